From an optimization exercise on the open Yosys and OpenROAD flow, aimed at small area, a short achievable clock period and few clock cycles per item; shortcuts taken in it are not production practice. At most, simulation tests tie the RTL to the original design; equivalence was not proved. The runs stand in the order in which they began. Some may have run side by side, so a run need not build on the results above it, and the first need not be the original design. The series may have gaps, and a smaller design here may also do less where the tests do not look. The RTL of runs 4 and 5 was laid out without a check of its function. Power and IR drop assume default switching activity.

$ cat flow/config.mk
export PLATFORM = sky130hd
export DESIGN_NAME = audio_sequencer_timing_fsm
export DESIGN_NICKNAME = audio_sequencer_timing_fsm
export VERILOG_FILES = /design/flow/design.v
export SDC_FILE = /design/flow/constraint.sdc
export NUM_CORES = 4
export LEC_CHECK = 0
export CAP_MARGIN = 20
export CORE_MARGIN = 2
export CORE_UTILIZATION = 40
export PLACE_DENSITY = 0.6
export SLEW_MARGIN = 20
$ cat flow/constraint.sdc
create_clock -name core_clock -period 14.0 [get_ports {clk}]
set_input_delay 2.8000 -clock core_clock [delete_from_list [all_inputs] [get_ports {clk}]]
set_output_delay 2.8000 -clock core_clock [all_outputs]
set_load 0.01 [all_outputs]
$ cat flow/design.v
module timing_fsm (
    input  wire        clk,
    input  wire        rst,
    input  wire        advance,
    input  wire [11:0] spt_i,
    input  wire [4:0]  loop_bars_i,
    output reg  [3:0]  bar,
    output reg  [6:0]  tick,
    output wire        tick_start
);
    localparam [6:0] BAR_LEN = 7'd72;
    reg [11:0] sot;    
    assign tick_start = (sot == 12'd0);
    always @(posedge clk) begin
        if (rst) begin
            bar  <= 4'd0;
            tick <= 7'd0;
            sot  <= 12'd0;
        end else if (advance) begin
            if (sot + 12'd1 == spt_i) begin
                sot <= 12'd0;
                if (tick + 7'd1 == BAR_LEN) begin
                    tick <= 7'd0;
                    if ({1'b0, bar} + 5'd1 == loop_bars_i)
                        bar <= 4'd0;
                    else
                        bar <= bar + 4'd1;
                end else begin
                    tick <= tick + 7'd1;
                end
            end else begin
                sot <= sot + 12'd1;
            end
        end
    end
endmodule
module ring_ctrl (
    input  wire       clk,
    input  wire       rst,
    input  wire       start_i,
    input  wire       complete_i,
    input  wire       frame_done,      
    output reg  [1:0] filling,
    output reg        prefill,         
    output reg        started,         
    output wire       ring_full,
    output reg  [4:0] frame_idx,
    output reg        stream_start_o,
    output wire [1:0] stream_slot_o
);
    localparam [4:0] LAST_FRAME = 5'd31;
    localparam [1:0] LAST_SLOT  = 2'd3;
    reg [1:0] playing;
    assign ring_full     = (filling == playing);
    assign stream_slot_o = playing;
    always @(posedge clk) begin
        if (rst) begin
            frame_idx <= 5'd0;
            filling   <= 2'd0;
            prefill   <= 1'b1;
        end else if (frame_done) begin
            frame_idx <= frame_idx + 5'd1;
            if (frame_idx == LAST_FRAME) begin
                filling <= filling + 2'd1;
                if (filling == LAST_SLOT)
                    prefill <= 1'b0;
            end
        end
    end
    always @(posedge clk) begin
        if (rst) begin
            playing        <= LAST_SLOT;
            started        <= 1'b0;
            stream_start_o <= 1'b0;
        end else begin
            stream_start_o <= 1'b0;
            if (!started) begin
                if (start_i && !prefill) begin
                    started        <= 1'b1;
                    playing        <= playing + 2'd1;
                    stream_start_o <= 1'b1;
                end
            end else if (complete_i) begin
                playing        <= playing + 2'd1;
                stream_start_o <= 1'b1;
            end
        end
    end
endmodule
module voice_bank (
    input  wire        clk,
    input  wire        rst,
    input  wire        trig_en,
    input  wire [2:0]  trig_v,
    input  wire [7:0]  trig_sym,
    input  wire        step_en,
    input  wire [2:0]  step_v,
    input  wire [17:0] smp_i,
    input  wire [95:0] len_i,
    input  wire [2:0]  rd_v,
    output wire [11:0] pos_rd,
    input  wire [2:0]  emph_v,
    output wire [6:0]  emph_rd
);
    localparam N_VOICES  = 6;
    localparam EMPH_STEP = 12;
    reg [11:0] pos  [0:N_VOICES-1];
    reg [6:0]  emph [0:N_VOICES-1];
    wire       is_hit = (trig_sym >= 8'h31) && (trig_sym <= 8'h39);
    wire [3:0] level  = trig_sym[3:0] - 4'd1;
    wire [2:0]  step_k   = smp_i[3*step_v +: 3];
    wire [11:0] step_len = len_i[12*step_k +: 12];
    integer v;
    always @(posedge clk) begin
        if (rst) begin
            for (v = 0; v < N_VOICES; v = v + 1) begin
                pos[v]  <= 12'd0;
                emph[v] <= 7'd0;
            end
        end else begin
            if (trig_en && is_hit) begin
                pos[trig_v]  <= 12'd1;
                emph[trig_v] <= level * EMPH_STEP;
            end
            if (step_en && pos[step_v] != 12'd0) begin
                if (pos[step_v] + 12'd1 == step_len)
                    pos[step_v] <= 12'd0;
                else
                    pos[step_v] <= pos[step_v] + 12'd1;
            end
        end
    end
    assign pos_rd  = pos[rd_v];
    assign emph_rd = emph[emph_v];
endmodule
module emphasis_gain_multiplier (
    input  wire [6:0]         emph,
    input  wire [7:0]         volume,
    input  wire [5:0]         pan,
    input  wire signed [15:0] s,
    output wire signed [31:0] p_l,
    output wire signed [31:0] p_r
);
    localparam [5:0] PAN_MAX = 6'd32;
    wire        [8:0]  gain = {2'b00, emph} + {1'b0, volume};
    wire signed [25:0] gs   = $signed({1'b0, gain}) * s;
    assign p_l = gs * $signed({1'b0, pan});
    assign p_r = gs * $signed({1'b0, PAN_MAX - pan});
endmodule
module mixer_acc (
    input  wire               clk,
    input  wire               clear,
    input  wire               add,
    input  wire signed [31:0] p_l,
    input  wire signed [31:0] p_r,
    output wire [31:0]        word
);
    reg signed [31:0] acc_l;
    reg signed [31:0] acc_r;
    always @(posedge clk) begin
        if (clear) begin
            acc_l <= 32'sd0;
            acc_r <= 32'sd0;
        end else if (add) begin
            acc_l <= acc_l + p_l;
            acc_r <= acc_r + p_r;
        end
    end
    assign word = {acc_l[30:15], acc_r[30:15]};
endmodule
module audio_sequencer_timing_fsm (
    input  wire        clk,
    input  wire        rst,             
    input  wire [11:0] spt_i,           
    input  wire [4:0]  loop_bars_i,     
    input  wire [35:0] pan_i,           
    input  wire [47:0] vol_i,           
    input  wire [17:0] smp_i,           
    input  wire [95:0] len_i,           
    input  wire        start_i,
    input  wire        complete_i,
    output wire        stream_start_o,
    output wire [1:0]  stream_slot_o,
    output wire        ring_we_o,
    output wire [1:0]  ring_slot_o,
    output wire [4:0]  ring_frame_o,
    output wire [31:0] ring_wdata_o,
    output wire        song_re_o,
    output wire [3:0]  song_b_o,
    input  wire [2:0]  song_d_i,
    output wire        pat_re_o,
    output wire [2:0]  pat_p_o,
    output wire [2:0]  pat_v_o,
    output wire [6:0]  pat_t_o,
    input  wire [7:0]  pat_d_i,
    output wire        samp_re_o,
    output wire [2:0]  samp_k_o,
    output wire [11:0] samp_i_o,
    input  wire [15:0] samp_d_i
);
    localparam N_VOICES = 6;
    wire       frame_done;       
    wire [1:0] filling;
    wire       prefill;
    wire       started;
    wire       ring_full;
    ring_ctrl u_ring (
        .clk            (clk),
        .rst            (rst),
        .start_i        (start_i),
        .complete_i     (complete_i),
        .frame_done     (frame_done),
        .filling        (filling),
        .prefill        (prefill),
        .started        (started),
        .ring_full      (ring_full),
        .frame_idx      (ring_frame_o),
        .stream_start_o (stream_start_o),
        .stream_slot_o  (stream_slot_o)
    );
    wire [3:0]  bar;
    wire [6:0]  tick;
    wire        tick_start;
    timing_fsm u_timing (
        .clk         (clk),
        .rst         (rst),
        .advance     (frame_done),
        .spt_i       (spt_i),
        .loop_bars_i (loop_bars_i),
        .bar         (bar),
        .tick        (tick),
        .tick_start  (tick_start)
    );
    localparam [2:0] S_CHECK = 3'd0,    
                     S_SONG  = 3'd1,    
                     S_PAT   = 3'd2,    
                     S_PATW  = 3'd3,    
                     S_MIX   = 3'd4,    
                     S_MIXW  = 3'd5,    
                     S_WRITE = 3'd6;    
    reg  [2:0] state;
    reg  [2:0] vcnt;           
    reg  [2:0] pat_sel;        
    reg        pat_vld;        
    reg        mix_vld;        
    reg  [2:0] vprev;          
    wire mid_slot = (ring_frame_o != 5'd0);
    wire may_fill = prefill || mid_slot || (started && !ring_full);
    wire [2:0] first_state = tick_start ? S_SONG : S_MIX;
    always @(posedge clk) begin
        if (rst) begin
            state   <= S_CHECK;
            vcnt    <= 3'd0;
            pat_sel <= 3'd0;
            pat_vld <= 1'b0;
            mix_vld <= 1'b0;
            vprev   <= 3'd0;
        end else begin
            pat_vld <= 1'b0;
            mix_vld <= 1'b0;
            vprev   <= vcnt;
            case (state)
                S_CHECK: begin
                    vcnt <= 3'd0;
                    if (may_fill)
                        state <= first_state;
                end
                S_SONG: begin
                    state <= S_PAT;
                    vcnt  <= 3'd0;
                end
                S_PAT: begin
                    if (vcnt == 3'd0)
                        pat_sel <= song_d_i;
                    pat_vld <= 1'b1;
                    if (vcnt == N_VOICES - 1) begin
                        state <= S_PATW;
                        vcnt  <= 3'd0;
                    end else begin
                        vcnt <= vcnt + 3'd1;
                    end
                end
                S_PATW: begin
                    state <= S_MIX;
                    vcnt  <= 3'd0;
                end
                S_MIX: begin
                    mix_vld <= 1'b1;
                    if (vcnt == N_VOICES - 1) begin
                        state <= S_MIXW;
                        vcnt  <= 3'd0;
                    end else begin
                        vcnt <= vcnt + 3'd1;
                    end
                end
                S_MIXW: begin
                    state <= S_WRITE;
                end
                S_WRITE: begin
                    vcnt  <= 3'd0;
                    state <= S_CHECK;
                end
                default: state <= S_CHECK;
            endcase
        end
    end
    assign frame_done = (state == S_WRITE);
    wire [2:0] pat_grid = (state == S_PAT && vcnt == 3'd0) ? song_d_i : pat_sel;
    assign song_re_o = (state == S_SONG);
    assign song_b_o  = bar;
    assign pat_re_o  = (state == S_PAT);
    assign pat_p_o  = pat_grid;
    assign pat_v_o  = vcnt;
    assign pat_t_o  = tick;
    wire [11:0] pos_cur;
    wire [6:0]  emph_prev;
    voice_bank u_voices (
        .clk       (clk),
        .rst       (rst),
        .trig_en   (pat_vld),
        .trig_v    (vprev),
        .trig_sym  (pat_d_i),
        .step_en   (state == S_MIX),
        .step_v    (vcnt),
        .smp_i     (smp_i),
        .len_i     (len_i),
        .rd_v      (vcnt),
        .pos_rd    (pos_cur),
        .emph_v    (vprev),
        .emph_rd   (emph_prev)
    );
    assign samp_re_o = (state == S_MIX);
    assign samp_k_o  = smp_i[3*vcnt +: 3];
    assign samp_i_o = pos_cur;
    wire signed [31:0] prod_l;
    wire signed [31:0] prod_r;
    emphasis_gain_multiplier u_gain (
        .emph   (emph_prev),
        .volume (vol_i[8*vprev +: 8]),
        .pan    (pan_i[6*vprev +: 6]),
        .s      (samp_d_i),
        .p_l    (prod_l),
        .p_r    (prod_r)
    );
    wire [31:0] frame_word;
    mixer_acc u_mix (
        .clk   (clk),
        .clear (state == S_CHECK || state == S_WRITE),
        .add   (mix_vld),
        .p_l   (prod_l),
        .p_r   (prod_r),
        .word  (frame_word)
    );
    assign ring_we_o    = frame_done;
    assign ring_slot_o  = filling;
    assign ring_wdata_o = frame_word;
endmodule
$ cat flow/run.sh
#!/bin/bash
# synth_recipe.tcl (not shown) runs the flow's synth.tcl, then flattens the netlist and writes it again
# the make line also repeats each setting of config.mk as NAME=value (left out here)
make -C /OpenROAD-flow-scripts/flow DESIGN_CONFIG=/design/flow/config.mk WORK_HOME=/design/flow/orfs CLKGATE_MAP_FILE= SYNTH_SCRIPT=/design/flow/synth_recipe.tcl finish
==> qor.txt, run 1 <==
Setup crit end kind: flip-flop
net count reported at finish: 4486
first-pass GRT wire length: 138000 µm
Cells after Synth: 3336
hpwl dp: 69600 µm
flops & latches, synth: 250
Post-synth EDFFs: 136
post-route ant nets: 0
Final Cell Area: 0.0365 mm²
Core Footprint: 0.0761 mm²
Root Buffer: clkbuf_16
# port buffers: 323
vias in the first global route: 25200
placed insts: 4644
synth-to-layout area growth: 18.6%
Skew-Pair Late Insertion Delay: 0.61 ns
met2 WL: 42600 µm
Met3 Wirelength: 5270 µm
Worst-path clk slew: 0.06 ns
drc violations: 0
synth unique cells: 76
Fin Hold WS: 0.462 ns
Mapped Area: 0.0308 mm²
Worst EP required: 14.54 ns
max_cap viols: 0
Yosys warning total: 5
DP Area: 0.0354 mm²
critical path fanouts, max: 14
reg-to-reg slack, setup: 2.11 ns
initial antenna violation count: 1
Post-synth ARST share: 0%
GRT Overall Usage: 22.3%
Detailed Route WL: 86300 µm
DR iter-0 viols: 1514
largest net degree at the start of global routing: 57
CP max-delay cell: fa_1
residual overflow from global routing: 0
Vias/cell: 5.10
die width: 281 µm
via count: 24000
setup repair after global routing missed its margin: no
routability cong.: 0.945
Die Y: 281 µm
final setup skew: 0.0205 ns
CTS tree: done
fin crit share: 95.5%
Initial Util: 40.4%
Largest stage delay, worst path: 0.57 ns
Boundary Pins: 324
mean area per synthesized cell: 9.22 µm²
critical path type: input pin to flip-flop
ratio of cells with drive above 1 in the final layout: 7.60%
number of diodes: 0
Final setup viols: 0
Seq/Total Area, Yosys: 20.7%
Max Buffers Root-to-Sink: 3
Top cell by count, worst path: fa_1
Fin. Hold Viols: 0
clk sink count: 250
die area: 0.0791 mm²
Worst EP arrival: 13.90 ns
H-tree depth: 1
drt wl/cell: 18.3 µm
first-pass detailed-route iteration total: 5
highest routed layer: met5
final non-filler cell total: 4702
worst hold path class: flip-flop to flip-flop
M1 wire length: 35700 µm
Post-synth top flop: edfxtp_1
Setup crit start kind: input pin
CTS buffer count: 31
fmax: 0.0748 GHz
Slew @ Worst Pin: 1.09 ns
status: complete, no violations
num rows: 101
max_slew headroom: 27.1%
minimum clock period: 13.37 ns
Pins Over Slew Limit: 0
-- path summary, 6_finish.rpt --
kind / from / to / cells after the start
max: vol_i[10] / u_mix.acc_r[30]$_SDFFE_PP0P_ / 49
min: u_mix.acc_r[6]$_SDFFE_PP0P_ / u_mix.acc_r[6]$_SDFFE_PP0P_ / 2
max reg2reg: vprev[1]$_SDFF_PP0_ / u_mix.acc_r[30]$_SDFFE_PP0P_ / 48
min reg2reg: u_mix.acc_r[6]$_SDFFE_PP0P_ / u_mix.acc_r[6]$_SDFFE_PP0P_ / 2
-- worst max-delay path: cells and delay by family --
family	cells	cell delay [ns]
AOI/OAI and AO/OA	16	2.27
xor gates and xnor gates	2	0.56
and+or+nand+nor	6	1.13
buffers and inverters	10	1.17
adders and majority gates	13	5.54
muxes	2	0.44
-- Yosys cell counts, types with 7 or more instances --
cell,instances,area [µm²]
buf_4,42,315
mux2_2,12,135
and2_1,76,475
o21bai_1,19,143
buf_2,14,70.1
nand2b_1,50,313
edfxtp_1,136,4080
nor4_1,9,56.3
ha_1,207,2590
nor3_1,65,325
o31ai_1,15,113
clkbuf_1,88,330
xnor2_1,110,963
a21o_1,39,293
o211ai_1,7,52.6
inv_1,552,2070
nand3_1,48,240
fa_1,386,7730
or2_2,12,75.1
nor2_1,406,1520
a21oi_1,128,641
and3_1,9,56.3
buf_1,21,78.8
dfxtp_1,114,2280
nand4_1,21,131
or2_1,7,43.8
nand2_1,252,946
o21ai_0,72,360
mux4_2,52,1170
or3_1,17,106
nor3b_1,8,60.1
a211oi_1,10,75.1
nor2b_1,51,319
xor2_1,54,473
a31oi_1,13,81.3
o21a_1,13,97.6
mux2i_1,121,1210
-- cell usage in the layout (no fill, tap or decap), types with 10 or more instances in the layout --
| cell | count |
|---|---|
| inv_1 | 551 |
| nor2_1 | 405 |
| fa_1 | 386 |
| clkdlybuf4s50_1 | 322 |
| nand2_1 | 252 |
| ha_1 | 207 |
| edfxtp_1 | 136 |
| a21oi_1 | 124 |
| buf_4 | 123 |
| mux2i_1 | 121 |
| dfxtp_1 | 111 |
| xnor2_1 | 108 |
| and2_1 | 76 |
| o21ai_0 | 69 |
| nor3_1 | 65 |
| mux4_2 | 52 |
| xor2_1 | 52 |
| nor2b_1 | 51 |
| nand2b_1 | 50 |
| nand3_1 | 48 |
| a21o_1 | 39 |
| clkbuf_16 | 31 |
| nand4_1 | 21 |
| o21bai_1 | 19 |
| or3_1 | 17 |
| o31ai_1 | 15 |
| o21a_1 | 13 |
| a31oi_1 | 13 |
| mux2_2 | 12 |
| or2_2 | 12 |
| a211oi_1 | 10 |
-- metrics by stage --
step | worst slack, ns | util, % | TNS (ns)
2_1_floorplan | 0.714 | - | 0
3_3_place_gp | 0.0342 | 46.6 | 0
3_5_place_dp | -0.104 | 46.6 | -0.104
4_1_cts | 0.556 | 47.9 | 0
5_1_grt | 0.0146 | 48.0 | 0
6_report | 0.635 | 48.0 | 0
-- flip-flops by register name (all words and copies together), names as in the netlist, 4 cells and up, named ones only --
signal,flops
u_mix.acc_l,31
u_mix.acc_r,31
u_ring.frame_idx,5
u_timing.bar,4
u_timing.sot,12
u_timing.tick,7
u_voices.emph,40
u_voices.pos,96
-- repair_timing --
item,4_1_cts,5_1_grt
hold buffers,0,0
endpoints found under the setup margin,0,7
setup buffers,0,0
resized for setup,0,5
-- kinds of logic after synthesis --
family | count (synthesis) | share of synthesized area (%)
simple gates | 1047 | 15.6
buf+inv | 729 | 9.60
fa+ha+maj | 593 | 33.5
compound gates | 362 | 7.32
flops | 250 | 20.7
mux | 188 | 8.31
xor+xnor | 167 | 4.87
-- layer usage --
| metal | vias to the layer above | global-route usage, % |
|---|---|---|
| met2 | 736 | 39.4 |
| met5 | - | 0 |
| met3 | 120 | 3.33 |
| li1 | 11300 | - |
| met4 | 2 | 6.48 |
| met1 | 11800 | 28.0 |
-- cell type report --
cell class,count,area [µm²]
Sequential cell,250,6370
Inverter,559,2100
Timing Repair Buffer,448,4190
Tap cell,1030,1290
Clock buffer,39,816
Multi-Input combinational cell,2357,21500
Clock inverter,19,221
Fill cell,7401,39600
Testbench counts, summed over its fixed seeds: cycles 147,680, frames 16,384.
Power of run 1 is left out: the tool's default activity adds up to more than one toggle a clock period on the data nets, which glitch-free logic cannot reach.
==> inputs of run 2 (changes only) <==
==> flow/design.v (replaced) <==
module timing_fsm (
    input  wire        clk,
    input  wire        rst,
    input  wire        advance,
    input  wire [11:0] spt_i,
    input  wire [4:0]  loop_bars_i,
    output reg  [3:0]  bar,
    output reg  [6:0]  tick,
    output reg         tick_start
);
    localparam [6:0] BAR_LEN = 7'd72;
    reg [11:0] sot;    
    always @(posedge clk) begin
        if (rst) begin
            bar        <= 4'd0;
            tick       <= 7'd0;
            sot        <= 12'd0;
            tick_start <= 1'b1;
        end else if (advance) begin
            if (sot + 12'd1 == spt_i) begin
                sot        <= 12'd0;
                tick_start <= 1'b1;
                if (tick == BAR_LEN - 7'd1) begin
                    tick <= 7'd0;
                    if ({1'b0, bar} + 5'd1 == loop_bars_i)
                        bar <= 4'd0;
                    else
                        bar <= bar + 4'd1;
                end else begin
                    tick <= tick + 7'd1;
                end
            end else begin
                sot        <= sot + 12'd1;
                tick_start <= 1'b0;
            end
        end
    end
endmodule
module ring_ctrl (
    input  wire       clk,
    input  wire       rst,
    input  wire       start_i,
    input  wire       complete_i,
    input  wire       issue,           
    output wire       may_issue,       
    input  wire       frame_done,      
    output reg  [1:0] filling,
    output reg  [4:0] frame_idx,
    output reg        stream_start_o,
    output wire [1:0] stream_slot_o
);
    reg [4:0] i_frame;
    reg [1:0] i_slot;
    reg       i_prefill;
    reg       prefill;
    reg       started;
    reg [1:0] playing;
    assign stream_slot_o = playing;
    assign may_issue = (i_frame != 5'd0) || i_prefill ||
                       (started && (i_slot != playing));
    always @(posedge clk) begin
        if (rst) begin
            i_frame   <= 5'd0;
            i_slot    <= 2'd0;
            i_prefill <= 1'b1;
        end else if (issue) begin
            i_frame <= i_frame + 5'd1;
            if (i_frame == 5'd31) begin
                i_slot <= i_slot + 2'd1;
                if (i_slot == 2'd3)
                    i_prefill <= 1'b0;
            end
        end
    end
    always @(posedge clk) begin
        if (rst) begin
            frame_idx <= 5'd0;
            filling   <= 2'd0;
            prefill   <= 1'b1;
        end else if (frame_done) begin
            frame_idx <= frame_idx + 5'd1;
            if (frame_idx == 5'd31) begin
                filling <= filling + 2'd1;
                if (filling == 2'd3)
                    prefill <= 1'b0;
            end
        end
    end
    always @(posedge clk) begin
        if (rst) begin
            playing        <= 2'd3;
            started        <= 1'b0;
            stream_start_o <= 1'b0;
        end else begin
            stream_start_o <= 1'b0;
            if (!started) begin
                if (start_i && !prefill) begin
                    started        <= 1'b1;
                    playing        <= playing + 2'd1;
                    stream_start_o <= 1'b1;
                end
            end else if (complete_i) begin
                playing        <= playing + 2'd1;
                stream_start_o <= 1'b1;
            end
        end
    end
endmodule
module voice_bank (
    input  wire        clk,
    input  wire        rst,
    input  wire        trig_en,
    input  wire [2:0]  trig_v,
    input  wire [3:0]  trig_lvl,
    input  wire        step_en,
    input  wire [2:0]  step_v,
    input  wire [17:0] smp_i,
    input  wire [95:0] len_i,
    output wire [11:0] pos_rd,
    output wire [3:0]  lvl_rd,
    output wire [2:0]  k_rd,
    output wire [5:0]  act,
    output wire [5:0]  in_i
);
    localparam N_VOICES = 6;
    reg [11:0] pos  [0:N_VOICES-1];
    reg [3:0]  lvl  [0:N_VOICES-1];
    reg [5:0]  act_r;
    reg [5:0]  in_r;
    assign act  = act_r;
    assign in_i = in_r;
    wire [2:0]  rd_v     = trig_en ? trig_v : step_v;
    assign k_rd   = smp_i[3*rd_v +: 3];
    assign pos_rd = pos[rd_v];
    assign lvl_rd = lvl[rd_v];
    wire [11:0] step_len = len_i[12*k_rd +: 12];
    wire [11:0] pos_inc  = pos_rd + 12'd1;
    wire        wrap     = (pos_inc == step_len);
    integer v;
    always @(posedge clk) begin
        if (rst) begin
            for (v = 0; v < N_VOICES; v = v + 1) begin
                pos[v] <= 12'd0;
                lvl[v] <= 4'd0;
            end
            act_r <= 6'd0;
            in_r  <= 6'd0;
        end else if (trig_en) begin
            pos[trig_v]   <= 12'd1;
            lvl[trig_v]   <= trig_lvl;
            act_r[trig_v] <= 1'b1;
            in_r[trig_v]  <= 1'b0;
        end else if (step_en) begin
            if (act_r[step_v]) begin
                pos[step_v]   <= wrap ? 12'd0 : pos_inc;
                act_r[step_v] <= !wrap;
            end else begin
                in_r[step_v]  <= 1'b1;
            end
        end
    end
endmodule
module emphasis_gain_multiplier (
    input  wire        clk,
    input  wire [3:0]  lvl,        
    input  wire [7:0]  volume,     
    input  wire        neg,        
    input  wire        zero,       
    input  wire [15:0] s,          
    input  wire [5:0]  pan,        
    output reg  [24:0] gs,         
    output reg  [29:0] pl          
);
    reg  signed [9:0]  gain2;
    reg  signed [9:0]  gain3;
    reg  signed [15:0] s3;
    reg         [5:0]  pan3;
    reg  signed [24:0] gs4;
    reg         [5:0]  pan4;
    wire [8:0] gain_u = {1'b0, lvl, 3'b000} + {2'b00, lvl, 2'b00} + {1'b0, volume};
    always @(posedge clk) begin
        gain2 <= zero ? 10'sd0 : neg ? -$signed({1'b0, gain_u}) : $signed({1'b0, gain_u});
        gain3 <= gain2;
        s3    <= s;
        pan3  <= pan;
        gs4   <= gain3 * s3;
        pan4  <= pan3;
        gs    <= gs4;
        pl    <= gs4 * $signed({1'b0, pan4});
    end
endmodule
module mixer_acc (
    input  wire        clk,
    input  wire        rst,
    input  wire        vld,        
    input  wire        from_i,     
    input  wire        to_i,       
    input  wire        last,       
    input  wire [24:0] gs,
    input  wire [29:0] pl,
    output reg         we,
    output reg  [31:0] word
);
    reg [30:0] f_l;
    reg [25:0] f_s;
    reg [30:0] i_l;
    reg [25:0] i_s;
    reg        wr;
    wire [30:0] base_l = from_i ? i_l : f_l;
    wire [25:0] base_s = from_i ? i_s : f_s;
    wire [30:0] n_l = base_l + {pl[29], pl};
    wire [25:0] n_s = base_s + {gs[24], gs};
    wire [30:0] r = {f_s, 5'b00000} - f_l;
    always @(posedge clk) begin
        if (rst) begin
            i_l <= 31'd0;
            i_s <= 26'd0;
            wr  <= 1'b0;
            we  <= 1'b0;
        end else begin
            if (vld) begin
                f_l <= n_l;
                f_s <= n_s;
                if (to_i) begin
                    i_l <= n_l;
                    i_s <= n_s;
                end
            end
            wr <= vld && last;
            we <= wr;
        end
        if (wr)
            word <= {f_l[30:15], r[30:15]};
    end
endmodule
module audio_sequencer_timing_fsm (
    input  wire        clk,
    input  wire        rst,             
    input  wire [11:0] spt_i,           
    input  wire [4:0]  loop_bars_i,     
    input  wire [35:0] pan_i,           
    input  wire [47:0] vol_i,           
    input  wire [17:0] smp_i,           
    input  wire [95:0] len_i,           
    input  wire        start_i,
    input  wire        complete_i,
    output wire        stream_start_o,
    output wire [1:0]  stream_slot_o,
    output wire        ring_we_o,
    output wire [1:0]  ring_slot_o,
    output wire [4:0]  ring_frame_o,
    output wire [31:0] ring_wdata_o,
    output reg         song_re_o,
    output wire [3:0]  song_b_o,
    input  wire [2:0]  song_d_i,
    output reg         pat_re_o,
    output reg  [2:0]  pat_p_o,
    output reg  [2:0]  pat_v_o,
    output wire [6:0]  pat_t_o,
    input  wire [7:0]  pat_d_i,
    output reg         samp_re_o,
    output reg  [2:0]  samp_k_o,
    output reg  [11:0] samp_i_o,
    input  wire [15:0] samp_d_i
);
    wire frame_issue;
    wire may_issue;
    ring_ctrl u_ring (
        .clk            (clk),
        .rst            (rst),
        .start_i        (start_i),
        .complete_i     (complete_i),
        .issue          (frame_issue),
        .may_issue      (may_issue),
        .frame_done     (ring_we_o),
        .filling        (ring_slot_o),
        .frame_idx      (ring_frame_o),
        .stream_start_o (stream_start_o),
        .stream_slot_o  (stream_slot_o)
    );
    wire [3:0] bar;
    wire [6:0] tick;
    wire       tick_start;
    timing_fsm u_timing (
        .clk         (clk),
        .rst         (rst),
        .advance     (frame_issue),
        .spt_i       (spt_i),
        .loop_bars_i (loop_bars_i),
        .bar         (bar),
        .tick        (tick),
        .tick_start  (tick_start)
    );
    assign song_b_o = bar;
    assign pat_t_o  = tick;
    localparam [2:0] S_IDLE  = 3'd0,    
                     S_FRAME = 3'd1,    
                     S_SONG  = 3'd2,    
                     S_SDAT  = 3'd3,    
                     S_PAT   = 3'd4,    
                     S_TRIG  = 3'd5,    
                     S_START = 3'd6;    
    reg  [2:0] state;
    reg  [5:0] pend;           
    reg        pr_vld;         
    reg  [2:0] pr_v;
    reg        pd_vld;         
    reg  [2:0] pd_v;
    reg  [7:0] pd;
    wire       pd_hit = (pd[7:4] == 4'h3) && (pd[3:0] != 4'h0) && (pd[3:0] <= 4'h9);
    wire [3:0] pd_lvl = pd[3:0] - 4'd1;
    wire       trig   = pd_vld && pd_hit;
    wire [5:0]  act;
    wire [5:0]  in_i;
    wire [11:0] pos_rd;
    wire [3:0]  lvl_rd;
    wire [2:0]  k_rd;
    wire        starting = (state == S_IDLE && may_issue && !tick_start) ||
                           (state == S_START);
    wire        in_frame = (state == S_FRAME);
    wire        issuing  = starting || in_frame;
    wire [5:0]  mask     = in_frame ? pend : ~in_i;
    wire [5:0]  m_new    = mask & ~act;
    wire [5:0]  m_sel    = (m_new != 6'd0) ? m_new : mask;
    wire [5:0]  one      = m_sel & (~m_sel + 6'd1);
    wire [5:0]  rest     = mask & ~one;
    wire [2:0]  sel_v    = {one[4] | one[5], one[2] | one[3], one[1] | one[3] | one[5]};
    wire        has_item = (mask != 6'd0);
    wire        sel_act  = |(one & act);
    assign frame_issue = starting;
    voice_bank u_voices (
        .clk      (clk),
        .rst      (rst),
        .trig_en  (trig),
        .trig_v   (pd_v),
        .trig_lvl (pd_lvl),
        .step_en  (issuing && has_item),
        .step_v   (sel_v),
        .smp_i    (smp_i),
        .len_i    (len_i),
        .pos_rd   (pos_rd),
        .lvl_rd   (lvl_rd),
        .k_rd     (k_rd),
        .act      (act),
        .in_i     (in_i)
    );
    wire sub = trig && in_i[pd_v];    
    reg        t1_vld, t1_from, t1_to, t1_last, t1_neg, t1_zero;
    reg  [2:0] t1_v;
    reg  [3:0] t1_lvl;
    always @(posedge clk) begin
        if (rst) begin
            state     <= S_IDLE;
            pend      <= 6'd0;
            song_re_o <= 1'b0;
            pat_re_o  <= 1'b0;
            pat_v_o   <= 3'd0;
            pat_p_o   <= 3'd0;
            pr_vld    <= 1'b0;
            pd_vld    <= 1'b0;
            samp_re_o <= 1'b0;
            t1_vld    <= 1'b0;
        end else begin
            song_re_o <= 1'b0;
            pr_vld    <= pat_re_o;
            pr_v      <= pat_v_o;
            pd_vld    <= pr_vld;
            pd_v      <= pr_v;
            pd        <= pat_d_i;
            samp_re_o <= 1'b0;
            t1_vld    <= 1'b0;
            case (state)
                S_IDLE: begin
                    if (may_issue && tick_start) begin
                        song_re_o <= 1'b1;
                        state     <= S_SONG;
                    end
                end
                S_SONG: state <= S_SDAT;
                S_SDAT: begin
                    pat_p_o  <= song_d_i;
                    pat_re_o <= 1'b1;
                    pat_v_o  <= 3'd0;
                    state    <= S_PAT;
                end
                S_PAT: begin
                    if (pat_v_o == 3'd5) begin
                        pat_re_o <= 1'b0;
                        state    <= S_TRIG;
                    end else begin
                        pat_v_o <= pat_v_o + 3'd1;
                    end
                end
                S_TRIG: begin
                    if (pd_vld && pd_v == 3'd5)
                        state <= S_START;
                end
                default: ;
            endcase
            if (issuing) begin
                pend      <= rest;
                state     <= (rest == 6'd0) ? S_IDLE : S_FRAME;
                samp_re_o <= has_item;
                t1_vld    <= 1'b1;
                t1_from   <= starting;
                t1_to     <= has_item && !sel_act;
                t1_last   <= (rest == 6'd0);
                t1_neg    <= 1'b0;
                t1_zero   <= !has_item;
                t1_v      <= sel_v;
                t1_lvl    <= lvl_rd;
            end else if (sub) begin
                samp_re_o <= 1'b1;
                t1_vld    <= 1'b1;
                t1_from   <= 1'b1;
                t1_to     <= 1'b1;
                t1_last   <= 1'b0;
                t1_neg    <= 1'b1;
                t1_zero   <= 1'b0;
                t1_v      <= pd_v;
                t1_lvl    <= lvl_rd;
            end
            samp_k_o <= k_rd;
            samp_i_o <= pos_rd;
        end
    end
    reg        t2_vld, t2_from, t2_to, t2_last;
    reg  [2:0] t2_v;
    reg        t3_vld, t3_from, t3_to, t3_last;
    reg        t4_vld, t4_from, t4_to, t4_last;
    reg        t5_vld, t5_from, t5_to, t5_last;
    always @(posedge clk) begin
        if (rst) begin
            t2_vld <= 1'b0;
            t3_vld <= 1'b0;
            t4_vld <= 1'b0;
            t5_vld <= 1'b0;
        end else begin
            t2_vld <= t1_vld;
            t3_vld <= t2_vld;
            t4_vld <= t3_vld;
            t5_vld <= t4_vld;
        end
        {t2_from, t2_to, t2_last, t2_v} <= {t1_from, t1_to, t1_last, t1_v};
        {t3_from, t3_to, t3_last} <= {t2_from, t2_to, t2_last};
        {t4_from, t4_to, t4_last} <= {t3_from, t3_to, t3_last};
        {t5_from, t5_to, t5_last} <= {t4_from, t4_to, t4_last};
    end
    wire [24:0] gs;
    wire [29:0] pl;
    emphasis_gain_multiplier u_gain (
        .clk    (clk),
        .lvl    (t1_lvl),
        .volume (vol_i[8*t1_v +: 8]),
        .neg    (t1_neg),
        .zero   (t1_zero),
        .s      (samp_d_i),
        .pan    (pan_i[6*t2_v +: 6]),
        .gs     (gs),
        .pl     (pl)
    );
    mixer_acc u_mix (
        .clk    (clk),
        .rst    (rst),
        .vld    (t5_vld),
        .from_i (t5_from),
        .to_i   (t5_to),
        .last   (t5_last),
        .gs     (gs),
        .pl     (pl),
        .we     (ring_we_o),
        .word   (ring_wdata_o)
    );
endmodule
==> run 2 against run 1 <==
Effect of this change:
- clock skew grew 0.022 ns
- register-to-register slack gained 5.0 ns
- synthesized cell count grew 7.8%
- highest routed layer is now met4
- sequential share of layout area grew 14 points
- critical endpoint is now u_voices.pos[7][11]$_DFFE_PP_
- critical path depth shrank 30
- critical path type is now flip-flop to flip-flop
- final area grew 17%
- area after synthesis grew 17%
==> qor.txt, run 2 <==
Final Cell Area: 0.0426 mm²
number of diodes: 0
max_cap viols: 0
Setup crit start kind: flip-flop
sequential share of power: 22.4%
max_slew headroom: 24.3%
r2r endpoint: u_voices.pos[7][11]$_DFFE_PP_
critical path type: flip-flop to flip-flop
Final setup viols: 0
Internal: 0.00581 W
routability cong.: 0.885
top flop regs: u_voices.pos (96), u_mix.word (32), u_voices.lvl (32)
CTS resizes: 0
Setup Buffers After CTS: 0
via count: 26500
fin crit share: 49.3%
Detailed Route WL: 89700 µm
die area: 0.0926 mm²
Worst EP arrival: 7.20 ns
Synth area leaders: edfxtp_1, dfxtp_1, fa_1
fmax: 0.145 GHz
DP Area: 0.0404 mm²
Hold Crit Depth: 0
CTS buffer count: 66
final setup skew: 0.0423 ns
synth-to-layout area growth: 18.1%
vias in the first global route: 27700
synth unique cells: 87
die width: 304 µm
Post-synth ARST share: 0%
leakage: 17.6 nW
hold buffers post-CTS: 0
Comb pwr share: 60.7%
drt wl/cell: 17.6 µm
Pins Over Slew Limit: 0
most frequent cells in the layout: nand2_1, clkdlybuf4s50_1, inv_1, dfxtp_1, edfxtp_1
H-tree depth: 3
Boundary Pins: 324
Setup crit end kind: flip-flop
first-pass GRT wire length: 148000 µm
clock power share: 17.0%
Post-synth top flop: dfxtp_1
NetSw: 0.00427 W
Cells after Synth: 3597
Critical R2R Launch: state[2]$_SDFFE_PP0P_
flops & latches, synth: 541
first-pass detailed-route iteration total: 5
count leader, synth: nand2_1
DR iter-0 viols: 1390
setup repair after global routing missed its margin: no
Synth top cells by count: nand2_1, dfxtp_1, inv_1
largest area contributor in the netlist: edfxtp_1
power density relative to cell area: 237 mW/mm²
clk sink count: 541
Post-synth EDFFs: 258
Fin. Hold Viols: 0
launch point of the worst hold path: t3_last$_DFF_P_
hpwl dp: 66100 µm
net count reported at finish: 4586
Slew @ Worst Pin: 1.13 ns
Reg2Reg Depth: 19
Max Buffers Root-to-Sink: 3
total power: 0.0101 W
residual overflow from global routing: 0
Core Footprint: 0.0897 mm²
Worst-path clk slew: 0.06 ns
Biggest register: u_voices.pos
Mapped Area: 0.0361 mm²
largest net degree at the start of global routing: 71
CTS tree: done
Net Sw Frac: 42.4%
Die Y: 304 µm
max FFs per register: 96
worst hold path class: flip-flop to flip-flop
Initial Util: 40.2%
Vias/cell: 5.20
Yosys warning total: 6
Worst EP required: 14.30 ns
num rows: 110
reg-to-reg slack, setup: 7.10 ns
mean area per synthesized cell: 10.0 µm²
initial antenna violation count: 0
commonest non-fill, non-tap cell in the layout: nand2_1
minimum clock period: 6.90 ns
Hold Path Sink: t4_last$_DFF_P_
ratio of cells with drive above 1 in the final layout: 6.42%
post-route ant nets: 0
status: complete, no violations
GRT Overall Usage: 19.8%
total negative slack: 0 ns
critical path fanouts, max: 70
drc violations: 0
Seq/Total Area, Yosys: 37.2%
fill cell count: 8516
Root Buffer: clkbuf_16
Skew-Pair Late Insertion Delay: 0.63 ns
post-synth top area share: 21.5%
peak supply drop: 0.000285 V
# port buffers: 323
==> run 2: power groups by stage <==
stage	sequential [W]	clock, W	combinational, W
3_5_place_dp	0.00229	0	0.00620
6_report	0.00225	0.00171	0.00611
2_1_floorplan	0.00214	0	0.00495
5_1_grt	0.00229	0.00182	0.00709
4_1_cts	0.00226	0.00176	0.00624
3_3_place_gp	0.00229	0	0.00613
==> run 2: worst max-delay path by stage <==
stage | to | from | cells after the start
global placement | u_voices.pos[5][7]$_DFFE_PP_ | smp_i[15] | 13
detailed placement | u_voices.pos[7][11]$_DFFE_PP_ | smp_i[15] | 13
CTS | u_voices.pos[7][11]$_DFFE_PP_ | state[2]$_SDFFE_PP0P_ | 18
global route | u_voices.pos[5][3]$_DFFE_PP_ | state[2]$_SDFFE_PP0P_ | 19
floorplan | u_mix.f_l[0]$_DFFE_PP_ | rst | 3
finish | u_voices.pos[7][11]$_DFFE_PP_ | state[2]$_SDFFE_PP0P_ | 19
==> run 2: cell type report <==
class	count	area, µm²	area share, %
multi-input cells	2619	21000	49.2
inverters	286	1070	2.52
clock inverters	36	333	0.781
well taps	1176	1470	3.45
clock buffers	86	1840	4.33
flip-flops and latches	541	13400	31.5
repair buffers	356	3480	8.17
==> run 2: routing by layer <==
metal | global-route usage [%] | wire [µm] | vias up
met5 | 0 | 0 | -
met4 | 6.14 | 2400 | 0
met3 | 2.60 | 2850 | 165
met2 | 36.8 | 47500 | 478
met1 | 23.5 | 37000 | 13000
li1 | - | - | 12900
==> run 2: worst max-delay path, cell delays in order (launching register included) <==
cell      delay (ns)
dfxtp_1         0.63
nor3b_2         0.14
inv_2           0.42
a211oi_2        0.22
nor4_4          0.58
a21oi_1         0.17
a32oi_1         0.23
buf_4           0.25
a21o_1          0.29
buf_4           0.37
mux2i_1         0.32
inv_2           0.07
nor2_1          0.87
a22oi_1         0.28
a22o_1          0.30
a22oi_1         0.21
nand4_2         0.28
nor2_4          0.14
buf_4           0.61
nor2_1          0.18
==> run 2: kinds of logic after synthesis <==
family                     after synthesis  share of synthesized area [%]
AOI/OAI and AO/OA                      536                           9.53
muxes                                  205                           6.38
buffers and inverters                  437                           4.80
adders and majority gates              470                           21.2
xor gates and xnor gates               192                           4.66
DFF                                    541                           37.2
and+or+nand+nor                       1216                           16.2
==> run 2: metrics by stage <==
stage	cells	utilization, %	worst slack, ns	hold WS (ns)
2_1_floorplan	3597	-	7.80	0.310
3_3_place_gp	4978	45.0	7.14	0.310
3_5_place_dp	4978	45.0	7.08	0.312
4_1_cts	5100	47.5	7.19	0.323
5_1_grt	5100	47.5	6.51	0.331
6_report	5100	47.5	7.10	0.319
Testbench counts for the RTL of run 2, summed over its fixed seeds: cycles 18,896, frames 16,384.
==> inputs of run 3 (changes only) <==
==> flow/design.v (replaced) <==
module timing_fsm (
    input  wire        clk,
    input  wire        rst,
    input  wire        advance,
    input  wire [11:0] spt_i,
    input  wire [4:0]  loop_bars_i,
    output reg  [3:0]  bar,
    output reg  [6:0]  tick,
    output reg         tick_start
);
    localparam [6:0] BAR_LEN = 7'd72;
    reg [11:0] sot;    
    always @(posedge clk) begin
        if (rst) begin
            bar        <= 4'd0;
            tick       <= 7'd0;
            sot        <= 12'd0;
            tick_start <= 1'b1;
        end else if (advance) begin
            if (sot + 12'd1 == spt_i) begin
                sot        <= 12'd0;
                tick_start <= 1'b1;
                if (tick == BAR_LEN - 7'd1) begin
                    tick <= 7'd0;
                    if ({1'b0, bar} + 5'd1 == loop_bars_i)
                        bar <= 4'd0;
                    else
                        bar <= bar + 4'd1;
                end else begin
                    tick <= tick + 7'd1;
                end
            end else begin
                sot        <= sot + 12'd1;
                tick_start <= 1'b0;
            end
        end
    end
endmodule
module ring_ctrl (
    input  wire       clk,
    input  wire       rst,
    input  wire       start_i,
    input  wire       complete_i,
    input  wire       issue,           
    output wire       may_issue,       
    input  wire       frame_done,      
    output reg  [1:0] filling,
    output reg  [4:0] frame_idx,
    output reg        stream_start_o,
    output wire [1:0] stream_slot_o
);
    reg [4:0] i_frame;
    reg [1:0] i_slot;
    reg       i_prefill;
    reg       prefill;
    reg       started;
    reg [1:0] playing;
    assign stream_slot_o = playing;
    assign may_issue = (i_frame != 5'd0) || i_prefill ||
                       (started && (i_slot != playing));
    always @(posedge clk) begin
        if (rst) begin
            i_frame   <= 5'd0;
            i_slot    <= 2'd0;
            i_prefill <= 1'b1;
        end else if (issue) begin
            i_frame <= i_frame + 5'd1;
            if (i_frame == 5'd31) begin
                i_slot <= i_slot + 2'd1;
                if (i_slot == 2'd3)
                    i_prefill <= 1'b0;
            end
        end
    end
    always @(posedge clk) begin
        if (rst) begin
            frame_idx <= 5'd0;
            filling   <= 2'd0;
            prefill   <= 1'b1;
        end else if (frame_done) begin
            frame_idx <= frame_idx + 5'd1;
            if (frame_idx == 5'd31) begin
                filling <= filling + 2'd1;
                if (filling == 2'd3)
                    prefill <= 1'b0;
            end
        end
    end
    always @(posedge clk) begin
        if (rst) begin
            playing        <= 2'd3;
            started        <= 1'b0;
            stream_start_o <= 1'b0;
        end else begin
            stream_start_o <= 1'b0;
            if (!started) begin
                if (start_i && !prefill) begin
                    started        <= 1'b1;
                    playing        <= playing + 2'd1;
                    stream_start_o <= 1'b1;
                end
            end else if (complete_i) begin
                playing        <= playing + 2'd1;
                stream_start_o <= 1'b1;
            end
        end
    end
endmodule
module voice_bank (
    input  wire        clk,
    input  wire        rst,
    input  wire        issue,       
    input  wire        init,        
    input  wire        trig_en,     
    input  wire [2:0]  trig_v,
    input  wire [3:0]  trig_lvl,
    input  wire        sub_en,      
    input  wire [17:0] smp_i,
    input  wire [95:0] len_i,
    output wire        item_last,   
    output wire        item_null,   
    output wire        item_new,    
    output wire [2:0]  item_v,      
    output wire [3:0]  item_lvl,
    output wire        trig_in_i,   
    output reg         samp_re_o,
    output reg  [2:0]  samp_k_o,
    output reg  [11:0] samp_i_o
);
    reg [11:0] pos [0:5];
    reg [3:0]  lvl [0:5];
    reg [5:0]  act;
    reg [5:0]  in_i;
    reg [5:0]  nxt;
    reg [5:0]  pend;
    reg        u_vld;       
    reg [5:0]  u_oh;
    reg [11:0] lenr;
    function [5:0] lowest;
        input [5:0] m;
        lowest = m & (~m + 6'd1);
    endfunction
    function [2:0] enc;
        input [5:0] oh;
        enc = {oh[4] | oh[5], oh[2] | oh[3], oh[1] | oh[3] | oh[5]};
    endfunction
    wire [11:0] pos_inc = samp_i_o + 12'd1;
    wire        wrap    = (pos_inc == lenr);
    wire [5:0]  act_cur = u_vld ? ((act & ~u_oh) | (wrap ? 6'd0 : u_oh)) : act;
    wire [5:0]  t_oh     = 6'd1 << trig_v;
    wire [5:0]  sel      = sub_en ? t_oh : nxt;
    wire        fwd      = u_vld && ((u_oh & nxt) != 6'd0);
    wire        cur_act  = (nxt & act_cur) != 6'd0;
    reg  [11:0] pos_sel;
    reg  [3:0]  lvl_sel;
    reg  [2:0]  k_sel;
    integer v;
    always @(*) begin
        pos_sel = 12'd0;
        lvl_sel = 4'd0;
        k_sel   = 3'd0;
        for (v = 0; v < 6; v = v + 1) begin
            pos_sel = pos_sel | (pos[v] & {12{nxt[v]}});
            lvl_sel = lvl_sel | (lvl[v] & {4{sel[v]}});
            k_sel   = k_sel | (smp_i[3*v +: 3] & {3{sel[v]}});
        end
    end
    wire [11:0] addr    = !cur_act ? 12'd0 : fwd ? pos_inc : pos_sel;
    wire [11:0] len_sel = len_i[12*k_sel +: 12];
    wire [5:0] rest = pend & ~nxt;
    assign item_last = (rest == 6'd0);
    assign item_null = (nxt == 6'd0);
    assign item_new  = !cur_act;
    assign item_v    = enc(sel);
    assign item_lvl  = lvl_sel;
    assign trig_in_i = (in_i & t_oh) != 6'd0;
    wire [5:0] in_next = (issue && !cur_act) ? (in_i | nxt) : in_i;
    wire [5:0] unc     = (issue && cur_act) ? nxt : 6'd0;
    wire [5:0] mask    = (issue && !item_last) ? rest : ~in_next;
    wire [5:0] grp_a   = mask & ~act_cur & ~unc;
    wire [5:0] grp_b   = mask & unc;
    wire [5:0] grp_c   = mask & act_cur & ~unc;
    wire [5:0] choice  = (grp_a != 6'd0) ? lowest(grp_a) :
                         (grp_b != 6'd0) ? grp_b : lowest(grp_c);
    always @(posedge clk) begin
        if (rst) begin
            act       <= 6'd0;
            in_i      <= 6'd0;
            lvl[0] <= 4'd0; lvl[1] <= 4'd0; lvl[2] <= 4'd0;
            lvl[3] <= 4'd0; lvl[4] <= 4'd0; lvl[5] <= 4'd0;
            nxt       <= 6'd0;
            pend      <= 6'd0;
            u_vld     <= 1'b0;
            samp_re_o <= 1'b0;
        end else begin
            u_vld     <= 1'b0;
            samp_re_o <= 1'b0;
            if (u_vld) begin
                act <= act_cur;
                for (v = 0; v < 6; v = v + 1)
                    if (u_oh[v])
                        pos[v] <= wrap ? 12'd0 : pos_inc;
            end
            if (trig_en) begin
                pos[trig_v]  <= 12'd1;
                lvl[trig_v]  <= trig_lvl;
                act[trig_v]  <= 1'b1;
                in_i[trig_v] <= 1'b0;
            end
            if (issue || init) begin
                nxt  <= choice;
                pend <= mask;
                in_i <= in_next;
            end
            if (issue) begin
                samp_re_o <= !item_null;
                u_vld     <= cur_act;
                u_oh      <= nxt;
            end
            if (sub_en)
                samp_re_o <= 1'b1;
        end
        samp_k_o <= k_sel;
        samp_i_o <= sub_en ? 12'd0 : addr;
        lenr     <= len_sel;
    end
endmodule
module emphasis_gain_multiplier (
    input  wire        clk,
    input  wire [2:0]  v1,         
    input  wire [3:0]  lvl1,       
    input  wire        neg1,       
    input  wire        zero1,      
    input  wire [47:0] vol_i,
    input  wire [15:0] s,          
    output reg  [24:0] gs          
);
    reg  [7:0] vol2;
    reg  [3:0] lvl2;
    reg        neg2;
    reg        zero2;
    always @(posedge clk) begin
        vol2  <= vol_i[8*v1 +: 8];
        lvl2  <= lvl1;
        neg2  <= neg1;
        zero2 <= zero1;
    end
    wire [8:0]  gain = {1'b0, lvl2, 3'b000} + {2'b00, lvl2, 2'b00} + {1'b0, vol2};
    wire [10:0] gb   = {1'b0, gain, 1'b0};
    reg  [4:0]  d_neg, d_one, d_two;
    reg  [15:0] s3;
    integer i;
    always @(posedge clk) begin
        for (i = 0; i < 5; i = i + 1) begin
            d_neg[i] <= (gb[2*i+2] ^ neg2) && !zero2;
            d_one[i] <= (gb[2*i+1] ^ gb[2*i]) && !zero2;
            d_two[i] <= ((gb[2*i +: 3] == 3'b011) || (gb[2*i +: 3] == 3'b100)) && !zero2;
        end
        s3 <= s;
    end
    wire [24:0] row [0:4];
    wire [24:0] fix;
    genvar g;
    generate
        for (g = 0; g < 5; g = g + 1) begin : rows
            wire [16:0] mag = d_one[g] ? {s3[15], s3} : d_two[g] ? {s3, 1'b0} : 17'd0;
            wire [16:0] sm  = mag ^ {17{d_neg[g]}};
            assign row[g] = {{8{1'b0}}, ~sm[16], sm[15:0]} << (2 * g);
        end
    endgenerate
    assign fix = 25'h0AB0000 | {16'd0, d_neg[4], 1'b0, d_neg[3], 1'b0,
                                d_neg[2], 1'b0, d_neg[1], 1'b0, d_neg[0]};
    function [49:0] csa;
        input [24:0] x, y, z;
        csa = {((x & y) | (x & z) | (y & z)) << 1, x ^ y ^ z};
    endfunction
    wire [49:0] l1a = csa(row[0], row[1], row[2]);
    wire [49:0] l1b = csa(row[3], row[4], fix);
    wire [49:0] l2  = csa(l1a[24:0], l1a[49:25], l1b[24:0]);
    wire [49:0] l3  = csa(l2[24:0], l2[49:25], l1b[49:25]);
    always @(posedge clk)
        gs <= l3[24:0] + l3[49:25];
endmodule
module mixer_acc (
    input  wire        clk,
    input  wire        rst,
    input  wire [2:0]  v3,         
    input  wire [35:0] pan_i,
    input  wire        vld,        
    input  wire        from_i,     
    input  wire        to_i,       
    input  wire        last,       
    input  wire [24:0] gs,
    output reg         we,
    output reg  [31:0] word
);
    wire [5:0] pan = pan_i[6*v3 +: 6];
    reg  [2:0] p_neg, p_one, p_two;
    always @(posedge clk) begin
        p_neg[0] <= pan[1];
        p_one[0] <= pan[0];
        p_two[0] <= pan[1] && !pan[0];
        p_neg[1] <= pan[3];
        p_one[1] <= pan[2] ^ pan[1];
        p_two[1] <= (pan[3:1] == 3'b011) || (pan[3:1] == 3'b100);
        p_neg[2] <= 1'b0;
        p_one[2] <= pan[4] ^ pan[3];
        p_two[2] <= (pan[4] && pan[3]) || pan[5];
    end
    reg  [30:0] f_l;
    reg  [25:0] f_s;
    reg  [30:0] i_l;
    reg  [25:0] i_s;
    reg         i_ok;      
    reg         wr;
    wire        use_i  = from_i && i_ok;
    wire [30:0] base_l = from_i ? (use_i ? i_l : 31'd0) : f_l;
    wire [25:0] base_s = from_i ? (use_i ? i_s : 26'd0) : f_s;
    wire [30:0] row [0:2];
    genvar g;
    generate
        for (g = 0; g < 3; g = g + 1) begin : rows
            wire [25:0] mag = p_one[g] ? {gs[24], gs} : p_two[g] ? {gs, 1'b0} : 26'd0;
            wire [25:0] sm  = mag ^ {26{p_neg[g]}};
            assign row[g] = {{4{1'b0}}, ~sm[25], sm[24:0]} << (2 * g);
        end
    endgenerate
    wire [30:0] fix = 31'h56000000 | {28'd0, p_neg[1], 1'b0, p_neg[0]};
    function [61:0] csa;
        input [30:0] x, y, z;
        csa = {((x & y) | (x & z) | (y & z)) << 1, x ^ y ^ z};
    endfunction
    wire [61:0] l1 = csa(row[0], row[1], row[2]);
    wire [61:0] l2 = csa(l1[30:0], l1[61:31], fix);
    wire [61:0] l3 = csa(l2[30:0], l2[61:31], base_l);
    wire [30:0] n_l = l3[30:0] + l3[61:31];
    wire [25:0] n_s = base_s + {gs[24], gs};
    wire [30:0] r = {f_s, 5'b00000} - f_l;
    always @(posedge clk) begin
        if (rst) begin
            i_ok <= 1'b0;
            wr   <= 1'b0;
            we   <= 1'b0;
        end else begin
            if (vld && to_i)
                i_ok <= 1'b1;
            wr <= vld && last;
            we <= wr;
        end
        if (vld) begin
            f_l <= n_l;
            f_s <= n_s;
            if (to_i) begin
                i_l <= n_l;
                i_s <= n_s;
            end
        end
        if (wr)
            word <= {f_l[30:15], r[30:15]};
    end
endmodule
module audio_sequencer_timing_fsm (
    input  wire        clk,
    input  wire        rst,             
    input  wire [11:0] spt_i,           
    input  wire [4:0]  loop_bars_i,     
    input  wire [35:0] pan_i,           
    input  wire [47:0] vol_i,           
    input  wire [17:0] smp_i,           
    input  wire [95:0] len_i,           
    input  wire        start_i,
    input  wire        complete_i,
    output wire        stream_start_o,
    output wire [1:0]  stream_slot_o,
    output wire        ring_we_o,
    output wire [1:0]  ring_slot_o,
    output wire [4:0]  ring_frame_o,
    output wire [31:0] ring_wdata_o,
    output reg         song_re_o,
    output wire [3:0]  song_b_o,
    input  wire [2:0]  song_d_i,
    output reg         pat_re_o,
    output reg  [2:0]  pat_p_o,
    output reg  [2:0]  pat_v_o,
    output wire [6:0]  pat_t_o,
    input  wire [7:0]  pat_d_i,
    output wire        samp_re_o,
    output wire [2:0]  samp_k_o,
    output wire [11:0] samp_i_o,
    input  wire [15:0] samp_d_i
);
    wire frame_start;
    wire may_issue;
    ring_ctrl u_ring (
        .clk            (clk),
        .rst            (rst),
        .start_i        (start_i),
        .complete_i     (complete_i),
        .issue          (frame_start),
        .may_issue      (may_issue),
        .frame_done     (ring_we_o),
        .filling        (ring_slot_o),
        .frame_idx      (ring_frame_o),
        .stream_start_o (stream_start_o),
        .stream_slot_o  (stream_slot_o)
    );
    wire [3:0] bar;
    wire [6:0] tick;
    wire       tick_start;
    timing_fsm u_timing (
        .clk         (clk),
        .rst         (rst),
        .advance     (frame_start),
        .spt_i       (spt_i),
        .loop_bars_i (loop_bars_i),
        .bar         (bar),
        .tick        (tick),
        .tick_start  (tick_start)
    );
    assign song_b_o = bar;
    assign pat_t_o  = tick;
    localparam [2:0] S_IDLE  = 3'd0,    
                     S_FRAME = 3'd1,    
                     S_SONG  = 3'd2,    
                     S_SDAT  = 3'd3,    
                     S_PAT   = 3'd4,    
                     S_TRIG  = 3'd5,    
                     S_INIT  = 3'd6,    
                     S_FIRST = 3'd7;    
    reg  [2:0] state;
    reg        pr_vld;         
    reg  [2:0] pr_v;
    reg        pd_vld;         
    reg  [2:0] pd_v;
    reg  [7:0] pd;
    wire       pd_hit = (pd[7:4] == 4'h3) && (pd[3:0] != 4'h0) && (pd[3:0] <= 4'h9);
    wire [3:0] pd_lvl = pd[3:0] - 4'd1;
    wire       trig   = pd_vld && pd_hit;
    assign frame_start = (state == S_IDLE && may_issue && !tick_start) ||
                         (state == S_FIRST);
    wire   issue       = frame_start || (state == S_FRAME);
    wire       item_last, item_null, item_new, trig_in_i;
    wire [2:0] item_v;
    wire [3:0] item_lvl;
    wire       sub = trig && trig_in_i;    
    voice_bank u_voices (
        .clk       (clk),
        .rst       (rst),
        .issue     (issue),
        .init      (state == S_INIT),
        .trig_en   (trig),
        .trig_v    (pd_v),
        .trig_lvl  (pd_lvl),
        .sub_en    (sub),
        .smp_i     (smp_i),
        .len_i     (len_i),
        .item_last (item_last),
        .item_null (item_null),
        .item_new  (item_new),
        .item_v    (item_v),
        .item_lvl  (item_lvl),
        .trig_in_i (trig_in_i),
        .samp_re_o (samp_re_o),
        .samp_k_o  (samp_k_o),
        .samp_i_o  (samp_i_o)
    );
    reg        t1_vld, t1_from, t1_to, t1_last, t1_neg, t1_zero;
    reg  [2:0] t1_v;
    reg  [3:0] t1_lvl;
    always @(posedge clk) begin
        if (rst) begin
            state     <= S_IDLE;
            song_re_o <= 1'b0;
            pat_re_o  <= 1'b0;
            pat_v_o   <= 3'd0;
            pat_p_o   <= 3'd0;
            pr_vld    <= 1'b0;
            pd_vld    <= 1'b0;
            t1_vld    <= 1'b0;
        end else begin
            song_re_o <= 1'b0;
            pr_vld    <= pat_re_o;
            pd_vld    <= pr_vld;
            t1_vld    <= issue || sub;
            case (state)
                S_IDLE: begin
                    if (may_issue && tick_start) begin
                        song_re_o <= 1'b1;
                        state     <= S_SONG;
                    end
                end
                S_SONG: state <= S_SDAT;
                S_SDAT: begin
                    pat_p_o  <= song_d_i;
                    pat_re_o <= 1'b1;
                    pat_v_o  <= 3'd0;
                    state    <= S_PAT;
                end
                S_PAT: begin
                    if (pat_v_o == 3'd5) begin
                        pat_re_o <= 1'b0;
                        state    <= S_TRIG;
                    end else begin
                        pat_v_o <= pat_v_o + 3'd1;
                    end
                end
                S_TRIG: begin
                    if (pd_vld && pd_v == 3'd5)
                        state <= S_INIT;
                end
                S_INIT: state <= S_FIRST;
                default: ;
            endcase
            if (issue)
                state <= item_last ? S_IDLE : S_FRAME;
        end
        pr_v    <= pat_v_o;
        pd_v    <= pr_v;
        pd      <= pat_d_i;
        t1_from <= frame_start || sub;
        t1_to   <= sub || (item_new && !item_null);
        t1_last <= issue && item_last;
        t1_neg  <= sub;
        t1_zero <= issue && item_null;
        t1_v    <= item_v;
        t1_lvl  <= item_lvl;
    end
    reg        t2_vld, t2_from, t2_to, t2_last;
    reg  [2:0] t2_v;
    reg        t3_vld, t3_from, t3_to, t3_last;
    reg  [2:0] t3_v;
    reg        t4_vld, t4_from, t4_to, t4_last;
    always @(posedge clk) begin
        if (rst) begin
            t2_vld <= 1'b0;
            t3_vld <= 1'b0;
            t4_vld <= 1'b0;
        end else begin
            t2_vld <= t1_vld;
            t3_vld <= t2_vld;
            t4_vld <= t3_vld;
        end
        {t2_from, t2_to, t2_last, t2_v} <= {t1_from, t1_to, t1_last, t1_v};
        {t3_from, t3_to, t3_last, t3_v} <= {t2_from, t2_to, t2_last, t2_v};
        {t4_from, t4_to, t4_last}       <= {t3_from, t3_to, t3_last};
    end
    wire [24:0] gs;
    emphasis_gain_multiplier u_gain (
        .clk    (clk),
        .v1     (t1_v),
        .lvl1   (t1_lvl),
        .neg1   (t1_neg),
        .zero1  (t1_zero),
        .vol_i  (vol_i),
        .s      (samp_d_i),
        .gs     (gs)
    );
    mixer_acc u_mix (
        .clk    (clk),
        .rst    (rst),
        .v3     (t3_v),
        .pan_i  (pan_i),
        .vld    (t4_vld),
        .from_i (t4_from),
        .to_i   (t4_to),
        .last   (t4_last),
        .gs     (gs),
        .we     (ring_we_o),
        .word   (ring_wdata_o)
    );
endmodule
--- a/flow/config.mk
+++ b/flow/config.mk
@@ -5,6 +5,7 @@
 export SDC_FILE = /design/flow/constraint.sdc
 export NUM_CORES = 4
 export LEC_CHECK = 0
+export ABC_CLOCK_PERIOD_IN_PS = 4000
 export CAP_MARGIN = 20
 export CORE_MARGIN = 2
 export CORE_UTILIZATION = 40
==> run 3 against run 2 <==
Effect of this change:
- still clean on timing, DRC and antenna
- maximum frequency up 15%
- critical endpoint is now u_mix.f_l[30]$_DFFE_PP_
- first-iteration DRC count decreased by 2.7%
- area after synthesis shrank 16%
- die area shrank 16%
- largest cell class unchanged
- flip-flop and latch count fell by 57
- highest routed layer unchanged
==> qor.txt, run 3 <==
Setup crit end kind: flip-flop
Post-synth ARST share: 0%
largest net degree at the start of global routing: 59
Reg2Reg Depth: 20
mean area per synthesized cell: 9.46 µm²
Detailed Route WL: 79300 µm
hold buffers post-CTS: 0
fmax: 0.166 GHz
Worst EP required: 14.33 ns
Worst-path clk slew: 0.06 ns
setup repair after global routing missed its margin: no
hpwl dp: 58400 µm
Critical R2R Launch: u_mix.p_one[0]$_DFF_P_
routability cong.: 0.839
die width: 280 µm
CTS tree: done
Synth area leaders: dfxtp_1, edfxtp_1, ha_1
crit path from: u_mix.p_one[0]$_DFF_P_
Post-synth top flop: dfxtp_1
ratio of cells with drive above 1 in the final layout: 5.28%
max FFs per register: 72
critical path type: flip-flop to flip-flop
count leader, synth: nor2_1
Worst EP arrival: 6.34 ns
Mapped Area: 0.0304 mm²
Crit path max-delay family: compound AO/OA/AOI/OAI gates
critical path fanouts, max: 29
via count: 23500
drt wl/cell: 17.7 µm
largest area contributor in the netlist: dfxtp_1
Max Buffers Root-to-Sink: 3
GRT Overall Usage: 20.0%
first-pass GRT wire length: 126000 µm
DR iter-0 viols: 1352
Largest stage delay, worst path: 1.00 ns
max_cap viols: 0
Fin. Hold Viols: 0
launch point of the worst hold path: t2_to$_DFF_P_
Setup crit start kind: flip-flop
vias in the first global route: 22800
Slew @ Worst Pin: 1.12 ns
synth unique cells: 77
fill cell count: 7131
commonest non-fill, non-tap cell in the layout: nor2_1
most frequent cells in the layout: nor2_1, clkdlybuf4s50_1, dfxtp_1, inv_1, ha_1
Vias/cell: 5.24
post-synth top area share: 20.3%
first-pass detailed-route iteration total: 6
Final setup viols: 0
flops & latches, synth: 484
CTS buffer count: 55
top flop regs: u_voices.pos (72), u_mix.word (32)
CP Buf/Inv Count: 3
Synth top cells by count: nor2_1, dfxtp_1, inv_1
Initial Util: 40.2%
Seq/Total Area, Yosys: 37.7%
Core Footprint: 0.0756 mm²
Hold Crit Depth: 0
Die Y: 280 µm
worst hold path class: flip-flop to flip-flop
CP max-delay cell: dfxtp_1
post-route ant nets: 0
# port buffers: 323
Setup Buffers After CTS: 0
initial antenna violation count: 2
Boundary Pins: 324
total negative slack: 0 ns
net count reported at finish: 4009
synth-to-layout area growth: 20.0%
clk sink count: 484
Post-synth EDFFs: 176
Biggest register: u_voices.pos
Yosys warning total: 6
Root Buffer: clkbuf_16
Skew-Pair Late Insertion Delay: 0.65 ns
CTS resizes: 0
num rows: 101
status: complete, no violations
drc violations: 0
residual overflow from global routing: 0
max_slew headroom: 24.9%
cell count along the critical path: 20
crit path cell chain: nor2b_1 > buf_4 > a22oi_1 > xnor2_1 > fa_1 > ha_1 > inv_1 > fa_1 > inv_1 > ha_1 > o21ai_0 > nor2_1 > o41ai_1 > a31oi_1 > a211o_1 > and3_1 > nor3_1 > nor3_1 > o211ai_1 > nand3_1
final setup skew: 0.0597 ns
fin crit share: 42.9%
H-tree depth: 2
Pins Over Slew Limit: 0
Cells after Synth: 3213
die area: 0.0782 mm²
minimum clock period: 6.01 ns
-- run 3: cell count changes in the layout (fill, tap and decap cells not counted), moves of 82 or more --
cell	delta
nor2_1	+107
edfxtp_1	-82
fa_1	-141
and2_1	-160
a22oi_1	+150
nand2_1	-242
-- run 3: metrics by stage --
stage,std cells,setup WS (ns),hold slack [ns],area [µm²],utilization [%]
after floorplan,3213,9.04,0.310,30400,-
after global placement,4381,8.23,0.311,34500,45.6
after detailed placement,4381,8.16,0.313,34500,45.6
after CTS,4485,8.09,0.327,36500,48.3
after global routing,4486,7.57,0.329,36500,48.3
final,4486,7.99,0.326,36500,48.3
-- run 3: path summary, 6_finish.rpt --
path	end	slack, ns
worst max-delay path	u_mix.f_l[30]$_DFFE_PP_	7.99
worst min-delay path	t3_to$_DFF_P_	0.33
worst max register to register	u_mix.f_l[30]$_DFFE_PP_	7.99
worst min register to register	t3_to$_DFF_P_	0.33
-- run 3: final cells by class --
cell class | instances | area (µm²) | share of cell area (%)
antenna | 1 | 2.50 | 0.00686
clock buffer | 71 | 1550 | 4.25
clock inverter | 33 | 439 | 1.20
inverter | 277 | 1040 | 2.85
multi-input combinational | 2290 | 17300 | 47.5
sequential | 484 | 11500 | 31.4
tap | 978 | 1220 | 3.35
timing repair buffer | 352 | 3450 | 9.45
-- run 3: worst register-to-register path, delay by kind of cell (launching register included) --
| kind | cells | cell delay, ns |
|---|---|---|
| xor gates and xnor gates | 1 | 0.16 |
| AOI/OAI and AO/OA | 6 | 1.66 |
| buffers and inverters | 3 | 0.33 |
| adders and majority gates | 4 | 1.51 |
| DFF | 1 | 1.00 |
| and+or+nand+nor | 6 | 1.04 |
-- run 3: kinds of logic after synthesis --
family,count (synthesis),share of synthesized area (%)
XOR/XNOR,290,8.68
AND/OR/NAND/NOR,857,13.1
multiplexers,131,4.96
buffers and inverters,439,5.48
flip-flops,484,37.7
AO/OA/AOI/OAI,709,15.3
adder cells (fa/ha/maj),303,14.8
-- run 3: per-layer routing --
layer  global-route usage (%)  share of wire [%]  vias to the layer above
met5                        0                  0                        -
met4                     5.20                2.2                        0
met3                     2.50                4.7                      110
met2                     34.6                 49                      550
met1                     26.4                 44                    11200
li1                         -                  -                    11700
Testbench counts for the RTL of run 3, summed over its fixed seeds: cycles 18,904, frames 16,384.
Power of run 3 is not shown: default switching activity piles up to over one toggle a cycle in this logic, so the estimate is an artifact.
==> inputs of run 4 (changes only) <==
--- a/flow/design.v
+++ b/flow/design.v
@@ -9,31 +9,40 @@
     output reg         tick_start
 );
     localparam [6:0] BAR_LEN = 7'd72;
-    reg [11:0] sot;    
+    reg [11:0] sot;         
+    reg        sot_last;    
+    reg        tick_last;   
+    reg        bar_last;    
+    wire tick_wrap = advance && sot_last;
+    wire bar_wrap  = tick_wrap && tick_last;
+    wire sl_hold = (sot + 12'd1 == spt_i);
+    wire sl_step = sot_last ? (spt_i == 12'd1) : (sot + 12'd2 == spt_i);
+    wire bl_hold = ({1'b0, bar} + 5'd1 == loop_bars_i);
+    wire bl_step = bar_last ? (loop_bars_i == 5'd1) : ({1'b0, bar} + 5'd2 == loop_bars_i);
     always @(posedge clk) begin
         if (rst) begin
             bar        <= 4'd0;
             tick       <= 7'd0;
             sot        <= 12'd0;
             tick_start <= 1'b1;
+            tick_last  <= 1'b0;
         end else if (advance) begin
-            if (sot + 12'd1 == spt_i) begin
-                sot        <= 12'd0;
-                tick_start <= 1'b1;
-                if (tick == BAR_LEN - 7'd1) begin
+            tick_start <= sot_last;
+            if (sot_last) begin
+                sot       <= 12'd0;
+                tick_last <= (tick == BAR_LEN - 7'd2);
+                if (tick_last) begin
                     tick <= 7'd0;
-                    if ({1'b0, bar} + 5'd1 == loop_bars_i)
-                        bar <= 4'd0;
-                    else
-                        bar <= bar + 4'd1;
+                    bar  <= bar_last ? 4'd0 : bar + 4'd1;
                 end else begin
                     tick <= tick + 7'd1;
                 end
             end else begin
-                sot        <= sot + 12'd1;
-                tick_start <= 1'b0;
+                sot <= sot + 12'd1;
             end
         end
+        sot_last <= (advance && !rst) ? sl_step : sl_hold;
+        bar_last <= (bar_wrap && !rst) ? bl_step : bl_hold;
     end
 endmodule
 module ring_ctrl (
@@ -347,16 +356,13 @@
             wr <= vld && last;
             we <= wr;
         end
-        if (vld) begin
-            f_l <= n_l;
-            f_s <= n_s;
-            if (to_i) begin
-                i_l <= n_l;
-                i_s <= n_s;
-            end
+        f_l <= n_l;
+        f_s <= n_s;
+        if (vld && to_i) begin
+            i_l <= n_l;
+            i_s <= n_s;
         end
-        if (wr)
-            word <= {f_l[30:15], r[30:15]};
+        word <= {f_l[30:15], r[30:15]};
     end
 endmodule
 module audio_sequencer_timing_fsm (
==> run 4 against run 3 <==
Effect of this change:
- first-iteration DRC count increased by 8.1%
- flip-flop and latch count increased by 3
- final area decreased by 1.1%
- area after synthesis decreased by 0.29%
- core utilization about the same
- clock-buffer cell count unchanged
==> qor.txt, run 4 <==
hpwl dp: 59300 µm
first-pass GRT wire length: 128000 µm
Setup crit end kind: flip-flop
CTS resizes: 0
ratio of cells with drive above 1 in the final layout: 5.10%
clk sink count: 487
critical path type: flip-flop to flip-flop
status: complete, no violations
Boundary Pins: 324
H-tree depth: 2
post-route ant nets: 0
minimum clock period: 5.88 ns
CP max-delay cell: dfxtp_1
Die Y: 279 µm
crit path cell chain: nor2b_1 > a22oi_1 > xnor2_1 > ha_1 > ha_1 > inv_1 > fa_1 > inv_1 > ha_1 > nor2b_1 > o31a_1 > o211ai_1 > o221a_2 > a211oi_1 > a22o_1 > o41ai_1 > o21ai_0 > a21oi_1 > xnor2_1
Cells after Synth: 3400
Core Footprint: 0.0747 mm²
Pins Over Slew Limit: 0
max_cap viols: 0
drc violations: 0
max FFs per register: 72
Post-synth ARST share: 0%
most frequent cells in the layout: dfxtp_1, nand2_1, clkdlybuf4s50_1, inv_1, nor2_1
initial antenna violation count: 1
count leader, synth: dfxtp_1
Fin. Hold Viols: 0
commonest non-fill, non-tap cell in the layout: dfxtp_1
Worst-path clk slew: 0.06 ns
Post-synth top flop: dfxtp_1
final setup skew: 0.0552 ns
worst hold path class: flip-flop to flip-flop
Setup Buffers After CTS: 0
Biggest register: u_voices.pos
fmax: 0.170 GHz
mean area per synthesized cell: 8.91 µm²
setup repair after global routing missed its margin: no
Vias/cell: 5.20
CP Buf/Inv Count: 2
Synth area leaders: dfxtp_1, ha_1, edfxtp_1
Seq/Total Area, Yosys: 35.0%
Detailed Route WL: 79800 µm
flops & latches, synth: 487
die area: 0.0780 mm²
max_slew headroom: 20.1%
Synth top cells by count: dfxtp_1, nand2_1, inv_1
CTS tree: done
Slew @ Worst Pin: 1.19 ns
via count: 24100
num rows: 100
Worst EP required: 14.35 ns
drt wl/cell: 17.2 µm
Yosys warning total: 6
critical path fanouts, max: 19
post-synth top area share: 26.4%
residual overflow from global routing: 0
Max Buffers Root-to-Sink: 3
top flop regs: u_voices.pos (72), u_mix.word (32)
Root Buffer: clkbuf_16
# port buffers: 323
Setup crit start kind: flip-flop
Final setup viols: 0
Initial Util: 40.6%
Largest stage delay, worst path: 0.84 ns
GRT Overall Usage: 20.2%
total negative slack: 0 ns
hold buffers post-CTS: 0
routability cong.: 0.885
first-pass detailed-route iteration total: 5
Crit path max-delay family: compound AO/OA/AOI/OAI gates
synth-to-layout area growth: 19.1%
CTS buffer count: 55
net count reported at finish: 4176
synth unique cells: 84
number of diodes: 0
Post-synth EDFFs: 87
largest net degree at the start of global routing: 59
Worst EP arrival: 6.24 ns
Skew-Pair Late Insertion Delay: 0.65 ns
vias in the first global route: 23700
fin crit share: 42.0%
DR iter-0 viols: 1462
largest area contributor in the netlist: dfxtp_1
Mapped Area: 0.0303 mm²
Top cell by count, worst path: ha_1
die width: 279 µm
-- run 4: cell families after synthesis --
group	count (synthesis)	synth area share, %
and+or+nand+nor	936	13.9
AOI/OAI and AO/OA	777	16.2
DFF	487	35.0
buffers and inverters	469	5.99
adders and majority gates	306	15.0
xor gates and xnor gates	291	8.75
muxes	134	5.12
-- run 4: per-layer routing --
layer | GRT usage, % | part of all wire, % | up-vias
met5 | 0 | 0 | -
met4 | 5.60 | 2.2 | 0
met3 | 2.86 | 4.6 | 98
met2 | 35.0 | 48 | 524
met1 | 26.2 | 45 | 11300
li1 | - | - | 12100
-- run 4: area by class of cell --
cell class                      count  area, µm²
Clock buffer                       71       1500
Clock inverter                     30        339
Fill cell                        7146      38600
Inverter                          286       1070
Multi-Input combinational cell   2444      17900
Sequential cell                   487      10600
Tap cell                          969       1210
Timing Repair Buffer              350       3430
-- run 4: final timing paths --
kind                               start                       to  cells past startpoint  slack, ns
setup / recovery  u_mix.p_two[0]$_DFF_P_  u_mix.i_l[27]$_DFFE_PP_                     19       8.12
hold / removal           t3_last$_DFF_P_          t4_last$_DFF_P_                      0       0.32
setup reg to reg  u_mix.p_two[0]$_DFF_P_  u_mix.i_l[27]$_DFFE_PP_                     19       8.12
hold reg to reg          t3_last$_DFF_P_          t4_last$_DFF_P_                      0       0.32
-- run 4: per-stage QoR --
stage	instances	utilization [%]	hold slack (ns)	area, µm²	setup WS, ns
floorplan	3400	-	0.310	30300	8.94
global placement	4536	45.8	0.310	34200	8.21
detailed placement	4536	45.8	0.312	34200	8.14
CTS	4637	48.3	0.319	36100	8.13
global route	4637	48.3	0.330	36100	7.60
finish	4637	48.3	0.320	36100	8.12
-- run 4: worst reg2reg max path: cells and delay by family, from the launching register on --
family	cells	cell delay [ns]
buf+inv	2	0.09
fa+ha+maj	4	1.42
flops	1	0.84
xor+xnor	2	0.26
compound gates	9	2.29
simple gates	2	0.75
Power of run 4 is left out for the same reason.
==> inputs of run 5 (changes only) <==
--- a/flow/config.mk
+++ b/flow/config.mk
@@ -6,8 +6,8 @@
 export NUM_CORES = 4
 export LEC_CHECK = 0
 export ABC_CLOCK_PERIOD_IN_PS = 4000
-export CAP_MARGIN = 20
+export CAP_MARGIN = 70
 export CORE_MARGIN = 2
 export CORE_UTILIZATION = 40
 export PLACE_DENSITY = 0.6
-export SLEW_MARGIN = 20
+export SLEW_MARGIN = 70
==> run 5 against run 4 <==
Effect of this change:
- critical path type unchanged
- global-route usage grew 0.13 points
- area after synthesis unchanged
- register-to-register slack improved by 0.64 ns
==> qor.txt, run 5 <==
Post-synth ARST share: 0%
Mapped Area: 0.0303 mm²
reg-to-reg slack, setup: 8.76 ns
Synth area leaders: dfxtp_1, ha_1, edfxtp_1
post-route setup slack: 8.76 ns
# port buffers: 323
clk sink count: 487
flops & latches, synth: 487
synth unique cells: 84
initial antenna violation count: 1
Core Footprint: 0.0747 mm²
CP Buf/Inv Count: 2
post-route ant nets: 0
Pins Over Slew Limit: 0
largest area contributor in the netlist: dfxtp_1
Biggest register: u_voices.pos
GRT Overall Usage: 20.3%
final setup skew: 0.0596 ns
first-pass GRT wire length: 129000 µm
Crit path max-delay family: compound AO/OA/AOI/OAI gates
adder-cell share of the synthesized area: 15.0%
Synth top cells by count: dfxtp_1, nand2_1, inv_1
Worst EP arrival: 5.59 ns
CP max-delay cell: dfxtp_2
Cells after Synth: 3400
status: complete, no violations
Skew-Pair Late Insertion Delay: 0.65 ns
fmax: 0.191 GHz
Compound-Gate Fraction of Synth Area: 16.2%
area of the multi-input gates: 0.0184 mm²
most frequent cells in the layout: nand2_1, dfxtp_1, clkdlybuf4s50_1, inv_1, nor2_1
max FFs per register: 72
fin crit share: 37.4%
Detailed Route WL: 80500 µm
fill cell count: 7060
FF/Latch Area: 0.0107 mm²
mean area per synthesized cell: 8.91 µm²
num rows: 100
ratio of cells with drive above 1 in the final layout: 8.31%
worst hold path class: flip-flop to flip-flop
Setup crit end kind: flip-flop
mux cell area share after synthesis: 5.12%
crit path cell chain: nor2b_2 > a22oi_1 > xnor2_1 > fa_1 > ha_1 > inv_1 > fa_1 > inv_1 > ha_1 > o21a_1 > o31a_1 > o211ai_1 > o221a_2 > a211oi_1 > a22o_1 > o41ai_2 > o21ai_0 > a21oi_1 > xnor2_1
net count reported at finish: 4190
crit path from: u_mix.p_two[1]$_DFF_P_
Critical R2R Launch: u_mix.p_two[1]$_DFF_P_
Slew @ Worst Pin: 0.443 ns
Fin. Hold Viols: 0
Reg2Reg Depth: 19
H-tree depth: 2
setup repair after global routing missed its margin: no
Simple-Gate Fraction of Synth Area: 13.9%
Yosys warning total: 6
critical path type: flip-flop to flip-flop
vias in the first global route: 23900
die width: 279 µm
largest net degree at the start of global routing: 59
Final Util: 49.4%
cell count along the critical path: 19
commonest non-fill, non-tap cell in the layout: nand2_1
crit path to: u_mix.i_l[27]$_DFFE_PP_
die area: 0.0780 mm²
CTS tree: done
first-pass detailed-route iteration total: 6
Seq/Total Area, Yosys: 35.0%
Max Buffers Root-to-Sink: 3
Vias/cell: 5.23
Worst EP required: 14.35 ns
Initial Util: 40.6%
Boundary Pins: 324
hold buffers post-CTS: 0
drc violations: 0
Largest stage delay, worst path: 0.53 ns
DR iter-0 viols: 1602
max_slew headroom: 69.7%
Worst-path clk slew: 0.06 ns
Post-Place Setup Slack: 8.77 ns
post-synth top area share: 26.4%
Setup crit start kind: flip-flop
drt wl/cell: 17.3 µm
max_cap viols: 0
r2r endpoint: u_mix.i_l[27]$_DFFE_PP_
count leader, synth: dfxtp_1
Post-synth top flop: dfxtp_1
number of diodes: 0
Hold Crit Depth: 0
Die Y: 279 µm
critical path fanouts, max: 19
routability cong.: 0.885
CTS resizes: 0
largest family of logic cells by synthesized area: compound AO/OA/AOI/OAI gates
Root Buffer: clkbuf_16
total negative slack: 0 ns
xor-xnor portion of the synthesized cell area: 8.75%
top flop regs: u_voices.pos (72), u_mix.word (32)
hpwl dp: 59900 µm
residual overflow from global routing: 0
synth-to-layout area growth: 21.8%
via count: 24300
minimum clock period: 5.24 ns
Final setup viols: 0
Setup Buffers After CTS: 0
CTS buffer count: 54
Post-synth EDFFs: 87
[run 5: cell counts after synthesis]
No cell type changed its count.
[run 5: worst min path at each step]
stage	start	to	slack, ns
2_1_floorplan	pr_v[0]$_DFF_P_	pd_v[0]$_DFF_P_	0.31
3_3_place_gp	t2_v[2]$_DFF_P_	t3_v[2]$_DFF_P_	0.31
3_5_place_dp	pr_v[0]$_DFF_P_	pd_v[0]$_DFF_P_	0.31
4_1_cts	pr_v[1]$_DFF_P_	pd_v[1]$_DFF_P_	0.33
5_1_grt	t1_lvl[1]$_DFF_P_	u_gain.lvl2[1]$_DFF_P_	0.33
6_report	t2_to$_DFF_P_	t3_to$_DFF_P_	0.32
[run 5: logic make-up after synthesis]
kind of cell               count (synthesis)
adders and majority gates                306
muxes                                    134
xor gates and xnor gates                 291
and+or+nand+nor                          936
buffers and inverters                    469
DFF                                      487
AOI/OAI and AO/OA                        777
[run 5: metal layers]
metal	GRT usage, %	share of wire, %
met4	5.98	2.4
met5	0	0
met2	35.1	49
met1	26.3	44
met3	2.93	4.8
[run 5: final cells by class]
type,instances,share of cell area (%)
clock inverters,31,1.20
well taps,969,3.29
clock buffers,71,4.06
repair buffers,365,9.72
inverters,286,2.91
multi-input cells,2444,49.9
flip-flops and latches,487,28.9
[run 5: metrics by stage]
stage / cell area, µm² / instances / hold WS, ns
floorplan: 30300 / 3400 / 0.310
global placement: 34200 / 4536 / 0.310
detailed placement: 34900 / 4551 / 0.312
CTS: 36800 / 4653 / 0.325
global route: 36900 / 4653 / 0.329
finish: 36900 / 4653 / 0.325
Power of run 5 is left out for the same reason.
==> inputs of run 6 (changes only) <==
--- a/flow/design.v
+++ b/flow/design.v
@@ -267,24 +267,28 @@
         end
         s3 <= s;
     end
+    localparam [8:0] K_S1 = 9'b010101011;    
+    localparam [8:0] K_S0 = 9'b010101100;    
     wire [24:0] row [0:4];
-    wire [24:0] fix;
     genvar g;
     generate
         for (g = 0; g < 5; g = g + 1) begin : rows
-            wire [16:0] mag = d_one[g] ? {s3[15], s3} : d_two[g] ? {s3, 1'b0} : 17'd0;
+            wire [16:0] mag = ({17{d_one[g]}} & {s3[15], s3}) | ({17{d_two[g]}} & {s3, 1'b0});
             wire [16:0] sm  = mag ^ {17{d_neg[g]}};
-            assign row[g] = {{8{1'b0}}, ~sm[16], sm[15:0]} << (2 * g);
+            if (g == 0) begin : r0
+                assign row[g] = {(sm[16] ? K_S1 : K_S0), sm[15:0]};
+            end else begin : rn
+                assign row[g] = ({8'd0, ~sm[16], sm[15:0]} << (2 * g)) | ({24'd0, d_neg[g-1]} << (2 * g - 2));
+            end
         end
     endgenerate
-    assign fix = 25'h0AB0000 | {16'd0, d_neg[4], 1'b0, d_neg[3], 1'b0,
-                                d_neg[2], 1'b0, d_neg[1], 1'b0, d_neg[0]};
+    wire [24:0] row5 = {16'd0, d_neg[4], 8'd0};
     function [49:0] csa;
         input [24:0] x, y, z;
         csa = {((x & y) | (x & z) | (y & z)) << 1, x ^ y ^ z};
     endfunction
     wire [49:0] l1a = csa(row[0], row[1], row[2]);
-    wire [49:0] l1b = csa(row[3], row[4], fix);
+    wire [49:0] l1b = csa(row[3], row[4], row5);
     wire [49:0] l2  = csa(l1a[24:0], l1a[49:25], l1b[24:0]);
     wire [49:0] l3  = csa(l2[24:0], l2[49:25], l1b[49:25]);
     always @(posedge clk)
@@ -295,8 +299,8 @@
     input  wire        rst,
     input  wire [2:0]  v3,         
     input  wire [35:0] pan_i,
+    input  wire        from_i3,    
     input  wire        vld,        
-    input  wire        from_i,     
     input  wire        to_i,       
     input  wire        last,       
     input  wire [24:0] gs,
@@ -322,27 +326,35 @@
     reg  [25:0] i_s;
     reg         i_ok;      
     reg         wr;
-    wire        use_i  = from_i && i_ok;
-    wire [30:0] base_l = from_i ? (use_i ? i_l : 31'd0) : f_l;
-    wire [25:0] base_s = from_i ? (use_i ? i_s : 26'd0) : f_s;
+    reg         use_i, use_f;
+    always @(posedge clk) begin
+        use_i <= from_i3 && (i_ok || (vld && to_i));
+        use_f <= !from_i3;
+    end
+    wire [30:0] base_l = ({31{use_i}} & i_l) | ({31{use_f}} & f_l);
+    wire [25:0] base_s = ({26{use_i}} & i_s) | ({26{use_f}} & f_s);
+    localparam [5:0] K_S1 = 6'b101011;    
+    localparam [5:0] K_S0 = 6'b101100;    
     wire [30:0] row [0:2];
     genvar g;
     generate
         for (g = 0; g < 3; g = g + 1) begin : rows
-            wire [25:0] mag = p_one[g] ? {gs[24], gs} : p_two[g] ? {gs, 1'b0} : 26'd0;
+            wire [25:0] mag = ({26{p_one[g]}} & {gs[24], gs}) | ({26{p_two[g]}} & {gs, 1'b0});
             wire [25:0] sm  = mag ^ {26{p_neg[g]}};
-            assign row[g] = {{4{1'b0}}, ~sm[25], sm[24:0]} << (2 * g);
+            if (g == 0) begin : r0
+                assign row[g] = {(sm[25] ? K_S1 : K_S0), sm[24:0]};
+            end else begin : rn
+                assign row[g] = ({5'd0, ~sm[25], sm[24:0]} << (2 * g)) | ({30'd0, p_neg[g-1]} << (2 * g - 2));
+            end
         end
     endgenerate
-    wire [30:0] fix = 31'h56000000 | {28'd0, p_neg[1], 1'b0, p_neg[0]};
     function [61:0] csa;
         input [30:0] x, y, z;
         csa = {((x & y) | (x & z) | (y & z)) << 1, x ^ y ^ z};
     endfunction
     wire [61:0] l1 = csa(row[0], row[1], row[2]);
-    wire [61:0] l2 = csa(l1[30:0], l1[61:31], fix);
-    wire [61:0] l3 = csa(l2[30:0], l2[61:31], base_l);
-    wire [30:0] n_l = l3[30:0] + l3[61:31];
+    wire [61:0] l2 = csa(l1[30:0], l1[61:31], base_l);
+    wire [30:0] n_l = l2[30:0] + l2[61:31];
     wire [25:0] n_s = base_s + {gs[24], gs};
     wire [30:0] r = {f_s, 5'b00000} - f_l;
     always @(posedge clk) begin
@@ -535,7 +547,7 @@
     reg  [2:0] t2_v;
     reg        t3_vld, t3_from, t3_to, t3_last;
     reg  [2:0] t3_v;
-    reg        t4_vld, t4_from, t4_to, t4_last;
+    reg        t4_vld, t4_to, t4_last;
     always @(posedge clk) begin
         if (rst) begin
             t2_vld <= 1'b0;
@@ -548,7 +560,7 @@
         end
         {t2_from, t2_to, t2_last, t2_v} <= {t1_from, t1_to, t1_last, t1_v};
         {t3_from, t3_to, t3_last, t3_v} <= {t2_from, t2_to, t2_last, t2_v};
-        {t4_from, t4_to, t4_last}       <= {t3_from, t3_to, t3_last};
+        {t4_to, t4_last}                <= {t3_to, t3_last};
     end
     wire [24:0] gs;
     emphasis_gain_multiplier u_gain (
@@ -566,8 +578,8 @@
         .rst    (rst),
         .v3     (t3_v),
         .pan_i  (pan_i),
+        .from_i3(t3_from),
         .vld    (t4_vld),
-        .from_i (t4_from),
         .to_i   (t4_to),
         .last   (t4_last),
         .gs     (gs),
==> run 6 against run 5 <==
Effect of this change:
- still clean on timing, DRC and antenna
- worst setup slack lost 0.30 ns
- core utilization increased by 0.091 points
- global-route usage increased by 0.26 points
- synthesized cell count down 6.7%
- hold slack got worse by 0.0017 ns
- non-clock buffer count shrank 4
- clock-buffer cell count increased by 3
- final area is 4.0% lower
- via count decreased by 3.1%
- critical path depth increased by 1
- flip-flop and latch count grew 1
- first-iteration DRC count up 25%
- critical endpoint is now u_gain.gs[24]$_DFF_P_
- highest routed layer is now met5
==> qor.txt, run 6 <==
H-tree depth: 2
Biggest register: u_voices.pos
Setup Buffers After CTS: 0
status: complete, no violations
first-pass GRT wire length: 124000 µm
Vias/cell: 5.36
drt wl/cell: 17.9 µm
hpwl dp: 58500 µm
die width: 273 µm
top flop regs: u_voices.pos (72), u_mix.word (32)
setup repair after global routing missed its margin: no
Worst EP arrival: 6.08 ns
max_slew headroom: 69.1%
CTS tree: done
Post-synth ARST share: 0%
total negative slack: 0 ns
Post-synth EDFFs: 87
Cells after Synth: 3172
worst hold path class: flip-flop to flip-flop
Setup crit end kind: flip-flop
clk sink count: 488
minimum clock period: 5.54 ns
drc violations: 0
Yosys warning total: 6
most frequent cells in the layout: dfxtp_1, nand2_1, clkdlybuf4s50_1, nor2_1
Root Buffer: clkbuf_16
Boundary Pins: 324
largest net degree at the start of global routing: 50
Slew @ Worst Pin: 0.461 ns
synth-to-layout area growth: 22.2%
initial antenna violation count: 6
critical path type: flip-flop to flip-flop
max FFs per register: 72
post-synth top area share: 27.7%
Worst-path clk slew: 0.06 ns
CTS resizes: 0
Initial Util: 40.5%
Final setup viols: 0
Mapped Area: 0.0290 mm²
max_cap viols: 0
Core Footprint: 0.0716 mm²
Seq/Total Area, Yosys: 36.7%
Setup crit start kind: flip-flop
critical path fanouts, max: 17
GRT Overall Usage: 20.6%
routability cong.: 0.903
residual overflow from global routing: 0
reg-to-reg slack, setup: 8.46 ns
crit path from: u_gain.d_one[0]$_DFF_P_
CTS buffer count: 53
fill cell count: 6760
Pins Over Slew Limit: 0
hold buffers post-CTS: 0
Synth area leaders: dfxtp_1, edfxtp_1, ha_1
Max Buffers Root-to-Sink: 3
crit path to: u_gain.gs[24]$_DFF_P_
# port buffers: 323
Fin. Hold Viols: 0
Critical R2R Launch: u_gain.d_one[0]$_DFF_P_
Die Y: 273 µm
first-pass detailed-route iteration total: 6
count leader, synth: dfxtp_1
Post-synth top flop: dfxtp_1
net count reported at finish: 3929
die area: 0.0747 mm²
commonest non-fill, non-tap cell in the layout: dfxtp_1
Reg2Reg Depth: 20
synth unique cells: 91
r2r endpoint: u_gain.gs[24]$_DFF_P_
final setup skew: 0.0387 ns
largest area contributor in the netlist: dfxtp_1
Synth top cells by count: dfxtp_1, nand2_1, nor2_1
fmax: 0.181 GHz
Detailed Route WL: 78600 µm
mean area per synthesized cell: 9.14 µm²
Skew-Pair Late Insertion Delay: 0.64 ns
vias in the first global route: 22700
fin crit share: 39.5%
ratio of cells with drive above 1 in the final layout: 8.43%
num rows: 98
post-route ant nets: 0
Worst EP required: 14.55 ns
flops & latches, synth: 488
DR iter-0 viols: 2007
via count: 23600
run 6: through the flow:
stage	instance area (µm²)	std cells	setup WS, ns	util, %	hold WS, ns
floorplan	29000	3172	8.28	-	0.310
global placement	32900	4288	7.97	46.0	0.311
detailed placement	33500	4298	8.48	46.7	0.312
CTS	35300	4397	8.45	49.3	0.325
global route	35400	4400	8.08	49.5	0.330
finish	35400	4401	8.46	49.5	0.323
run 6: cell type report:
| cell class | instances | area, µm² | area share [%] |
|---|---|---|---|
| clock inverters | 25 | 309 | 0.872 |
| clock buffers | 74 | 1570 | 4.42 |
| multi-input cells | 2324 | 17400 | 49.1 |
| diodes | 1 | 2.50 | 0.00706 |
| repair buffers | 361 | 3590 | 10.1 |
| flip-flops and latches | 488 | 10700 | 30.2 |
| inverters | 178 | 668 | 1.89 |
| well taps | 950 | 1190 | 3.35 |
run 6: cells by family after synthesis:
family | count (synthesis) | share of synthesized area, %
AOI/OAI and AO/OA | 790 | 18.7
muxes | 42 | 2.08
buffers and inverters | 360 | 4.76
xor gates and xnor gates | 283 | 8.64
adders and majority gates | 277 | 14.6
and+or+nand+nor | 932 | 14.6
DFF | 488 | 36.7
run 6: worst min-delay path by stage:
stage | from | endpoint | slack, ns | cells past startpoint
floorplan | pr_v[0]$_DFF_P_ | pd_v[0]$_DFF_P_ | 0.31 | 0
global placement | pr_v[1]$_DFF_P_ | pd_v[1]$_DFF_P_ | 0.31 | 0
detailed placement | pr_v[0]$_DFF_P_ | pd_v[0]$_DFF_P_ | 0.31 | 0
CTS | t3_to$_DFF_P_ | t4_to$_DFF_P_ | 0.33 | 0
global route | t1_lvl[1]$_DFF_P_ | u_gain.lvl2[1]$_DFF_P_ | 0.33 | 0
finish | t3_to$_DFF_P_ | t4_to$_DFF_P_ | 0.32 | 0
run 6: layer usage:
| layer | vias to the layer above | part of all wire [%] | GRT usage, % |
|---|---|---|---|
| li1 | 11600 | - | - |
| met1 | 11200 | 45 | 27.7 |
| met2 | 661 | 46 | 34.0 |
| met3 | 123 | 5.5 | 3.11 |
| met4 | 6 | 2.8 | 6.36 |
| met5 | - | 0.052 | 0 |
run 6: critical path, cell delays in order (launching register included):
cell and delay [ns]:
dfxtp_2 0.52, a22oi_1 0.18, xnor2_1 0.18, fa_1 0.54, inv_1 0.05, fa_1 0.52, inv_1 0.04, ha_1 0.19
ha_1 0.34, a31oi_1 0.22, nor2b_1 0.09, o21a_1 0.19, o31a_1 0.28, o41ai_2 0.33, o21ai_0 0.26, or4_1 0.45
a31oi_1 0.32, nor2b_1 0.09, o21a_1 0.19, o41ai_1 0.31, xnor2_1 0.16
Testbench counts for the RTL of run 6, summed over its fixed seeds: cycles 18,904, frames 16,384.
Power of run 6 is left out for the same reason.
==> inputs of run 7 (changes only) <==
--- a/flow/design.v
+++ b/flow/design.v
@@ -291,8 +291,19 @@
     wire [49:0] l1b = csa(row[3], row[4], row5);
     wire [49:0] l2  = csa(l1a[24:0], l1a[49:25], l1b[24:0]);
     wire [49:0] l3  = csa(l2[24:0], l2[49:25], l1b[49:25]);
+    wire [24:0] sum;
+    fast_add #(.W(25)) u_add (.a(l3[24:0]), .b(l3[49:25]), .s(sum));
     always @(posedge clk)
-        gs <= l3[24:0] + l3[49:25];
+        gs <= sum;
+endmodule
+module fast_add #(
+    parameter W = 8
+) (
+    input  wire [W-1:0] a,
+    input  wire [W-1:0] b,
+    output wire [W-1:0] s
+);
+    assign s = a + b;
 endmodule
 module mixer_acc (
     input  wire        clk,
@@ -354,7 +365,8 @@
     endfunction
     wire [61:0] l1 = csa(row[0], row[1], row[2]);
     wire [61:0] l2 = csa(l1[30:0], l1[61:31], base_l);
-    wire [30:0] n_l = l2[30:0] + l2[61:31];
+    wire [30:0] n_l;
+    fast_add #(.W(31)) u_add (.a(l2[30:0]), .b(l2[61:31]), .s(n_l));
     wire [25:0] n_s = base_s + {gs[24], gs};
     wire [30:0] r = {f_s, 5'b00000} - f_l;
     always @(posedge clk) begin
--- a/flow/config.mk
+++ b/flow/config.mk
@@ -11,3 +11,4 @@
 export CORE_UTILIZATION = 40
 export PLACE_DENSITY = 0.6
 export SLEW_MARGIN = 70
+export SYNTH_HIERARCHICAL = 1
==> run 7 against run 6 <==
Effect of this change:
- core utilization decreased by 0.92 points
- sequential share of layout area decreased by 1.6 points
- critical path type is now flip-flop to output port
- via count is 11% higher
==> qor.txt, run 7 <==
status: complete, no violations
die area: 0.0803 mm²
# port buffers: 323
mean area per synthesized cell: 9.11 µm²
fill cell count: 7380
hold buffers post-CTS: 0
Worst EP required: 11.20 ns
Simple-Gate Fraction of Synth Area: 16.2%
routability cong.: 0.899
H-tree depth: 2
CTS tree: done
ratio of cells with drive above 1 in the final layout: 9.92%
Setup crit start kind: flip-flop
largest family of logic cells by synthesized area: compound AO/OA/AOI/OAI gates
Reg2Reg Depth: 12
CTS resizes: 0
Pins Over Slew Limit: 0
adder-cell share of the synthesized area: 13.8%
synth-to-layout area growth: 20.3%
first-pass GRT wire length: 145000 µm
critical path fanouts, max: 6
GRT Overall Usage: 22.2%
Setup Buffers After CTS: 0
top flop regs: u_voices.pos (72), u_mix.word (32)
max_cap viols: 0
Cells after Synth: 3425
crit path cell chain: clkdlybuf4s50_1
Core Footprint: 0.0773 mm²
Critical R2R Launch: u_gain.d_one[1]$_DFF_P_
mux cell area share after synthesis: 2.35%
DR iter-0 viols: 1929
reg-to-reg slack, setup: 9.52 ns
Post-synth top flop: dfxtp_1
Die Y: 283 µm
clk sink count: 488
xor-xnor portion of the synthesized cell area: 8.39%
crit path to: samp_i_o[5]
net count reported at finish: 4167
first-pass detailed-route iteration total: 6
residual overflow from global routing: 0
via count: 26100
Mapped Area: 0.0312 mm²
Yosys warning total: 12
Synth top cells by count: dfxtp_1, nand2_1, a21oi_1
synth unique cells: 124
largest net degree at the start of global routing: 58
initial antenna violation count: 1
post-synth top area share: 25.7%
Worst EP arrival: 1.80 ns
fin crit share: 32.9%
Boundary Pins: 324
vias in the first global route: 25700
Compound-Gate Fraction of Synth Area: 20.2%
Skew-Pair Late Insertion Delay: 0.65 ns
commonest non-fill, non-tap cell in the layout: nand2_1
worst hold path class: flip-flop to flip-flop
Fin Hold WS: 0.325 ns
Largest stage delay, worst path: 0.64 ns
CP max-delay cell: clkdlybuf4s50_1
drt wl/cell: 19.3 µm
CP Buf/Inv Count: 1
largest area contributor in the netlist: dfxtp_1
cell count along the critical path: 1
Initial Util: 40.4%
Post-synth ARST share: 0%
Synth area leaders: dfxtp_1, edfxtp_1, ha_1
Fin. Hold Viols: 0
Max Buffers Root-to-Sink: 3
Biggest register: u_voices.pos
max FFs per register: 72
drc violations: 0
Setup crit end kind: output port
minimum clock period: 4.60 ns
r2r endpoint: u_gain.gs[22]$_DFF_P_
most frequent cells in the layout: nand2_1, dfxtp_1, clkdlybuf4s50_1, a21oi_1, nor2_1
total negative slack: 0 ns
Crit path max-delay family: buffers and inverters
fmax: 0.217 GHz
Worst-path clk slew: 0.06 ns
Vias/cell: 5.52
post-route ant nets: 0
Post-synth EDFFs: 87
CTS buffer count: 56
Detailed Route WL: 91200 µm
setup repair after global routing missed its margin: no
crit path from: u_voices.samp_i_o[5]$_SDFF_PP0_
count leader, synth: dfxtp_1
final setup skew: 0.0513 ns
hpwl dp: 67400 µm
flops & latches, synth: 488
Final setup viols: 0
num rows: 102
critical path type: flip-flop to output port
Seq/Total Area, Yosys: 34.1%
Root Buffer: clkbuf_16
die width: 283 µm
run 7: cell types whose count changed after synthesis, moves of 24 or more:
cell     delta
a21oi_1    +49
nand2_1    +51
nor2_1     -24
xnor2_1    -29
xor2_1     +28
run 7: worst min-delay path by stage:
stage / from / to / slack [ns] / cells past startpoint
after floorplan: pr_v[0]$_DFF_P_ / pd_v[0]$_DFF_P_ / 0.31 / 0
after global routing: t1_lvl[2]$_DFF_P_ / u_gain.lvl2[2]$_DFF_P_ / 0.33 / 0
after global placement: t1_from$_DFF_P_ / t2_from$_DFF_P_ / 0.31 / 0
after CTS: t3_last$_DFF_P_ / t4_last$_DFF_P_ / 0.33 / 0
after detailed placement: t1_zero$_DFF_P_ / u_gain.zero2$_DFF_P_ / 0.31 / 0
final: t3_last$_DFF_P_ / t4_last$_DFF_P_ / 0.33 / 0
run 7: cell families after synthesis:
logic type                 after synthesis
other                                    2
AOI/OAI and AO/OA                      896
buffers and inverters                  364
muxes                                   54
and+or+nand+nor                       1048
xor gates and xnor gates               289
DFF                                    488
adders and majority gates              284
run 7: cell type report:
| class | instances | area (µm²) | share of cell area, % |
|---|---|---|---|
| clock buffers | 81 | 1620 | 4.30 |
| flip-flops and latches | 488 | 10700 | 28.6 |
| well taps | 1040 | 1300 | 3.46 |
| inverters | 154 | 581 | 1.55 |
| diodes | 2 | 5.00 | 0.0133 |
| repair buffers | 363 | 3580 | 9.52 |
| multi-input cells | 2577 | 19500 | 51.8 |
| clock inverters | 25 | 288 | 0.766 |
run 7: per-stage QoR:
stage | util, % | setup slack (ns) | std cells | cell area [µm²]
floorplan | - | 9.72 | 3429 | 31200
global placement | 45.4 | 8.69 | 4614 | 35100
detailed placement | 46.0 | 8.81 | 4620 | 35500
CTS | 48.4 | 9.38 | 4726 | 37400
global route | 48.6 | 9.25 | 4728 | 37600
finish | 48.6 | 9.40 | 4730 | 37600
run 7: modules after synthesis, one instance, submodules excluded, excerpt:
module	times used	cells inside	area (µm²)	flip-flops and latches
mixer_acc	1	884	9510	159
timing_fsm	1	267	2090	27
emphasis_gain_multiplier	1	476	5330	70
voice_bank	1	1104	8460	155
ring_ctrl	1	93	881	20
audio_sequencer_timing_fsm	1	140	1730	57
run 7: routing by layer:
metal | global-route usage (%) | routed length, µm | share of wire, %
met5 | 0 | 0 | 0
met4 | 6.68 | 2540 | 2.8
met3 | 2.54 | 4350 | 4.8
met2 | 36.6 | 42600 | 47
met1 | 30.4 | 41700 | 46
Testbench counts for the RTL of run 7, summed over its fixed seeds: cycles 18,904, frames 16,384.
Power of run 7 is left out for the same reason.
==> inputs of run 8 (changes only) <==
--- a/flow/config.mk
+++ b/flow/config.mk
@@ -9,6 +9,7 @@
 export CAP_MARGIN = 70
 export CORE_MARGIN = 2
 export CORE_UTILIZATION = 40
+export CTS_BUF_LIST = sky130_fd_sc_hd__clkbuf_8
 export PLACE_DENSITY = 0.6
 export SLEW_MARGIN = 70
 export SYNTH_HIERARCHICAL = 1
==> run 8 against run 7 <==
Effect of this change:
- still clean
- flip-flop and latch count is the same
- worst setup slack lost 0.064 ns
- critical path depth is the same
- non-clock buffer count grew 1
- final area grew 0.14%
==> qor.txt, run 8 <==
Biggest register: u_voices.pos
net count reported at finish: 4201
Met3 Wirelength: 4650 µm
Seq/Total Area, Yosys: 34.1%
CTS buffer count: 89
critical path type: flip-flop to output port
CP max-delay cell: clkdlybuf4s50_1
fin crit share: 33.3%
highest routed layer: met4
met2 WL: 43100 µm
post-route ant nets: 0
worst hold path class: flip-flop to flip-flop
Fin. Hold Viols: 0
via count: 26400
commonest non-fill, non-tap cell in the layout: nand2_1
Worst EP required: 11.20 ns
Final setup viols: 0
drc violations: 0
Post-Place Setup Slack: 8.81 ns
critical path fanouts, max: 7
Mapped Area: 0.0312 mm²
Detailed Route WL: 92100 µm
residual overflow from global routing: 0
Synth top cells by count: dfxtp_1, nand2_1, a21oi_1
first-pass detailed-route iteration total: 6
status: complete, no violations
vias in the first global route: 26000
placed insts: 4620
Initial Util: 40.4%
clk sink count: 488
Setup Buffers After CTS: 0
final non-filler cell total: 4792
crit path cell chain: clkdlybuf4s50_1
Die Y: 283 µm
Vias/cell: 5.51
CTS resizes: 0
minimum clock period: 4.67 ns
hold buffers post-CTS: 0
Post-synth ARST share: 0%
Crit path max-delay family: buffers and inverters
Skew-Pair Late Insertion Delay: 0.72 ns
first-pass GRT wire length: 146000 µm
routability cong.: 0.899
Boundary Pins: 324
Setup crit end kind: output port
Synth area leaders: dfxtp_1, edfxtp_1, ha_1
mean area per synthesized cell: 9.11 µm²
CTS tree: done
initial antenna violation count: 2
Setup crit start kind: flip-flop
ratio of cells with drive above 1 in the final layout: 10.9%
flops & latches, synth: 488
GRT Overall Usage: 22.4%
Worst EP arrival: 1.87 ns
Max Buffers Root-to-Sink: 3
Post-synth top flop: dfxtp_1
hpwl dp: 67400 µm
Largest stage delay, worst path: 0.61 ns
# port buffers: 323
num rows: 102
H-tree depth: 3
post-synth top area share: 25.7%
Post-synth EDFFs: 87
Root Buffer: clkbuf_8
largest area contributor in the netlist: dfxtp_1
setup repair after global routing missed its margin: no
post-route setup slack: 9.33 ns
Worst-path clk slew: 0.06 ns
die area: 0.0803 mm²
Pins Over Slew Limit: 0
largest net degree at the start of global routing: 58
fmax: 0.214 GHz
max FFs per register: 72
die width: 283 µm
count leader, synth: dfxtp_1
max_cap viols: 0
drt wl/cell: 19.2 µm
Cells after Synth: 3425
synth unique cells: 124
Yosys warning total: 12
most frequent cells in the layout: nand2_1, dfxtp_1, clkdlybuf4s50_1, a21oi_1, nor2_1
total negative slack: 0 ns
CP Buf/Inv Count: 1
final setup skew: 0.0503 ns
top flop regs: u_voices.pos (72), u_mix.word (32)
synth-to-layout area growth: 20.5%
Fin Hold WS: 0.324 ns
DR iter-0 viols: 1894
Core Footprint: 0.0773 mm²
M1 wire length: 41700 µm
==> run 8: cell counts after synthesis <==
No cell type changed its count.
==> run 8: worst paths after layout <==
kind                                    from                    end  slack (ns)  cells past startpoint
max          u_voices.samp_i_o[6]$_SDFF_PP0_            samp_i_o[6]        9.33                      1
min                          t1_zero$_DFF_P_   u_gain.zero2$_DFF_P_        0.32                      0
max reg2reg          u_gain.d_one[1]$_DFF_P_  u_gain.gs[22]$_DFF_P_        9.51                     12
min reg2reg                  t1_zero$_DFF_P_   u_gain.zero2$_DFF_P_        0.32                      0
==> run 8: stage by stage <==
| stage | util [%] | cell area (µm²) |
|---|---|---|
| finish | 48.6 | 37600 |
| global route | 48.6 | 37600 |
| CTS | 48.5 | 37500 |
| detailed placement | 46.0 | 35500 |
| global placement | 45.4 | 35100 |
| floorplan | - | 31200 |
==> run 8: kinds of logic (layout without fill, tap and decap cells) <==
group	count (synthesis)	count (layout)	share of synthesized area [%]
flops	488	488	34.1
other cells	2	8	0.0241
buf+inv	364	685	4.93
simple gates	1048	1048	16.2
mux	54	54	2.35
compound gates	896	896	20.2
fa+ha+maj	284	284	13.8
xor+xnor	289	289	8.39
==> run 8: area by class of cell <==
| type | count | area (µm²) |
|---|---|---|
| tap | 1040 | 1300 |
| clock buffer | 99 | 1360 |
| inverter | 154 | 581 |
| fill | 7424 | 39700 |
| multi-input combinational | 2577 | 19500 |
| timing repair buffer | 364 | 3580 |
| sequential | 488 | 10700 |
| antenna | 2 | 5.00 |
| clock inverter | 68 | 591 |
==> run 8: routing by layer <==
| metal | vias to the layer above | global-route usage, % |
|---|---|---|
| met5 | - | 0 |
| met4 | 0 | 7.54 |
| met3 | 156 | 2.98 |
| met2 | 760 | 36.7 |
| met1 | 12700 | 30.4 |
| li1 | 12800 | - |
==> run 8: Yosys stat by module (local to each module, per instance), excerpt <==
module,flops+latches,cells
mixer_acc,159,884
voice_bank,155,1104
emphasis_gain_multiplier,70,476
timing_fsm,27,267
audio_sequencer_timing_fsm,57,140
ring_ctrl,20,93
Power of run 8 is left out for the same reason.
==> inputs of run 9 (changes only) <==
--- a/flow/config.mk
+++ b/flow/config.mk
@@ -8,8 +8,7 @@
 export ABC_CLOCK_PERIOD_IN_PS = 4000
 export CAP_MARGIN = 70
 export CORE_MARGIN = 2
-export CORE_UTILIZATION = 40
-export CTS_BUF_LIST = sky130_fd_sc_hd__clkbuf_8
-export PLACE_DENSITY = 0.6
+export CORE_UTILIZATION = 55
+export PLACE_DENSITY = 0.7
 export SLEW_MARGIN = 70
 export SYNTH_HIERARCHICAL = 1
==> run 9 against run 8 <==
Effect of this change:
- critical path type is now flip-flop to flip-flop
- critical endpoint is now u_gain.gs[24]$_DFF_P_
- routed wire length increased by 4.3%
- clock-buffer cell count decreased by 21
- clock skew decreased by 0.030 ns
- register-to-register slack got worse by 0.48 ns
- first-iteration DRC count increased by 27%
- still clean
==> qor.txt, run 9 <==
Mapped Area: 0.0312 mm²
Post-Place Setup Slack: 8.99 ns
hpwl dp: 72100 µm
Synth area leaders: dfxtp_1, edfxtp_1, ha_1
Worst EP arrival: 5.50 ns
Boundary Pins: 324
drc violations: 0
fmax: 0.201 GHz
setup repair after global routing missed its margin: no
Critical R2R Launch: u_gain.d_one[0]$_DFF_P_
flops & latches, synth: 488
fin crit share: 35.5%
Skew-Pair Late Insertion Delay: 0.61 ns
status: complete, no violations
residual overflow from global routing: 0
Post-synth ARST share: 0%
post-route setup slack: 9.03 ns
# port buffers: 323
Reg2Reg Depth: 13
Synth top cells by count: dfxtp_1, nand2_1, a21oi_1
number of diodes: 0
top flop regs: u_voices.pos (72), u_mix.word (32)
critical path type: flip-flop to flip-flop
Hold Crit Depth: 0
Biggest register: u_voices.pos
mean area per synthesized cell: 9.11 µm²
Post-synth top flop: dfxtp_1
Cells after Synth: 3425
crit path from: u_gain.d_one[0]$_DFF_P_
via count: 27300
drt wl/cell: 21.6 µm
DR iter-0 viols: 2413
Setup crit end kind: flip-flop
critical path fanouts, max: 17
first-pass detailed-route iteration total: 6
fill cell count: 4601
CP max-delay cell: dfxtp_2
Setup Buffers After CTS: 0
ratio of cells with drive above 1 in the final layout: 9.94%
count leader, synth: dfxtp_1
total negative slack: 0 ns
Core Footprint: 0.0563 mm²
CTS tree: done
final setup skew: 0.0205 ns
Pins Over Slew Limit: 0
largest net degree at the start of global routing: 58
Root Buffer: clkbuf_16
launch point of the worst hold path: t1_zero$_DFF_P_
Detailed Route WL: 96000 µm
minimum clock period: 4.97 ns
GRT Overall Usage: 32.2%
Die Y: 242 µm
clk sink count: 488
Fin. Hold Viols: 0
largest area contributor in the netlist: dfxtp_1
first-pass GRT wire length: 152000 µm
Initial Util: 55.5%
most frequent cells in the layout: nand2_1, dfxtp_1, clkdlybuf4s50_1, a21oi_1, nor2_1
Setup crit start kind: flip-flop
die width: 242 µm
CTS buffer count: 55
commonest non-fill, non-tap cell in the layout: nand2_1
synth-to-layout area growth: 19.1%
Max Buffers Root-to-Sink: 3
hold buffers post-CTS: 0
Vias/cell: 6.16
Seq/Total Area, Yosys: 34.1%
synth unique cells: 124
max_cap viols: 0
Worst EP required: 14.52 ns
initial antenna violation count: 0
crit path cell chain: a22oi_1 > xnor2_1 > fa_1 > fa_1 > fa_1 > ha_1 > a21oi_1 > o21ai_0 > a221oi_1 > clkdlybuf4s50_1 > nand3b_1 > o221ai_1 > xnor2_1
Post-synth EDFFs: 87
worst hold path class: flip-flop to flip-flop
max FFs per register: 72
post-synth top area share: 25.7%
H-tree depth: 2
Worst-path clk slew: 0.06 ns
CTS resizes: 0
num rows: 87
Top cell by count, worst path: fa_1
Yosys warning total: 12
vias in the first global route: 27300
net count reported at finish: 4162
post-route ant nets: 0
die area: 0.0587 mm²
routability cong.: 1.01
Largest stage delay, worst path: 0.58 ns
Final setup viols: 0
[run 9: cell counts after synthesis]
Identical to the previous run, type by type.
[run 9: per-layer routing]
metal,wire length (µm),GRT usage (%),vias to the layer above
met4,2330,9.51,0
met2,45900,53.7,1128
met5,0,0,-
li1,-,-,12700
met3,6640,4.87,184
met1,41100,43.3,13400
[run 9: cell families (layout without fill, tap and decap cells)]
kind of cell             Yosys count  in the layout  share of synthesized area [%]
buffers and inverters            364            616                           4.93
XOR/XNOR                         289            289                           8.39
multiplexers                      54             54                           2.35
flip-flops                       488            488                           34.1
AO/OA/AOI/OAI                    896            896                           20.2
AND/OR/NAND/NOR                 1048           1048                           16.2
other                              2              6                         0.0241
adder cells (fa/ha/maj)          284            284                           13.8
[run 9: area by class of cell]
| type | count | area (µm²) | share of cell area [%] |
|---|---|---|---|
| well taps | 756 | 946 | 2.54 |
| multi-input cells | 2577 | 19500 | 52.4 |
| repair buffers | 359 | 3570 | 9.59 |
| flip-flops and latches | 488 | 10700 | 28.9 |
| clock inverters | 25 | 236 | 0.636 |
| clock buffers | 78 | 1620 | 4.35 |
| inverters | 154 | 581 | 1.56 |
[run 9: worst paths after layout]
path | to | slack, ns
max | u_gain.gs[24]$_DFF_P_ | 9.03
min | u_gain.zero2$_DFF_P_ | 0.32
max reg2reg | u_gain.gs[24]$_DFF_P_ | 9.03
min reg2reg | u_gain.zero2$_DFF_P_ | 0.32
[run 9: per-module statistics from Yosys (local to each module, per instance), a selection]
module                      cells inside  copies in the design  flip-flops and latches  area (µm²)
voice_bank                          1104                     1                     155        8460
timing_fsm                           267                     1                      27        2090
mixer_acc                            884                     1                     159        9510
audio_sequencer_timing_fsm           140                     1                      57        1730
ring_ctrl                             93                     1                      20         881
emphasis_gain_multiplier             476                     1                      70        5330
[run 9: worst max-delay path: cells and delay by family, from the launching register on]
kind                     cells  cell delay, ns
AND/OR/NAND/NOR              1            0.08
buffers and inverters        1            0.58
AO/OA/AOI/OAI                5            1.31
flip-flops                   1            0.58
XOR/XNOR                     2            0.33
adder cells (fa/ha/maj)      4            2.01
[run 9: through the flow]
stage	instances	hold slack [ns]	instance area (µm²)	util (%)
after floorplan	3429	0.310	31200	-
after global placement	4324	0.310	34700	61.6
after detailed placement	4331	0.312	35100	62.4
after CTS	4434	0.326	37000	65.7
after global routing	4437	0.328	37200	66.1
final	4437	0.324	37200	66.1
Power of run 9 is left out for the same reason.
==> inputs of run 10 (changes only) <==
--- a/flow/design.v
+++ b/flow/design.v
@@ -52,6 +52,7 @@
     input  wire       complete_i,
     input  wire       issue,           
     output wire       may_issue,       
+    input  wire       frame_next,      
     input  wire       frame_done,      
     output reg  [1:0] filling,
     output reg  [4:0] frame_idx,
@@ -62,6 +63,8 @@
     reg [1:0] i_slot;
     reg       i_prefill;
     reg       prefill;
+    reg [6:0] w_cnt;           
+    reg       w_last;          
     reg       started;
     reg [1:0] playing;
     assign stream_slot_o = playing;
@@ -83,16 +86,20 @@
     end
     always @(posedge clk) begin
         if (rst) begin
-            frame_idx <= 5'd0;
-            filling   <= 2'd0;
-            prefill   <= 1'b1;
-        end else if (frame_done) begin
-            frame_idx <= frame_idx + 5'd1;
-            if (frame_idx == 5'd31) begin
-                filling <= filling + 2'd1;
-                if (filling == 2'd3)
-                    prefill <= 1'b0;
+            w_cnt   <= 7'd0;
+            w_last  <= 1'b0;
+            prefill <= 1'b1;
+        end else begin
+            if (frame_next) begin
+                w_cnt  <= w_cnt + 7'd1;
+                w_last <= (w_cnt == 7'd127);
             end
+            if (frame_done && w_last)
+                prefill <= 1'b0;
+        end
+        if (frame_next) begin
+            frame_idx <= w_cnt[4:0];
+            filling   <= w_cnt[6:5];
         end
     end
     always @(posedge clk) begin
@@ -145,6 +152,7 @@
     reg        u_vld;       
     reg [5:0]  u_oh;
     reg [11:0] lenr;
+    reg [11:0] pos_inc;     
     function [5:0] lowest;
         input [5:0] m;
         lowest = m & (~m + 6'd1);
@@ -153,7 +161,6 @@
         input [5:0] oh;
         enc = {oh[4] | oh[5], oh[2] | oh[3], oh[1] | oh[3] | oh[5]};
     endfunction
-    wire [11:0] pos_inc = samp_i_o + 12'd1;
     wire        wrap    = (pos_inc == lenr);
     wire [5:0]  act_cur = u_vld ? ((act & ~u_oh) | (wrap ? 6'd0 : u_oh)) : act;
     wire [5:0]  t_oh     = 6'd1 << trig_v;
@@ -231,6 +238,7 @@
         end
         samp_k_o <= k_sel;
         samp_i_o <= sub_en ? 12'd0 : addr;
+        pos_inc  <= addr + 12'd1;
         lenr     <= len_sel;
     end
 endmodule
@@ -315,6 +323,7 @@
     input  wire        to_i,       
     input  wire        last,       
     input  wire [24:0] gs,
+    output reg         wr,         
     output reg         we,
     output reg  [31:0] word
 );
@@ -336,7 +345,6 @@
     reg  [30:0] i_l;
     reg  [25:0] i_s;
     reg         i_ok;      
-    reg         wr;
     reg         use_i, use_f;
     always @(posedge clk) begin
         use_i <= from_i3 && (i_ok || (vld && to_i));
@@ -421,6 +429,7 @@
 );
     wire frame_start;
     wire may_issue;
+    wire frame_next;
     ring_ctrl u_ring (
         .clk            (clk),
         .rst            (rst),
@@ -428,6 +437,7 @@
         .complete_i     (complete_i),
         .issue          (frame_start),
         .may_issue      (may_issue),
+        .frame_next     (frame_next),
         .frame_done     (ring_we_o),
         .filling        (ring_slot_o),
         .frame_idx      (ring_frame_o),
@@ -595,6 +605,7 @@
         .to_i   (t4_to),
         .last   (t4_last),
         .gs     (gs),
+        .wr     (frame_next),
         .we     (ring_we_o),
         .word   (ring_wdata_o)
     );
--- a/flow/config.mk
+++ b/flow/config.mk
@@ -8,7 +8,7 @@
 export ABC_CLOCK_PERIOD_IN_PS = 4000
 export CAP_MARGIN = 70
 export CORE_MARGIN = 2
-export CORE_UTILIZATION = 55
-export PLACE_DENSITY = 0.7
+export CORE_UTILIZATION = 40
+export PLACE_DENSITY = 0.6
 export SLEW_MARGIN = 70
 export SYNTH_HIERARCHICAL = 1
==> run 10 against run 9 <==
Effect of this change:
- still clean
- synthesized cell count fell by 0.73%
- via count fell by 4.7%
- worst setup slack better by 0.49 ns
- highest routed layer unchanged
==> qor.txt, run 10 <==
vias in the first global route: 25800
fin crit share: 32.0%
fmax: 0.223 GHz
initial antenna violation count: 2
Final setup viols: 0
Worst EP required: 14.50 ns
total negative slack: 0 ns
Detailed Route WL: 89400 µm
Cells after Synth: 3400
top flop regs: u_voices.pos (72), u_mix.word (32)
final setup skew: 0.0175 ns
critical path fanouts, max: 17
GRT Overall Usage: 21.7%
critical path type: flip-flop to flip-flop
Setup crit end kind: flip-flop
largest net degree at the start of global routing: 58
Skew-Pair Late Insertion Delay: 0.62 ns
Biggest register: u_voices.pos
Post-synth ARST share: 0%
synth unique cells: 129
Yosys warning total: 12
commonest non-fill, non-tap cell in the layout: dfxtp_1
Top cell by count, worst path: fa_1
met2 Use GR: 37.5%
largest area contributor in the netlist: dfxtp_1
grt peak-use layer: met2
die width: 284 µm
# port buffers: 323
post-synth top area share: 26.3%
DP Area: 0.0357 mm²
drc violations: 0
setup repair after global routing missed its margin: no
mean area per synthesized cell: 9.25 µm²
Post-synth EDFFs: 94
first-pass GRT wire length: 143000 µm
placed insts: 4588
Fin. Hold Viols: 0
Largest stage delay, worst path: 0.61 ns
H-tree depth: 2
count leader, synth: dfxtp_1
CTS tree: done
Mapped Area: 0.0315 mm²
die area: 0.0809 mm²
flops & latches, synth: 508
final non-filler cell total: 4700
Max Buffers Root-to-Sink: 3
minimum clock period: 4.48 ns
Root Buffer: clkbuf_16
hold buffers post-CTS: 0
num rows: 102
CTS buffer count: 58
GR Util met1: 27.9%
Crit path max-delay family: adder cells
Pins Over Slew Limit: 0
Post-synth top flop: dfxtp_1
status: complete, no violations
Initial Util: 40.5%
crit path cell chain: a22oi_1 > xnor2_1 > fa_1 > fa_1 > fa_1 > ha_1 > a21o_1 > o21ai_0 > nor2b_1 > a211oi_1 > or4b_1 > o211a_1
CP Buf/Inv Count: 0
Worst-path clk slew: 0.06 ns
most frequent cells in the layout: dfxtp_1, clkdlybuf4s50_1, nor2_1, nand2_1, a21oi_1
number of diodes: 0
Core Footprint: 0.0776 mm²
first-pass detailed-route iteration total: 6
Die Y: 284 µm
worst hold path class: flip-flop to flip-flop
hpwl dp: 66800 µm
CP max-delay cell: dfxtp_2
Vias/cell: 5.54
met3 Use GR: 3.53%
drt wl/cell: 19.0 µm
residual overflow from global routing: 0
Seq/Total Area, Yosys: 35.3%
Setup Buffers After CTS: 0
CTS resizes: 0
DR iter-0 viols: 1894
post-route ant nets: 0
net count reported at finish: 4138
max_cap viols: 0
Synth top cells by count: dfxtp_1, nor2_1, nand2_1
clk sink count: 508
synth-to-layout area growth: 19.7%
routability cong.: 0.903
Setup crit start kind: flip-flop
Final Cell Area: 0.0376 mm²
Worst EP arrival: 4.99 ns
Boundary Pins: 324
ratio of cells with drive above 1 in the final layout: 9.40%
Synth area leaders: dfxtp_1, edfxtp_1, ha_1
via count: 26000
max FFs per register: 72
run 10: cell count changes after synthesis, sizes merged, moves of 13 or more:
cell / change
dfxtp: +13
nand2: -123
nand2b: -14
nand3: -20
nor2: +97
xnor2: -14
run 10: final cells by class:
| type | count | area, µm² |
|---|---|---|
| Timing Repair Buffer | 363 | 3630 |
| Clock inverter | 18 | 184 |
| Tap cell | 1040 | 1300 |
| Clock buffer | 90 | 1660 |
| Inverter | 154 | 582 |
| Sequential cell | 508 | 11200 |
| Multi-Input combinational cell | 2527 | 19100 |
| Fill cell | 7484 | 39900 |
run 10: kinds of logic after synthesis:
group / Yosys count / share of synthesized area, %
and+or+nand+nor: 1010 / 15.5
AOI/OAI and AO/OA: 888 / 20.0
DFF: 508 / 35.3
buffers and inverters: 369 / 5.08
adders and majority gates: 283 / 13.7
xor gates and xnor gates: 281 / 7.97
muxes: 59 / 2.51
other: 2 / 0.0239
run 10: final timing paths:
kind	depth (start not counted)	to	slack, ns	start
hold / removal	0	t4_to$_DFF_P_	0.32	t3_to$_DFF_P_
hold reg to reg	0	t4_to$_DFF_P_	0.32	t3_to$_DFF_P_
setup / recovery	12	u_gain.gs[22]$_DFF_P_	9.52	u_gain.d_one[1]$_DFF_P_
setup reg to reg	12	u_gain.gs[22]$_DFF_P_	9.52	u_gain.d_one[1]$_DFF_P_
run 10: Yosys stat by module, one instance, submodules excluded, excerpt:
module                      area (µm²)  copies in the design  flops+latches
mixer_acc                         9480                     1            159
voice_bank                        8490                     1            167
emphasis_gain_multiplier          5330                     1             70
timing_fsm                        2090                     1             27
audio_sequencer_timing_fsm        1730                     1             57
ring_ctrl                         1120                     1             28
run 10: worst register-to-register path, cell delays in order (launching register included):
cell and delay (ns):
dfxtp_2 0.61, a22oi_1 0.19, xnor2_1 0.22, fa_1 0.49, fa_1 0.53, fa_1 0.49
ha_1 0.39, a21o_1 0.21, o21ai_0 0.17, nor2b_1 0.30, a211oi_1 0.16, or4b_1 0.50
o211a_1 0.12
run 10: routing by layer:
metal,vias to the layer above,share of wire [%]
li1,12600,-
met5,-,0
met1,12500,43
met4,0,2.6
met3,128,5.9
met2,793,48
run 10: stage by stage:
stage / setup WS (ns) / util, % / hold slack (ns)
2_1_floorplan: 9.72 / - / 0.310
3_3_place_gp: 8.86 / 45.3 / 0.310
3_5_place_dp: 9.08 / 46.0 / 0.313
4_1_cts: 9.47 / 48.3 / 0.320
5_1_grt: 9.26 / 48.5 / 0.323
6_report: 9.52 / 48.5 / 0.321
Testbench counts for the RTL of run 10, summed over its fixed seeds: cycles 18,904, frames 16,384.
Power of run 10 is left out for the same reason.
==> inputs of run 11 (changes only) <==
--- a/flow/design.v
+++ b/flow/design.v
@@ -9,40 +9,27 @@
     output reg         tick_start
 );
     localparam [6:0] BAR_LEN = 7'd72;
-    reg [11:0] sot;         
-    reg        sot_last;    
-    reg        tick_last;   
-    reg        bar_last;    
-    wire tick_wrap = advance && sot_last;
-    wire bar_wrap  = tick_wrap && tick_last;
-    wire sl_hold = (sot + 12'd1 == spt_i);
-    wire sl_step = sot_last ? (spt_i == 12'd1) : (sot + 12'd2 == spt_i);
-    wire bl_hold = ({1'b0, bar} + 5'd1 == loop_bars_i);
-    wire bl_step = bar_last ? (loop_bars_i == 5'd1) : ({1'b0, bar} + 5'd2 == loop_bars_i);
+    reg  [11:0] left;       
+    wire next_start = tick_start ? (spt_i == 12'd1) : (left == 12'd2);
+    wire tick_last  = (tick == BAR_LEN - 7'd1);
+    wire bar_last   = ({1'b0, bar} + 5'd1 == loop_bars_i);
     always @(posedge clk) begin
         if (rst) begin
             bar        <= 4'd0;
             tick       <= 7'd0;
-            sot        <= 12'd0;
             tick_start <= 1'b1;
-            tick_last  <= 1'b0;
         end else if (advance) begin
-            tick_start <= sot_last;
-            if (sot_last) begin
-                sot       <= 12'd0;
-                tick_last <= (tick == BAR_LEN - 7'd2);
+            tick_start <= next_start;
+            left       <= tick_start ? spt_i : left - 12'd1;
+            if (next_start) begin
                 if (tick_last) begin
                     tick <= 7'd0;
                     bar  <= bar_last ? 4'd0 : bar + 4'd1;
                 end else begin
                     tick <= tick + 7'd1;
                 end
-            end else begin
-                sot <= sot + 12'd1;
             end
         end
-        sot_last <= (advance && !rst) ? sl_step : sl_hold;
-        bar_last <= (bar_wrap && !rst) ? bl_step : bl_hold;
     end
 endmodule
 module ring_ctrl (
@@ -472,9 +459,8 @@
     reg  [2:0] pr_v;
     reg        pd_vld;         
     reg  [2:0] pd_v;
-    reg  [7:0] pd;
-    wire       pd_hit = (pd[7:4] == 4'h3) && (pd[3:0] != 4'h0) && (pd[3:0] <= 4'h9);
-    wire [3:0] pd_lvl = pd[3:0] - 4'd1;
+    reg        pd_hit;         
+    reg  [3:0] pd_lvl;         
     wire       trig   = pd_vld && pd_hit;
     assign frame_start = (state == S_IDLE && may_issue && !tick_start) ||
                          (state == S_FIRST);
@@ -556,7 +542,8 @@
         end
         pr_v    <= pat_v_o;
         pd_v    <= pr_v;
-        pd      <= pat_d_i;
+        pd_hit  <= (pat_d_i[7:4] == 4'h3) && (pat_d_i[3:0] != 4'h0) && (pat_d_i[3:0] <= 4'h9);
+        pd_lvl  <= pat_d_i[3:0] - 4'd1;
         t1_from <= frame_start || sub;
         t1_to   <= sub || (item_new && !item_null);
         t1_last <= issue && item_last;
==> run 11 against run 10 <==
Effect of this change:
- synthesized cell count shrank 5.4%
- routed wire length shrank 5.8%
- largest cell class unchanged
- via count shrank 5.9%
==> qor.txt, run 11 <==
largest area contributor in the netlist: dfxtp_1
Reg2Reg Depth: 13
FF/Latch Area: 0.0112 mm²
post-synth top area share: 25.9%
drt wl/cell: 18.6 µm
synth-to-layout area growth: 21.0%
Yosys warning total: 12
max_cap viols: 0
Cells after Synth: 3218
via count: 24500
reg-to-reg slack, setup: 9.45 ns
Critical R2R Launch: u_gain.d_one[1]$_DFF_P_
Biggest register: u_voices.pos
# port buffers: 323
hpwl dp: 62900 µm
critical path type: flip-flop to flip-flop
residual overflow from global routing: 0
Max Buffers Root-to-Sink: 3
vias in the first global route: 23900
minimum clock period: 4.55 ns
most frequent cells in the layout: dfxtp_1, clkdlybuf4s50_1, nor2_1, nand2_1, a21oi_1
Post-synth EDFFs: 106
Worst-path clk slew: 0.07 ns
CTS tree: done
hold buffers post-CTS: 0
number of diodes: 0
critical path fanouts, max: 17
Fin. Hold Viols: 0
status: complete, no violations
die width: 281 µm
ratio of cells with drive above 1 in the final layout: 10.1%
largest net degree at the start of global routing: 59
Die Y: 281 µm
fmax: 0.220 GHz
initial antenna violation count: 2
Pins Over Slew Limit: 0
net count reported at finish: 3977
Post-synth top flop: dfxtp_1
CTS buffer count: 55
Initial Util: 40.3%
Seq/Total Area, Yosys: 36.3%
CTS resizes: 0
H-tree depth: 2
Core Footprint: 0.0759 mm²
flops & latches, synth: 502
crit path to: u_gain.gs[24]$_DFF_P_
final setup skew: 0.0423 ns
max FFs per register: 72
Post-synth ARST share: 0%
Setup Buffers After CTS: 0
commonest non-fill, non-tap cell in the layout: dfxtp_1
first-pass detailed-route iteration total: 6
crit path from: u_gain.d_one[1]$_DFF_P_
total negative slack: 0 ns
drc violations: 0
die area: 0.0788 mm²
Skew-Pair Late Insertion Delay: 0.63 ns
worst hold path class: flip-flop to flip-flop
Detailed Route WL: 84300 µm
Synth area leaders: dfxtp_1, edfxtp_1, ha_1
post-route ant nets: 0
Worst EP required: 14.53 ns
Worst EP arrival: 5.08 ns
routability cong.: 0.896
Setup crit start kind: flip-flop
first-pass GRT wire length: 133000 µm
synth unique cells: 118
Setup crit end kind: flip-flop
Synth top cells by count: dfxtp_1, nor2_1, a21oi_1
fin crit share: 32.5%
Boundary Pins: 324
DR iter-0 viols: 1809
mean area per synthesized cell: 9.52 µm²
num rows: 101
count leader, synth: dfxtp_1
setup repair after global routing missed its margin: no
fill cell count: 7155
Mapped Area: 0.0306 mm²
area of the multi-input gates: 0.0184 mm²
r2r endpoint: u_gain.gs[24]$_DFF_P_
Vias/cell: 5.40
Final setup viols: 0
GRT Overall Usage: 21.1%
clk sink count: 502
top flop regs: u_voices.pos (72), u_mix.word (32)
Root Buffer: clkbuf_16
==> run 11: worst min path at each step <==
stage	startpoint	endpoint	slack [ns]	cells after the start
6_report	t1_lvl[0]$_DFF_P_	u_gain.lvl2[0]$_DFF_P_	0.32	0
3_3_place_gp	t1_from$_DFF_P_	t2_from$_DFF_P_	0.31	0
3_5_place_dp	pr_v[0]$_DFF_P_	pd_v[0]$_DFF_P_	0.31	0
5_1_grt	t2_v[0]$_DFF_P_	t3_v[0]$_DFF_P_	0.33	0
4_1_cts	t1_lvl[0]$_DFF_P_	u_gain.lvl2[0]$_DFF_P_	0.32	0
2_1_floorplan	pr_v[0]$_DFF_P_	pd_v[0]$_DFF_P_	0.31	0
==> run 11: per-module statistics from Yosys, one instance, submodules excluded, excerpt <==
module,copies in the design,cells inside,area [µm²],flops+latches
voice_bank,1,1006,8420,167
timing_fsm,1,157,1450,24
emphasis_gain_multiplier,1,476,5330,70
ring_ctrl,1,104,1120,28
mixer_acc,1,872,9490,159
audio_sequencer_timing_fsm,1,142,1620,54
==> run 11: routing by layer <==
layer	track usage, %	vias up	share of wire, %
met5	0	-	0
met4	6.79	0	3.0
met3	3.22	134	5.3
met2	35.2	656	48
met1	27.9	11700	44
li1	-	12000	-
==> run 11: kinds of logic (layout without fill, tap and decap cells) <==
logic type / Yosys count / in the layout / share of synthesized area [%]
other: 2 / 6 / 0.0245
AND/OR/NAND/NOR: 852 / 852 / 13.5
multiplexers: 103 / 103 / 4.09
AO/OA/AOI/OAI: 855 / 855 / 19.4
buffers and inverters: 350 / 629 / 4.79
XOR/XNOR: 275 / 275 / 8.01
adder cells (fa/ha/maj): 279 / 279 / 13.9
flip-flops: 502 / 502 / 36.3
==> run 11: area by class of cell <==
class	instances	share of cell area (%)
Inverter	156	1.58
Clock inverter	30	0.904
Sequential cell	502	30.1
Tap cell	1030	3.48
Timing Repair Buffer	370	10.0
Multi-Input combinational cell	2370	49.6
Clock buffer	73	4.31
==> run 11: critical path, stage by stage, from the launching register on <==
cell	delay (ns)
dfxtp_2	0.57
a22oi_1	0.17
xnor2_1	0.22
fa_1	0.48
fa_1	0.53
fa_1	0.49
ha_1	0.40
a21oi_1	0.32
o21ai_0	0.13
a221oi_1	0.39
clkdlybuf4s25_1	0.34
nand3b_1	0.09
o221ai_1	0.19
xnor2_1	0.14
==> run 11: metrics by stage <==
| stage | hold slack (ns) | cells | worst slack [ns] | utilization [%] | cell area [µm²] |
|---|---|---|---|---|---|
| final | 0.323 | 4531 | 9.45 | 48.8 | 37100 |
| after detailed placement | 0.312 | 4422 | 9.01 | 46.0 | 34900 |
| after global routing | 0.329 | 4531 | 9.16 | 48.8 | 37100 |
| after CTS | 0.324 | 4525 | 9.44 | 48.5 | 36900 |
| after global placement | 0.311 | 4415 | 8.89 | 45.5 | 34600 |
| after floorplan | 0.310 | 3222 | 9.72 | - | 30700 |
Testbench counts for the RTL of run 11, summed over its fixed seeds: cycles 18,904, frames 16,384.
Power of run 11 is left out for the same reason.
==> inputs of run 12 (changes only) <==
--- a/flow/config.mk
+++ b/flow/config.mk
@@ -5,10 +5,9 @@
 export SDC_FILE = /design/flow/constraint.sdc
 export NUM_CORES = 4
 export LEC_CHECK = 0
-export ABC_CLOCK_PERIOD_IN_PS = 4000
-export CAP_MARGIN = 70
+export CAP_MARGIN = 20
 export CORE_MARGIN = 2
 export CORE_UTILIZATION = 40
 export PLACE_DENSITY = 0.6
-export SLEW_MARGIN = 70
+export SLEW_MARGIN = 20
 export SYNTH_HIERARCHICAL = 1
==> run 12 against run 11 <==
Effect of this change:
- routed wire length hardly changed
- core utilization is 0.70 points lower
- flip-flop and latch count stayed put
- final area is 1.4% lower
- clock-buffer cell count is 1 lower
- area after synthesis stayed put
- highest routed layer unchanged
- worst setup slack worse by 0.51 ns
- critical path depth is 1 lower
- clock skew is 0.028 ns lower
- die area stayed put
==> qor.txt, run 12 <==
Post-synth EDFFs: 106
fin crit share: 36.2%
minimum clock period: 5.07 ns
most frequent cells in the layout: dfxtp_1, clkdlybuf4s50_1, nor2_1, a21oi_1, nand2_1
CTS resizes: 0
via count: 24500
Final setup viols: 0
Setup crit start kind: flip-flop
Initial Util: 40.3%
die width: 281 µm
fmax: 0.197 GHz
residual overflow from global routing: 0
Slew @ Worst Pin: 1.10 ns
H-tree depth: 2
critical path type: flip-flop to flip-flop
count leader, synth: dfxtp_1
hpwl dp: 62400 µm
post-synth top area share: 25.9%
flops & latches, synth: 502
# port buffers: 323
Detailed Route WL: 84200 µm
Setup Buffers After CTS: 0
status: complete, no violations
synth-to-layout area growth: 19.3%
Synth top cells by count: dfxtp_1, nor2_1, a21oi_1
area of the multi-input gates: 0.0181 mm²
Fin. Hold Viols: 0
clk sink count: 502
total negative slack: 0 ns
drt wl/cell: 18.6 µm
routability cong.: 0.896
FF/Latch Area: 0.0111 mm²
Worst EP arrival: 5.41 ns
Cells after Synth: 3218
hold buffers post-CTS: 0
setup repair after global routing missed its margin: no
Synth area leaders: dfxtp_1, edfxtp_1, ha_1
CTS tree: done
num rows: 101
largest net degree at the start of global routing: 59
Boundary Pins: 324
Pins Over Slew Limit: 0
Seq/Total Area, Yosys: 36.3%
max_cap viols: 0
net count reported at finish: 3964
synth unique cells: 118
DR iter-0 viols: 1906
Setup crit end kind: flip-flop
vias in the first global route: 24000
first-pass GRT wire length: 133000 µm
Worst EP required: 14.34 ns
critical path fanouts, max: 25
final setup skew: 0.0140 ns
top flop regs: u_voices.pos (72), u_mix.word (32)
initial antenna violation count: 2
Worst-path clk slew: 0.07 ns
max FFs per register: 72
Biggest register: u_voices.pos
Root Buffer: clkbuf_16
Vias/cell: 5.43
ratio of cells with drive above 1 in the final layout: 7.71%
Core Footprint: 0.0759 mm²
Skew-Pair Late Insertion Delay: 0.62 ns
largest area contributor in the netlist: dfxtp_1
commonest non-fill, non-tap cell in the layout: dfxtp_1
die area: 0.0788 mm²
Max Buffers Root-to-Sink: 3
Post-synth ARST share: 0%
Mapped Area: 0.0306 mm²
first-pass detailed-route iteration total: 6
post-route ant nets: 0
GRT Overall Usage: 21.0%
max_slew headroom: 26.6%
Post-synth top flop: dfxtp_1
drc violations: 0
Die Y: 281 µm
fill cell count: 7176
Final Util: 48.1%
mean area per synthesized cell: 9.52 µm²
Yosys warning total: 12
worst hold path class: flip-flop to flip-flop
CTS buffer count: 55
## run 12: final timing paths
| check | from | endpoint | slack [ns] | cells past startpoint |
|---|---|---|---|---|
| max | u_mix.p_two[0]$_DFF_P_ | u_mix.i_l[27]$_DFFE_PP_ | 8.93 | 12 |
| min | pr_v[0]$_DFF_P_ | pd_v[0]$_DFF_P_ | 0.32 | 0 |
| max reg2reg | u_mix.p_two[0]$_DFF_P_ | u_mix.i_l[27]$_DFFE_PP_ | 8.93 | 12 |
| min reg2reg | pr_v[0]$_DFF_P_ | pd_v[0]$_DFF_P_ | 0.32 | 0 |
## run 12: logic make-up (layout without fill, tap and decap cells)
kind of cell,Yosys count,count (layout),synth area share (%)
other,2,7,0.0245
xor gates and xnor gates,275,275,8.01
and+or+nand+nor,852,852,13.5
DFF,502,502,36.3
buffers and inverters,350,617,4.79
AOI/OAI and AO/OA,855,855,19.4
adders and majority gates,279,279,13.9
muxes,103,103,4.09
## run 12: layout make-up
type,count,share of cell area [%]
Multi-Input combinational cell,2370,49.5
Clock inverter,32,1.04
Antenna cell,1,0.00685
Inverter,156,1.60
Sequential cell,502,30.4
Clock buffer,72,4.33
Timing Repair Buffer,357,9.54
Tap cell,1030,3.53
## run 12: metal layers
layer	track usage (%)	vias up	wire, µm
met5	0	-	0
met4	5.95	0	2310
met3	2.99	129	4740
met2	35.8	717	40300
met1	27.5	11700	36900
li1	-	12000	-
## run 12: stage by stage
stage          worst slack (ns)  instances  instance area (µm²)  hold WS [ns]
2_1_floorplan              9.72       3222                30700         0.310
3_3_place_gp               8.89       4415                34600         0.311
3_5_place_dp               8.84       4415                34600         0.312
4_1_cts                    9.08       4519                36500         0.326
5_1_grt                    8.76       4519                36500         0.329
6_report                   8.93       4520                36500         0.324
## run 12: worst max-delay path: stages, from the launching register on
cell and delay (ns):
dfxtp_1 0.92, a22oi_1 0.21, xor2_1 0.21, fa_1 0.55
inv_1 0.05, fa_1 0.47, ha_1 0.49, nand2_1 0.20
nor3_1 0.35, nand3_1 0.18, a2111oi_0 0.74, nor3_1 0.20
xnor2_1 0.20
## run 12: modules after synthesis, one instance, submodules excluded, a selection
module	cells inside	flops+latches
mixer_acc	872	159
voice_bank	1006	167
emphasis_gain_multiplier	476	70
audio_sequencer_timing_fsm	142	54
timing_fsm	157	24
ring_ctrl	104	28
Power of run 12 is left out for the same reason.
==> inputs of run 13 (changes only) <==
==> flow/config.mk (replaced) <==
export PLATFORM = sky130hd
export DESIGN_NAME = audio_sequencer_timing_fsm
export DESIGN_NICKNAME = audio_sequencer_timing_fsm
export VERILOG_FILES = /design/flow/design.v
export SDC_FILE = /design/flow/constraint.sdc
export NUM_CORES = 4
export LEC_CHECK = 0
export CAP_MARGIN = 70
export CORE_MARGIN = 2
export CORE_UTILIZATION = 30
export PLACE_DENSITY = 0.5
export SLEW_MARGIN = 70
export SYNTH_HIERARCHICAL = 1
==> run 13 against run 12 <==
Effect of this change:
- hold slack about the same
- clock skew rose by 0.034 ns
- largest cell class unchanged
- register-to-register slack improved by 0.57 ns
- non-clock buffer count up 15
- area after synthesis unchanged
- first-iteration DRC count is 3.0% lower
==> qor.txt, run 13 <==
Final setup viols: 0
Post-synth EDFFs: 106
status: complete, no violations
largest net degree at the start of global routing: 62
num rows: 117
residual overflow from global routing: 0
via count: 24600
count leader, synth: dfxtp_1
routability cong.: 0.858
Synth top cells by count: dfxtp_1, nor2_1, a21oi_1
Yosys warning total: 12
clk sink count: 502
crit path cell chain: clkdlybuf4s50_1
CP Buf/Inv Count: 1
Setup crit start kind: flip-flop
drc violations: 0
minimum clock period: 4.51 ns
flops & latches, synth: 502
critical path type: flip-flop to output port
Crit path max-delay family: buffers and inverters
Setup Buffers After CTS: 0
# port buffers: 323
net count reported at finish: 3982
Fin Hold WS: 0.324 ns
ratio of cells with drive above 1 in the final layout: 10.3%
Post-synth top flop: dfxtp_1
H-tree depth: 2
Skew-Pair Late Insertion Delay: 0.66 ns
mean area per synthesized cell: 9.52 µm²
synth-to-layout area growth: 22.8%
Worst EP arrival: 1.71 ns
max FFs per register: 72
Worst EP required: 11.20 ns
setup repair after global routing missed its margin: no
Max Buffers Root-to-Sink: 3
most frequent cells in the layout: dfxtp_1, clkdlybuf4s50_1, nor2_1, nand2_1, a21oi_1
DR iter-0 viols: 1849
final setup skew: 0.0480 ns
Pins Over Slew Limit: 0
Vias/cell: 5.05
Biggest register: u_voices.pos
total negative slack: 0 ns
fmax: 0.222 GHz
top flop regs: u_voices.pos (72), u_mix.word (32)
die width: 324 µm
critical path fanouts, max: 8
GRT Overall Usage: 17.4%
Root Buffer: clkbuf_16
commonest non-fill, non-tap cell in the layout: dfxtp_1
Mapped Area: 0.0306 mm²
fin crit share: 32.2%
hpwl dp: 70100 µm
CTS resizes: 0
hold buffers post-CTS: 0
Synth area leaders: dfxtp_1, edfxtp_1, ha_1
first-pass GRT wire length: 143000 µm
Core Footprint: 0.102 mm²
vias in the first global route: 24100
CTS buffer count: 58
largest area contributor in the netlist: dfxtp_1
Boundary Pins: 324
post-route ant nets: 0
Fin. Hold Viols: 0
Initial Util: 30.2%
CTS tree: done
Worst-path clk slew: 0.06 ns
initial antenna violation count: 4
Setup crit end kind: output port
max_cap viols: 0
drt wl/cell: 19.1 µm
worst hold path class: flip-flop to flip-flop
Post-synth ARST share: 0%
Die Y: 324 µm
post-synth top area share: 25.9%
Detailed Route WL: 93100 µm
Cells after Synth: 3218
first-pass detailed-route iteration total: 6
CP max-delay cell: clkdlybuf4s50_1
Largest stage delay, worst path: 0.60 ns
Seq/Total Area, Yosys: 36.3%
die area: 0.105 mm²
synth unique cells: 118
[run 13: worst paths after layout]
check | end | cells past startpoint | slack, ns | startpoint
worst max-delay path | song_b_o[2] | 1 | 9.49 | u_timing.bar[2]$_SDFFE_PP0P_
worst min-delay path | pd_v[2]$_DFF_P_ | 0 | 0.32 | pr_v[2]$_DFF_P_
worst max register to register | u_voices.lenr[3]$_DFF_P_ | 15 | 9.50 | pd_v[0]$_DFF_P_
worst min register to register | pd_v[2]$_DFF_P_ | 0 | 0.32 | pr_v[2]$_DFF_P_
[run 13: area by class of cell]
type                            count  area (µm²)
Fill cell                       10400       64000
Multi-Input combinational cell   2370       18400
Sequential cell                   502       11200
Timing Repair Buffer              372        3720
Tap cell                         1368        1710
Clock buffer                       76        1610
Inverter                          156         587
Clock inverter                     33         422
Antenna cell                        4        10.0
[run 13: kinds of logic after synthesis]
logic type | synth area share [%]
compound gates | 19.4
xor+xnor | 8.01
fa+ha+maj | 13.9
buf+inv | 4.79
flops | 36.3
mux | 4.09
other cells | 0.0245
simple gates | 13.5
[run 13: per-stage QoR]
| stage | util [%] | std cells | setup slack (ns) | instance area [µm²] |
|---|---|---|---|---|
| floorplan | - | 3222 | 9.72 | 30700 |
| global placement | 34.4 | 4749 | 8.73 | 35000 |
| detailed placement | 34.9 | 4764 | 8.96 | 35400 |
| CTS | 36.9 | 4873 | 9.42 | 37500 |
| global route | 37.0 | 4879 | 9.18 | 37600 |
| finish | 37.0 | 4881 | 9.49 | 37600 |
[run 13: modules after synthesis, one instance, submodules excluded, excerpt]
module,copies in the design,cells,cell area [µm²],flip-flops and latches
voice_bank,1,1006,8420,167
timing_fsm,1,157,1450,24
emphasis_gain_multiplier,1,476,5330,70
ring_ctrl,1,104,1120,28
mixer_acc,1,872,9490,159
audio_sequencer_timing_fsm,1,142,1620,54
[run 13: layer usage]
metal | routed length [µm] | global-route usage (%) | vias up
li1 | - | - | 12000
met1 | 40900 | 22.9 | 11800
met2 | 44100 | 29.1 | 727
met3 | 5330 | 2.76 | 129
met4 | 2750 | 5.32 | 2
met5 | 13 | 0 | -
Power of run 13 is left out for the same reason.
==> inputs of run 14 (changes only) <==
==> flow/flow/run.sh (new file) <==
#!/bin/bash
# Layout flow: the standard layout (standard.sh, every ORFS step as the
# standard flow runs it), with the port buffers that global placement puts on
# every input and output made sky130_fd_sc_hd__buf_2 cells.
set -e
cp standard.sh standard_copy.sh.txt
export BUFFER_PORTS_ARGS="-buffer_cell sky130_fd_sc_hd__buf_2"
bash standard.sh > standard.log 2>&1
==> flow/standard.sh (new file) <==
#!/bin/bash
# synth_recipe.tcl (not shown) runs the flow's synth.tcl, then flattens the netlist and writes it again
# the make line also repeats each setting of config.mk as NAME=value (left out here)
make -C /OpenROAD-flow-scripts/flow DESIGN_CONFIG=/design/flow/config.mk WORK_HOME=/design/flow/orfs CLKGATE_MAP_FILE= SYNTH_SCRIPT=/design/flow/synth_recipe.tcl "${@:-finish}"
--- a/flow/config.mk
+++ b/flow/config.mk
@@ -5,9 +5,10 @@
 export SDC_FILE = /design/flow/constraint.sdc
 export NUM_CORES = 4
 export LEC_CHECK = 0
+export ABC_CLOCK_PERIOD_IN_PS = 4000
 export CAP_MARGIN = 70
 export CORE_MARGIN = 2
-export CORE_UTILIZATION = 30
-export PLACE_DENSITY = 0.5
+export CORE_UTILIZATION = 40
+export PLACE_DENSITY = 0.6
 export SLEW_MARGIN = 70
 export SYNTH_HIERARCHICAL = 1
removed: flow/run.sh
==> run 14 against run 13 <==
Effect of this change:
- global-route usage rose by 3.0 points
- area after synthesis stayed put
- final cell count shrank 7.3%
- flip-flop and latch count unchanged
- critical path depth grew 14
- die area is 25% lower
- worst setup slack worse by 0.038 ns
- routed wire length down 11%
- final area fell by 6.1%
- maximum frequency decreased by 0.85%
- core utilization increased by 9.5 points
- largest cell class unchanged
- highest routed layer is now met4
==> qor.txt, run 14 <==
Synth area leaders: dfxtp_1, edfxtp_1, ha_1
Final setup viols: 0
clk sink count: 502
GRT Overall Usage: 20.4%
Setup crit end kind: flip-flop
Cells after Synth: 3218
drt wl/cell: 18.2 µm
Mapped Area: 0.0306 mm²
Post-synth top flop: dfxtp_1
vias in the first global route: 23400
die width: 281 µm
num rows: 101
CP max-delay cell: dfxtp_2
fin crit share: 32.5%
total negative slack: 0 ns
Setup crit start kind: flip-flop
Critical R2R Launch: pd_v[0]$_DFF_P_
largest net degree at the start of global routing: 64
net count reported at finish: 3972
Boundary Pins: 324
status: complete, no violations
Worst EP required: 14.48 ns
Core Footprint: 0.0759 mm²
first-pass GRT wire length: 129000 µm
launch point of the worst hold path: t2_v[0]$_DFF_P_
top flop regs: u_voices.pos (72), u_mix.word (32)
crit path cell chain: inv_1 > ha_1 > a222oi_1 > o21ai_0 > a221o_1 > nand2_1 > clkinv_2 > mux2_2 > a222oi_1 > and2_2 > buf_8 > buf_12 > mux2_2 > o21ai_0 > o21ai_0
H-tree depth: 2
Yosys warning total: 12
flops & latches, synth: 502
initial antenna violation count: 0
hpwl dp: 60900 µm
fmax: 0.220 GHz
drc violations: 0
mean area per synthesized cell: 9.52 µm²
# port buffers: 323
Detailed Route WL: 82500 µm
Biggest register: u_voices.pos
most frequent cells in the layout: dfxtp_1, buf_2, nor2_1, nand2_1, a21oi_1
Fin. Hold Viols: 0
post-route ant nets: 0
max_cap viols: 0
Root Buffer: clkbuf_16
Post-synth ARST share: 0%
Die Y: 281 µm
Post-synth EDFFs: 106
die area: 0.0788 mm²
number of diodes: 0
CTS resizes: 0
worst hold path class: flip-flop to flip-flop
CTS tree: done
synth-to-layout area growth: 15.4%
Max Buffers Root-to-Sink: 3
ratio of cells with drive above 1 in the final layout: 19.3%
critical path type: flip-flop to flip-flop
setup repair after global routing missed its margin: no
Pins Over Slew Limit: 0
final setup skew: 0.0217 ns
CTS buffer count: 53
routability cong.: 0.876
critical path fanouts, max: 33
DR iter-0 viols: 1701
count leader, synth: dfxtp_1
Seq/Total Area, Yosys: 36.3%
max FFs per register: 72
minimum clock period: 4.55 ns
first-pass detailed-route iteration total: 6
Worst EP arrival: 5.03 ns
largest area contributor in the netlist: dfxtp_1
Setup Buffers After CTS: 0
hold buffers post-CTS: 0
Initial Util: 40.3%
Synth top cells by count: dfxtp_1, nor2_1, a21oi_1
crit path from: pd_v[0]$_DFF_P_
via count: 24400
post-synth top area share: 25.9%
Vias/cell: 5.38
synth unique cells: 118
Skew-Pair Late Insertion Delay: 0.62 ns
Worst-path clk slew: 0.06 ns
commonest non-fill, non-tap cell in the layout: dfxtp_1
residual overflow from global routing: 0
Largest stage delay, worst path: 0.49 ns
Top cell by count, worst path: o21ai_0
-- run 14: metal layers --
| layer | up-vias | wire [µm] | GRT usage (%) |
|---|---|---|---|
| li1 | 12000 | - | - |
| met4 | 0 | 2620 | 6.60 |
| met1 | 11600 | 36500 | 27.0 |
| met5 | - | 0 | 0 |
| met3 | 124 | 4290 | 3.12 |
| met2 | 654 | 39100 | 33.9 |
-- run 14: per-stage QoR --
stage	utilization [%]	hold slack, ns	instance area [µm²]	worst slack (ns)	cells
2_1_floorplan	-	0.310	30700	9.72	3222
3_3_place_gp	43.3	0.310	32900	8.94	4404
3_5_place_dp	43.9	0.312	33300	9.36	4416
4_1_cts	46.2	0.325	35100	9.58	4516
5_1_grt	46.6	0.328	35400	9.18	4525
6_report	46.6	0.323	35400	9.45	4525
-- run 14: critical path: cells and delay by family, from the launching register on --
family                   cells  cell delay [ns]
AO/OA/AOI/OAI                6             1.34
buffers and inverters        4             1.03
multiplexers                 2             0.84
flip-flops                   1             0.49
AND/OR/NAND/NOR              2             0.41
adder cells (fa/ha/maj)      1             0.27
-- run 14: Yosys stat by module, one instance, submodules excluded, a selection --
| module | cells inside | flip-flops and latches | copies in the design |
|---|---|---|---|
| audio_sequencer_timing_fsm | 142 | 54 | 1 |
| emphasis_gain_multiplier | 476 | 70 | 1 |
| mixer_acc | 872 | 159 | 1 |
| ring_ctrl | 104 | 28 | 1 |
| timing_fsm | 157 | 24 | 1 |
| voice_bank | 1006 | 167 | 1 |
-- run 14: worst paths after layout --
path	endpoint	slack (ns)	cells after the start
min	t3_v[0]$_DFF_P_	0.32	0
min reg2reg	t3_v[0]$_DFF_P_	0.32	0
max	u_voices.lenr[8]$_DFF_P_	9.45	15
max reg2reg	u_voices.lenr[8]$_DFF_P_	9.45	15
-- run 14: kinds of logic (layout without fill, tap and decap cells) --
| group | after synthesis | in the layout | share of synthesized area [%] |
|---|---|---|---|
| other | 2 | 6 | 0.0245 |
| AOI/OAI and AO/OA | 855 | 855 | 19.4 |
| DFF | 502 | 502 | 36.3 |
| xor gates and xnor gates | 275 | 275 | 8.01 |
| and+or+nand+nor | 852 | 852 | 13.5 |
| adders and majority gates | 279 | 279 | 13.9 |
| buffers and inverters | 350 | 623 | 4.79 |
| muxes | 103 | 103 | 4.09 |
-- run 14: layout make-up --
cell class / count / area (µm²)
Sequential cell: 502 / 11200
Inverter: 156 / 587
Multi-Input combinational cell: 2370 / 18500
Clock inverter: 25 / 188
Tap cell: 1030 / 1290
Clock buffer: 75 / 1580
Timing Repair Buffer: 367 / 2070
Fill cell: 7279 / 40600
Power of run 14 is left out for the same reason.
==> inputs of run 15 (changes only) <==
--- a/flow/design.v
+++ b/flow/design.v
@@ -156,20 +156,23 @@
     wire        cur_act  = (nxt & act_cur) != 6'd0;
     reg  [11:0] pos_sel;
     reg  [3:0]  lvl_sel;
-    reg  [2:0]  k_sel;
+    reg  [2:0]  k_sel;      
+    reg  [2:0]  k_nxt;      
     integer v;
     always @(*) begin
         pos_sel = 12'd0;
         lvl_sel = 4'd0;
         k_sel   = 3'd0;
+        k_nxt   = 3'd0;
         for (v = 0; v < 6; v = v + 1) begin
             pos_sel = pos_sel | (pos[v] & {12{nxt[v]}});
             lvl_sel = lvl_sel | (lvl[v] & {4{sel[v]}});
             k_sel   = k_sel | (smp_i[3*v +: 3] & {3{sel[v]}});
+            k_nxt   = k_nxt | (smp_i[3*v +: 3] & {3{nxt[v]}});
         end
     end
     wire [11:0] addr    = !cur_act ? 12'd0 : fwd ? pos_inc : pos_sel;
-    wire [11:0] len_sel = len_i[12*k_sel +: 12];
+    wire [11:0] len_sel = len_i[12*k_nxt +: 12];
     wire [5:0] rest = pend & ~nxt;
     assign item_last = (rest == 6'd0);
     assign item_null = (nxt == 6'd0);
==> flow/flow/run.sh (replaced) <==
#!/bin/bash
# Layout flow: the standard layout (standard.sh, every ORFS step as the
# standard flow runs it), with the port buffers that global placement puts on
# every input and output made sky130_fd_sc_hd__buf_2 cells.
set -e
export BUFFER_PORTS_ARGS="-buffer_cell sky130_fd_sc_hd__buf_2"
bash standard.sh > standard.log 2>&1
==> run 15 against run 14 <==
Effect of this change:
- hold slack gained 0.0015 ns
- critical path depth decreased by 2
- routed wire length rose by 4.7%
- core utilization increased by 0.48 points
- synthesized cell count rose by 3.2%
- die area increased by 0.90%
- non-clock buffer count is 1 higher
- worst setup slack got worse by 0.26 ns
- clock skew is 0.0030 ns higher
==> qor.txt, run 15 <==
Synth top cells by count: dfxtp_1, nor2_1, nand2_1
final setup skew: 0.0247 ns
CTS tree: done
CTS buffer count: 57
crit path cell chain: a22oi_1 > xnor2_1 > fa_1 > fa_1 > fa_1 > ha_1 > a21oi_1 > o21ai_0 > a221oi_1 > clkdlybuf4s50_1 > nand3b_1 > o221ai_1 > xnor2_1
Root Buffer: clkbuf_16
met2 Use GR: 37.4%
Mapped Area: 0.0309 mm²
Final setup viols: 0
drc violations: 0
Die Y: 282 µm
critical path type: flip-flop to flip-flop
Crit path max-delay family: adder cells
Post-synth top flop: dfxtp_1
post-route ant nets: 0
largest area contributor in the netlist: dfxtp_1
mean area per synthesized cell: 9.31 µm²
Setup crit end kind: flip-flop
synth unique cells: 122
ratio of cells with drive above 1 in the final layout: 18.3%
Boundary Pins: 324
minimum clock period: 4.81 ns
Reg2Reg Depth: 13
CP max-delay cell: clkdlybuf4s50_1
Biggest register: u_voices.pos
total negative slack: 0 ns
met3 Use GR: 2.42%
Fin Hold WS: 0.324 ns
largest net degree at the start of global routing: 58
grt peak-use layer: met2
first-pass detailed-route iteration total: 8
post-synth top area share: 25.6%
Largest stage delay, worst path: 0.59 ns
CP Buf/Inv Count: 1
r2r endpoint: u_gain.gs[24]$_DFF_P_
hpwl dp: 64900 µm
Worst EP arrival: 5.34 ns
most frequent cells in the layout: dfxtp_1, nor2_1, buf_2, nand2_1, a21oi_1
Worst EP required: 14.53 ns
Post-Place Setup Slack: 9.50 ns
Max Buffers Root-to-Sink: 3
die area: 0.0795 mm²
Post-synth EDFFs: 106
Worst-path clk slew: 0.06 ns
max FFs per register: 72
GRT Overall Usage: 21.2%
clk sink count: 502
Setup crit start kind: flip-flop
Top cell by count, worst path: fa_1
CTS resizes: 0
Seq/Total Area, Yosys: 35.9%
Fin. Hold Viols: 0
initial antenna violation count: 0
die width: 282 µm
H-tree depth: 2
cell count along the critical path: 13
first-pass GRT wire length: 135000 µm
Pins Over Slew Limit: 0
setup repair after global routing missed its margin: no
reg-to-reg slack, setup: 9.19 ns
commonest non-fill, non-tap cell in the layout: dfxtp_1
max_cap viols: 0
status: complete, no violations
vias in the first global route: 24700
Synth area leaders: dfxtp_1, edfxtp_1, ha_1
fill cell count: 7264
fmax: 0.208 GHz
Post-synth ARST share: 0%
crit path from: u_gain.d_one[1]$_DFF_P_
GR Util met1: 26.9%
crit path to: u_gain.gs[24]$_DFF_P_
count leader, synth: dfxtp_1
num rows: 101
routability cong.: 0.925
drt wl/cell: 18.6 µm
Setup Buffers After CTS: 0
Yosys warning total: 12
post-route setup slack: 9.19 ns
synth-to-layout area growth: 15.9%
Skew-Pair Late Insertion Delay: 0.63 ns
top flop regs: u_voices.pos (72), u_mix.word (32)
hold buffers post-CTS: 0
critical path fanouts, max: 17
Cells after Synth: 3322
fin crit share: 34.3%
Core Footprint: 0.0762 mm²
Critical R2R Launch: u_gain.d_one[1]$_DFF_P_
net count reported at finish: 4077
# port buffers: 323
Vias/cell: 5.45
worst hold path class: flip-flop to flip-flop
flops & latches, synth: 502
DR iter-0 viols: 1951
Initial Util: 40.6%
residual overflow from global routing: 0
Detailed Route WL: 86400 µm
via count: 25300
run 15: cell types whose count changed after synthesis, sizes merged, moves of 7 or more:
cell | previous run | this run
nor2 | 294 | 359
nand3 | 70 | 106
mux2i | 64 | 33
nand2 | 197 | 225
mux2 | 25 | 11
o21ai | 138 | 126
o211ai | 11 | 22
a22oi | 189 | 196
run 15: Yosys stat by module, one instance, submodules excluded, a selection:
module                      cell area (µm²)  copies in the design
emphasis_gain_multiplier               5330                     1
audio_sequencer_timing_fsm             1620                     1
ring_ctrl                              1120                     1
voice_bank                             8640                     1
timing_fsm                             1450                     1
mixer_acc                              9550                     1
run 15: how the worst min path moves through the flow:
stage	slack [ns]	end	cells past startpoint	startpoint
global placement	0.31	pd_v[1]$_DFF_P_	0	pr_v[1]$_DFF_P_
CTS	0.33	pd_v[2]$_DFF_P_	0	pr_v[2]$_DFF_P_
floorplan	0.31	pd_v[0]$_DFF_P_	0	pr_v[0]$_DFF_P_
global route	0.34	pd_v[0]$_DFF_P_	0	pr_v[0]$_DFF_P_
detailed placement	0.31	t4_last$_DFF_P_	0	t3_last$_DFF_P_
finish	0.32	pd_v[2]$_DFF_P_	0	pr_v[2]$_DFF_P_
run 15: cell families after synthesis:
| group | share of synthesized area [%] |
|---|---|
| simple gates | 15.1 |
| compound gates | 19.8 |
| flops | 35.9 |
| buf+inv | 4.82 |
| fa+ha+maj | 13.8 |
| xor+xnor | 8.02 |
| mux | 2.54 |
| other cells | 0.0243 |
run 15: final cells by class:
class,count,area [µm²],area share (%)
multi-input cells,2470,18700,52.2
flip-flops and latches,502,11200,31.2
repair buffers,368,2060,5.74
clock buffers,75,1630,4.54
well taps,1030,1290,3.60
inverters,156,594,1.66
clock inverters,32,364,1.02
diodes,1,2.50,0.00698
run 15: metrics by stage:
stage / instance area, µm² / utilization [%] / cells
5_1_grt: 35800 / 47.0 / 4633
4_1_cts: 35700 / 46.9 / 4628
6_report: 35800 / 47.0 / 4634
3_5_place_dp: 33700 / 44.3 / 4521
3_3_place_gp: 33100 / 43.5 / 4505
2_1_floorplan: 30900 / - / 3326
run 15: routing by layer:
metal / up-vias / wire length [µm]
met5: - / 0
met4: 0 / 2480
met3: 145 / 4310
met2: 738 / 42900
met1: 12000 / 36700
li1: 12400 / -
Testbench counts for the RTL of run 15, summed over its fixed seeds: cycles 18,904, frames 16,384.
Power of run 15 is left out for the same reason.
==> inputs of run 16 (changes only) <==
==> flow/flow/run.sh (replaced) <==
#!/bin/bash
# Layout flow: the standard layout (standard.sh, every ORFS step as the
# standard flow runs it), with the port buffers that global placement puts on
# every input and output made sky130_fd_sc_hd__buf_1 cells.
set -e
export BUFFER_PORTS_ARGS="-buffer_cell sky130_fd_sc_hd__buf_1"
bash standard.sh > standard.log 2>&1
==> run 16 against run 15 <==
Effect of this change:
- still clean
- synthesized cell count unchanged
- global-route usage down 0.092 points
- final area down 0.99%
- flip-flop and latch count unchanged
- first-iteration DRC count up 1.1%
- maximum frequency up 9.8%
- core utilization down 0.46 points
- routed wire length down 1.1%
==> qor.txt, run 16 <==
status: complete, no violations
Top cell by count, worst path: fa_1
CTS tree: done
drt wl/cell: 18.5 µm
Worst-path clk slew: 0.06 ns
hpwl dp: 64000 µm
CTS buffer count: 57
num rows: 101
largest area contributor in the netlist: dfxtp_1
critical path fanouts, max: 10
Core Footprint: 0.0762 mm²
clk sink count: 502
routability cong.: 0.915
Reg2Reg Depth: 12
Die Y: 282 µm
Setup crit start kind: flip-flop
die area: 0.0795 mm²
first-pass GRT wire length: 135000 µm
flops & latches, synth: 502
Skew-Pair Late Insertion Delay: 0.64 ns
Synth top cells by count: dfxtp_1, nor2_1, nand2_1
final setup skew: 0.0272 ns
drc violations: 0
Cells after Synth: 3322
minimum clock period: 4.38 ns
Largest stage delay, worst path: 0.60 ns
max_cap viols: 0
most frequent cells in the layout: dfxtp_1, nor2_1, buf_1, nand2_1, a21oi_1
worst hold path class: flip-flop to flip-flop
total negative slack: 0 ns
Mapped Area: 0.0309 mm²
fmax: 0.228 GHz
GRT Overall Usage: 21.1%
reg-to-reg slack, setup: 9.62 ns
Seq/Total Area, Yosys: 35.9%
initial antenna violation count: 0
post-synth top area share: 25.6%
commonest non-fill, non-tap cell in the layout: dfxtp_1
Yosys warning total: 12
count leader, synth: dfxtp_1
Initial Util: 40.6%
Post-synth ARST share: 0%
Max Buffers Root-to-Sink: 3
# port buffers: 323
Vias/cell: 5.46
Final setup viols: 0
first-pass detailed-route iteration total: 6
post-route ant nets: 0
mean area per synthesized cell: 9.31 µm²
crit path from: u_gain.s3[10]$_DFF_P_
Critical R2R Launch: u_gain.s3[10]$_DFF_P_
crit path to: u_gain.gs[22]$_DFF_P_
Post-synth EDFFs: 106
r2r endpoint: u_gain.gs[22]$_DFF_P_
via count: 25200
H-tree depth: 2
Worst EP arrival: 4.88 ns
CTS resizes: 0
Detailed Route WL: 85400 µm
Root Buffer: clkbuf_16
largest net degree at the start of global routing: 49
Setup crit end kind: flip-flop
vias in the first global route: 24700
DR iter-0 viols: 1972
Setup Buffers After CTS: 0
die width: 282 µm
Biggest register: u_voices.pos
Fin. Hold Viols: 0
setup repair after global routing missed its margin: no
hold buffers post-CTS: 0
residual overflow from global routing: 0
ratio of cells with drive above 1 in the final layout: 9.52%
Worst EP required: 14.50 ns
synth unique cells: 122
fin crit share: 31.3%
fill cell count: 7337
synth-to-layout area growth: 14.8%
top flop regs: u_voices.pos (72), u_mix.word (32)
CP max-delay cell: dfxtp_1
critical path type: flip-flop to flip-flop
net count reported at finish: 4067
Boundary Pins: 324
crit path cell chain: a22oi_1 > xnor2_1 > fa_1 > fa_1 > fa_1 > ha_1 > a21oi_1 > o21bai_1 > a21oi_1 > o21ai_0 > or4b_1 > o211a_1
Post-synth top flop: dfxtp_1
Synth area leaders: dfxtp_1, edfxtp_1, ha_1
max FFs per register: 72
Pins Over Slew Limit: 0
run 16: routing by layer:
layer	routed length [µm]	up-vias	global-route usage, %
met2	41900	660	36.6
met5	0	-	0
met4	1890	0	5.78
li1	-	12300	-
met1	37500	12100	27.4
met3	4080	124	2.83
run 16: how the worst min path moves through the flow:
stage	start	to	slack [ns]	cells past startpoint
after floorplan	pr_v[0]$_DFF_P_	pd_v[0]$_DFF_P_	0.31	0
after global placement	t3_to$_DFF_P_	t4_to$_DFF_P_	0.31	0
after detailed placement	pr_v[2]$_DFF_P_	pd_v[2]$_DFF_P_	0.31	0
after CTS	pr_v[2]$_DFF_P_	pd_v[2]$_DFF_P_	0.32	0
after global routing	pr_v[1]$_DFF_P_	pd_v[1]$_DFF_P_	0.33	0
final	pr_v[2]$_DFF_P_	pd_v[2]$_DFF_P_	0.32	0
run 16: layout make-up:
cell class,count,area (µm²),area share [%]
flip-flops and latches,502,11200,31.5
inverters,156,594,1.67
repair buffers,358,1550,4.37
clock buffers,85,1790,5.05
clock inverters,22,353,0.994
well taps,1030,1290,3.63
multi-input cells,2470,18700,52.7
diodes,1,2.50,0.00705
run 16: cells by family (layout without fill, tap and decap cells):
group | Yosys count | count (layout) | synth area share [%]
simple gates | 979 | 979 | 15.1
flops | 502 | 502 | 35.9
buf+inv | 354 | 621 | 4.82
fa+ha+maj | 279 | 279 | 13.8
other cells | 2 | 7 | 0.0243
xor+xnor | 278 | 278 | 8.02
compound gates | 870 | 870 | 19.8
mux | 58 | 58 | 2.54
run 16: per-stage QoR:
stage	hold slack (ns)	std cells	util (%)	instance area (µm²)	worst slack [ns]
CTS	0.321	4623	46.4	35400	9.61
global route	0.329	4623	46.6	35500	9.33
detailed placement	0.312	4516	43.6	33300	9.61
floorplan	0.310	3326	-	30900	9.72
finish	0.321	4624	46.6	35500	9.62
global placement	0.310	4506	43.0	32700	9.11
run 16: critical path, delay by kind of cell, from the launching register on:
kind / cells / cell delay [ns]
fa+ha+maj: 4 / 1.90
compound gates: 6 / 1.00
flops: 1 / 0.60
simple gates: 1 / 0.52
xor+xnor: 1 / 0.23
run 16: Yosys stat by module, one instance, submodules excluded, excerpt:
| module | cells | flip-flops and latches | copies in the design | area, µm² |
|---|---|---|---|---|
| audio_sequencer_timing_fsm | 142 | 54 | 1 | 1620 |
| emphasis_gain_multiplier | 476 | 70 | 1 | 5330 |
| ring_ctrl | 104 | 28 | 1 | 1120 |
| voice_bank | 1099 | 167 | 1 | 8640 |
| mixer_acc | 883 | 159 | 1 | 9550 |
| timing_fsm | 157 | 24 | 1 | 1450 |
Power of run 16 is left out for the same reason.
==> inputs of run 17 (changes only) <==
--- a/flow/design.v
+++ b/flow/design.v
@@ -289,26 +289,36 @@
     wire [49:0] l1b = csa(row[3], row[4], row5);
     wire [49:0] l2  = csa(l1a[24:0], l1a[49:25], l1b[24:0]);
     wire [49:0] l3  = csa(l2[24:0], l2[49:25], l1b[49:25]);
-    wire [24:0] sum;
-    fast_add #(.W(25)) u_add (.a(l3[24:0]), .b(l3[49:25]), .s(sum));
+    wire [12:0] lo;
+    fast_add #(.W(13)) u_add_lo (.a({1'b0, l3[11:0]}), .b({1'b0, l3[36:25]}), .ci(1'b0), .s(lo));
+    reg  [12:0] lo4;       
+    reg  [12:0] hs4, hc4;  
+    always @(posedge clk) begin
+        lo4 <= lo;
+        hs4 <= l3[24:12];
+        hc4 <= l3[49:37];
+    end
+    wire [12:0] hi;
+    fast_add #(.W(13)) u_add_hi (.a(hs4), .b(hc4), .ci(lo4[12]), .s(hi));
     always @(posedge clk)
-        gs <= sum;
+        gs <= {hi, lo4[11:0]};
 endmodule
 module fast_add #(
     parameter W = 8
 ) (
     input  wire [W-1:0] a,
     input  wire [W-1:0] b,
+    input  wire         ci,
     output wire [W-1:0] s
 );
-    assign s = a + b;
+    assign s = a + b + {{(W-1){1'b0}}, ci};
 endmodule
 module mixer_acc (
     input  wire        clk,
     input  wire        rst,
-    input  wire [2:0]  v3,         
+    input  wire [2:0]  v4,         
     input  wire [35:0] pan_i,
-    input  wire        from_i3,    
+    input  wire        from_i4,    
     input  wire        vld,        
     input  wire        to_i,       
     input  wire        last,       
@@ -317,7 +327,7 @@
     output reg         we,
     output reg  [31:0] word
 );
-    wire [5:0] pan = pan_i[6*v3 +: 6];
+    wire [5:0] pan = pan_i[6*v4 +: 6];
     reg  [2:0] p_neg, p_one, p_two;
     always @(posedge clk) begin
         p_neg[0] <= pan[1];
@@ -337,8 +347,8 @@
     reg         i_ok;      
     reg         use_i, use_f;
     always @(posedge clk) begin
-        use_i <= from_i3 && (i_ok || (vld && to_i));
-        use_f <= !from_i3;
+        use_i <= from_i4 && (i_ok || (vld && to_i));
+        use_f <= !from_i4;
     end
     wire [30:0] base_l = ({31{use_i}} & i_l) | ({31{use_f}} & f_l);
     wire [25:0] base_s = ({26{use_i}} & i_s) | ({26{use_f}} & f_s);
@@ -364,7 +374,7 @@
     wire [61:0] l1 = csa(row[0], row[1], row[2]);
     wire [61:0] l2 = csa(l1[30:0], l1[61:31], base_l);
     wire [30:0] n_l;
-    fast_add #(.W(31)) u_add (.a(l2[30:0]), .b(l2[61:31]), .s(n_l));
+    fast_add #(.W(31)) u_add (.a(l2[30:0]), .b(l2[61:31]), .ci(1'b0), .s(n_l));
     wire [25:0] n_s = base_s + {gs[24], gs};
     wire [30:0] r = {f_s, 5'b00000} - f_l;
     always @(posedge clk) begin
@@ -559,20 +569,25 @@
     reg  [2:0] t2_v;
     reg        t3_vld, t3_from, t3_to, t3_last;
     reg  [2:0] t3_v;
-    reg        t4_vld, t4_to, t4_last;
+    reg        t4_vld, t4_from, t4_to, t4_last;
+    reg  [2:0] t4_v;
+    reg        t5_vld, t5_to, t5_last;
     always @(posedge clk) begin
         if (rst) begin
             t2_vld <= 1'b0;
             t3_vld <= 1'b0;
             t4_vld <= 1'b0;
+            t5_vld <= 1'b0;
         end else begin
             t2_vld <= t1_vld;
             t3_vld <= t2_vld;
             t4_vld <= t3_vld;
+            t5_vld <= t4_vld;
         end
         {t2_from, t2_to, t2_last, t2_v} <= {t1_from, t1_to, t1_last, t1_v};
         {t3_from, t3_to, t3_last, t3_v} <= {t2_from, t2_to, t2_last, t2_v};
-        {t4_to, t4_last}                <= {t3_to, t3_last};
+        {t4_from, t4_to, t4_last, t4_v} <= {t3_from, t3_to, t3_last, t3_v};
+        {t5_to, t5_last}                <= {t4_to, t4_last};
     end
     wire [24:0] gs;
     emphasis_gain_multiplier u_gain (
@@ -588,12 +603,12 @@
     mixer_acc u_mix (
         .clk    (clk),
         .rst    (rst),
-        .v3     (t3_v),
+        .v4     (t4_v),
         .pan_i  (pan_i),
-        .from_i3(t3_from),
-        .vld    (t4_vld),
-        .to_i   (t4_to),
-        .last   (t4_last),
+        .from_i4(t4_from),
+        .vld    (t5_vld),
+        .to_i   (t5_to),
+        .last   (t5_last),
         .gs     (gs),
         .wr     (frame_next),
         .we     (ring_we_o),
==> flow/flow/run.sh (replaced) <==
#!/bin/bash
# Layout flow: the standard layout (standard.sh, every ORFS step as the
# standard flow runs it), with the port buffers that global placement puts on
# every input and output made sky130_fd_sc_hd__buf_2 cells.
set -e
export BUFFER_PORTS_ARGS="-buffer_cell sky130_fd_sc_hd__buf_2"
bash standard.sh > standard.log 2>&1
==> run 17 against run 16 <==
Effect of this change:
- maximum frequency decreased by 0.30%
- worst setup slack got worse by 0.013 ns
- area after synthesis increased by 1.9%
- via count increased by 0.87%
- routed wire length increased by 2.1%
- die area increased by 1.9%
- final area increased by 3.3%
- hold slack got worse by 0.039 ns
- largest cell class unchanged
==> qor.txt, run 17 <==
M1 wire length: 37500 µm
Reg2Reg Depth: 13
mean area per synthesized cell: 9.49 µm²
Post-synth ARST share: 0%
Skew-Pair Late Insertion Delay: 0.66 ns
first-pass detailed-route iteration total: 9
Synth area leaders: dfxtp_1, edfxtp_1, ha_1
Yosys warning total: 12
commonest non-fill, non-tap cell in the layout: dfxtp_1
die area: 0.0811 mm²
Setup crit start kind: flip-flop
Boundary Pins: 324
post-route ant nets: 0
max FFs per register: 72
hold buffers post-CTS: 0
Worst EP required: 14.38 ns
Max Buffers Root-to-Sink: 3
number of diodes: 0
reg-to-reg slack, setup: 9.61 ns
CTS resizes: 0
via count: 25400
synth unique cells: 107
Worst-path clk slew: 0.07 ns
Fin. Hold Viols: 0
count leader, synth: dfxtp_1
post-synth top area share: 28.1%
Post-Place Setup Slack: 9.25 ns
die width: 285 µm
highest routed layer: met4
launch point of the worst hold path: t1_to$_DFF_P_
top flop regs: u_voices.pos (72), u_mix.word (32)
post-route setup slack: 9.61 ns
Post-synth EDFFs: 106
critical path fanouts, max: 26
total negative slack: 0 ns
largest net degree at the start of global routing: 49
fin crit share: 31.4%
Setup crit end kind: flip-flop
hpwl dp: 65100 µm
Hold Crit Depth: 0
Final setup viols: 0
status: complete, no violations
Seq/Total Area, Yosys: 38.2%
Biggest register: u_voices.pos
clk sink count: 548
setup repair after global routing missed its margin: no
residual overflow from global routing: 0
Synth top cells by count: dfxtp_1, nor2_1, a21oi_1
vias in the first global route: 24700
Mapped Area: 0.0315 mm²
Setup Buffers After CTS: 0
CTS buffer count: 59
fmax: 0.228 GHz
r2r endpoint: u_mix.i_l[26]$_DFFE_PP_
max_cap viols: 0
Initial Util: 40.6%
final non-filler cell total: 4652
Post-synth top flop: dfxtp_1
ratio of cells with drive above 1 in the final layout: 18.1%
flops & latches, synth: 548
drc violations: 0
met2 WL: 41000 µm
Hold Path Sink: t2_to$_DFF_P_
fill cell count: 7307
final setup skew: 0.0465 ns
# port buffers: 323
critical path type: flip-flop to flip-flop
Worst EP arrival: 4.77 ns
first-pass GRT wire length: 137000 µm
GRT Overall Usage: 20.9%
Met3 Wirelength: 5040 µm
initial antenna violation count: 2
net count reported at finish: 4085
Detailed Route WL: 87200 µm
placed insts: 4537
Vias/cell: 5.47
Die Y: 285 µm
num rows: 102
CTS tree: done
largest area contributor in the netlist: dfxtp_1
drt wl/cell: 18.7 µm
Core Footprint: 0.0777 mm²
Root Buffer: clkbuf_16
synth-to-layout area growth: 16.3%
Critical R2R Launch: u_mix.p_one[1]$_DFF_P_
routability cong.: 0.916
Cells after Synth: 3321
DR iter-0 viols: 2110
H-tree depth: 2
worst hold path class: flip-flop to flip-flop
minimum clock period: 4.39 ns
Pins Over Slew Limit: 0
most frequent cells in the layout: dfxtp_1, nor2_1, buf_2, a21oi_1, a22oi_1
## run 17: cell types whose count changed after synthesis, sizes merged, moves of 5 or more
| cell | previous run | this run |
|---|---|---|
| nand3 | 106 | 98 |
| buf | 67 | 60 |
| a31oi | 20 | 12 |
| and3 | 12 | 20 |
| dfxtp | 396 | 442 |
| a21oi | 211 | 203 |
| o21ai | 126 | 135 |
| o211ai | 22 | 31 |
| nand2 | 225 | 194 |
| inv | 154 | 149 |
| nor3 | 52 | 43 |
| nor2 | 359 | 370 |
## run 17: modules after synthesis, one instance, submodules excluded, a selection
module / copies in the design / cell area, µm² / flops+latches
timing_fsm: 1 / 1450 / 24
audio_sequencer_timing_fsm: 1 / 1750 / 61
emphasis_gain_multiplier: 1 / 6110 / 109
voice_bank: 1 / 8480 / 167
ring_ctrl: 1 / 1120 / 28
mixer_acc: 1 / 9600 / 159
## run 17: routing by layer
metal  up-vias  GRT usage, %
met5         -             0
met4         0          8.34
met3       183          3.02
met2       898          35.4
met1     12100          26.9
li1      12300             -
## run 17: worst max-delay path, stage by stage, from the launching register on
cell	delay [ns]
dfxtp_1	0.31
buf_4	0.28
a22oi_1	0.15
xor2_1	0.18
fa_1	0.53
inv_1	0.06
fa_1	0.50
ha_1	0.45
nand4_1	0.35
o22ai_1	0.35
nor3b_1	0.41
nor3_1	0.14
o21a_1	0.23
xnor2_1	0.14
## run 17: final cells by class
class	count	area (µm²)	area share [%]
sequential	548	12100	33.0
inverter	150	571	1.56
clock buffer	73	1600	4.37
timing repair buffer	367	2120	5.78
clock inverter	38	504	1.38
multi-input combinational	2436	18500	50.4
tap	1040	1300	3.55
## run 17: worst max-delay path by stage
stage	from	to	slack [ns]	cells past startpoint
after floorplan	u_mix.p_one[0]$_DFF_P_	u_mix.i_l[20]$_DFFE_PP_	9.67	14
after global placement	rst	u_voices.pos[3][0]$_SDFFE_PP1P_	8.83	6
after detailed placement	rst	u_voices.lvl[2][2]$_SDFFCE_PN0P_	9.25	7
after CTS	u_mix.p_one[1]$_DFF_P_	u_mix.i_l[20]$_DFFE_PP_	9.65	13
after global routing	u_mix.p_one[1]$_DFF_P_	u_mix.i_l[20]$_DFFE_PP_	9.42	13
final	u_mix.p_one[1]$_DFF_P_	u_mix.i_l[26]$_DFFE_PP_	9.61	13
## run 17: metrics by stage
step / hold WS, ns / cell area [µm²] / utilization (%)
after floorplan: 0.310 / 31500 / -
after global placement: 0.310 / 33900 / 43.6
after detailed placement: 0.312 / 34400 / 44.2
after CTS: 0.304 / 36500 / 46.9
after global routing: 0.319 / 36700 / 47.2
final: 0.282 / 36700 / 47.2
## run 17: logic make-up after synthesis
family	synth area share, %
flops	38.2
simple gates	14.3
buf+inv	4.50
mux	2.47
fa+ha+maj	13.6
other cells	0.0238
compound gates	18.9
xor+xnor	7.95
Testbench counts for the RTL of run 17, summed over its fixed seeds: cycles 18,920, frames 16,384.
Power of run 17 is left out for the same reason.
==> inputs of run 18 (changes only) <==
--- a/flow/design.v
+++ b/flow/design.v
@@ -240,7 +240,8 @@
     input  wire        zero1,      
     input  wire [47:0] vol_i,
     input  wire [15:0] s,          
-    output reg  [24:0] gs          
+    output reg  [24:0] gs,         
+    output reg  [26:0] gs3         
 );
     reg  [7:0] vol2;
     reg  [3:0] lvl2;
@@ -300,8 +301,12 @@
     end
     wire [12:0] hi;
     fast_add #(.W(13)) u_add_hi (.a(hs4), .b(hc4), .ci(lo4[12]), .s(hi));
-    always @(posedge clk)
-        gs <= {hi, lo4[11:0]};
+    wire [24:0] gs_n  = {hi, lo4[11:0]};
+    wire [26:0] gs3_n = {{2{gs_n[24]}}, gs_n} + {gs_n[24], gs_n, 1'b0};
+    always @(posedge clk) begin
+        gs  <= gs_n;
+        gs3 <= gs3_n;
+    end
 endmodule
 module fast_add #(
     parameter W = 8
@@ -323,22 +328,32 @@
     input  wire        to_i,       
     input  wire        last,       
     input  wire [24:0] gs,
+    input  wire [26:0] gs3,
     output reg         wr,         
     output reg         we,
     output reg  [31:0] word
 );
     wire [5:0] pan = pan_i[6*v4 +: 6];
-    reg  [2:0] p_neg, p_one, p_two;
+    reg        p_neg;           
+    reg  [3:0] p0;              
+    reg  [3:0] p1;              
+    wire [2:0] d1 = {1'b0, pan[4]} * 2 + pan[3] + pan[2];
     always @(posedge clk) begin
-        p_neg[0] <= pan[1];
-        p_one[0] <= pan[0];
-        p_two[0] <= pan[1] && !pan[0];
-        p_neg[1] <= pan[3];
-        p_one[1] <= pan[2] ^ pan[1];
-        p_two[1] <= (pan[3:1] == 3'b011) || (pan[3:1] == 3'b100);
-        p_neg[2] <= 1'b0;
-        p_one[2] <= pan[4] ^ pan[3];
-        p_two[2] <= (pan[4] && pan[3]) || pan[5];
+        p_neg <= pan[2];
+        case (pan[2:0])
+            3'b001, 3'b111: p0 <= 4'b0001;
+            3'b010, 3'b110: p0 <= 4'b0010;
+            3'b011, 3'b101: p0 <= 4'b0100;
+            3'b100:         p0 <= 4'b1000;
+            default:        p0 <= 4'b0000;
+        endcase
+        case (pan[5] ? 3'd4 : d1)
+            3'd1:    p1 <= 4'b0001;
+            3'd2:    p1 <= 4'b0010;
+            3'd3:    p1 <= 4'b0100;
+            3'd4:    p1 <= 4'b1000;
+            default: p1 <= 4'b0000;
+        endcase
     end
     reg  [30:0] f_l;
     reg  [25:0] f_s;
@@ -352,29 +367,22 @@
     end
     wire [30:0] base_l = ({31{use_i}} & i_l) | ({31{use_f}} & f_l);
     wire [25:0] base_s = ({26{use_i}} & i_s) | ({26{use_f}} & f_s);
-    localparam [5:0] K_S1 = 6'b101011;    
-    localparam [5:0] K_S0 = 6'b101100;    
-    wire [30:0] row [0:2];
-    genvar g;
-    generate
-        for (g = 0; g < 3; g = g + 1) begin : rows
-            wire [25:0] mag = ({26{p_one[g]}} & {gs[24], gs}) | ({26{p_two[g]}} & {gs, 1'b0});
-            wire [25:0] sm  = mag ^ {26{p_neg[g]}};
-            if (g == 0) begin : r0
-                assign row[g] = {(sm[25] ? K_S1 : K_S0), sm[24:0]};
-            end else begin : rn
-                assign row[g] = ({5'd0, ~sm[25], sm[24:0]} << (2 * g)) | ({30'd0, p_neg[g-1]} << (2 * g - 2));
-            end
-        end
-    endgenerate
-    function [61:0] csa;
-        input [30:0] x, y, z;
-        csa = {((x & y) | (x & z) | (y & z)) << 1, x ^ y ^ z};
-    endfunction
-    wire [61:0] l1 = csa(row[0], row[1], row[2]);
-    wire [61:0] l2 = csa(l1[30:0], l1[61:31], base_l);
+    localparam [4:0] K_S1 = 5'b10111;    
+    localparam [4:0] K_S0 = 5'b11000;    
+    wire [26:0] m1 = {{2{gs[24]}}, gs};
+    wire [26:0] m2 = {gs[24], gs, 1'b0};
+    wire [26:0] m4 = {gs, 2'b00};
+    wire [26:0] mag0 = ({27{p0[0]}} & m1) | ({27{p0[1]}} & m2) |
+                       ({27{p0[2]}} & gs3) | ({27{p0[3]}} & m4);
+    wire [26:0] mag1 = ({27{p1[0]}} & m1) | ({27{p1[1]}} & m2) |
+                       ({27{p1[2]}} & gs3) | ({27{p1[3]}} & m4);
+    wire [26:0] sm0  = mag0 ^ {27{p_neg}};
+    wire [30:0] row0 = {(sm0[26] ? K_S1 : K_S0), sm0[25:0]};
+    wire [30:0] row1 = {1'b0, ~mag1[26], mag1[25:0], 2'b00, p_neg};
+    wire [30:0] c_s = row0 ^ row1 ^ base_l;
+    wire [30:0] c_c = ((row0 & row1) | (row0 & base_l) | (row1 & base_l)) << 1;
     wire [30:0] n_l;
-    fast_add #(.W(31)) u_add (.a(l2[30:0]), .b(l2[61:31]), .ci(1'b0), .s(n_l));
+    fast_add #(.W(31)) u_add (.a(c_s), .b(c_c), .ci(1'b0), .s(n_l));
     wire [25:0] n_s = base_s + {gs[24], gs};
     wire [30:0] r = {f_s, 5'b00000} - f_l;
     always @(posedge clk) begin
@@ -590,6 +598,7 @@
         {t5_to, t5_last}                <= {t4_to, t4_last};
     end
     wire [24:0] gs;
+    wire [26:0] gs3;
     emphasis_gain_multiplier u_gain (
         .clk    (clk),
         .v1     (t1_v),
@@ -598,7 +607,8 @@
         .zero1  (t1_zero),
         .vol_i  (vol_i),
         .s      (samp_d_i),
-        .gs     (gs)
+        .gs     (gs),
+        .gs3    (gs3)
     );
     mixer_acc u_mix (
         .clk    (clk),
@@ -610,6 +620,7 @@
         .to_i   (t5_to),
         .last   (t5_last),
         .gs     (gs),
+        .gs3    (gs3),
         .wr     (frame_next),
         .we     (ring_we_o),
         .word   (ring_wdata_o)
==> run 18 against run 17 <==
Effect of this change:
- critical path depth down 12
- via count up 5.6%
- final area up 4.6%
- register-to-register slack better by 0.32 ns
- highest routed layer is now met5
==> qor.txt, run 18 <==
max FFs per register: 72
Worst EP required: 11.20 ns
first-pass GRT wire length: 142000 µm
hpwl dp: 67600 µm
status: complete, no violations
die area: 0.0843 mm²
Crit path max-delay family: flip-flops
Core Footprint: 0.0817 mm²
critical path fanouts, max: 6
net count reported at finish: 4256
synth unique cells: 112
num rows: 105
ratio of cells with drive above 1 in the final layout: 17.8%
Cells after Synth: 3499
hold buffers post-CTS: 0
Post-synth ARST share: 0%
synth-to-layout area growth: 16.9%
CP max-delay cell: dfxtp_1
Detailed Route WL: 90200 µm
die width: 290 µm
routability cong.: 0.949
fmax: 0.245 GHz
count leader, synth: dfxtp_1
crit path cell chain: buf_2
critical path type: flip-flop to output port
most frequent cells in the layout: dfxtp_1, nor2_1, buf_2, nand2_1, xnor2_1
Simple-Gate Fraction of Synth Area: 14.9%
Skew-Pair Late Insertion Delay: 0.62 ns
clk sink count: 574
initial antenna violation count: 17
Post-synth EDFFs: 106
Die Y: 290 µm
commonest non-fill, non-tap cell in the layout: dfxtp_1
Pins Over Slew Limit: 0
CP Buf/Inv Count: 1
Initial Util: 40.2%
fin crit share: 29.1%
H-tree depth: 3
via count: 26900
worst hold path class: flip-flop to flip-flop
Synth area leaders: dfxtp_1, edfxtp_1, ha_1
GR Util met1: 27.6%
Seq/Total Area, Yosys: 38.3%
largest net degree at the start of global routing: 59
largest family of logic cells by synthesized area: compound AO/OA/AOI/OAI gates
vias in the first global route: 26100
post-route ant nets: 0
Mapped Area: 0.0328 mm²
Largest stage delay, worst path: 0.48 ns
residual overflow from global routing: 0
CTS resizes: 0
GRT Overall Usage: 20.8%
Biggest register: u_voices.pos
Synth top cells by count: dfxtp_1, nor2_1, nand2_1
Vias/cell: 5.51
minimum clock period: 4.08 ns
met2 Use GR: 33.9%
met3 Use GR: 3.36%
Worst-path clk slew: 0.06 ns
Post-synth top flop: dfxtp_1
mean area per synthesized cell: 9.38 µm²
first-pass detailed-route iteration total: 8
adder-cell share of the synthesized area: 12.4%
setup repair after global routing missed its margin: no
Yosys warning total: 12
CTS buffer count: 68
top flop regs: u_voices.pos (72), u_mix.word (32)
Fin. Hold Viols: 0
Setup crit end kind: output port
final setup skew: 0.0263 ns
grt peak-use layer: met2
max_cap viols: 0
drt wl/cell: 18.5 µm
mux cell area share after synthesis: 2.44%
Boundary Pins: 324
Final setup viols: 0
largest area contributor in the netlist: dfxtp_1
Setup Buffers After CTS: 0
flops & latches, synth: 574
# port buffers: 323
total negative slack: 0 ns
drc violations: 0
CTS tree: done
Worst EP arrival: 1.28 ns
Max Buffers Root-to-Sink: 3
Compound-Gate Fraction of Synth Area: 20.7%
xor-xnor portion of the synthesized cell area: 7.31%
Root Buffer: clkbuf_16
DR iter-0 viols: 1934
post-synth top area share: 28.6%
Setup crit start kind: flip-flop
-- run 18: changes by cell type in the layout (fill, tap and decap cells not counted), moves of 18 or more --
cell | previous run | this run
ha_1 | 171 | 191
inv_1 | 148 | 114
a22o_1 | 60 | 78
nand2_1 | 189 | 229
a221oi_1 | 6 | 29
xor2_1 | 114 | 65
dfxtp_1 | 404 | 432
xnor2_1 | 159 | 208
fa_1 | 106 | 82
-- run 18: stage by stage --
step	utilization (%)	setup WS (ns)	cells	instance area, µm²	hold WS, ns
2_1_floorplan	-	9.76	3507	32800	0.310
3_3_place_gp	43.1	8.97	4720	35200	0.311
3_5_place_dp	43.8	9.52	4735	35800	0.312
4_1_cts	46.7	9.89	4860	38200	0.322
5_1_grt	46.9	9.64	4873	38400	0.331
6_report	46.9	9.92	4873	38400	0.323
-- run 18: path summary, 6_finish.rpt --
kind,to,start,slack (ns),cells after the start
worst min register to register,t4_from$_DFF_P_,t3_from$_DFF_P_,0.32,0
worst min-delay path,t4_from$_DFF_P_,t3_from$_DFF_P_,0.32,0
worst max-delay path,song_b_o[0],u_timing.bar[0]$_SDFFE_PP0P_,9.92,1
worst max register to register,u_gain.gs3[25]$_DFF_P_,u_gain.hs4[0]$_DFF_P_,9.93,14
-- run 18: worst register-to-register path, stage by stage, from the launching register on --
cell and delay [ns]:
dfxtp_1 0.31, fa_1 0.46, fa_1 0.44, a211oi_1 0.35, nor2_1 0.12, o21ai_0 0.31, and2b_1 0.19, xnor2_1 0.12
ha_1 0.38, nand4_1 0.21, or4_1 0.55, o21ai_1 0.14, or3_4 0.16, a21oi_2 0.08, o21ai_0 0.20
-- run 18: routing by layer --
| metal | wire, µm | vias up |
|---|---|---|
| met3 | 5330 | 170 |
| met2 | 41200 | 875 |
| met1 | 40200 | 12700 |
| met4 | 3420 | 6 |
| li1 | - | 13200 |
| met5 | 36 | - |
-- run 18: cell families after synthesis --
| group | count (synthesis) |
|---|---|
| multiplexers | 61 |
| AND/OR/NAND/NOR | 1031 |
| XOR/XNOR | 274 |
| flip-flops | 574 |
| buffers and inverters | 328 |
| adder cells (fa/ha/maj) | 276 |
| AO/OA/AOI/OAI | 953 |
| other | 2 |
-- run 18: modules after synthesis (local to each module, per instance), a selection --
module	copies in the design	cells inside
emphasis_gain_multiplier	1	728
audio_sequencer_timing_fsm	1	144
ring_ctrl	1	104
timing_fsm	1	157
mixer_acc	1	849
voice_bank	1	1104
-- run 18: final cells by class --
type,count,area [µm²]
fillers,7771,43400
multi-input cells,2605,19400
flip-flops and latches,574,12600
repair buffers,368,2060
clock buffers,85,1900
well taps,1070,1340
clock inverters,40,517
inverters,120,458
diodes,11,27.5
Testbench counts for the RTL of run 18, summed over its fixed seeds: cycles 18,920, frames 16,384.
Power of run 18 is not shown: the default activity estimate is doubtful for this run.
==> inputs of run 19 (changes only) <==
==> flow/design.v: back to that of run 17 <==
--- a/flow/config.mk
+++ b/flow/config.mk
@@ -9,6 +9,8 @@
 export CAP_MARGIN = 70
 export CORE_MARGIN = 2
 export CORE_UTILIZATION = 40
+export CTS_CLUSTER_DIAMETER = 70
+export CTS_CLUSTER_SIZE = 20
 export PLACE_DENSITY = 0.6
 export SLEW_MARGIN = 70
 export SYNTH_HIERARCHICAL = 1
==> run 19 against run 18 <==
Effect of this change:
- still clean on timing, DRC and antenna
- global-route usage fell by 0.14 points
- final cell count fell by 5.3%
- final area fell by 6.2%
- clock-buffer cell count fell by 31
- flip-flop and latch count fell by 26
- core utilization fell by 0.65 points
- register-to-register slack got worse by 0.34 ns
- critical path type is now flip-flop to flip-flop
==> qor.txt, run 19 <==
Core Footprint: 0.0777 mm²
synth unique cells: 107
hpwl dp: 65100 µm
Initial Util: 40.6%
Root Buffer: clkbuf_16
post-route ant nets: 0
Setup crit start kind: flip-flop
Post-synth ARST share: 0%
synth-to-layout area growth: 14.1%
worst hold path class: flip-flop to flip-flop
ratio of cells with drive above 1 in the final layout: 17.5%
fin crit share: 31.5%
residual overflow from global routing: 0
setup repair after global routing missed its margin: no
DR iter-0 viols: 2098
total negative slack: 0 ns
fmax: 0.227 GHz
status: complete, no violations
largest net degree at the start of global routing: 49
final setup skew: 0.0394 ns
post-synth top area share: 28.1%
Seq/Total Area, Yosys: 38.2%
die area: 0.0811 mm²
Biggest register: u_voices.pos
Die Y: 285 µm
first-pass GRT wire length: 135000 µm
fill cell count: 7374
DP Area: 0.0344 mm²
CTS tree: done
Vias/cell: 5.48
# port buffers: 323
Pins Over Slew Limit: 0
max FFs per register: 72
CP max-delay cell: fa_1
GRT Overall Usage: 20.7%
Setup Buffers After CTS: 0
flops & latches, synth: 548
Worst-path clk slew: 0.08 ns
reg-to-reg slack, setup: 9.59 ns
first-pass detailed-route iteration total: 6
Setup crit end kind: flip-flop
net count reported at finish: 4067
Post-synth EDFFs: 106
die width: 285 µm
commonest non-fill, non-tap cell in the layout: dfxtp_1
Max Buffers Root-to-Sink: 3
max_cap viols: 0
Synth area leaders: dfxtp_1, edfxtp_1, ha_1
count leader, synth: dfxtp_1
drc violations: 0
CP Buf/Inv Count: 2
Top cell by count, worst path: fa_1
Worst EP required: 14.36 ns
Fin. Hold Viols: 0
Crit path max-delay family: compound AO/OA/AOI/OAI gates
Mapped Area: 0.0315 mm²
Cells after Synth: 3321
crit path cell chain: buf_4 > a22oi_1 > xor2_1 > fa_1 > inv_1 > fa_1 > ha_1 > a21o_1 > a211o_1 > a221o_2 > a41o_4 > and3_1 > a311oi_1
drt wl/cell: 18.7 µm
critical path type: flip-flop to flip-flop
clk sink count: 548
most frequent cells in the layout: dfxtp_1, nor2_1, buf_2, a21oi_1, a22oi_1
largest area contributor in the netlist: dfxtp_1
initial antenna violation count: 2
Skew-Pair Late Insertion Delay: 0.62 ns
CTS resizes: 0
minimum clock period: 4.41 ns
Final Cell Area: 0.0360 mm²
H-tree depth: 2
vias in the first global route: 24500
Worst EP arrival: 4.77 ns
critical path fanouts, max: 26
Largest stage delay, worst path: 0.51 ns
Yosys warning total: 12
top flop regs: u_voices.pos (72), u_mix.word (32)
Boundary Pins: 324
num rows: 102
via count: 25300
Post-synth top flop: dfxtp_1
Detailed Route WL: 86400 µm
routability cong.: 0.916
Final setup viols: 0
mean area per synthesized cell: 9.49 µm²
CTS buffer count: 41
hold buffers post-CTS: 0
Synth top cells by count: dfxtp_1, nor2_1, a21oi_1
[run 19: metrics by stage]
step / utilization [%] / setup slack (ns) / hold WS (ns) / cells
after floorplan: - / 9.67 / 0.310 / 3329
after global placement: 43.6 / 8.83 / 0.310 / 4526
after detailed placement: 44.2 / 9.25 / 0.312 / 4537
after CTS: 46.0 / 9.62 / 0.331 / 4612
after global routing: 46.3 / 9.38 / 0.333 / 4616
final: 46.3 / 9.59 / 0.326 / 4617
[run 19: worst paths after layout]
kind	startpoint	to	cells past startpoint
worst min-delay path	u_gain.lo4[0]$_DFF_P_	u_gain.gs[0]$_DFF_P_	0
worst max register to register	u_mix.p_one[1]$_DFF_P_	u_mix.i_l[28]$_DFFE_PP_	13
worst min register to register	u_gain.lo4[0]$_DFF_P_	u_gain.gs[0]$_DFF_P_	0
worst max-delay path	u_mix.p_one[1]$_DFF_P_	u_mix.i_l[28]$_DFFE_PP_	13
[run 19: final cells by class]
class / count / area (µm²) / area share [%]
multi-input combinational: 2436 / 18400 / 51.3
sequential: 548 / 12100 / 33.6
timing repair buffer: 367 / 2120 / 5.88
tap: 1040 / 1300 / 3.62
clock buffer: 54 / 1150 / 3.19
inverter: 150 / 571 / 1.59
clock inverter: 21 / 290 / 0.807
antenna: 1 / 2.50 / 0.00696
[run 19: cell families after synthesis]
logic type	synth area share, %
AO/OA/AOI/OAI	18.9
XOR/XNOR	7.95
adder cells (fa/ha/maj)	13.6
buffers and inverters	4.50
flip-flops	38.2
multiplexers	2.47
other	0.0238
AND/OR/NAND/NOR	14.3
[run 19: layer usage]
metal | vias to the layer above | track usage [%] | part of all wire (%) | routed length [µm]
li1 | 12300 | - | - | -
met1 | 12000 | 26.6 | 43 | 37300
met2 | 876 | 35.0 | 47 | 40700
met3 | 155 | 2.79 | 5.5 | 4790
met4 | 0 | 8.43 | 4.1 | 3530
met5 | - | 0 | 0 | 0
[run 19: modules after synthesis (local to each module, per instance), a selection]
module	flops+latches	times used
timing_fsm	24	1
ring_ctrl	28	1
emphasis_gain_multiplier	109	1
mixer_acc	159	1
voice_bank	167	1
audio_sequencer_timing_fsm	61	1
Testbench counts for the RTL of run 19, summed over its fixed seeds: cycles 18,920, frames 16,384.
Power of run 19 is not shown: default switching activity piles up to over one toggle a cycle in this logic, so the estimate is an artifact.
==> inputs of run 20 (changes only) <==
==> flow/design.v: back to that of run 18 <==
--- a/flow/config.mk
+++ b/flow/config.mk
@@ -9,8 +9,8 @@
 export CAP_MARGIN = 70
 export CORE_MARGIN = 2
 export CORE_UTILIZATION = 40
-export CTS_CLUSTER_DIAMETER = 70
-export CTS_CLUSTER_SIZE = 20
+export CTS_CLUSTER_DIAMETER = 90
+export CTS_CLUSTER_SIZE = 28
 export PLACE_DENSITY = 0.6
 export SLEW_MARGIN = 70
 export SYNTH_HIERARCHICAL = 1
==> run 20 against run 19 <==
Effect of this change:
- still clean on timing, DRC and antenna
- sequential share of layout area increased by 0.52 points
- area after synthesis rose by 4.1%
- clock-buffer cell count down 14
- first-iteration DRC count shrank 5.7%
- critical endpoint is now u_gain.gs3[25]$_DFF_P_
- register-to-register slack better by 0.29 ns
- final area increased by 2.7%
==> qor.txt, run 20 <==
Post-synth EDFFs: 106
fin crit share: 29.4%
Skew-Pair Late Insertion Delay: 0.64 ns
fill cell count: 7890
max FFs per register: 72
Post-synth top flop: dfxtp_1
Post-synth ARST share: 0%
Worst-path clk slew: 0.10 ns
GRT Overall Usage: 20.4%
residual overflow from global routing: 0
vias in the first global route: 25600
CTS resizes: 0
Detailed Route WL: 89000 µm
Setup Buffers After CTS: 0
Worst EP required: 14.55 ns
drc violations: 0
Setup crit start kind: flip-flop
CTS tree: done
status: complete, no violations
Yosys warning total: 12
first-pass detailed-route iteration total: 6
DR iter-0 viols: 1979
critical path fanouts, max: 5
Synth top cells by count: dfxtp_1, nor2_1, nand2_1
num rows: 105
Final setup viols: 0
minimum clock period: 4.12 ns
count leader, synth: dfxtp_1
largest area contributor in the netlist: dfxtp_1
commonest non-fill, non-tap cell in the layout: dfxtp_1
total negative slack: 0 ns
post-synth top area share: 28.6%
CTS buffer count: 29
Core Footprint: 0.0817 mm²
hpwl dp: 67600 µm
die width: 290 µm
worst hold path class: flip-flop to flip-flop
most frequent cells in the layout: dfxtp_1, nor2_1, buf_2, nand2_1, xnor2_1
post-route ant nets: 0
via count: 26500
routability cong.: 0.949
Mapped Area: 0.0328 mm²
initial antenna violation count: 16
first-pass GRT wire length: 141000 µm
final setup skew: 0.0256 ns
Boundary Pins: 324
clk sink count: 574
Seq/Total Area, Yosys: 38.3%
Root Buffer: clkbuf_16
Synth area leaders: dfxtp_1, edfxtp_1, ha_1
net count reported at finish: 4217
largest net degree at the start of global routing: 59
Max Buffers Root-to-Sink: 3
fmax: 0.243 GHz
synth-to-layout area growth: 12.6%
H-tree depth: 1
mean area per synthesized cell: 9.38 µm²
die area: 0.0843 mm²
# port buffers: 323
Biggest register: u_voices.pos
Die Y: 290 µm
Pins Over Slew Limit: 0
ratio of cells with drive above 1 in the final layout: 16.2%
Fin. Hold Viols: 0
Initial Util: 40.2%
synth unique cells: 112
setup repair after global routing missed its margin: no
max_cap viols: 0
Cells after Synth: 3499
drt wl/cell: 18.5 µm
top flop regs: u_voices.pos (72), u_mix.word (32)
Vias/cell: 5.52
Setup crit end kind: flip-flop
hold buffers post-CTS: 0
area of the multi-input gates: 0.0194 mm²
Worst EP arrival: 4.67 ns
FF/Latch Area: 0.0126 mm²
flops & latches, synth: 574
critical path type: flip-flop to flip-flop
-- run 20: changes by cell type in the layout (fill, tap and decap cells not counted), sizes merged, moves of 15 or more --
| cell | delta |
|---|---|
| xor2 | -49 |
| xnor2 | +42 |
| nand2 | +38 |
| inv | -33 |
| dfxtp | +26 |
| a221oi | +24 |
| fa | -24 |
| ha | +20 |
| a22oi | -19 |
| a22o | +18 |
| nor2 | +16 |
| clkbuf | -15 |
-- run 20: final cells by class --
class	count	area share, %
Multi-Input combinational cell	2605	52.5
Tap cell	1070	3.62
Antenna cell	11	0.0745
Sequential cell	574	34.2
Clock buffer	40	2.16
Clock inverter	13	0.616
Timing Repair Buffer	368	5.58
Inverter	120	1.24
-- run 20: modules after synthesis (local to each module, per instance), excerpt --
module                      cells  times used
mixer_acc                     849           1
voice_bank                   1104           1
emphasis_gain_multiplier      728           1
audio_sequencer_timing_fsm    144           1
timing_fsm                    157           1
ring_ctrl                     104           1
-- run 20: final timing paths --
kind | start | end | slack (ns) | depth (start not counted)
worst max-delay path | u_gain.hs4[0]$_DFF_P_ | u_gain.gs3[25]$_DFF_P_ | 9.88 | 14
worst min-delay path | t3_v[0]$_DFF_P_ | t4_v[0]$_DFF_P_ | 0.33 | 0
worst max register to register | u_gain.hs4[0]$_DFF_P_ | u_gain.gs3[25]$_DFF_P_ | 9.88 | 14
worst min register to register | t3_v[0]$_DFF_P_ | t4_v[0]$_DFF_P_ | 0.33 | 0
-- run 20: metrics by stage --
step | setup slack, ns | utilization (%) | area, µm² | instances | hold WS, ns
2_1_floorplan | 9.76 | - | 32800 | 3507 | 0.310
3_3_place_gp | 8.97 | 43.1 | 35200 | 4720 | 0.311
3_5_place_dp | 9.52 | 43.8 | 35800 | 4735 | 0.312
4_1_cts | 9.84 | 45.0 | 36800 | 4788 | 0.333
5_1_grt | 9.58 | 45.2 | 37000 | 4801 | 0.337
6_report | 9.88 | 45.2 | 37000 | 4801 | 0.331
-- run 20: cell families (layout without fill, tap and decap cells) --
kind of cell	after synthesis	count (layout)	share of synthesized area (%)
DFF	574	574	38.3
adders and majority gates	276	276	12.4
muxes	61	61	2.44
AOI/OAI and AO/OA	953	953	20.7
and+or+nand+nor	1031	1031	14.9
xor gates and xnor gates	274	274	7.31
buffers and inverters	328	541	3.97
other	2	21	0.0229
-- run 20: per-layer routing --
metal,GRT usage (%),routed length [µm],part of all wire (%)
met4,6.95,3050,3.4
met5,0,36,0.040
met1,27.5,40200,45
met3,2.62,4760,5.3
met2,33.9,40900,46
-- run 20: worst max-delay path, stage by stage, from the launching register on --
cell and delay, ns:
dfxtp_1 0.33, fa_1 0.46, fa_1 0.44, a211oi_1 0.34
nor2_1 0.12, o21ai_0 0.31, and2b_1 0.19, xnor2_1 0.12
ha_1 0.38, nand4_1 0.21, or4_1 0.55, o21ai_1 0.14
or3_4 0.16, a21oi_2 0.07, o21ai_0 0.20
Testbench counts for the RTL of run 20, summed over its fixed seeds: cycles 18,920, frames 16,384.
Power of run 20 is not shown: the default activity estimate is doubtful for this run.
==> inputs of run 21 (changes only) <==
--- a/flow/config.mk
+++ b/flow/config.mk
@@ -6,11 +6,11 @@
 export NUM_CORES = 4
 export LEC_CHECK = 0
 export ABC_CLOCK_PERIOD_IN_PS = 4000
-export CAP_MARGIN = 70
+export CAP_MARGIN = 50
 export CORE_MARGIN = 2
 export CORE_UTILIZATION = 40
-export CTS_CLUSTER_DIAMETER = 90
-export CTS_CLUSTER_SIZE = 28
+export CTS_CLUSTER_DIAMETER = 70
+export CTS_CLUSTER_SIZE = 20
 export PLACE_DENSITY = 0.6
-export SLEW_MARGIN = 70
+export SLEW_MARGIN = 50
 export SYNTH_HIERARCHICAL = 1
==> run 21 against run 20 <==
Effect of this change:
- still clean on timing, DRC and antenna
- sequential share of layout area increased by 0.055 points
- critical path type is now input pin to flip-flop
- clock skew increased by 0.017 ns
- critical path depth decreased by 8
- non-clock buffer count decreased by 16
- area after synthesis unchanged
- via count increased by 0.44%
==> qor.txt, run 21 <==
Setup Buffers After CTS: 0
fin crit share: 30.7%
fill cell count: 7910
most frequent cells in the layout: dfxtp_1, nor2_1, buf_2, nand2_1, xnor2_1
Max Buffers Root-to-Sink: 3
CTS buffer count: 43
critical path type: input pin to flip-flop
fmax: 0.233 GHz
drt wl/cell: 18.6 µm
Setup crit start kind: input pin
max_slew headroom: 48.5%
H-tree depth: 2
mean area per synthesized cell: 9.38 µm²
DR iter-0 viols: 1985
met3 Use GR: 3.11%
max FFs per register: 72
final non-filler cell total: 4809
Die Y: 290 µm
Final Cell Area: 0.0367 mm²
crit path from: rst
flops & latches, synth: 574
vias in the first global route: 25600
drc violations: 0
status: complete, no violations
Detailed Route WL: 89300 µm
Synth top cells by count: dfxtp_1, nor2_1, nand2_1
Mapped Area: 0.0328 mm²
Post-synth ARST share: 0%
via count: 26600
Fin. Hold Viols: 0
Cells after Synth: 3499
minimum clock period: 4.30 ns
die area: 0.0843 mm²
synth unique cells: 112
critical path fanouts, max: 58
Post-synth top flop: dfxtp_1
die width: 290 µm
GRT Overall Usage: 20.5%
residual overflow from global routing: 0
Yosys warning total: 12
Hold Crit Depth: 0
# port buffers: 323
placed insts: 4720
met2 Use GR: 33.8%
Biggest register: u_voices.pos
Root Buffer: clkbuf_16
r2r endpoint: u_mix.i_l[27]$_DFFE_PP_
hold buffers post-CTS: 0
post-route ant nets: 0
Worst EP required: 14.47 ns
Initial Util: 40.2%
Pins Over Slew Limit: 0
first-pass detailed-route iteration total: 5
Skew-Pair Late Insertion Delay: 0.61 ns
total negative slack: 0 ns
count leader, synth: dfxtp_1
Seq/Total Area, Yosys: 38.3%
reg-to-reg slack, setup: 9.74 ns
Final Util: 45.0%
Setup crit end kind: flip-flop
clk sink count: 574
CTS resizes: 0
ratio of cells with drive above 1 in the final layout: 14.5%
Post-synth EDFFs: 106
Core Footprint: 0.0817 mm²
Worst-path clk slew: 0.08 ns
Hold Path Sink: u_gain.neg2$_DFF_P_
Final setup viols: 0
net count reported at finish: 4215
largest net degree at the start of global routing: 59
launch point of the worst hold path: t1_neg$_DFF_P_
num rows: 105
Boundary Pins: 324
GR Util met1: 27.3%
Synth area leaders: dfxtp_1, edfxtp_1, ha_1
Reg2Reg Depth: 11
largest area contributor in the netlist: dfxtp_1
DP Area: 0.0353 mm²
first-pass GRT wire length: 140000 µm
max_cap viols: 0
Vias/cell: 5.53
hpwl dp: 67000 µm
post-synth top area share: 28.6%
area of the multi-input gates: 0.0191 mm²
Worst EP arrival: 4.77 ns
top flop regs: u_voices.pos (72), u_mix.word (32)
routability cong.: 0.949
commonest non-fill, non-tap cell in the layout: dfxtp_1
grt peak-use layer: met2
setup repair after global routing missed its margin: no
worst hold path class: flip-flop to flip-flop
CTS tree: done
Critical R2R Launch: u_mix.p0[2]$_DFF_P_
FF/Latch Area: 0.0126 mm²
initial antenna violation count: 16
Slew @ Worst Pin: 0.763 ns
synth-to-layout area growth: 11.9%
final setup skew: 0.0431 ns
[run 21: changes by cell type in the layout (fill, tap and decap cells not counted), moves of 10 or more]
| cell | delta |
|---|---|
| dfxtp_2 | -11 |
| o21ai_0 | +15 |
| dfxtp_1 | +23 |
| o21ai_1 | -10 |
| dfxtp_4 | -12 |
| clkbuf_16 | +14 |
[run 21: per-layer routing]
metal / vias up / part of all wire, %
li1: 13000 / -
met1: 12600 / 45
met2: 841 / 46
met3: 154 / 5.7
met4: 6 / 3.3
met5: - / 0.044
[run 21: per-module statistics from Yosys, one instance, submodules excluded, a selection]
| module | times used | cell area, µm² | flops+latches | cells inside |
|---|---|---|---|---|
| ring_ctrl | 1 | 1120 | 28 | 104 |
| mixer_acc | 1 | 9030 | 160 | 849 |
| voice_bank | 1 | 8690 | 167 | 1104 |
| timing_fsm | 1 | 1450 | 24 | 157 |
| emphasis_gain_multiplier | 1 | 7760 | 134 | 728 |
| audio_sequencer_timing_fsm | 1 | 1750 | 61 | 144 |
[run 21: critical path, stage by stage]
cell and delay [ns]:
buf_4 0.29, inv_1 0.50, nand3_1 0.22, nor2_1 0.49
buf_4 0.29, and2_1 0.15
[run 21: cell families after synthesis]
group	after synthesis	share of synthesized area, %
and+or+nand+nor	1031	14.9
AOI/OAI and AO/OA	953	20.7
DFF	574	38.3
buffers and inverters	328	3.97
adders and majority gates	276	12.4
xor gates and xnor gates	274	7.31
muxes	61	2.44
other	2	0.0229
[run 21: stage by stage]
stage	worst slack, ns	hold WS, ns
floorplan	9.76	0.310
global placement	8.97	0.311
detailed placement	8.97	0.312
CTS	9.60	0.326
global route	9.57	0.331
finish	9.70	0.324
[run 21: how the worst max path moves through the flow]
stage	to	slack (ns)	cells after the start
after global placement	u_voices.pos[4][0]$_SDFFE_PP1P_	8.97	5
final	u_voices.lvl[3][0]$_SDFFCE_PN0P_	9.70	6
after global routing	u_mix.i_l[27]$_DFFE_PP_	9.57	11
after detailed placement	u_voices.pos[0][0]$_SDFFE_PP1P_	8.97	5
after floorplan	u_mix.p1[3]$_DFF_P_	9.76	7
after CTS	u_voices.pos[0][0]$_SDFFE_PP1P_	9.60	5
[run 21: final cells by class]
type / count / area share, %
Timing Repair Buffer: 352 / 5.02
Clock buffer: 52 / 3.08
Multi-Input combinational cell: 2605 / 51.9
Antenna cell: 11 / 0.0749
Clock inverter: 25 / 0.794
Inverter: 120 / 1.23
Sequential cell: 574 / 34.2
Tap cell: 1070 / 3.64
Power of run 21 is not shown: the default activity estimate is doubtful for this run.
==> inputs of run 22 (changes only) <==
--- a/flow/design.v
+++ b/flow/design.v
@@ -302,7 +302,8 @@
     wire [12:0] hi;
     fast_add #(.W(13)) u_add_hi (.a(hs4), .b(hc4), .ci(lo4[12]), .s(hi));
     wire [24:0] gs_n  = {hi, lo4[11:0]};
-    wire [26:0] gs3_n = {{2{gs_n[24]}}, gs_n} + {gs_n[24], gs_n, 1'b0};
+    wire [26:0] gs3_n;
+    fast_add #(.W(27)) u_add_3 (.a({{2{gs_n[24]}}, gs_n}), .b({gs_n[24], gs_n, 1'b0}), .ci(1'b0), .s(gs3_n));
     always @(posedge clk) begin
         gs  <= gs_n;
         gs3 <= gs3_n;
@@ -423,12 +424,12 @@
     output wire [4:0]  ring_frame_o,
     output wire [31:0] ring_wdata_o,
     output reg         song_re_o,
-    output wire [3:0]  song_b_o,
+    output reg  [3:0]  song_b_o,
     input  wire [2:0]  song_d_i,
     output reg         pat_re_o,
     output reg  [2:0]  pat_p_o,
     output reg  [2:0]  pat_v_o,
-    output wire [6:0]  pat_t_o,
+    output reg  [6:0]  pat_t_o,
     input  wire [7:0]  pat_d_i,
     output wire        samp_re_o,
     output wire [2:0]  samp_k_o,
@@ -465,8 +466,10 @@
         .tick        (tick),
         .tick_start  (tick_start)
     );
-    assign song_b_o = bar;
-    assign pat_t_o  = tick;
+    always @(posedge clk) begin
+        song_b_o <= bar;
+        pat_t_o  <= tick;
+    end
     localparam [2:0] S_IDLE  = 3'd0,    
                      S_FRAME = 3'd1,    
                      S_SONG  = 3'd2,    
@@ -476,6 +479,7 @@
                      S_INIT  = 3'd6,    
                      S_FIRST = 3'd7;    
     reg  [2:0] state;
+    reg  [5:0] pv_oh;          
     reg        pr_vld;         
     reg  [2:0] pr_v;
     reg        pd_vld;         
@@ -541,14 +545,16 @@
                     pat_p_o  <= song_d_i;
                     pat_re_o <= 1'b1;
                     pat_v_o  <= 3'd0;
+                    pv_oh    <= 6'b000001;
                     state    <= S_PAT;
                 end
                 S_PAT: begin
-                    if (pat_v_o == 3'd5) begin
+                    if (pv_oh[5]) begin
                         pat_re_o <= 1'b0;
                         state    <= S_TRIG;
                     end else begin
-                        pat_v_o <= pat_v_o + 3'd1;
+                        pat_v_o <= {pv_oh[3] | pv_oh[4], pv_oh[1] | pv_oh[2], pv_oh[0] | pv_oh[2] | pv_oh[4]};
+                        pv_oh   <= pv_oh << 1;
                     end
                 end
                 S_TRIG: begin
@@ -561,7 +567,7 @@
             if (issue)
                 state <= item_last ? S_IDLE : S_FRAME;
         end
-        pr_v    <= pat_v_o;
+        pr_v    <= {pv_oh[4] | pv_oh[5], pv_oh[2] | pv_oh[3], pv_oh[1] | pv_oh[3] | pv_oh[5]};
         pd_v    <= pr_v;
         pd_hit  <= (pat_d_i[7:4] == 4'h3) && (pat_d_i[3:0] != 4'h0) && (pat_d_i[3:0] <= 4'h9);
         pd_lvl  <= pat_d_i[3:0] - 4'd1;
--- a/flow/config.mk
+++ b/flow/config.mk
@@ -6,11 +6,11 @@
 export NUM_CORES = 4
 export LEC_CHECK = 0
 export ABC_CLOCK_PERIOD_IN_PS = 4000
-export CAP_MARGIN = 50
+export CAP_MARGIN = 70
 export CORE_MARGIN = 2
 export CORE_UTILIZATION = 40
 export CTS_CLUSTER_DIAMETER = 70
 export CTS_CLUSTER_SIZE = 20
 export PLACE_DENSITY = 0.6
-export SLEW_MARGIN = 50
+export SLEW_MARGIN = 70
 export SYNTH_HIERARCHICAL = 1
==> run 22 against run 21 <==
Effect of this change:
- still clean on timing, DRC and antenna
- core utilization grew 0.69 points
- clock skew shrank 0.017 ns
- flip-flop and latch count grew 19
- via count grew 0.36%
- global-route usage shrank 0.92 points
- worst setup slack gained 0.32 ns
- routed wire length shrank 2.3%
- final cell count grew 1.4%
- sequential share of layout area grew 0.14 points
- synthesized cell count grew 1.5%
- non-clock buffer count grew 6
- critical path type is now flip-flop to flip-flop
==> qor.txt, run 22 <==
Vias/cell: 5.48
largest area contributor in the netlist: dfxtp_1
mean area per synthesized cell: 9.46 µm²
hold buffers post-CTS: 0
final setup skew: 0.0262 ns
Die Y: 294 µm
Pins Over Slew Limit: 0
Final Util: 45.6%
Worst EP required: 14.39 ns
vias in the first global route: 25300
initial antenna violation count: 2
first-pass detailed-route iteration total: 6
Mapped Area: 0.0336 mm²
Fin. Hold Viols: 0
Synth area leaders: dfxtp_1, edfxtp_1, ha_1
Setup crit end kind: flip-flop
flops & latches, synth: 593
Setup Buffers After CTS: 0
residual overflow from global routing: 0
Synth top cells by count: dfxtp_1, nor2_1, nand2_1
# port buffers: 323
first-pass GRT wire length: 138000 µm
die width: 294 µm
Skew-Pair Late Insertion Delay: 0.61 ns
largest net degree at the start of global routing: 70
drc violations: 0
Max Buffers Root-to-Sink: 3
xor-xnor portion of the synthesized cell area: 7.38%
Core Footprint: 0.0834 mm²
Crit path max-delay family: compound AO/OA/AOI/OAI gates
Final setup viols: 0
Final Cell Area: 0.0381 mm²
crit path cell chain: a22o_1 > a221oi_1 > xnor2_1 > fa_1 > ha_1 > a21o_1 > a211o_1 > a221o_2 > a41o_4 > and3_1 > a311oi_1
clk sink count: 593
largest family of logic cells by synthesized area: compound AO/OA/AOI/OAI gates
most frequent cells in the layout: dfxtp_1, nor2_1, buf_2, nand2_1, a21oi_1
die area: 0.0863 mm²
CP Buf/Inv Count: 0
CTS tree: done
Post-synth top flop: dfxtp_1
total negative slack: 0 ns
drt wl/cell: 17.9 µm
Seq/Total Area, Yosys: 38.7%
ratio of cells with drive above 1 in the final layout: 16.8%
num rows: 106
via count: 26700
Initial Util: 40.3%
DP Area: 0.0363 mm²
post-route ant nets: 0
CTS resizes: 0
critical path type: flip-flop to flip-flop
Detailed Route WL: 87300 µm
Root Buffer: clkbuf_16
Post-synth EDFFs: 112
post-synth top area share: 28.7%
max_cap viols: 0
hpwl dp: 65100 µm
status: complete, no violations
synth-to-layout area growth: 13.3%
synth unique cells: 116
DR iter-0 viols: 1920
Yosys warning total: 12
top flop regs: u_voices.pos (72), u_mix.word (32)
worst hold path class: flip-flop to flip-flop
Biggest register: u_voices.pos
Post-synth ARST share: 0%
Cells after Synth: 3550
CTS buffer count: 47
critical path fanouts, max: 27
Worst-path clk slew: 0.08 ns
routability cong.: 0.888
minimum clock period: 3.98 ns
Setup crit start kind: flip-flop
fill cell count: 8012
fmax: 0.252 GHz
Simple-Gate Fraction of Synth Area: 15.1%
net count reported at finish: 4279
GRT Overall Usage: 19.6%
fin crit share: 28.4%
adder-cell share of the synthesized area: 12.2%
setup repair after global routing missed its margin: no
CP max-delay cell: fa_1
mux cell area share after synthesis: 2.18%
count leader, synth: dfxtp_1
Largest stage delay, worst path: 0.49 ns
Worst EP arrival: 4.36 ns
H-tree depth: 2
commonest non-fill, non-tap cell in the layout: dfxtp_1
Boundary Pins: 324
Compound-Gate Fraction of Synth Area: 20.4%
Fin Hold WS: 0.329 ns
max FFs per register: 72
## run 22: cell types whose count changed after synthesis, sizes merged, moves of 11 or more
cell / change
a21oi: +11
or2: +13
clkbuf: -24
buf: +24
xor2: +13
dfxtp: +13
nand2: +11
## run 22: cell families after synthesis
| logic type | count (synthesis) |
|---|---|
| AO/OA/AOI/OAI | 963 |
| XOR/XNOR | 278 |
| adder cells (fa/ha/maj) | 277 |
| buffers and inverters | 322 |
| flip-flops | 593 |
| multiplexers | 54 |
| other | 2 |
| AND/OR/NAND/NOR | 1061 |
## run 22: path summary, 6_finish.rpt
check                      start                       to  slack (ns)  cells past startpoint
min              t4_last$_DFF_P_          t5_last$_DFF_P_        0.33                      0
max reg2reg  u_mix.p0[2]$_DFF_P_  u_mix.i_l[28]$_DFFE_PP_       10.02                     11
max          u_mix.p0[2]$_DFF_P_  u_mix.i_l[28]$_DFFE_PP_       10.02                     11
min reg2reg      t4_last$_DFF_P_          t5_last$_DFF_P_        0.33                      0
## run 22: area by class of cell
type	count	area [µm²]	share of cell area, %
timing repair buffer	358	1960	5.15
clock buffer	65	1360	3.57
clock inverter	22	288	0.756
antenna	1	2.50	0.00657
multi-input combinational	2645	19600	51.5
sequential	593	13100	34.4
tap	1080	1350	3.55
inverter	114	430	1.13
## run 22: Yosys stat by module, one instance, submodules excluded, a selection
| module | times used | flops+latches | cells inside | area, µm² |
|---|---|---|---|---|
| ring_ctrl | 1 | 28 | 104 | 1120 |
| audio_sequencer_timing_fsm | 1 | 78 | 171 | 2200 |
| mixer_acc | 1 | 160 | 856 | 9090 |
| timing_fsm | 1 | 24 | 157 | 1450 |
| emphasis_gain_multiplier | 1 | 136 | 542 | 6650 |
| voice_bank | 1 | 167 | 1101 | 8610 |
## run 22: layer usage
metal  GRT usage (%)  vias to the layer above  part of all wire [%]
met5               0                        -                 0.015
met4            5.87                        2                   2.8
li1                -                    13200                     -
met3            2.64                      146                   4.8
met1            25.7                    12600                    44
met2            33.4                      714                    48
## run 22: worst reg2reg max path: cells and delay by family (launching register included)
family          cells  cell delay, ns
xor+xnor            1            0.14
simple gates        1            0.17
flops               1            0.45
compound gates      7            2.13
fa+ha+maj           2            0.86
## run 22: metrics by stage
step / instances / worst slack [ns]
3_3_place_gp: 4775 / 9.09
4_1_cts: 4873 / 9.97
6_report: 4878 / 10.02
2_1_floorplan: 3560 / 9.78
5_1_grt: 4877 / 9.69
3_5_place_dp: 4786 / 9.50
Testbench counts for the RTL of run 22, summed over its fixed seeds: cycles 18,920, frames 16,384.
Power of run 22 is left out: the tool's default activity adds up to more than one toggle a clock period on the data nets, which glitch-free logic cannot reach.
==> inputs of run 23 (changes only) <==
==> flow/run.sh (new file) <==
#!/bin/bash
# synth_recipe.tcl (not shown) runs the flow's synth.tcl, then flattens the netlist and writes it again
# the make line also repeats each setting of config.mk as NAME=value (left out here)
make -C /OpenROAD-flow-scripts/flow DESIGN_CONFIG=/design/flow/config.mk WORK_HOME=/design/flow/orfs CLKGATE_MAP_FILE= SYNTH_SCRIPT=/design/flow/synth_recipe.tcl finish
removed: flow/flow/run.sh
removed: flow/standard.sh
==> run 23 against run 22 <==
Effect of this change:
- still clean on timing, DRC and antenna
- global-route usage up 0.28 points
- via count down 0.22%
- non-clock buffer count up 5
- critical path depth down 10
- hold slack worse by 0.00094 ns
- clock skew up 0.0085 ns
- final area up 4.3%
- sequential share of layout area down 1.4 points
- die area unchanged
- synthesized cell count unchanged
- maximum frequency down 8.7%
- worst setup slack worse by 0.38 ns
==> qor.txt, run 23 <==
status: complete, no violations
Post-synth ARST share: 0%
crit path from: u_ring.playing[0]$_SDFFE_PP1P_
initial antenna violation count: 1
CP Buf/Inv Count: 1
CTS resizes: 0
Worst EP required: 11.20 ns
Yosys warning total: 12
flops & latches, synth: 593
Largest stage delay, worst path: 0.56 ns
synth unique cells: 116
top flop regs: u_voices.pos (72), u_mix.word (32)
critical path fanouts, max: 4
routability cong.: 0.877
clk sink count: 593
max FFs per register: 72
r2r endpoint: u_mix.i_l[28]$_DFFE_PP_
most frequent cells in the layout: dfxtp_1, nor2_1, clkdlybuf4s50_1, nand2_1, a21oi_1
Detailed Route WL: 88400 µm
Fin. Hold Viols: 0
Worst-path clk slew: 0.08 ns
Die Y: 294 µm
crit path cell chain: clkdlybuf4s50_1
Root Buffer: clkbuf_16
GRT Overall Usage: 19.9%
residual overflow from global routing: 0
fill cell count: 7842
Reg2Reg Depth: 12
drc violations: 0
CTS tree: done
Skew-Pair Late Insertion Delay: 0.61 ns
post-synth top area share: 28.7%
reg-to-reg slack, setup: 9.92 ns
Setup Buffers After CTS: 0
DR iter-0 viols: 1972
fin crit share: 31.1%
hold buffers post-CTS: 0
Seq/Total Area, Yosys: 38.7%
via count: 26600
commonest non-fill, non-tap cell in the layout: dfxtp_1
CP max-delay cell: clkdlybuf4s50_1
Vias/cell: 5.46
critical path type: flip-flop to output port
count leader, synth: dfxtp_1
die width: 294 µm
number of diodes: 0
Mapped Area: 0.0336 mm²
Crit path max-delay family: buffers and inverters
setup repair after global routing missed its margin: no
Cells after Synth: 3550
largest area contributor in the netlist: dfxtp_1
Synth area leaders: dfxtp_1, edfxtp_1, ha_1
Synth top cells by count: dfxtp_1, nor2_1, nand2_1
first-pass detailed-route iteration total: 6
synth-to-layout area growth: 18.2%
first-pass GRT wire length: 139000 µm
total negative slack: 0 ns
Post-synth top flop: dfxtp_1
hpwl dp: 66000 µm
CTS buffer count: 45
Max Buffers Root-to-Sink: 3
Worst EP arrival: 1.56 ns
num rows: 106
Post-synth EDFFs: 112
H-tree depth: 2
die area: 0.0863 mm²
worst hold path class: flip-flop to flip-flop
Setup crit end kind: output port
vias in the first global route: 25300
drt wl/cell: 18.1 µm
# port buffers: 323
max_cap viols: 0
ratio of cells with drive above 1 in the final layout: 8.37%
Core Footprint: 0.0834 mm²
Setup crit start kind: flip-flop
Final setup viols: 0
fmax: 0.230 GHz
net count reported at finish: 4282
crit path to: stream_slot_o[0]
post-route ant nets: 0
Boundary Pins: 324
Pins Over Slew Limit: 0
cell count along the critical path: 1
final setup skew: 0.0347 ns
Critical R2R Launch: u_mix.p0[2]$_DFF_P_
Initial Util: 40.3%
Biggest register: u_voices.pos
minimum clock period: 4.36 ns
largest net degree at the start of global routing: 62
mean area per synthesized cell: 9.46 µm²
==> run 23: cell counts after synthesis <==
Identical to the previous run, type by type.
==> run 23: cells by family after synthesis <==
| group | share of synthesized area [%] |
|---|---|
| simple gates | 15.1 |
| compound gates | 20.4 |
| flops | 38.7 |
| other cells | 0.0224 |
| mux | 2.18 |
| xor+xnor | 7.38 |
| fa+ha+maj | 12.2 |
| buf+inv | 4.03 |
==> run 23: metal layers <==
layer / track usage (%) / vias up / part of all wire (%)
met4: 4.55 / 0 / 1.9
met1: 26.1 / 12700 / 44
li1: - / 13200 / -
met3: 2.67 / 98 / 4.7
met5: 0 / - / 0
met2: 34.5 / 642 / 49
==> run 23: final cells by class <==
type / instances / area (µm²) / area share, %
timing repair buffer: 363 / 3670 / 9.24
sequential: 593 / 13100 / 32.9
clock buffer: 60 / 1240 / 3.14
clock inverter: 23 / 330 / 0.832
tap: 1080 / 1350 / 3.40
inverter: 114 / 430 / 1.08
multi-input combinational: 2645 / 19600 / 49.4
==> run 23: stage by stage <==
stage	setup slack, ns	hold slack (ns)	cells	instance area, µm²	util (%)
finish	9.64	0.328	4878	39700	47.6
global route	9.57	0.331	4878	39700	47.6
CTS	9.60	0.330	4874	39600	47.4
detailed placement	9.20	0.312	4791	38000	45.5
global placement	8.93	0.310	4779	37500	44.9
floorplan	9.78	0.310	3560	33600	-
==> run 23: worst min-delay path by stage <==
stage	start	end	slack [ns]	cells past startpoint
final	pr_v[0]$_DFF_P_	pd_v[0]$_DFF_P_	0.33	0
after global routing	t2_from$_DFF_P_	t3_from$_DFF_P_	0.33	0
after CTS	t1_neg$_DFF_P_	u_gain.neg2$_DFF_P_	0.33	0
after detailed placement	t2_to$_DFF_P_	t3_to$_DFF_P_	0.31	0
after global placement	t1_lvl[3]$_DFF_P_	u_gain.lvl2[3]$_DFF_P_	0.31	0
after floorplan	pr_v[0]$_DFF_P_	pd_v[0]$_DFF_P_	0.31	0
==> run 23: per-module statistics from Yosys (local to each module, per instance), excerpt <==
module                      cell area, µm²  copies in the design
audio_sequencer_timing_fsm            2200                     1
emphasis_gain_multiplier              6650                     1
mixer_acc                             9090                     1
ring_ctrl                             1120                     1
timing_fsm                            1450                     1
voice_bank                            8610                     1
Power of run 23 is left out for the same reason.
==> inputs of run 24 (changes only) <==
--- a/flow/design.v
+++ b/flow/design.v
@@ -6,13 +6,15 @@
     input  wire [4:0]  loop_bars_i,
     output reg  [3:0]  bar,
     output reg  [6:0]  tick,
-    output reg         tick_start
+    output reg         tick_start,
+    output wire        new_bar       
 );
     localparam [6:0] BAR_LEN = 7'd72;
     reg  [11:0] left;       
     wire next_start = tick_start ? (spt_i == 12'd1) : (left == 12'd2);
     wire tick_last  = (tick == BAR_LEN - 7'd1);
     wire bar_last   = ({1'b0, bar} + 5'd1 == loop_bars_i);
+    assign new_bar = advance && next_start && tick_last;
     always @(posedge clk) begin
         if (rst) begin
             bar        <= 4'd0;
@@ -456,6 +458,7 @@
     wire [3:0] bar;
     wire [6:0] tick;
     wire       tick_start;
+    wire       new_bar;
     timing_fsm u_timing (
         .clk         (clk),
         .rst         (rst),
@@ -464,7 +467,8 @@
         .loop_bars_i (loop_bars_i),
         .bar         (bar),
         .tick        (tick),
-        .tick_start  (tick_start)
+        .tick_start  (tick_start),
+        .new_bar     (new_bar)
     );
     always @(posedge clk) begin
         song_b_o <= bar;
@@ -480,6 +484,7 @@
                      S_FIRST = 3'd7;    
     reg  [2:0] state;
     reg  [5:0] pv_oh;          
+    reg        p_ok;           
     reg        pr_vld;         
     reg  [2:0] pr_v;
     reg        pd_vld;         
@@ -525,6 +530,7 @@
             pat_re_o  <= 1'b0;
             pat_v_o   <= 3'd0;
             pat_p_o   <= 3'd0;
+            p_ok      <= 1'b0;
             pr_vld    <= 1'b0;
             pd_vld    <= 1'b0;
             t1_vld    <= 1'b0;
@@ -536,13 +542,21 @@
             case (state)
                 S_IDLE: begin
                     if (may_issue && tick_start) begin
-                        song_re_o <= 1'b1;
-                        state     <= S_SONG;
+                        if (p_ok) begin
+                            pat_re_o <= 1'b1;
+                            pat_v_o  <= 3'd0;
+                            pv_oh    <= 6'b000001;
+                            state    <= S_PAT;
+                        end else begin
+                            song_re_o <= 1'b1;
+                            state     <= S_SONG;
+                        end
                     end
                 end
                 S_SONG: state <= S_SDAT;
                 S_SDAT: begin
                     pat_p_o  <= song_d_i;
+                    p_ok     <= 1'b1;
                     pat_re_o <= 1'b1;
                     pat_v_o  <= 3'd0;
                     pv_oh    <= 6'b000001;
@@ -566,6 +580,8 @@
             endcase
             if (issue)
                 state <= item_last ? S_IDLE : S_FRAME;
+            if (new_bar)
+                p_ok <= 1'b0;
         end
         pr_v    <= {pv_oh[4] | pv_oh[5], pv_oh[2] | pv_oh[3], pv_oh[1] | pv_oh[3] | pv_oh[5]};
         pd_v    <= pr_v;
==> flow/flow/run.sh (new file) <==
#!/bin/bash
# Layout flow: the standard layout (standard.sh, every ORFS step as the
# standard flow runs it), with the port buffers that global placement puts on
# every input and output made sky130_fd_sc_hd__buf_2 cells.
set -e
export BUFFER_PORTS_ARGS="-buffer_cell sky130_fd_sc_hd__buf_2"
bash standard.sh > standard.log 2>&1
==> flow/standard.sh (new file) <==
#!/bin/bash
# synth_recipe.tcl (not shown) runs the flow's synth.tcl, then flattens the netlist and writes it again
# the make line also repeats each setting of config.mk as NAME=value (left out here)
make -C /OpenROAD-flow-scripts/flow DESIGN_CONFIG=/design/flow/config.mk WORK_HOME=/design/flow/orfs CLKGATE_MAP_FILE= SYNTH_SCRIPT=/design/flow/synth_recipe.tcl "${@:-finish}"
--- a/flow/config.mk
+++ b/flow/config.mk
@@ -9,8 +9,8 @@
 export CAP_MARGIN = 70
 export CORE_MARGIN = 2
 export CORE_UTILIZATION = 40
-export CTS_CLUSTER_DIAMETER = 70
-export CTS_CLUSTER_SIZE = 20
+export CTS_CLUSTER_DIAMETER = 80
+export CTS_CLUSTER_SIZE = 24
 export PLACE_DENSITY = 0.6
 export SLEW_MARGIN = 70
 export SYNTH_HIERARCHICAL = 1
removed: flow/run.sh
==> run 24 against run 23 <==
Effect of this change:
- still clean
- via count rose by 1.3%
- final cell count rose by 0.16%
- clock skew rose by 0.011 ns
- largest cell class unchanged
- highest routed layer unchanged
==> qor.txt, run 24 <==
Boundary Pins: 324
critical path type: flip-flop to flip-flop
Initial Util: 40.3%
GRT Overall Usage: 20.3%
fmax: 0.250 GHz
Core Footprint: 0.0834 mm²
Setup Buffers After CTS: 0
Biggest register: u_voices.pos
largest area contributor in the netlist: dfxtp_1
Final setup viols: 0
Post-synth ARST share: 0%
Setup crit end kind: flip-flop
most frequent cells in the layout: dfxtp_1, nor2_1, buf_2, nand2_1, a21oi_1
Met3 Wirelength: 4390 µm
first-pass GRT wire length: 141000 µm
max FFs per register: 72
fill cell count: 8057
Worst EP arrival: 4.47 ns
total negative slack: 0 ns
Cells after Synth: 3568
Pins Over Slew Limit: 0
routability cong.: 0.916
Mapped Area: 0.0336 mm²
net count reported at finish: 4297
DP Area: 0.0364 mm²
Fin. Hold Viols: 0
Die Y: 294 µm
Detailed Route WL: 90100 µm
post-route ant nets: 0
commonest non-fill, non-tap cell in the layout: dfxtp_1
CTS buffer count: 38
FF/Latch Area: 0.0131 mm²
Vias/cell: 5.52
Final Cell Area: 0.0377 mm²
drc violations: 0
num rows: 106
initial antenna violation count: 0
Setup crit start kind: flip-flop
Post-Place Setup Slack: 9.47 ns
fin crit share: 28.6%
Top cell by count, worst path: fa_1
vias in the first global route: 25400
die area: 0.0864 mm²
Root Buffer: clkbuf_16
met2 WL: 43000 µm
clk sink count: 594
highest routed layer: met4
# port buffers: 323
critical path fanouts, max: 15
top flop regs: u_voices.pos (72), u_mix.word (32)
via count: 27000
CTS resizes: 0
minimum clock period: 4.00 ns
final setup skew: 0.0452 ns
Post-synth EDFFs: 112
flops & latches, synth: 594
Reg2Reg Depth: 13
post-synth top area share: 28.7%
synth-to-layout area growth: 12.2%
post-route setup slack: 10.00 ns
Seq/Total Area, Yosys: 38.7%
Largest stage delay, worst path: 0.52 ns
Max Buffers Root-to-Sink: 3
worst hold path class: flip-flop to flip-flop
number of diodes: 0
count leader, synth: dfxtp_1
die width: 294 µm
hpwl dp: 68000 µm
H-tree depth: 2
Synth top cells by count: dfxtp_1, nor2_1, nand2_1
first-pass detailed-route iteration total: 8
M1 wire length: 40100 µm
hold buffers post-CTS: 0
Worst EP required: 14.47 ns
CTS tree: done
setup repair after global routing missed its margin: no
Post-synth top flop: dfxtp_1
crit path cell chain: buf_4 > inv_1 > xnor2_1 > fa_1 > inv_1 > fa_1 > fa_1 > ha_1 > a21o_1 > a221oi_2 > o21ai_1 > a21oi_1 > xnor2_1
area of the multi-input gates: 0.0196 mm²
Synth area leaders: dfxtp_1, edfxtp_1, ha_1
DR iter-0 viols: 2034
ratio of cells with drive above 1 in the final layout: 16.1%
synth unique cells: 114
largest net degree at the start of global routing: 60
Skew-Pair Late Insertion Delay: 0.61 ns
residual overflow from global routing: 0
reg-to-reg slack, setup: 10.00 ns
mean area per synthesized cell: 9.43 µm²
max_cap viols: 0
Yosys warning total: 12
Hold Crit Depth: 0
Worst-path clk slew: 0.10 ns
drt wl/cell: 18.4 µm
status: complete, no violations
CP max-delay cell: fa_1
-- run 24: worst max-delay path: cells and delay by family, from the launching register on --
family | cells | cell delay (ns)
fa+ha+maj | 4 | 1.87
compound gates | 4 | 0.83
buf+inv | 3 | 0.59
flops | 1 | 0.32
xor+xnor | 2 | 0.27
-- run 24: layer usage --
metal  global-route usage [%]  vias up
met3                     2.59      135
li1                         -    13300
met2                     33.6      722
met4                     6.18        0
met1                     27.5    12900
met5                        0        -
-- run 24: final timing paths --
path | endpoint | from
worst max-delay path | u_gain.lo4[12]$_DFF_P_ | u_gain.d_neg[2]$_DFF_P_
worst min-delay path | t4_v[0]$_DFF_P_ | t3_v[0]$_DFF_P_
worst max register to register | u_gain.lo4[12]$_DFF_P_ | u_gain.d_neg[2]$_DFF_P_
worst min register to register | t4_v[0]$_DFF_P_ | t3_v[0]$_DFF_P_
-- run 24: kinds of logic (layout without fill, tap and decap cells) --
logic type | Yosys count | after routing | share of synthesized area, %
xor gates and xnor gates | 279 | 279 | 7.40
AOI/OAI and AO/OA | 963 | 963 | 20.3
buffers and inverters | 328 | 556 | 4.09
other | 2 | 12 | 0.0223
DFF | 594 | 594 | 38.7
adders and majority gates | 277 | 277 | 12.1
and+or+nand+nor | 1070 | 1070 | 15.1
muxes | 55 | 55 | 2.20
-- run 24: cell type report --
type	instances	share of cell area, %
Clock buffer	50	2.72
Clock inverter	19	0.676
Inverter	123	1.24
Multi-Input combinational cell	2656	51.9
Sequential cell	594	34.7
Tap cell	1080	3.58
Timing Repair Buffer	364	5.16
-- run 24: per-module statistics from Yosys, one instance, submodules excluded, excerpt --
module	times used	cells
audio_sequencer_timing_fsm	1	185
mixer_acc	1	866
voice_bank	1	1093
timing_fsm	1	159
ring_ctrl	1	104
emphasis_gain_multiplier	1	542
-- run 24: stage by stage --
step,hold WS (ns),instances,util (%)
5_1_grt,0.337,4886,45.2
3_3_place_gp,0.310,4799,43.1
3_5_place_dp,0.312,4816,43.6
6_report,0.324,4886,45.2
4_1_cts,0.329,4885,45.1
2_1_floorplan,0.310,3578,-
Testbench counts for the RTL of run 24, summed over its fixed seeds: cycles 18,888, frames 16,384.
Power of run 24 is left out for the same reason.
==> inputs of run 25 (changes only) <==
--- a/flow/config.mk
+++ b/flow/config.mk
@@ -9,8 +9,8 @@
 export CAP_MARGIN = 70
 export CORE_MARGIN = 2
 export CORE_UTILIZATION = 40
-export CTS_CLUSTER_DIAMETER = 80
-export CTS_CLUSTER_SIZE = 24
+export CTS_CLUSTER_DIAMETER = 90
+export CTS_CLUSTER_SIZE = 28
 export PLACE_DENSITY = 0.6
 export SLEW_MARGIN = 70
 export SYNTH_HIERARCHICAL = 1
==> run 25 against run 24 <==
Effect of this change:
- area after synthesis stayed put
- die area stayed put
- sequential share of layout area hardly changed
- routed wire length hardly changed
- non-clock buffer count stayed put
- clock skew is 0.0053 ns higher
- core utilization hardly changed
- still clean
- final area hardly changed
- register-to-register slack hardly changed
- final cell count is 0.10% lower
- first-iteration DRC count is 1.3% higher
==> qor.txt, run 25 <==
status: complete, no violations
Boundary Pins: 324
largest net degree at the start of global routing: 60
Fin Hold WS: 0.310 ns
vias in the first global route: 25300
post-route ant nets: 0
hold buffers post-CTS: 0
number of diodes: 0
first-pass detailed-route iteration total: 6
Worst-path clk slew: 0.11 ns
largest area contributor in the netlist: dfxtp_1
fmax: 0.250 GHz
final setup skew: 0.0506 ns
Cells after Synth: 3568
Setup crit end kind: flip-flop
Setup crit start kind: flip-flop
Worst EP required: 14.48 ns
max FFs per register: 72
DR iter-0 viols: 2061
Hold Crit Depth: 0
ratio of cells with drive above 1 in the final layout: 16.2%
die width: 294 µm
post-synth top area share: 28.7%
synth unique cells: 114
worst hold path class: flip-flop to flip-flop
Hold Path Sink: t4_v[0]$_DFF_P_
top flop regs: u_voices.pos (72), u_mix.word (32)
Synth top cells by count: dfxtp_1, nor2_1, nand2_1
flops & latches, synth: 594
Initial Util: 40.3%
GRT Overall Usage: 20.3%
Mapped Area: 0.0336 mm²
most frequent cells in the layout: dfxtp_1, nor2_1, buf_2, nand2_1, a21oi_1
net count reported at finish: 4294
drt wl/cell: 18.5 µm
via count: 27000
Setup Buffers After CTS: 0
setup repair after global routing missed its margin: no
Post-Place Setup Slack: 9.47 ns
final non-filler cell total: 4881
drc violations: 0
Fin. Hold Viols: 0
die area: 0.0864 mm²
fin crit share: 28.5%
Biggest register: u_voices.pos
first-pass GRT wire length: 141000 µm
commonest non-fill, non-tap cell in the layout: dfxtp_1
residual overflow from global routing: 0
Pins Over Slew Limit: 0
CTS resizes: 0
H-tree depth: 2
Seq/Total Area, Yosys: 38.7%
max_cap viols: 0
Die Y: 294 µm
mean area per synthesized cell: 9.43 µm²
Reg2Reg Depth: 13
r2r endpoint: u_gain.lo4[12]$_DFF_P_
Root Buffer: clkbuf_16
count leader, synth: dfxtp_1
reg-to-reg slack, setup: 10.01 ns
launch point of the worst hold path: t3_v[0]$_DFF_P_
Post-synth EDFFs: 112
num rows: 106
# port buffers: 323
minimum clock period: 3.99 ns
initial antenna violation count: 0
placed insts: 4816
CTS buffer count: 35
Post-synth top flop: dfxtp_1
hpwl dp: 68000 µm
synth-to-layout area growth: 12.2%
total negative slack: 0 ns
routability cong.: 0.916
Skew-Pair Late Insertion Delay: 0.61 ns
Vias/cell: 5.52
Final setup viols: 0
critical path fanouts, max: 15
post-route setup slack: 10.01 ns
CTS tree: done
Yosys warning total: 12
Critical R2R Launch: u_gain.d_neg[2]$_DFF_P_
Post-synth ARST share: 0%
Synth area leaders: dfxtp_1, edfxtp_1, ha_1
clk sink count: 594
Max Buffers Root-to-Sink: 3
Detailed Route WL: 90100 µm
critical path type: flip-flop to flip-flop
Worst EP arrival: 4.47 ns
Core Footprint: 0.0834 mm²
-- run 25: cell families after synthesis --
logic type	synth area share [%]
AO/OA/AOI/OAI	20.3
buffers and inverters	4.09
XOR/XNOR	7.40
AND/OR/NAND/NOR	15.1
other	0.0223
flip-flops	38.7
multiplexers	2.20
adder cells (fa/ha/maj)	12.1
-- run 25: worst max path at each step --
stage,from,end,cells after the start
6_report,u_gain.d_neg[2]$_DFF_P_,u_gain.lo4[12]$_DFF_P_,13
5_1_grt,u_gain.hs4[0]$_DFF_P_,u_gain.gs3[26]$_DFF_P_,13
4_1_cts,u_mix.p0[2]$_DFF_P_,u_mix.i_l[28]$_DFFE_PP_,11
3_5_place_dp,rst,u_voices.pos[5][0]$_SDFFE_PP1P_,5
3_3_place_gp,rst,u_voices.pos[5][0]$_SDFFE_PP1P_,5
2_1_floorplan,pan_i[20],u_mix.p1[0]$_DFF_P_,6
-- run 25: through the flow --
step / instance area (µm²) / util [%]
6_report: 37700 / 45.2
5_1_grt: 37700 / 45.2
4_1_cts: 37600 / 45.1
3_5_place_dp: 36400 / 43.6
3_3_place_gp: 35900 / 43.1
2_1_floorplan: 33700 / -
-- run 25: layer usage --
layer	global-route usage (%)	wire, µm	up-vias
met1	27.5	40200	12900
met3	2.35	4190	114
met2	34.2	43700	706
li1	-	-	13300
met4	5.44	2040	0
met5	0	0	-
-- run 25: cell type report --
cell class,count,area (µm²)
Clock buffer,43,968
Clock inverter,21,318
Fill cell,8045,45700
Inverter,123,469
Multi-Input combinational cell,2656,19600
Sequential cell,594,13100
Tap cell,1080,1350
Timing Repair Buffer,364,1950
-- run 25: modules after synthesis (local to each module, per instance), excerpt --
module / flip-flops and latches / area, µm²
audio_sequencer_timing_fsm: 79 / 2310
emphasis_gain_multiplier: 136 / 6650
mixer_acc: 160 / 9110
ring_ctrl: 28 / 1120
timing_fsm: 24 / 1450
voice_bank: 167 / 8530
-- run 25: worst max-delay path: stages, from the launching register on --
cell,delay (ns)
dfxtp_1,0.32
buf_4,0.29
inv_1,0.24
xnor2_1,0.19
fa_1,0.50
inv_1,0.06
fa_1,0.52
fa_1,0.50
ha_1,0.35
a21o_1,0.26
a221oi_2,0.26
o21ai_1,0.12
a21oi_1,0.19
xnor2_1,0.08
Power of run 25 is left out for the same reason.
==> inputs of run 26 (changes only) <==
==> flow/flow/run.sh (replaced) <==
#!/bin/bash
# Layout flow: the standard layout (standard.sh, every ORFS step as the
# standard flow runs it), with the port buffers that global placement puts on
# every input and output made sky130_fd_sc_hd__buf_1 cells.
set -e
export BUFFER_PORTS_ARGS="-buffer_cell sky130_fd_sc_hd__buf_1"
bash standard.sh > standard.log 2>&1
==> run 26 against run 25 <==
Effect of this change:
- routed wire length down 0.35%
- synthesized cell count unchanged
- final area down 1.3%
- area after synthesis unchanged
- via count up 0.26%
- hold slack better by 0.0061 ns
- first-iteration DRC count up 14%
- register-to-register slack worse by 0.11 ns
- clock skew down 0.022 ns
- largest cell class unchanged
- sequential share of layout area up 0.49 points
- flip-flop and latch count unchanged
==> qor.txt, run 26 <==
total negative slack: 0 ns
critical path type: flip-flop to flip-flop
via count: 27000
drt wl/cell: 18.4 µm
largest net degree at the start of global routing: 61
Yosys warning total: 12
fin crit share: 29.3%
largest family of logic cells by synthesized area: compound AO/OA/AOI/OAI gates
minimum clock period: 4.10 ns
Setup crit end kind: flip-flop
initial antenna violation count: 2
xor-xnor portion of the synthesized cell area: 7.40%
area of the multi-input gates: 0.0196 mm²
post-route ant nets: 0
launch point of the worst hold path: t3_v[0]$_DFF_P_
residual overflow from global routing: 0
flops & latches, synth: 594
num rows: 106
clk sink count: 594
count leader, synth: dfxtp_1
Initial Util: 40.3%
Biggest register: u_voices.pos
synth-to-layout area growth: 10.8%
max FFs per register: 72
mean area per synthesized cell: 9.43 µm²
H-tree depth: 2
max_cap viols: 0
Root Buffer: clkbuf_16
critical path fanouts, max: 27
Synth top cells by count: dfxtp_1, nor2_1, nand2_1
most frequent cells in the layout: dfxtp_1, nor2_1, buf_1, nand2_1, a21oi_1
Fin. Hold Viols: 0
worst hold path class: flip-flop to flip-flop
Detailed Route WL: 89800 µm
fill cell count: 8144
die width: 294 µm
commonest non-fill, non-tap cell in the layout: dfxtp_1
mux cell area share after synthesis: 2.20%
Die Y: 294 µm
ratio of cells with drive above 1 in the final layout: 7.70%
# port buffers: 323
adder-cell share of the synthesized area: 12.1%
Worst EP arrival: 4.44 ns
synth unique cells: 114
Boundary Pins: 324
Skew-Pair Late Insertion Delay: 0.58 ns
Final setup viols: 0
Setup Buffers After CTS: 0
top flop regs: u_voices.pos (72), u_mix.word (32)
Seq/Total Area, Yosys: 38.7%
Max Buffers Root-to-Sink: 3
crit path from: u_mix.p0[2]$_DFF_P_
first-pass GRT wire length: 140000 µm
Vias/cell: 5.54
Pins Over Slew Limit: 0
net count reported at finish: 4290
Critical R2R Launch: u_mix.p0[2]$_DFF_P_
drc violations: 0
Core Footprint: 0.0834 mm²
FF/Latch Area: 0.0131 mm²
Post-synth EDFFs: 112
hpwl dp: 67700 µm
Synth area leaders: dfxtp_1, edfxtp_1, ha_1
status: complete, no violations
Worst EP required: 14.33 ns
Post-synth top flop: dfxtp_1
CTS resizes: 0
Setup crit start kind: flip-flop
Cells after Synth: 3568
GRT Overall Usage: 20.0%
routability cong.: 0.895
hold buffers post-CTS: 0
fmax: 0.244 GHz
DR iter-0 viols: 2350
final setup skew: 0.0287 ns
Worst-path clk slew: 0.11 ns
post-synth top area share: 28.7%
largest area contributor in the netlist: dfxtp_1
Final Util: 44.7%
first-pass detailed-route iteration total: 6
Compound-Gate Fraction of Synth Area: 20.3%
die area: 0.0864 mm²
setup repair after global routing missed its margin: no
CTS buffer count: 34
Mapped Area: 0.0336 mm²
CTS tree: done
Post-synth ARST share: 0%
Simple-Gate Fraction of Synth Area: 15.1%
vias in the first global route: 25000
==> run 26: cell count changes in the layout (fill, tap and decap cells not counted), moves of 5 or more <==
cell and change:
a21oi_1 -6, a21oi_2 +6, buf_1 +320, buf_2 -320, dfxtp_1 -5
==> run 26: per-stage QoR <==
step                instance area, µm²  hold slack (ns)  instances  worst slack [ns]
floorplan                        33700            0.310       3578              9.81
global placement                 35500            0.311       4796              9.05
detailed placement               35900            0.312       4812              9.47
CTS                              37100            0.321       4872              9.91
global route                     37300            0.318       4874              9.67
finish                           37300            0.316       4877              9.90
==> run 26: modules after synthesis (local to each module, per instance), a selection <==
module | cell area, µm² | flip-flops and latches
audio_sequencer_timing_fsm | 2310 | 79
emphasis_gain_multiplier | 6650 | 136
mixer_acc | 9110 | 160
ring_ctrl | 1120 | 28
timing_fsm | 1450 | 24
voice_bank | 8530 | 167
==> run 26: area by class of cell <==
cell class / instances / area share [%]
Antenna cell: 3 / 0.0201
Clock buffer: 44 / 2.56
Clock inverter: 16 / 0.678
Inverter: 123 / 1.26
Multi-Input combinational cell: 2656 / 52.6
Sequential cell: 594 / 35.2
Tap cell: 1080 / 3.63
Timing Repair Buffer: 361 / 4.10
==> run 26: logic make-up after synthesis <==
group                    Yosys count
multiplexers                      55
XOR/XNOR                         279
AO/OA/AOI/OAI                    963
other                              2
adder cells (fa/ha/maj)          277
AND/OR/NAND/NOR                 1070
flip-flops                       594
buffers and inverters            328
==> run 26: worst paths after layout <==
path,depth (start not counted),endpoint,slack (ns)
hold / removal,0,t4_v[0]$_DFF_P_,0.32
setup reg to reg,11,u_mix.i_l[28]$_DFFE_PP_,9.90
hold reg to reg,0,t4_v[0]$_DFF_P_,0.32
setup / recovery,11,u_mix.i_l[28]$_DFFE_PP_,9.90
==> run 26: critical path, stage by stage, from the launching register on <==
cell and delay, ns:
dfxtp_4 0.45, a22o_1 0.24, a221oi_1 0.27, xnor2_1 0.14, fa_1 0.50, ha_1 0.38, a21o_1 0.22, a211o_1 0.29
a221o_2 0.42, a41o_4 0.33, and3_1 0.17, a311oi_1 0.43
==> run 26: per-layer routing <==
| metal | wire, µm | vias up | global-route usage (%) |
|---|---|---|---|
| li1 | - | 13300 | - |
| met1 | 39500 | 13000 | 26.8 |
| met2 | 43800 | 688 | 34.1 |
| met3 | 4290 | 115 | 2.55 |
| met4 | 2220 | 2 | 5.23 |
| met5 | 12 | - | 0 |
Power of run 26 is left out for the same reason.

[what the ideal ports hide]
No port has a modelled driver above. Below, the same layouts with a new extraction and two added sets of constraints.
Step 1 (the two cells are an assumption about what drives the block):
set clk [get_ports {clk}]
set_driving_cell -lib_cell sky130_fd_sc_hd__clkbuf_16 $clk
set_driving_cell -lib_cell sky130_fd_sc_hd__buf_2 [delete_from_list [all_inputs] $clk]
Step 2 adds t to the input delays and takes it off the output delays; t is the mean of the earliest and latest rising clock arrival at the registers after step 1. Input paths then give back, and output paths get back, about the clock's delay inside the block.
Slacks: ideal ports / drivers / drivers and shift; pairs: ideal ports / drivers.
| run | t (ns) | setup slack, ns | worst setup path after step 2 | slew at the worst register clock pin (ns) | cell pins on the clock port's net |
|---|---|---|---|---|---|
| run 1 | 0.667 | 0.635 / 0.672 / 0.005 | input to register | 0.07 / 0.07 | 1 |
| run 2 | 0.673 | 7.101 / 7.101 / 6.983 | input to register | 0.06 / 0.06 | 1 |
| run 3 | 0.687 | 7.989 / 7.989 / 7.989 | register to register | 0.07 / 0.07 | 1 |
| run 4 | 0.682 | 8.117 / 8.117 / 8.117 | register to register | 0.07 / 0.07 | 1 |
| run 5 | 0.681 | 8.761 / 8.761 / 8.761 | register to register | 0.07 / 0.07 | 1 |
| run 6 | 0.677 | 8.464 / 8.464 / 8.464 | register to register | 0.07 / 0.07 | 1 |
| run 7 | 0.686 | 9.398 / 9.335 / 8.940 | input to register | 0.06 / 0.06 | 1 |
| run 8 | 0.746 | 9.334 / 9.278 / 8.933 | input to register | 0.07 / 0.07 | 1 |
| run 9 | 0.665 | 9.027 / 9.027 / 8.977 | input to register | 0.07 / 0.07 | 1 |
| run 10 | 0.674 | 9.516 / 9.461 / 9.069 | input to register | 0.06 / 0.06 | 1 |
| run 11 | 0.679 | 9.447 / 9.420 / 9.042 | input to register | 0.07 / 0.07 | 1 |
| run 12 | 0.685 | 8.932 / 8.932 / 8.829 | input to register | 0.07 / 0.07 | 1 |
| run 13 | 0.697 | 9.488 / 9.425 / 8.915 | input to register | 0.06 / 0.06 | 1 |
| run 14 | 0.681 | 9.450 / 9.450 / 9.294 | input to register | 0.07 / 0.07 | 1 |
| run 15 | 0.681 | 9.193 / 9.193 / 9.193 | register to register | 0.07 / 0.07 | 1 |
| run 16 | 0.685 | 9.622 / 9.622 / 9.547 | input to register | 0.07 / 0.07 | 1 |
| run 17 | 0.707 | 9.609 / 9.609 / 9.287 | input to register | 0.07 / 0.07 | 1 |
| run 18 | 0.663 | 9.920 / 9.861 / 9.339 | input to register | 0.06 / 0.06 | 1 |
| run 19 | 0.661 | 9.590 / 9.590 / 9.278 | input to register | 0.09 / 0.09 | 1 |
| run 20 | 0.700 | 9.882 / 9.815 / 9.365 | input to register | 0.11 / 0.11 | 1 |
| run 21 | 0.646 | 9.700 / 9.735 / 9.089 | input to register | 0.09 / 0.09 | 1 |
| run 22 | 0.673 | 10.024 / 9.951 / 9.482 | input to register | 0.09 / 0.09 | 1 |
| run 23 | 0.662 | 9.644 / 9.576 / 9.212 | input to register | 0.09 / 0.09 | 1 |
| run 24 | 0.650 | 10.000 / 9.973 / 9.472 | input to register | 0.10 / 0.10 | 1 |
| run 25 | 0.653 | 10.007 / 9.963 / 9.488 | input to register | 0.12 / 0.12 | 1 |
| run 26 | 0.642 | 9.898 / 9.898 / 9.500 | input to register | 0.12 / 0.12 | 1 |
After both steps setup and hold are still met in every run listed. For run 1, which loses most, drivers alone change the setup slack by +0.037 ns; drivers and shift together by -0.630 ns.
